Context: an optimization exercise on an open-source flow, tuned for small area, a short achievable clock period and few clock cycles per item. The choices shown serve that exercise and are no tape-out recipe. In this exercise RTL edits were held to simulation tests only and were not proved equivalent to the original. The runs stand in the order in which they began. Some may have run side by side, so a run need not build on the results above it, and the first need not be the original design. The series may have gaps, and a smaller design here may also do less where the tests do not look.

===== run.sh =====
#!/bin/bash
# synth_recipe.tcl (not shown) runs the flow's synth.tcl, then flattens the netlist and writes it again
# the make line also repeats each setting of config.mk as NAME=value (left out here)
make -C /OpenROAD-flow-scripts/flow DESIGN_CONFIG=/design/flow/config.mk WORK_HOME=/design/flow/orfs CLKGATE_MAP_FILE= SYNTH_SCRIPT=/design/flow/synth_recipe.tcl finish

===== config.mk =====
export PLATFORM = sky130hd
export DESIGN_NAME = oscen_biquad
export DESIGN_NICKNAME = oscen_biquad
export VERILOG_FILES = /design/flow/design.v
export SDC_FILE = /design/flow/constraint.sdc
export NUM_CORES = 4
export LEC_CHECK = 0
export CAP_MARGIN = 20
export CORE_MARGIN = 2
export CORE_UTILIZATION = 40
export PLACE_DENSITY = 0.6
export SLEW_MARGIN = 20

===== constraint.sdc =====
create_clock -name core_clock -period 120.0 [get_ports {clk}]
set_input_delay 24.0000 -clock core_clock [delete_from_list [all_inputs] [get_ports {clk}]]
set_output_delay 24.0000 -clock core_clock [all_outputs]
set_load 0.01 [all_outputs]

===== design.v =====
module fp32_mul (
    input  wire [31:0] a,
    input  wire [31:0] b,
    output reg  [31:0] y
);
    localparam [31:0] QNAN = 32'h7FC00000;
    wire        sa = a[31];
    wire        sb = b[31];
    wire [7:0]  ea = a[30:23];
    wire [7:0]  eb = b[30:23];
    wire [22:0] fa = a[22:0];
    wire [22:0] fb = b[22:0];
    wire        sy = sa ^ sb;
    wire a_emax = &ea;
    wire b_emax = &eb;
    wire a_fz   = ~|fa;
    wire b_fz   = ~|fb;
    wire a_nan  = a_emax & ~a_fz;
    wire b_nan  = b_emax & ~b_fz;
    wire a_inf  = a_emax & a_fz;
    wire b_inf  = b_emax & b_fz;
    wire a_zero = ~|ea & a_fz;
    wire b_zero = ~|eb & b_fz;
    wire [23:0] man, mbn;
    wire [4:0]  lza, lzb;
    fp_norm24 na (.m({|ea, fa}), .n(man), .lz(lza));
    fp_norm24 nb (.m({|eb, fb}), .n(mbn), .lz(lzb));
    wire signed [10:0] e1 = $signed({3'b000, ea | {7'd0, ~|ea}}) - $signed({6'd0, lza})
                          + $signed({3'b000, eb | {7'd0, ~|eb}}) - $signed({6'd0, lzb})
                          - 11'sd126;
    wire [47:0] prod;
    mul24_booth mu (.a(man), .b(mbn), .p(prod));
    wire signed [10:0] t  = 11'sd1 - e1;
    wire        sub = (e1 < 11'sd2);
    wire [4:0]  sh  = (t > 11'sd25) ? 5'd25 : t[4:0];
    wire        nrm  = prod[47];
    wire [23:0] m_n  = nrm ? prod[47:24] : prod[46:23];
    wire        g_n  = nrm ? prod[23] : prod[22];
    wire        s_n  = (|prod[21:0]) | (nrm & prod[22]);
    wire signed [10:0] e_n = nrm ? e1 : e1 - 11'sd1;
    wire [47:0] w    = prod >> sh;
    wire [47:0] lowm = ~(48'hFFFFFFFFFFFF << ({1'b0, sh} + 6'd23));
    wire [23:0] m_s  = w[47:24];
    wire        g_s  = w[23];
    wire        s_s  = |(prod & lowm);
    reg [23:0] m;
    reg [7:0]  ef;
    reg        g, s, inc, ovf;
    reg [30:0] mag;
    always @* begin
        if (sub) begin
            m   = m_s;
            g   = g_s;
            s   = s_s;
            ef  = {7'd0, m_s[23]};
            ovf = 1'b0;
        end else begin
            m   = m_n;
            g   = g_n;
            s   = s_n;
            ef  = e_n[7:0];
            ovf = (e_n > 11'sd254);
        end
        inc = g & (s | m[0]);
        mag = {ef, m[22:0]} + {30'd0, inc};
        if (a_nan || b_nan || (a_inf && b_zero) || (a_zero && b_inf))
            y = QNAN;
        else if (a_inf || b_inf)
            y = {sy, 8'hFF, 23'd0};
        else if (a_zero || b_zero)
            y = {sy, 31'd0};
        else if (ovf || mag[30:23] == 8'hFF)
            y = {sy, 8'hFF, 23'd0};
        else
            y = {sy, mag};
    end
endmodule
module fp_norm24 (
    input  wire [23:0] m,
    output wire [23:0] n,
    output wire [4:0]  lz
);
    wire [31:0] v0 = {m, 8'h00};
    wire        z4 = ~|v0[31:16];
    wire [31:0] v1 = z4 ? {v0[15:0], 16'd0} : v0;
    wire        z3 = ~|v1[31:24];
    wire [31:0] v2 = z3 ? {v1[23:0], 8'd0} : v1;
    wire        z2 = ~|v2[31:28];
    wire [31:0] v3 = z2 ? {v2[27:0], 4'd0} : v2;
    wire        z1 = ~|v3[31:30];
    wire [31:0] v4 = z1 ? {v3[29:0], 2'd0} : v3;
    wire        z0 = ~v4[31];
    wire [31:0] v5 = z0 ? {v4[30:0], 1'd0} : v4;
    assign n  = v5[31:8];
    assign lz = {z4, z3, z2, z1, z0};
endmodule
module mul24_booth (
    input  wire [23:0] a,
    input  wire [23:0] b,
    output wire [47:0] p
);
    wire [26:0] bx = {3'b000, b};
    wire [47:0] rows [0:12];
    wire [12:0] negv;
    genvar i;
    generate
        for (i = 0; i < 13; i = i + 1) begin : g
            wire bm1 = (i == 0) ? 1'b0 : bx[2*i-1];
            wire b0  = bx[2*i];
            wire b1  = bx[2*i+1];
            wire neg = b1 & ~(b0 & bm1);
            wire one = b0 ^ bm1;
            wire two = (b1 & ~b0 & ~bm1) | (~b1 & b0 & bm1);
            wire [24:0] m = ({25{one}} & {1'b0, a}) | ({25{two}} & {a, 1'b0});
            wire [24:0] e = m ^ {25{neg}};
            wire [47:0] r = {22'd0, ~neg, e};
            assign rows[i] = r << (2*i);
            assign negv[i] = neg;
        end
    endgenerate
    wire [47:0] negs = {22'd0, negv[12], 1'b0, negv[11], 1'b0, negv[10], 1'b0, negv[9], 1'b0,
                        negv[8], 1'b0, negv[7], 1'b0, negv[6], 1'b0, negv[5], 1'b0, negv[4], 1'b0,
                        negv[3], 1'b0, negv[2], 1'b0, negv[1], 1'b0, negv[0]};
    assign p = rows[0] + rows[1] + rows[2] + rows[3] + rows[4] + rows[5] + rows[6]
             + rows[7] + rows[8] + rows[9] + rows[10] + rows[11] + rows[12]
             + negs + 48'h555556000000;
endmodule
module fp32_add (
    input  wire [31:0] a,
    input  wire [31:0] b,
    input  wire        sub,
    output reg  [31:0] y
);
    localparam [31:0] QNAN = 32'h7FC00000;
    wire [31:0] bb = {b[31] ^ sub, b[30:0]};
    wire a_emax = &a[30:23];
    wire b_emax = &b[30:23];
    wire a_fz   = ~|a[22:0];
    wire b_fz   = ~|b[22:0];
    wire a_nan  = a_emax & ~a_fz;
    wire b_nan  = b_emax & ~b_fz;
    wire a_inf  = a_emax & a_fz;
    wire b_inf  = b_emax & b_fz;
    wire        swap = bb[30:0] > a[30:0];
    wire [31:0] p = swap ? bb : a;
    wire [31:0] q = swap ? a : bb;
    wire [7:0]  xa  = a[30:23]  | {7'd0, ~|a[30:23]};
    wire [7:0]  xb  = bb[30:23] | {7'd0, ~|bb[30:23]};
    wire [7:0]  dab = xa - xb;
    wire [7:0]  dba = xb - xa;
    wire [7:0]  d   = swap ? dba : dab;
    wire [7:0]  ep  = swap ? xb : xa;
    wire [23:0] mp = {|p[30:23], p[22:0]};
    wire [23:0] mq = {|q[30:23], q[22:0]};
    wire        eff_sub = p[31] ^ q[31];
    wire [4:0]  dsh = (d > 8'd27) ? 5'd27 : d[4:0];
    wire [26:0] wq  = {mq, 3'b000};
    wire        st  = |(wq & ~(27'h7FFFFFF << dsh));
    wire [26:0] qa  = (wq >> dsh) | {26'd0, st};
    wire [27:0] sum = eff_sub ? ({1'b0, mp, 3'b000} - {1'b0, qa})
                              : ({1'b0, mp, 3'b000} + {1'b0, qa});
    wire [27:0] lim = (ep <= 8'd27) ? (28'h8000000 >> ep[4:0]) : 28'd0;
    wire [4:0]  lsh;
    fp_lzc28 lz (.x(sum | lim), .n(lsh));
    wire [27:0] n  = sum << lsh;
    wire [8:0]  er = {1'b0, ep} + 9'd1 - {4'd0, lsh};
    wire [23:0] m   = n[27:4];
    wire        g   = n[3];
    wire        s   = |n[2:0];
    wire        inc = g & (s | m[0]);
    wire [30:0] mag = {m[23] ? er[7:0] : 8'd0, m[22:0]} + {30'd0, inc};
    always @* begin
        if (a_nan || b_nan || (a_inf && b_inf && eff_sub))
            y = QNAN;
        else if (a_inf || b_inf)
            y = {p[31], 8'hFF, 23'd0};
        else if (sum == 28'd0)
            y = {p[31] & q[31], 31'd0};
        else if ((m[23] && er >= 9'd255) || mag[30:23] == 8'hFF)
            y = {p[31], 8'hFF, 23'd0};
        else
            y = {p[31], mag};
    end
endmodule
module fp_lzc28 (
    input  wire [27:0] x,
    output wire [4:0]  n
);
    wire [31:0] v = {x, 4'hF};
    wire [15:0] a1;             
    wire [15:0] c1;             
    genvar i;
    generate
        for (i = 0; i < 16; i = i + 1) begin : l1
            assign a1[i] = v[2*i+1] | v[2*i];
            assign c1[i] = ~v[2*i+1];
        end
    endgenerate
    wire [7:0]  a2;
    wire [15:0] c2;
    generate
        for (i = 0; i < 8; i = i + 1) begin : l2
            assign a2[i] = a1[2*i+1] | a1[2*i];
            assign c2[2*i+1:2*i] = a1[2*i+1] ? {1'b0, c1[2*i+1]} : {1'b1, c1[2*i]};
        end
    endgenerate
    wire [3:0]  a3;
    wire [11:0] c3;
    generate
        for (i = 0; i < 4; i = i + 1) begin : l3
            assign a3[i] = a2[2*i+1] | a2[2*i];
            assign c3[3*i+2:3*i] = a2[2*i+1] ? {1'b0, c2[4*i+3:4*i+2]} : {1'b1, c2[4*i+1:4*i]};
        end
    endgenerate
    wire [1:0]  a4;
    wire [7:0]  c4;
    generate
        for (i = 0; i < 2; i = i + 1) begin : l4
            assign a4[i] = a3[2*i+1] | a3[2*i];
            assign c4[4*i+3:4*i] = a3[2*i+1] ? {1'b0, c3[6*i+5:6*i+3]} : {1'b1, c3[6*i+2:6*i]};
        end
    endgenerate
    assign n = a4[1] ? {1'b0, c4[7:4]} : {1'b1, c4[3:0]};
endmodule
module oscen_biquad (
    input  wire        clk,
    input  wire        rst,
    input  wire        in_valid,
    output wire        in_ready,
    input  wire [1:0]  in_op,
    input  wire        in_unit,
    input  wire [2:0]  in_sel,
    input  wire [31:0] in_data,
    output reg         out_valid,
    output reg  [31:0] out_data
);
    localparam NFLT = 2;
    localparam [1:0] OP_PROCESS = 2'd0;
    localparam [1:0] OP_SETCOEF = 2'd1;
    localparam [1:0] OP_RESET   = 2'd2;
    reg [31:0] b0 [0:NFLT-1];
    reg [31:0] b1 [0:NFLT-1];
    reg [31:0] b2 [0:NFLT-1];
    reg [31:0] a1 [0:NFLT-1];
    reg [31:0] a2 [0:NFLT-1];
    reg [31:0] x1 [0:NFLT-1];
    reg [31:0] x2 [0:NFLT-1];
    reg [31:0] y1 [0:NFLT-1];
    reg [31:0] y2 [0:NFLT-1];
    reg        v1;
    reg [1:0]  op1;
    reg        u1;
    reg [2:0]  sel1;
    reg [31:0] d1;
    reg        pv2, pv3;
    reg        u2, u3;
    reg [31:0] r0, r1, r2;
    wire pr1 = v1 && (op1 == OP_PROCESS);
    wire rs1 = v1 && (op1 == OP_RESET);
    wire sc1 = v1 && (op1 == OP_SETCOEF);
    assign in_ready = ~pr1;
    wire [31:0] pa, pb, pc;
    fp32_mul mA (.a(pv2 ? a1[u2] : b0[u1]), .b(pv2 ? y1[u2] : d1),     .y(pa));
    fp32_mul mB (.a(pv2 ? a2[u2] : b1[u1]), .b(pv2 ? y2[u2] : x1[u1]), .y(pb));
    fp32_mul mC (.a(b2[u1]),                .b(x2[u1]),                .y(pc));
    wire [31:0] s, t;
    fp32_add adA (.a(r0), .b(r1), .sub(pv3), .y(s));
    fp32_add adB (.a(s),  .b(r2), .sub(pv3), .y(t));
    integer k;
    always @(posedge clk) begin
        if (rst) begin
            v1        <= 1'b0;
            pv2       <= 1'b0;
            pv3       <= 1'b0;
            out_valid <= 1'b0;
            for (k = 0; k < NFLT; k = k + 1) begin
                b0[k] <= 32'd0; b1[k] <= 32'd0; b2[k] <= 32'd0;
                a1[k] <= 32'd0; a2[k] <= 32'd0;
                x1[k] <= 32'd0; x2[k] <= 32'd0;
                y1[k] <= 32'd0; y2[k] <= 32'd0;
            end
        end else begin
            v1  <= in_valid & in_ready;
            pv2 <= pr1;
            pv3 <= pv2;
            out_valid <= pv3;
            if (pv3) begin
                y2[u3] <= y1[u3];
                y1[u3] <= t;
            end
            if (sc1) begin
                case (sel1)
                    3'd0: b0[u1] <= d1;
                    3'd1: b1[u1] <= d1;
                    3'd2: b2[u1] <= d1;
                    3'd3: a1[u1] <= d1;
                    3'd4: a2[u1] <= d1;
                    default: ;
                endcase
            end
            if (pr1) begin
                x2[u1] <= x1[u1];
                x1[u1] <= d1;
            end
            if (rs1) begin
                x1[u1] <= 32'd0;
                x2[u1] <= 32'd0;
                y1[u1] <= 32'd0;
                y2[u1] <= 32'd0;
            end
        end
    end
    always @(posedge clk) begin
        if (in_valid & in_ready) begin
            op1  <= in_op;
            u1   <= in_unit;
            sel1 <= in_sel;
            d1   <= in_data;
        end
        if (pr1) begin
            u2 <= u1;
            r0 <= pa;
            r1 <= pb;
            r2 <= pc;
        end
        if (pv2) begin
            u3 <= u2;
            r0 <= t;
            r1 <= pa;
            r2 <= pb;
        end
        if (pv3) out_data <= t;
    end
endmodule

==> results of run 1 <==
cells by family (layout without fill, tap and decap cells):
family | count (synthesis) | after routing | share of synthesized area [%]
adders and majority gates | 1547 | 1547 | 19.9
muxes | 683 | 683 | 5.81
xor gates and xnor gates | 1315 | 1315 | 9.30
AOI/OAI and AO/OA | 4212 | 4212 | 22.7
and+or+nand+nor | 4627 | 4627 | 18.4
other | 0 | 3 | 0
buffers and inverters | 2193 | 1777 | 6.78
DFF | 751 | 751 | 17.1
registers in the layout, indices dropped and copies added (netlist names), 64 cells and up, named ones only:
signal  flops
a1         64
a2         64
b0         64
b1         64
b2         64
x1         64
x2         64
y1         64
y2         64
layout make-up:
cell class | instances | area, µm² | area share [%]
Tap cell | 4120 | 5150 | 3.90
Clock inverter | 42 | 483 | 0.366
Clock buffer | 101 | 2120 | 1.61
Timing Repair Buffer | 469 | 3710 | 2.81
Sequential cell | 751 | 21200 | 16.1
Multi-Input combinational cell | 12400 | 95000 | 71.9
Inverter | 1165 | 4380 | 3.31
Antenna cell | 3 | 7.51 | 0.00568
critical path: cells and delay by family, from the launching register on:
family,cells,cell delay [ps]
XOR/XNOR,4,810
AND/OR/NAND/NOR,43,11730
buffers and inverters,12,3190
adder cells (fa/ha/maj),8,2750
flip-flops,1,520
multiplexers,4,1630
AO/OA/AOI/OAI,60,13130
worst paths after layout:
path         slack (ps)  depth (start not counted)       end     start
min reg2reg         460                          2  y1[1][0]  y1[1][0]
max               85990                        131    r0[21]    r0[27]
min                 460                          2  y1[1][0]  y1[1][0]
max reg2reg       85990                        131    r0[21]    r0[27]
cells in the mapped netlist, types with 488 or more instances:
library cell,n
a21oi_1,986
a22oi_1,797
clkbuf_1,836
edfxtp_1,616
fa_1,713
ha_1,833
inv_1,1129
mux2i_1,488
nand2_1,1291
nor2_1,1136
o21ai_0,631
xnor2_1,1059
layer usage:
| metal | part of all wire, % | vias to the layer above | wire length (µm) | global-route usage (%) |
|---|---|---|---|---|
| li1 | - | 53900 | - | - |
| met1 | 42 | 57500 | 207000 | 41.2 |
| met2 | 44 | 6128 | 218000 | 46.9 |
| met3 | 8.9 | 1053 | 44000 | 4.96 |
| met4 | 4.9 | 6 | 24100 | 12.8 |
| met5 | 0.0087 | - | 43 | 0 |
placed cells by master (no fill, tap or decap), types with 458 or more instances in the layout:
cell type	count
a21oi_1	978
a22oi_1	797
edfxtp_1	616
fa_1	713
ha_1	833
inv_1	1128
mux2i_1	458
nand2_1	1288
nor2_1	1104
o21ai_0	630
xnor2_1	1059
stage by stage:
step	cells	area [µm²]	setup WS (ps)	hold slack, ps
floorplan	15300	124000	92760	432
global placement	18900	129000	87100	450
detailed placement	18900	129000	87000	457
CTS	19000	132000	86920	465
global route	19000	132000	83480	489
finish	19000	132000	85990	463
==> impl_metrics.py, run 1 <==
metrics = {
    "setup_path": {
        "cp-end-kind": "register",
        "cp_slowest_cell": "a2111oi_0",
        "cpMostUsedCell": "a21oi_1",
        "crit_arrival_ps": 34510,
        "slowest_delay_ps": 830,
        "critical_path_peak_fanout": 55,
        "worst-setup-path-type": "reg -> reg",
        "required_ps": 120490,
        "startpoint_type": "register",
    },
    "clocking": {
        "htree_levels": 3,
        "cts.clk_slew.worst_paths_ps": 60,
        "cts_resized": 0,
        "hold_buffers": 0,
        "cts_buffer_depth": 3,
        "post_cts.repair.setup_buffers": 0,
        "clock_latency_ps": 730,
        "cts-root-buf": "clkbuf_16",
        "cts_tree": "built",
        "cts_buffers": 79,
        "cts.sinks": 751,
    },
    "floorplan": {
        "rows": 204,
        "ios": 75,
        "die_h_um": 561,
        "initial_utilization_pct": 40.2,
        "coreArea_um2": 309000,
        "die_x_um": 561,
        "dieArea_um2": 314000,
    },
    "synth": {
        "synth_edf_count": 616,
        "syn_inst": 15300,
        "postSynth.asyncResetShare_pct": 0,
        "synth_top_cell_by_area": "edfxtp_1",
        "ys_seq_elements": 751,
        "netlist_top_cells_area": "edfxtp_1, fa_1, ha_1",
        "ys_seq_area_share_pct": 17.1,
        "synth-main-ff-cell": "edfxtp_1",
        "synth_top_area_share_pct": 14.9,
        "synth_cell_types": 131,
        "synth_area_um2": 124000,
        "syn_area_per_cell_um2": 8.09,
        "yosys_warnings": 4,
        "syn_nets": 16900,
    },
    "place": {
        "numPortBuffers": 74,
        "place.gp.congestion": 1.02,
        "hpwl_um": 368000,
    },
    "cells_and_area": {
        "nets": 16400,
        "drive_above_1_share_pct": 7.32,
        "final.fill_count": 31200,
        "synthToLayoutAreaGrowth_pct": 6.56,
        "post-route-util_pct": 42.8,
    },
    "sta": {
        "setup_viol_count_final": 0,
        "final_max_slew_viol_count": 0,
        "tns_ps": 0,
        "hold_viol": 0,
        "slew_headroom_pct": 11.5,
        "final.period_utilization_pct": 28.3,
        "skew_ps": 73.5,
        "rsz0062_at_grt": "false",
        "fmax_mhz": 29.4,
        "worstMarginPinSlew_ps": 1320,
        "period_minus_slack_ps": 34010,
    },
    "drt": {
        "drc": 0,
        "detail-route-antenna-nets": 0,
        "drt-total-wl_um": 493000,
        "drt-initial-drc-count": 13900,
        "drt-pass1-iter-count": 11,
        "num_vias": 119000,
        "via_per_inst": 6.23,
        "wl_per_cell_um": 25.9,
    },
    "global_route": {
        "grt_pass1_vias": 112000,
        "grt_pass1_wl_um": 735000,
        "overflow": 0,
        "grtUsageTotal_pct": 30.1,
        "grt_max_degree": 114,
        "grt_antenna_before_repair": 12,
    },
    "outcome": {
        "outcome": "finished clean",
    },
    "hold_path": {
        "hold_class": "reg -> reg",
    },
    "run": {
        "drv_cap": 0,
    },
}
Testbench counts, summed over its fixed seeds: cycles 32,424, items 16,000.
Power of run 1 is not shown: default switching activity piles up to over one toggle a cycle in this logic, so the estimate is an artifact.
==> inputs of run 2 (changes only) <==
--- a/config.mk
+++ b/config.mk
@@ -5,6 +5,7 @@
 export SDC_FILE = /design/flow/constraint.sdc
 export NUM_CORES = 4
 export LEC_CHECK = 0
+export ABC_AREA = 1
 export CAP_MARGIN = 20
 export CORE_MARGIN = 2
 export CORE_UTILIZATION = 40
==> run 2 against run 1 <==
Via count down 2.1%; cell count up 6.6%; fmax grew 20%; largest cell class unchanged.
==> impl_metrics.py, run 2 <==
metrics = {
    "outcome": {
        "outcome": "finished clean",
    },
    "synth": {
        "yosys_warnings": 4,
        "synth_area_um2": 118000,
        "yosysMostFrequentCell": "nand2_1",
        "synth-xor-area-share_pct": 9.47,
        "synthMuxAreaShare_pct": 0.492,
        "syn_nets": 18400,
        "ys_seq_elements": 751,
        "syn_area_per_cell_um2": 7.02,
        "synth_top_cell_by_area": "edfxtp_1",
        "synth_compound_area_share_pct": 16.6,
        "synth-main-ff-cell": "edfxtp_1",
        "synth_edf_count": 616,
        "synth_cell_types": 87,
        "syn_inst": 16800,
        "postSynth.asyncResetShare_pct": 0,
        "ys_top_cells_by_count": "nand2_1, inv_1, nor2_1",
        "synth_top_area_share_pct": 15.7,
        "ys_seq_area_share_pct": 18.0,
        "synth_comb_area_leader": "simple AND/OR/NAND/NOR gates",
        "synthAdderAreaFrac_pct": 20.9,
        "synthSimpleGateAreaFrac_pct": 24.3,
        "netlist_top_cells_area": "edfxtp_1, fa_1, nand2_1",
    },
    "sta": {
        "tns_ps": 0,
        "fmax_mhz": 35.3,
        "final_max_slew_viol_count": 0,
        "skew_ps": 62.6,
        "final.period_utilization_pct": 23.6,
        "setup_viol_count_final": 0,
        "worstMarginPinSlew_ps": 1290,
        "period_minus_slack_ps": 28290,
        "hold_viol": 0,
        "slew_headroom_pct": 13.1,
        "rsz0062_at_grt": "false",
    },
    "floorplan": {
        "die_h_um": 547,
        "coreArea_um2": 294000,
        "rows": 199,
        "dieArea_um2": 299000,
        "initial_utilization_pct": 40.2,
        "ios": 75,
        "die_x_um": 547,
    },
    "cells_and_area": {
        "synthToLayoutAreaGrowth_pct": 5.32,
        "final_cell_mix": "nand2_1, inv_1, nor2_1",
        "nets": 17900,
        "final_common_cell": "nand2_1",
        "final.fill_count": 31000,
        "drive_above_1_share_pct": 4.49,
    },
    "setup_path": {
        "crit_arrival_ps": 28690,
        "critical_path_peak_fanout": 113,
        "cp_slowest_cell": "nand2_4",
        "startpoint_type": "register",
        "cpMostUsedCell": "nand2_1",
        "cp-end-kind": "register",
        "worst-setup-path-type": "reg -> reg",
        "slowest_delay_ps": 770,
        "required_ps": 120400,
    },
    "drt": {
        "drc": 0,
        "drt-total-wl_um": 443000,
        "via_per_inst": 5.72,
        "detail-route-antenna-nets": 0,
        "drt-pass1-iter-count": 27,
        "drt-initial-drc-count": 14000,
        "wl_per_cell_um": 21.8,
        "num_vias": 116000,
    },
    "global_route": {
        "grt_pass1_wl_um": 668000,
        "overflow": 0,
        "grt_pass1_vias": 107000,
        "grt_max_degree": 114,
        "grtUsageTotal_pct": 28.5,
        "grt_antenna_before_repair": 18,
    },
    "clocking": {
        "cts.clk_slew.worst_paths_ps": 70,
        "cts_tree": "built",
        "cts_resized": 0,
        "htree_levels": 3,
        "cts_buffers": 81,
        "cts_buffer_depth": 3,
        "cts.sinks": 751,
        "cts-root-buf": "clkbuf_16",
        "hold_buffers": 0,
        "post_cts.repair.setup_buffers": 0,
        "clock_latency_ps": 740,
    },
    "place": {
        "hpwl_um": 339000,
        "numPortBuffers": 74,
        "place.gp.congestion": 0.989,
    },
    "hold_path": {
        "hold_class": "reg -> reg",
    },
    "run": {
        "drv_cap": 0,
    },
}
==> run 2: cell families after synthesis <==
| logic type | count (synthesis) |
|---|---|
| simple gates | 6738 |
| compound gates | 3419 |
| buf+inv | 3023 |
| fa+ha+maj | 1546 |
| xor+xnor | 1276 |
| flops | 751 |
| mux | 58 |
==> run 2: through the flow <==
| step | util [%] | cell area, µm² | std cells | hold slack, ps | setup WS [ps] |
|---|---|---|---|---|---|
| floorplan | - | 118000 | 16800 | 424 | 93000 |
| global placement | 41.4 | 122000 | 20100 | 445 | 92330 |
| detailed placement | 41.4 | 122000 | 20100 | 452 | 92010 |
| CTS | 42.3 | 124000 | 20300 | 462 | 91910 |
| global route | 42.3 | 124000 | 20300 | 476 | 89220 |
| finish | 42.3 | 124000 | 20300 | 461 | 91710 |
==> run 2: final timing paths <==
check	startpoint	to	slack, ps	cells past startpoint
max reg2reg	r1[26]	r0[12]	91710	150
min reg2reg	y2[1][11]	y2[1][11]	460	2
max	r1[26]	r0[12]	91710	150
min	y2[1][11]	y2[1][11]	460	2
==> run 2: area by class of cell <==
type	count	area, µm²	share of cell area [%]
Multi-Input combinational cell	13000	85000	68.3
Sequential cell	751	21200	17.1
Inverter	2071	7790	6.26
Tap cell	3919	4900	3.94
Timing Repair Buffer	354	2850	2.29
Clock buffer	97	2090	1.68
Clock inverter	44	478	0.384
Antenna cell	10	25.0	0.0201
==> run 2: layer usage <==
layer / wire [µm] / track usage (%)
met1: 192000 / 40.2
met5: 13 / 0
met4: 18600 / 10.8
met3: 42200 / 5.04
met2: 190000 / 43.2
==> run 2: worst max-delay path: cells and delay by family, from the launching register on <==
| kind | cells | cell delay, ps |
|---|---|---|
| simple gates | 84 | 13670 |
| compound gates | 32 | 5940 |
| buf+inv | 23 | 4470 |
| fa+ha+maj | 9 | 3050 |
| flops | 1 | 380 |
| xor+xnor | 2 | 320 |
Power of run 2 is left out for the same reason.
==> inputs of run 3 (changes only) <==
--- a/design.v
+++ b/design.v
@@ -1,35 +1,51 @@
+module fp_unpack (
+    input  wire [31:0] x,
+    output wire [33:0] u
+);
+    wire [7:0]  e   = x[30:23];
+    wire [22:0] f   = x[22:0];
+    wire        sub = ~|e;
+    wire [31:0] v0 = {f, 9'd0};
+    wire        z4 = ~|v0[31:16];
+    wire [31:0] v1 = z4 ? {v0[15:0], 16'd0} : v0;
+    wire        z3 = ~|v1[31:24];
+    wire [31:0] v2 = z3 ? {v1[23:0], 8'd0} : v1;
+    wire        z2 = ~|v2[31:28];
+    wire [31:0] v3 = z2 ? {v2[27:0], 4'd0} : v2;
+    wire        z1 = ~|v3[31:30];
+    wire [31:0] v4 = z1 ? {v3[29:0], 2'd0} : v3;
+    wire        z0 = ~v4[31];
+    wire [31:0] v5 = z0 ? {v4[30:0], 1'd0} : v4;
+    wire [4:0]  lz = {z4, z3, z2, z1, z0};
+    wire        zero = sub & ~|f;
+    assign u = {x[31], zero,
+                zero ? 9'd0  : sub ? 9'd0 - {4'd0, lz} : {1'b0, e},
+                zero ? 23'd0 : sub ? v5[30:8] : f};
+endmodule
 module fp32_mul (
-    input  wire [31:0] a,
-    input  wire [31:0] b,
+    input  wire [33:0] a,
+    input  wire [33:0] b,
     output reg  [31:0] y
 );
     localparam [31:0] QNAN = 32'h7FC00000;
-    wire        sa = a[31];
-    wire        sb = b[31];
-    wire [7:0]  ea = a[30:23];
-    wire [7:0]  eb = b[30:23];
+    wire        sa = a[33];
+    wire        sb = b[33];
+    wire [8:0]  ea = a[31:23];
+    wire [8:0]  eb = b[31:23];
     wire [22:0] fa = a[22:0];
     wire [22:0] fb = b[22:0];
     wire        sy = sa ^ sb;
-    wire a_emax = &ea;
-    wire b_emax = &eb;
-    wire a_fz   = ~|fa;
-    wire b_fz   = ~|fb;
-    wire a_nan  = a_emax & ~a_fz;
-    wire b_nan  = b_emax & ~b_fz;
-    wire a_inf  = a_emax & a_fz;
-    wire b_inf  = b_emax & b_fz;
-    wire a_zero = ~|ea & a_fz;
-    wire b_zero = ~|eb & b_fz;
-    wire [23:0] man, mbn;
-    wire [4:0]  lza, lzb;
-    fp_norm24 na (.m({|ea, fa}), .n(man), .lz(lza));
-    fp_norm24 nb (.m({|eb, fb}), .n(mbn), .lz(lzb));
-    wire signed [10:0] e1 = $signed({3'b000, ea | {7'd0, ~|ea}}) - $signed({6'd0, lza})
-                          + $signed({3'b000, eb | {7'd0, ~|eb}}) - $signed({6'd0, lzb})
-                          - 11'sd126;
+    wire a_zero = a[32];
+    wire b_zero = b[32];
+    wire a_emax = ~a_zero & (ea == 9'd255);
+    wire b_emax = ~b_zero & (eb == 9'd255);
+    wire a_nan  = a_emax & |fa;
+    wire b_nan  = b_emax & |fb;
+    wire a_inf  = a_emax & ~|fa;
+    wire b_inf  = b_emax & ~|fb;
+    wire signed [10:0] e1 = $signed({{2{ea[8]}}, ea}) + $signed({{2{eb[8]}}, eb}) - 11'sd126;
     wire [47:0] prod;
-    mul24_booth mu (.a(man), .b(mbn), .p(prod));
+    mul24_booth mu (.a({1'b1, fa}), .b({1'b1, fb}), .p(prod));
     wire signed [10:0] t  = 11'sd1 - e1;
     wire        sub = (e1 < 11'sd2);
     wire [4:0]  sh  = (t > 11'sd25) ? 5'd25 : t[4:0];
@@ -75,55 +91,1177 @@
             y = {sy, mag};
     end
 endmodule
-module fp_norm24 (
-    input  wire [23:0] m,
-    output wire [23:0] n,
-    output wire [4:0]  lz
-);
-    wire [31:0] v0 = {m, 8'h00};
-    wire        z4 = ~|v0[31:16];
-    wire [31:0] v1 = z4 ? {v0[15:0], 16'd0} : v0;
-    wire        z3 = ~|v1[31:24];
-    wire [31:0] v2 = z3 ? {v1[23:0], 8'd0} : v1;
-    wire        z2 = ~|v2[31:28];
-    wire [31:0] v3 = z2 ? {v2[27:0], 4'd0} : v2;
-    wire        z1 = ~|v3[31:30];
-    wire [31:0] v4 = z1 ? {v3[29:0], 2'd0} : v3;
-    wire        z0 = ~v4[31];
-    wire [31:0] v5 = z0 ? {v4[30:0], 1'd0} : v4;
-    assign n  = v5[31:8];
-    assign lz = {z4, z3, z2, z1, z0};
-endmodule
 module mul24_booth (
     input  wire [23:0] a,
     input  wire [23:0] b,
     output wire [47:0] p
 );
     wire [26:0] bx = {3'b000, b};
-    wire [47:0] rows [0:12];
-    wire [12:0] negv;
-    genvar i;
-    generate
-        for (i = 0; i < 13; i = i + 1) begin : g
-            wire bm1 = (i == 0) ? 1'b0 : bx[2*i-1];
-            wire b0  = bx[2*i];
-            wire b1  = bx[2*i+1];
-            wire neg = b1 & ~(b0 & bm1);
-            wire one = b0 ^ bm1;
-            wire two = (b1 & ~b0 & ~bm1) | (~b1 & b0 & bm1);
-            wire [24:0] m = ({25{one}} & {1'b0, a}) | ({25{two}} & {a, 1'b0});
-            wire [24:0] e = m ^ {25{neg}};
-            wire [47:0] r = {22'd0, ~neg, e};
-            assign rows[i] = r << (2*i);
-            assign negv[i] = neg;
-        end
-    endgenerate
-    wire [47:0] negs = {22'd0, negv[12], 1'b0, negv[11], 1'b0, negv[10], 1'b0, negv[9], 1'b0,
-                        negv[8], 1'b0, negv[7], 1'b0, negv[6], 1'b0, negv[5], 1'b0, negv[4], 1'b0,
-                        negv[3], 1'b0, negv[2], 1'b0, negv[1], 1'b0, negv[0]};
-    assign p = rows[0] + rows[1] + rows[2] + rows[3] + rows[4] + rows[5] + rows[6]
-             + rows[7] + rows[8] + rows[9] + rows[10] + rows[11] + rows[12]
-             + negs + 48'h555556000000;
+    wire [25:0] ax = {1'b0, a, 1'b0};    
+    wire n0 = bx[1] & ~(bx[0] & 1'b0);
+    wire o0 = bx[0] ^ 1'b0;
+    wire t0 = (bx[1] & ~bx[0] & ~1'b0) | (~bx[1] & bx[0] & 1'b0);
+    wire [24:0] e0;
+    assign e0[0] = ((o0 & ax[1]) | (t0 & ax[0])) ^ n0;
+    assign e0[1] = ((o0 & ax[2]) | (t0 & ax[1])) ^ n0;
+    assign e0[2] = ((o0 & ax[3]) | (t0 & ax[2])) ^ n0;
+    assign e0[3] = ((o0 & ax[4]) | (t0 & ax[3])) ^ n0;
+    assign e0[4] = ((o0 & ax[5]) | (t0 & ax[4])) ^ n0;
+    assign e0[5] = ((o0 & ax[6]) | (t0 & ax[5])) ^ n0;
+    assign e0[6] = ((o0 & ax[7]) | (t0 & ax[6])) ^ n0;
+    assign e0[7] = ((o0 & ax[8]) | (t0 & ax[7])) ^ n0;
+    assign e0[8] = ((o0 & ax[9]) | (t0 & ax[8])) ^ n0;
+    assign e0[9] = ((o0 & ax[10]) | (t0 & ax[9])) ^ n0;
+    assign e0[10] = ((o0 & ax[11]) | (t0 & ax[10])) ^ n0;
+    assign e0[11] = ((o0 & ax[12]) | (t0 & ax[11])) ^ n0;
+    assign e0[12] = ((o0 & ax[13]) | (t0 & ax[12])) ^ n0;
+    assign e0[13] = ((o0 & ax[14]) | (t0 & ax[13])) ^ n0;
+    assign e0[14] = ((o0 & ax[15]) | (t0 & ax[14])) ^ n0;
+    assign e0[15] = ((o0 & ax[16]) | (t0 & ax[15])) ^ n0;
+    assign e0[16] = ((o0 & ax[17]) | (t0 & ax[16])) ^ n0;
+    assign e0[17] = ((o0 & ax[18]) | (t0 & ax[17])) ^ n0;
+    assign e0[18] = ((o0 & ax[19]) | (t0 & ax[18])) ^ n0;
+    assign e0[19] = ((o0 & ax[20]) | (t0 & ax[19])) ^ n0;
+    assign e0[20] = ((o0 & ax[21]) | (t0 & ax[20])) ^ n0;
+    assign e0[21] = ((o0 & ax[22]) | (t0 & ax[21])) ^ n0;
+    assign e0[22] = ((o0 & ax[23]) | (t0 & ax[22])) ^ n0;
+    assign e0[23] = ((o0 & ax[24]) | (t0 & ax[23])) ^ n0;
+    assign e0[24] = ((o0 & ax[25]) | (t0 & ax[24])) ^ n0;
+    wire n1 = bx[3] & ~(bx[2] & bx[1]);
+    wire o1 = bx[2] ^ bx[1];
+    wire t1 = (bx[3] & ~bx[2] & ~bx[1]) | (~bx[3] & bx[2] & bx[1]);
+    wire [24:0] e1;
+    assign e1[0] = ((o1 & ax[1]) | (t1 & ax[0])) ^ n1;
+    assign e1[1] = ((o1 & ax[2]) | (t1 & ax[1])) ^ n1;
+    assign e1[2] = ((o1 & ax[3]) | (t1 & ax[2])) ^ n1;
+    assign e1[3] = ((o1 & ax[4]) | (t1 & ax[3])) ^ n1;
+    assign e1[4] = ((o1 & ax[5]) | (t1 & ax[4])) ^ n1;
+    assign e1[5] = ((o1 & ax[6]) | (t1 & ax[5])) ^ n1;
+    assign e1[6] = ((o1 & ax[7]) | (t1 & ax[6])) ^ n1;
+    assign e1[7] = ((o1 & ax[8]) | (t1 & ax[7])) ^ n1;
+    assign e1[8] = ((o1 & ax[9]) | (t1 & ax[8])) ^ n1;
+    assign e1[9] = ((o1 & ax[10]) | (t1 & ax[9])) ^ n1;
+    assign e1[10] = ((o1 & ax[11]) | (t1 & ax[10])) ^ n1;
+    assign e1[11] = ((o1 & ax[12]) | (t1 & ax[11])) ^ n1;
+    assign e1[12] = ((o1 & ax[13]) | (t1 & ax[12])) ^ n1;
+    assign e1[13] = ((o1 & ax[14]) | (t1 & ax[13])) ^ n1;
+    assign e1[14] = ((o1 & ax[15]) | (t1 & ax[14])) ^ n1;
+    assign e1[15] = ((o1 & ax[16]) | (t1 & ax[15])) ^ n1;
+    assign e1[16] = ((o1 & ax[17]) | (t1 & ax[16])) ^ n1;
+    assign e1[17] = ((o1 & ax[18]) | (t1 & ax[17])) ^ n1;
+    assign e1[18] = ((o1 & ax[19]) | (t1 & ax[18])) ^ n1;
+    assign e1[19] = ((o1 & ax[20]) | (t1 & ax[19])) ^ n1;
+    assign e1[20] = ((o1 & ax[21]) | (t1 & ax[20])) ^ n1;
+    assign e1[21] = ((o1 & ax[22]) | (t1 & ax[21])) ^ n1;
+    assign e1[22] = ((o1 & ax[23]) | (t1 & ax[22])) ^ n1;
+    assign e1[23] = ((o1 & ax[24]) | (t1 & ax[23])) ^ n1;
+    assign e1[24] = ((o1 & ax[25]) | (t1 & ax[24])) ^ n1;
+    wire n2 = bx[5] & ~(bx[4] & bx[3]);
+    wire o2 = bx[4] ^ bx[3];
+    wire t2 = (bx[5] & ~bx[4] & ~bx[3]) | (~bx[5] & bx[4] & bx[3]);
+    wire [24:0] e2;
+    assign e2[0] = ((o2 & ax[1]) | (t2 & ax[0])) ^ n2;
+    assign e2[1] = ((o2 & ax[2]) | (t2 & ax[1])) ^ n2;
+    assign e2[2] = ((o2 & ax[3]) | (t2 & ax[2])) ^ n2;
+    assign e2[3] = ((o2 & ax[4]) | (t2 & ax[3])) ^ n2;
+    assign e2[4] = ((o2 & ax[5]) | (t2 & ax[4])) ^ n2;
+    assign e2[5] = ((o2 & ax[6]) | (t2 & ax[5])) ^ n2;
+    assign e2[6] = ((o2 & ax[7]) | (t2 & ax[6])) ^ n2;
+    assign e2[7] = ((o2 & ax[8]) | (t2 & ax[7])) ^ n2;
+    assign e2[8] = ((o2 & ax[9]) | (t2 & ax[8])) ^ n2;
+    assign e2[9] = ((o2 & ax[10]) | (t2 & ax[9])) ^ n2;
+    assign e2[10] = ((o2 & ax[11]) | (t2 & ax[10])) ^ n2;
+    assign e2[11] = ((o2 & ax[12]) | (t2 & ax[11])) ^ n2;
+    assign e2[12] = ((o2 & ax[13]) | (t2 & ax[12])) ^ n2;
+    assign e2[13] = ((o2 & ax[14]) | (t2 & ax[13])) ^ n2;
+    assign e2[14] = ((o2 & ax[15]) | (t2 & ax[14])) ^ n2;
+    assign e2[15] = ((o2 & ax[16]) | (t2 & ax[15])) ^ n2;
+    assign e2[16] = ((o2 & ax[17]) | (t2 & ax[16])) ^ n2;
+    assign e2[17] = ((o2 & ax[18]) | (t2 & ax[17])) ^ n2;
+    assign e2[18] = ((o2 & ax[19]) | (t2 & ax[18])) ^ n2;
+    assign e2[19] = ((o2 & ax[20]) | (t2 & ax[19])) ^ n2;
+    assign e2[20] = ((o2 & ax[21]) | (t2 & ax[20])) ^ n2;
+    assign e2[21] = ((o2 & ax[22]) | (t2 & ax[21])) ^ n2;
+    assign e2[22] = ((o2 & ax[23]) | (t2 & ax[22])) ^ n2;
+    assign e2[23] = ((o2 & ax[24]) | (t2 & ax[23])) ^ n2;
+    assign e2[24] = ((o2 & ax[25]) | (t2 & ax[24])) ^ n2;
+    wire n3 = bx[7] & ~(bx[6] & bx[5]);
+    wire o3 = bx[6] ^ bx[5];
+    wire t3 = (bx[7] & ~bx[6] & ~bx[5]) | (~bx[7] & bx[6] & bx[5]);
+    wire [24:0] e3;
+    assign e3[0] = ((o3 & ax[1]) | (t3 & ax[0])) ^ n3;
+    assign e3[1] = ((o3 & ax[2]) | (t3 & ax[1])) ^ n3;
+    assign e3[2] = ((o3 & ax[3]) | (t3 & ax[2])) ^ n3;
+    assign e3[3] = ((o3 & ax[4]) | (t3 & ax[3])) ^ n3;
+    assign e3[4] = ((o3 & ax[5]) | (t3 & ax[4])) ^ n3;
+    assign e3[5] = ((o3 & ax[6]) | (t3 & ax[5])) ^ n3;
+    assign e3[6] = ((o3 & ax[7]) | (t3 & ax[6])) ^ n3;
+    assign e3[7] = ((o3 & ax[8]) | (t3 & ax[7])) ^ n3;
+    assign e3[8] = ((o3 & ax[9]) | (t3 & ax[8])) ^ n3;
+    assign e3[9] = ((o3 & ax[10]) | (t3 & ax[9])) ^ n3;
+    assign e3[10] = ((o3 & ax[11]) | (t3 & ax[10])) ^ n3;
+    assign e3[11] = ((o3 & ax[12]) | (t3 & ax[11])) ^ n3;
+    assign e3[12] = ((o3 & ax[13]) | (t3 & ax[12])) ^ n3;
+    assign e3[13] = ((o3 & ax[14]) | (t3 & ax[13])) ^ n3;
+    assign e3[14] = ((o3 & ax[15]) | (t3 & ax[14])) ^ n3;
+    assign e3[15] = ((o3 & ax[16]) | (t3 & ax[15])) ^ n3;
+    assign e3[16] = ((o3 & ax[17]) | (t3 & ax[16])) ^ n3;
+    assign e3[17] = ((o3 & ax[18]) | (t3 & ax[17])) ^ n3;
+    assign e3[18] = ((o3 & ax[19]) | (t3 & ax[18])) ^ n3;
+    assign e3[19] = ((o3 & ax[20]) | (t3 & ax[19])) ^ n3;
+    assign e3[20] = ((o3 & ax[21]) | (t3 & ax[20])) ^ n3;
+    assign e3[21] = ((o3 & ax[22]) | (t3 & ax[21])) ^ n3;
+    assign e3[22] = ((o3 & ax[23]) | (t3 & ax[22])) ^ n3;
+    assign e3[23] = ((o3 & ax[24]) | (t3 & ax[23])) ^ n3;
+    assign e3[24] = ((o3 & ax[25]) | (t3 & ax[24])) ^ n3;
+    wire n4 = bx[9] & ~(bx[8] & bx[7]);
+    wire o4 = bx[8] ^ bx[7];
+    wire t4 = (bx[9] & ~bx[8] & ~bx[7]) | (~bx[9] & bx[8] & bx[7]);
+    wire [24:0] e4;
+    assign e4[0] = ((o4 & ax[1]) | (t4 & ax[0])) ^ n4;
+    assign e4[1] = ((o4 & ax[2]) | (t4 & ax[1])) ^ n4;
+    assign e4[2] = ((o4 & ax[3]) | (t4 & ax[2])) ^ n4;
+    assign e4[3] = ((o4 & ax[4]) | (t4 & ax[3])) ^ n4;
+    assign e4[4] = ((o4 & ax[5]) | (t4 & ax[4])) ^ n4;
+    assign e4[5] = ((o4 & ax[6]) | (t4 & ax[5])) ^ n4;
+    assign e4[6] = ((o4 & ax[7]) | (t4 & ax[6])) ^ n4;
+    assign e4[7] = ((o4 & ax[8]) | (t4 & ax[7])) ^ n4;
+    assign e4[8] = ((o4 & ax[9]) | (t4 & ax[8])) ^ n4;
+    assign e4[9] = ((o4 & ax[10]) | (t4 & ax[9])) ^ n4;
+    assign e4[10] = ((o4 & ax[11]) | (t4 & ax[10])) ^ n4;
+    assign e4[11] = ((o4 & ax[12]) | (t4 & ax[11])) ^ n4;
+    assign e4[12] = ((o4 & ax[13]) | (t4 & ax[12])) ^ n4;
+    assign e4[13] = ((o4 & ax[14]) | (t4 & ax[13])) ^ n4;
+    assign e4[14] = ((o4 & ax[15]) | (t4 & ax[14])) ^ n4;
+    assign e4[15] = ((o4 & ax[16]) | (t4 & ax[15])) ^ n4;
+    assign e4[16] = ((o4 & ax[17]) | (t4 & ax[16])) ^ n4;
+    assign e4[17] = ((o4 & ax[18]) | (t4 & ax[17])) ^ n4;
+    assign e4[18] = ((o4 & ax[19]) | (t4 & ax[18])) ^ n4;
+    assign e4[19] = ((o4 & ax[20]) | (t4 & ax[19])) ^ n4;
+    assign e4[20] = ((o4 & ax[21]) | (t4 & ax[20])) ^ n4;
+    assign e4[21] = ((o4 & ax[22]) | (t4 & ax[21])) ^ n4;
+    assign e4[22] = ((o4 & ax[23]) | (t4 & ax[22])) ^ n4;
+    assign e4[23] = ((o4 & ax[24]) | (t4 & ax[23])) ^ n4;
+    assign e4[24] = ((o4 & ax[25]) | (t4 & ax[24])) ^ n4;
+    wire n5 = bx[11] & ~(bx[10] & bx[9]);
+    wire o5 = bx[10] ^ bx[9];
+    wire t5 = (bx[11] & ~bx[10] & ~bx[9]) | (~bx[11] & bx[10] & bx[9]);
+    wire [24:0] e5;
+    assign e5[0] = ((o5 & ax[1]) | (t5 & ax[0])) ^ n5;
+    assign e5[1] = ((o5 & ax[2]) | (t5 & ax[1])) ^ n5;
+    assign e5[2] = ((o5 & ax[3]) | (t5 & ax[2])) ^ n5;
+    assign e5[3] = ((o5 & ax[4]) | (t5 & ax[3])) ^ n5;
+    assign e5[4] = ((o5 & ax[5]) | (t5 & ax[4])) ^ n5;
+    assign e5[5] = ((o5 & ax[6]) | (t5 & ax[5])) ^ n5;
+    assign e5[6] = ((o5 & ax[7]) | (t5 & ax[6])) ^ n5;
+    assign e5[7] = ((o5 & ax[8]) | (t5 & ax[7])) ^ n5;
+    assign e5[8] = ((o5 & ax[9]) | (t5 & ax[8])) ^ n5;
+    assign e5[9] = ((o5 & ax[10]) | (t5 & ax[9])) ^ n5;
+    assign e5[10] = ((o5 & ax[11]) | (t5 & ax[10])) ^ n5;
+    assign e5[11] = ((o5 & ax[12]) | (t5 & ax[11])) ^ n5;
+    assign e5[12] = ((o5 & ax[13]) | (t5 & ax[12])) ^ n5;
+    assign e5[13] = ((o5 & ax[14]) | (t5 & ax[13])) ^ n5;
+    assign e5[14] = ((o5 & ax[15]) | (t5 & ax[14])) ^ n5;
+    assign e5[15] = ((o5 & ax[16]) | (t5 & ax[15])) ^ n5;
+    assign e5[16] = ((o5 & ax[17]) | (t5 & ax[16])) ^ n5;
+    assign e5[17] = ((o5 & ax[18]) | (t5 & ax[17])) ^ n5;
+    assign e5[18] = ((o5 & ax[19]) | (t5 & ax[18])) ^ n5;
+    assign e5[19] = ((o5 & ax[20]) | (t5 & ax[19])) ^ n5;
+    assign e5[20] = ((o5 & ax[21]) | (t5 & ax[20])) ^ n5;
+    assign e5[21] = ((o5 & ax[22]) | (t5 & ax[21])) ^ n5;
+    assign e5[22] = ((o5 & ax[23]) | (t5 & ax[22])) ^ n5;
+    assign e5[23] = ((o5 & ax[24]) | (t5 & ax[23])) ^ n5;
+    assign e5[24] = ((o5 & ax[25]) | (t5 & ax[24])) ^ n5;
+    wire n6 = bx[13] & ~(bx[12] & bx[11]);
+    wire o6 = bx[12] ^ bx[11];
+    wire t6 = (bx[13] & ~bx[12] & ~bx[11]) | (~bx[13] & bx[12] & bx[11]);
+    wire [24:0] e6;
+    assign e6[0] = ((o6 & ax[1]) | (t6 & ax[0])) ^ n6;
+    assign e6[1] = ((o6 & ax[2]) | (t6 & ax[1])) ^ n6;
+    assign e6[2] = ((o6 & ax[3]) | (t6 & ax[2])) ^ n6;
+    assign e6[3] = ((o6 & ax[4]) | (t6 & ax[3])) ^ n6;
+    assign e6[4] = ((o6 & ax[5]) | (t6 & ax[4])) ^ n6;
+    assign e6[5] = ((o6 & ax[6]) | (t6 & ax[5])) ^ n6;
+    assign e6[6] = ((o6 & ax[7]) | (t6 & ax[6])) ^ n6;
+    assign e6[7] = ((o6 & ax[8]) | (t6 & ax[7])) ^ n6;
+    assign e6[8] = ((o6 & ax[9]) | (t6 & ax[8])) ^ n6;
+    assign e6[9] = ((o6 & ax[10]) | (t6 & ax[9])) ^ n6;
+    assign e6[10] = ((o6 & ax[11]) | (t6 & ax[10])) ^ n6;
+    assign e6[11] = ((o6 & ax[12]) | (t6 & ax[11])) ^ n6;
+    assign e6[12] = ((o6 & ax[13]) | (t6 & ax[12])) ^ n6;
+    assign e6[13] = ((o6 & ax[14]) | (t6 & ax[13])) ^ n6;
+    assign e6[14] = ((o6 & ax[15]) | (t6 & ax[14])) ^ n6;
+    assign e6[15] = ((o6 & ax[16]) | (t6 & ax[15])) ^ n6;
+    assign e6[16] = ((o6 & ax[17]) | (t6 & ax[16])) ^ n6;
+    assign e6[17] = ((o6 & ax[18]) | (t6 & ax[17])) ^ n6;
+    assign e6[18] = ((o6 & ax[19]) | (t6 & ax[18])) ^ n6;
+    assign e6[19] = ((o6 & ax[20]) | (t6 & ax[19])) ^ n6;
+    assign e6[20] = ((o6 & ax[21]) | (t6 & ax[20])) ^ n6;
+    assign e6[21] = ((o6 & ax[22]) | (t6 & ax[21])) ^ n6;
+    assign e6[22] = ((o6 & ax[23]) | (t6 & ax[22])) ^ n6;
+    assign e6[23] = ((o6 & ax[24]) | (t6 & ax[23])) ^ n6;
+    assign e6[24] = ((o6 & ax[25]) | (t6 & ax[24])) ^ n6;
+    wire n7 = bx[15] & ~(bx[14] & bx[13]);
+    wire o7 = bx[14] ^ bx[13];
+    wire t7 = (bx[15] & ~bx[14] & ~bx[13]) | (~bx[15] & bx[14] & bx[13]);
+    wire [24:0] e7;
+    assign e7[0] = ((o7 & ax[1]) | (t7 & ax[0])) ^ n7;
+    assign e7[1] = ((o7 & ax[2]) | (t7 & ax[1])) ^ n7;
+    assign e7[2] = ((o7 & ax[3]) | (t7 & ax[2])) ^ n7;
+    assign e7[3] = ((o7 & ax[4]) | (t7 & ax[3])) ^ n7;
+    assign e7[4] = ((o7 & ax[5]) | (t7 & ax[4])) ^ n7;
+    assign e7[5] = ((o7 & ax[6]) | (t7 & ax[5])) ^ n7;
+    assign e7[6] = ((o7 & ax[7]) | (t7 & ax[6])) ^ n7;
+    assign e7[7] = ((o7 & ax[8]) | (t7 & ax[7])) ^ n7;
+    assign e7[8] = ((o7 & ax[9]) | (t7 & ax[8])) ^ n7;
+    assign e7[9] = ((o7 & ax[10]) | (t7 & ax[9])) ^ n7;
+    assign e7[10] = ((o7 & ax[11]) | (t7 & ax[10])) ^ n7;
+    assign e7[11] = ((o7 & ax[12]) | (t7 & ax[11])) ^ n7;
+    assign e7[12] = ((o7 & ax[13]) | (t7 & ax[12])) ^ n7;
+    assign e7[13] = ((o7 & ax[14]) | (t7 & ax[13])) ^ n7;
+    assign e7[14] = ((o7 & ax[15]) | (t7 & ax[14])) ^ n7;
+    assign e7[15] = ((o7 & ax[16]) | (t7 & ax[15])) ^ n7;
+    assign e7[16] = ((o7 & ax[17]) | (t7 & ax[16])) ^ n7;
+    assign e7[17] = ((o7 & ax[18]) | (t7 & ax[17])) ^ n7;
+    assign e7[18] = ((o7 & ax[19]) | (t7 & ax[18])) ^ n7;
+    assign e7[19] = ((o7 & ax[20]) | (t7 & ax[19])) ^ n7;
+    assign e7[20] = ((o7 & ax[21]) | (t7 & ax[20])) ^ n7;
+    assign e7[21] = ((o7 & ax[22]) | (t7 & ax[21])) ^ n7;
+    assign e7[22] = ((o7 & ax[23]) | (t7 & ax[22])) ^ n7;
+    assign e7[23] = ((o7 & ax[24]) | (t7 & ax[23])) ^ n7;
+    assign e7[24] = ((o7 & ax[25]) | (t7 & ax[24])) ^ n7;
+    wire n8 = bx[17] & ~(bx[16] & bx[15]);
+    wire o8 = bx[16] ^ bx[15];
+    wire t8 = (bx[17] & ~bx[16] & ~bx[15]) | (~bx[17] & bx[16] & bx[15]);
+    wire [24:0] e8;
+    assign e8[0] = ((o8 & ax[1]) | (t8 & ax[0])) ^ n8;
+    assign e8[1] = ((o8 & ax[2]) | (t8 & ax[1])) ^ n8;
+    assign e8[2] = ((o8 & ax[3]) | (t8 & ax[2])) ^ n8;
+    assign e8[3] = ((o8 & ax[4]) | (t8 & ax[3])) ^ n8;
+    assign e8[4] = ((o8 & ax[5]) | (t8 & ax[4])) ^ n8;
+    assign e8[5] = ((o8 & ax[6]) | (t8 & ax[5])) ^ n8;
+    assign e8[6] = ((o8 & ax[7]) | (t8 & ax[6])) ^ n8;
+    assign e8[7] = ((o8 & ax[8]) | (t8 & ax[7])) ^ n8;
+    assign e8[8] = ((o8 & ax[9]) | (t8 & ax[8])) ^ n8;
+    assign e8[9] = ((o8 & ax[10]) | (t8 & ax[9])) ^ n8;
+    assign e8[10] = ((o8 & ax[11]) | (t8 & ax[10])) ^ n8;
+    assign e8[11] = ((o8 & ax[12]) | (t8 & ax[11])) ^ n8;
+    assign e8[12] = ((o8 & ax[13]) | (t8 & ax[12])) ^ n8;
+    assign e8[13] = ((o8 & ax[14]) | (t8 & ax[13])) ^ n8;
+    assign e8[14] = ((o8 & ax[15]) | (t8 & ax[14])) ^ n8;
+    assign e8[15] = ((o8 & ax[16]) | (t8 & ax[15])) ^ n8;
+    assign e8[16] = ((o8 & ax[17]) | (t8 & ax[16])) ^ n8;
+    assign e8[17] = ((o8 & ax[18]) | (t8 & ax[17])) ^ n8;
+    assign e8[18] = ((o8 & ax[19]) | (t8 & ax[18])) ^ n8;
+    assign e8[19] = ((o8 & ax[20]) | (t8 & ax[19])) ^ n8;
+    assign e8[20] = ((o8 & ax[21]) | (t8 & ax[20])) ^ n8;
+    assign e8[21] = ((o8 & ax[22]) | (t8 & ax[21])) ^ n8;
+    assign e8[22] = ((o8 & ax[23]) | (t8 & ax[22])) ^ n8;
+    assign e8[23] = ((o8 & ax[24]) | (t8 & ax[23])) ^ n8;
+    assign e8[24] = ((o8 & ax[25]) | (t8 & ax[24])) ^ n8;
+    wire n9 = bx[19] & ~(bx[18] & bx[17]);
+    wire o9 = bx[18] ^ bx[17];
+    wire t9 = (bx[19] & ~bx[18] & ~bx[17]) | (~bx[19] & bx[18] & bx[17]);
+    wire [24:0] e9;
+    assign e9[0] = ((o9 & ax[1]) | (t9 & ax[0])) ^ n9;
+    assign e9[1] = ((o9 & ax[2]) | (t9 & ax[1])) ^ n9;
+    assign e9[2] = ((o9 & ax[3]) | (t9 & ax[2])) ^ n9;
+    assign e9[3] = ((o9 & ax[4]) | (t9 & ax[3])) ^ n9;
+    assign e9[4] = ((o9 & ax[5]) | (t9 & ax[4])) ^ n9;
+    assign e9[5] = ((o9 & ax[6]) | (t9 & ax[5])) ^ n9;
+    assign e9[6] = ((o9 & ax[7]) | (t9 & ax[6])) ^ n9;
+    assign e9[7] = ((o9 & ax[8]) | (t9 & ax[7])) ^ n9;
+    assign e9[8] = ((o9 & ax[9]) | (t9 & ax[8])) ^ n9;
+    assign e9[9] = ((o9 & ax[10]) | (t9 & ax[9])) ^ n9;
+    assign e9[10] = ((o9 & ax[11]) | (t9 & ax[10])) ^ n9;
+    assign e9[11] = ((o9 & ax[12]) | (t9 & ax[11])) ^ n9;
+    assign e9[12] = ((o9 & ax[13]) | (t9 & ax[12])) ^ n9;
+    assign e9[13] = ((o9 & ax[14]) | (t9 & ax[13])) ^ n9;
+    assign e9[14] = ((o9 & ax[15]) | (t9 & ax[14])) ^ n9;
+    assign e9[15] = ((o9 & ax[16]) | (t9 & ax[15])) ^ n9;
+    assign e9[16] = ((o9 & ax[17]) | (t9 & ax[16])) ^ n9;
+    assign e9[17] = ((o9 & ax[18]) | (t9 & ax[17])) ^ n9;
+    assign e9[18] = ((o9 & ax[19]) | (t9 & ax[18])) ^ n9;
+    assign e9[19] = ((o9 & ax[20]) | (t9 & ax[19])) ^ n9;
+    assign e9[20] = ((o9 & ax[21]) | (t9 & ax[20])) ^ n9;
+    assign e9[21] = ((o9 & ax[22]) | (t9 & ax[21])) ^ n9;
+    assign e9[22] = ((o9 & ax[23]) | (t9 & ax[22])) ^ n9;
+    assign e9[23] = ((o9 & ax[24]) | (t9 & ax[23])) ^ n9;
+    assign e9[24] = ((o9 & ax[25]) | (t9 & ax[24])) ^ n9;
+    wire n10 = bx[21] & ~(bx[20] & bx[19]);
+    wire o10 = bx[20] ^ bx[19];
+    wire t10 = (bx[21] & ~bx[20] & ~bx[19]) | (~bx[21] & bx[20] & bx[19]);
+    wire [24:0] e10;
+    assign e10[0] = ((o10 & ax[1]) | (t10 & ax[0])) ^ n10;
+    assign e10[1] = ((o10 & ax[2]) | (t10 & ax[1])) ^ n10;
+    assign e10[2] = ((o10 & ax[3]) | (t10 & ax[2])) ^ n10;
+    assign e10[3] = ((o10 & ax[4]) | (t10 & ax[3])) ^ n10;
+    assign e10[4] = ((o10 & ax[5]) | (t10 & ax[4])) ^ n10;
+    assign e10[5] = ((o10 & ax[6]) | (t10 & ax[5])) ^ n10;
+    assign e10[6] = ((o10 & ax[7]) | (t10 & ax[6])) ^ n10;
+    assign e10[7] = ((o10 & ax[8]) | (t10 & ax[7])) ^ n10;
+    assign e10[8] = ((o10 & ax[9]) | (t10 & ax[8])) ^ n10;
+    assign e10[9] = ((o10 & ax[10]) | (t10 & ax[9])) ^ n10;
+    assign e10[10] = ((o10 & ax[11]) | (t10 & ax[10])) ^ n10;
+    assign e10[11] = ((o10 & ax[12]) | (t10 & ax[11])) ^ n10;
+    assign e10[12] = ((o10 & ax[13]) | (t10 & ax[12])) ^ n10;
+    assign e10[13] = ((o10 & ax[14]) | (t10 & ax[13])) ^ n10;
+    assign e10[14] = ((o10 & ax[15]) | (t10 & ax[14])) ^ n10;
+    assign e10[15] = ((o10 & ax[16]) | (t10 & ax[15])) ^ n10;
+    assign e10[16] = ((o10 & ax[17]) | (t10 & ax[16])) ^ n10;
+    assign e10[17] = ((o10 & ax[18]) | (t10 & ax[17])) ^ n10;
+    assign e10[18] = ((o10 & ax[19]) | (t10 & ax[18])) ^ n10;
+    assign e10[19] = ((o10 & ax[20]) | (t10 & ax[19])) ^ n10;
+    assign e10[20] = ((o10 & ax[21]) | (t10 & ax[20])) ^ n10;
+    assign e10[21] = ((o10 & ax[22]) | (t10 & ax[21])) ^ n10;
+    assign e10[22] = ((o10 & ax[23]) | (t10 & ax[22])) ^ n10;
+    assign e10[23] = ((o10 & ax[24]) | (t10 & ax[23])) ^ n10;
+    assign e10[24] = ((o10 & ax[25]) | (t10 & ax[24])) ^ n10;
+    wire n11 = bx[23] & ~(bx[22] & bx[21]);
+    wire o11 = bx[22] ^ bx[21];
+    wire t11 = (bx[23] & ~bx[22] & ~bx[21]) | (~bx[23] & bx[22] & bx[21]);
+    wire [24:0] e11;
+    assign e11[0] = ((o11 & ax[1]) | (t11 & ax[0])) ^ n11;
+    assign e11[1] = ((o11 & ax[2]) | (t11 & ax[1])) ^ n11;
+    assign e11[2] = ((o11 & ax[3]) | (t11 & ax[2])) ^ n11;
+    assign e11[3] = ((o11 & ax[4]) | (t11 & ax[3])) ^ n11;
+    assign e11[4] = ((o11 & ax[5]) | (t11 & ax[4])) ^ n11;
+    assign e11[5] = ((o11 & ax[6]) | (t11 & ax[5])) ^ n11;
+    assign e11[6] = ((o11 & ax[7]) | (t11 & ax[6])) ^ n11;
+    assign e11[7] = ((o11 & ax[8]) | (t11 & ax[7])) ^ n11;
+    assign e11[8] = ((o11 & ax[9]) | (t11 & ax[8])) ^ n11;
+    assign e11[9] = ((o11 & ax[10]) | (t11 & ax[9])) ^ n11;
+    assign e11[10] = ((o11 & ax[11]) | (t11 & ax[10])) ^ n11;
+    assign e11[11] = ((o11 & ax[12]) | (t11 & ax[11])) ^ n11;
+    assign e11[12] = ((o11 & ax[13]) | (t11 & ax[12])) ^ n11;
+    assign e11[13] = ((o11 & ax[14]) | (t11 & ax[13])) ^ n11;
+    assign e11[14] = ((o11 & ax[15]) | (t11 & ax[14])) ^ n11;
+    assign e11[15] = ((o11 & ax[16]) | (t11 & ax[15])) ^ n11;
+    assign e11[16] = ((o11 & ax[17]) | (t11 & ax[16])) ^ n11;
+    assign e11[17] = ((o11 & ax[18]) | (t11 & ax[17])) ^ n11;
+    assign e11[18] = ((o11 & ax[19]) | (t11 & ax[18])) ^ n11;
+    assign e11[19] = ((o11 & ax[20]) | (t11 & ax[19])) ^ n11;
+    assign e11[20] = ((o11 & ax[21]) | (t11 & ax[20])) ^ n11;
+    assign e11[21] = ((o11 & ax[22]) | (t11 & ax[21])) ^ n11;
+    assign e11[22] = ((o11 & ax[23]) | (t11 & ax[22])) ^ n11;
+    assign e11[23] = ((o11 & ax[24]) | (t11 & ax[23])) ^ n11;
+    assign e11[24] = ((o11 & ax[25]) | (t11 & ax[24])) ^ n11;
+    wire n12 = bx[25] & ~(bx[24] & bx[23]);
+    wire o12 = bx[24] ^ bx[23];
+    wire t12 = (bx[25] & ~bx[24] & ~bx[23]) | (~bx[25] & bx[24] & bx[23]);
+    wire [24:0] e12;
+    assign e12[0] = ((o12 & ax[1]) | (t12 & ax[0])) ^ n12;
+    assign e12[1] = ((o12 & ax[2]) | (t12 & ax[1])) ^ n12;
+    assign e12[2] = ((o12 & ax[3]) | (t12 & ax[2])) ^ n12;
+    assign e12[3] = ((o12 & ax[4]) | (t12 & ax[3])) ^ n12;
+    assign e12[4] = ((o12 & ax[5]) | (t12 & ax[4])) ^ n12;
+    assign e12[5] = ((o12 & ax[6]) | (t12 & ax[5])) ^ n12;
+    assign e12[6] = ((o12 & ax[7]) | (t12 & ax[6])) ^ n12;
+    assign e12[7] = ((o12 & ax[8]) | (t12 & ax[7])) ^ n12;
+    assign e12[8] = ((o12 & ax[9]) | (t12 & ax[8])) ^ n12;
+    assign e12[9] = ((o12 & ax[10]) | (t12 & ax[9])) ^ n12;
+    assign e12[10] = ((o12 & ax[11]) | (t12 & ax[10])) ^ n12;
+    assign e12[11] = ((o12 & ax[12]) | (t12 & ax[11])) ^ n12;
+    assign e12[12] = ((o12 & ax[13]) | (t12 & ax[12])) ^ n12;
+    assign e12[13] = ((o12 & ax[14]) | (t12 & ax[13])) ^ n12;
+    assign e12[14] = ((o12 & ax[15]) | (t12 & ax[14])) ^ n12;
+    assign e12[15] = ((o12 & ax[16]) | (t12 & ax[15])) ^ n12;
+    assign e12[16] = ((o12 & ax[17]) | (t12 & ax[16])) ^ n12;
+    assign e12[17] = ((o12 & ax[18]) | (t12 & ax[17])) ^ n12;
+    assign e12[18] = ((o12 & ax[19]) | (t12 & ax[18])) ^ n12;
+    assign e12[19] = ((o12 & ax[20]) | (t12 & ax[19])) ^ n12;
+    assign e12[20] = ((o12 & ax[21]) | (t12 & ax[20])) ^ n12;
+    assign e12[21] = ((o12 & ax[22]) | (t12 & ax[21])) ^ n12;
+    assign e12[22] = ((o12 & ax[23]) | (t12 & ax[22])) ^ n12;
+    assign e12[23] = ((o12 & ax[24]) | (t12 & ax[23])) ^ n12;
+    assign e12[24] = ((o12 & ax[25]) | (t12 & ax[24])) ^ n12;
+    wire w1 = e0[24] ^ e1[22];
+    wire w2 = e0[24] & e1[22];
+    wire w3 = ~n0 ^ e1[23] ^ e2[21];
+    wire w4 = (~n0 & e1[23]) | (~n0 & e2[21]) | (e1[23] & e2[21]);
+    wire w5 = e1[24] ^ e2[22];
+    wire w6 = e1[24] & e2[22];
+    wire w7 = e0[16] ^ e1[14];
+    wire w8 = e0[16] & e1[14];
+    wire w9 = e0[17] ^ e1[15];
+    wire w10 = e0[17] & e1[15];
+    wire w11 = e0[18] ^ e1[16] ^ e2[14];
+    wire w12 = (e0[18] & e1[16]) | (e0[18] & e2[14]) | (e1[16] & e2[14]);
+    wire w13 = e3[12] ^ e4[10];
+    wire w14 = e3[12] & e4[10];
+    wire w15 = e0[19] ^ e1[17] ^ e2[15];
+    wire w16 = (e0[19] & e1[17]) | (e0[19] & e2[15]) | (e1[17] & e2[15]);
+    wire w17 = e3[13] ^ e4[11];
+    wire w18 = e3[13] & e4[11];
+    wire w19 = e0[20] ^ e1[18] ^ e2[16];
+    wire w20 = (e0[20] & e1[18]) | (e0[20] & e2[16]) | (e1[18] & e2[16]);
+    wire w21 = e3[14] ^ e4[12] ^ e5[10];
+    wire w22 = (e3[14] & e4[12]) | (e3[14] & e5[10]) | (e4[12] & e5[10]);
+    wire w23 = e6[8] ^ e7[6];
+    wire w24 = e6[8] & e7[6];
+    wire w25 = e0[21] ^ e1[19] ^ e2[17];
+    wire w26 = (e0[21] & e1[19]) | (e0[21] & e2[17]) | (e1[19] & e2[17]);
+    wire w27 = e3[15] ^ e4[13] ^ e5[11];
+    wire w28 = (e3[15] & e4[13]) | (e3[15] & e5[11]) | (e4[13] & e5[11]);
+    wire w29 = e6[9] ^ e7[7];
+    wire w30 = e6[9] & e7[7];
+    wire w31 = e0[22] ^ e1[20] ^ e2[18];
+    wire w32 = (e0[22] & e1[20]) | (e0[22] & e2[18]) | (e1[20] & e2[18]);
+    wire w33 = e3[16] ^ e4[14] ^ e5[12];
+    wire w34 = (e3[16] & e4[14]) | (e3[16] & e5[12]) | (e4[14] & e5[12]);
+    wire w35 = e6[10] ^ e7[8] ^ e8[6];
+    wire w36 = (e6[10] & e7[8]) | (e6[10] & e8[6]) | (e7[8] & e8[6]);
+    wire w37 = e9[4] ^ e10[2];
+    wire w38 = e9[4] & e10[2];
+    wire w39 = e0[23] ^ e1[21] ^ e2[19];
+    wire w40 = (e0[23] & e1[21]) | (e0[23] & e2[19]) | (e1[21] & e2[19]);
+    wire w41 = e3[17] ^ e4[15] ^ e5[13];
+    wire w42 = (e3[17] & e4[15]) | (e3[17] & e5[13]) | (e4[15] & e5[13]);
+    wire w43 = e6[11] ^ e7[9] ^ e8[7];
+    wire w44 = (e6[11] & e7[9]) | (e6[11] & e8[7]) | (e7[9] & e8[7]);
+    wire w45 = e9[5] ^ e10[3];
+    wire w46 = e9[5] & e10[3];
+    wire w47 = e2[20] ^ e3[18] ^ e4[16];
+    wire w48 = (e2[20] & e3[18]) | (e2[20] & e4[16]) | (e3[18] & e4[16]);
+    wire w49 = e5[14] ^ e6[12] ^ e7[10];
+    wire w50 = (e5[14] & e6[12]) | (e5[14] & e7[10]) | (e6[12] & e7[10]);
+    wire w51 = e8[8] ^ e9[6] ^ e10[4];
+    wire w52 = (e8[8] & e9[6]) | (e8[8] & e10[4]) | (e9[6] & e10[4]);
+    wire w53 = e11[2] ^ e12[0] ^ n12;
+    wire w54 = (e11[2] & e12[0]) | (e11[2] & n12) | (e12[0] & n12);
+    wire w55 = e3[19] ^ e4[17] ^ e5[15];
+    wire w56 = (e3[19] & e4[17]) | (e3[19] & e5[15]) | (e4[17] & e5[15]);
+    wire w57 = e6[13] ^ e7[11] ^ e8[9];
+    wire w58 = (e6[13] & e7[11]) | (e6[13] & e8[9]) | (e7[11] & e8[9]);
+    wire w59 = e9[7] ^ e10[5] ^ e11[3];
+    wire w60 = (e9[7] & e10[5]) | (e9[7] & e11[3]) | (e10[5] & e11[3]);
+    wire w61 = e12[1] ^ 1'b1 ^ w3;
+    wire w62 = (e12[1] & 1'b1) | (e12[1] & w3) | (1'b1 & w3);
+    wire w63 = e3[20] ^ e4[18] ^ e5[16];
+    wire w64 = (e3[20] & e4[18]) | (e3[20] & e5[16]) | (e4[18] & e5[16]);
+    wire w65 = e6[14] ^ e7[12] ^ e8[10];
+    wire w66 = (e6[14] & e7[12]) | (e6[14] & e8[10]) | (e7[12] & e8[10]);
+    wire w67 = e9[8] ^ e10[6] ^ e11[4];
+    wire w68 = (e9[8] & e10[6]) | (e9[8] & e11[4]) | (e10[6] & e11[4]);
+    wire w69 = e12[2] ^ 1'b1 ^ w5;
+    wire w70 = (e12[2] & 1'b1) | (e12[2] & w5) | (1'b1 & w5);
+    wire w71 = ~n1 ^ e2[23] ^ e3[21];
+    wire w72 = (~n1 & e2[23]) | (~n1 & e3[21]) | (e2[23] & e3[21]);
+    wire w73 = e4[19] ^ e5[17] ^ e6[15];
+    wire w74 = (e4[19] & e5[17]) | (e4[19] & e6[15]) | (e5[17] & e6[15]);
+    wire w75 = e7[13] ^ e8[11] ^ e9[9];
+    wire w76 = (e7[13] & e8[11]) | (e7[13] & e9[9]) | (e8[11] & e9[9]);
+    wire w77 = e10[7] ^ e11[5] ^ e12[3];
+    wire w78 = (e10[7] & e11[5]) | (e10[7] & e12[3]) | (e11[5] & e12[3]);
+    wire w79 = e2[24] ^ e3[22] ^ e4[20];
+    wire w80 = (e2[24] & e3[22]) | (e2[24] & e4[20]) | (e3[22] & e4[20]);
+    wire w81 = e5[18] ^ e6[16] ^ e7[14];
+    wire w82 = (e5[18] & e6[16]) | (e5[18] & e7[14]) | (e6[16] & e7[14]);
+    wire w83 = e8[12] ^ e9[10] ^ e10[8];
+    wire w84 = (e8[12] & e9[10]) | (e8[12] & e10[8]) | (e9[10] & e10[8]);
+    wire w85 = e11[6] ^ e12[4];
+    wire w86 = e11[6] & e12[4];
+    wire w87 = ~n2 ^ e3[23] ^ e4[21];
+    wire w88 = (~n2 & e3[23]) | (~n2 & e4[21]) | (e3[23] & e4[21]);
+    wire w89 = e5[19] ^ e6[17] ^ e7[15];
+    wire w90 = (e5[19] & e6[17]) | (e5[19] & e7[15]) | (e6[17] & e7[15]);
+    wire w91 = e8[13] ^ e9[11] ^ e10[9];
+    wire w92 = (e8[13] & e9[11]) | (e8[13] & e10[9]) | (e9[11] & e10[9]);
+    wire w93 = e3[24] ^ e4[22] ^ e5[20];
+    wire w94 = (e3[24] & e4[22]) | (e3[24] & e5[20]) | (e4[22] & e5[20]);
+    wire w95 = e6[18] ^ e7[16] ^ e8[14];
+    wire w96 = (e6[18] & e7[16]) | (e6[18] & e8[14]) | (e7[16] & e8[14]);
+    wire w97 = e9[12] ^ e10[10];
+    wire w98 = e9[12] & e10[10];
+    wire w99 = ~n3 ^ e4[23] ^ e5[21];
+    wire w100 = (~n3 & e4[23]) | (~n3 & e5[21]) | (e4[23] & e5[21]);
+    wire w101 = e6[19] ^ e7[17] ^ e8[15];
+    wire w102 = (e6[19] & e7[17]) | (e6[19] & e8[15]) | (e7[17] & e8[15]);
+    wire w103 = e4[24] ^ e5[22] ^ e6[20];
+    wire w104 = (e4[24] & e5[22]) | (e4[24] & e6[20]) | (e5[22] & e6[20]);
+    wire w105 = e7[18] ^ e8[16];
+    wire w106 = e7[18] & e8[16];
+    wire w107 = ~n4 ^ e5[23] ^ e6[21];
+    wire w108 = (~n4 & e5[23]) | (~n4 & e6[21]) | (e5[23] & e6[21]);
+    wire w109 = e5[24] ^ e6[22];
+    wire w110 = e5[24] & e6[22];
+    wire w111 = e0[10] ^ e1[8];
+    wire w112 = e0[10] & e1[8];
+    wire w113 = e0[11] ^ e1[9];
+    wire w114 = e0[11] & e1[9];
+    wire w115 = e0[12] ^ e1[10] ^ e2[8];
+    wire w116 = (e0[12] & e1[10]) | (e0[12] & e2[8]) | (e1[10] & e2[8]);
+    wire w117 = e3[6] ^ e4[4];
+    wire w118 = e3[6] & e4[4];
+    wire w119 = e0[13] ^ e1[11] ^ e2[9];
+    wire w120 = (e0[13] & e1[11]) | (e0[13] & e2[9]) | (e1[11] & e2[9]);
+    wire w121 = e3[7] ^ e4[5];
+    wire w122 = e3[7] & e4[5];
+    wire w123 = e0[14] ^ e1[12] ^ e2[10];
+    wire w124 = (e0[14] & e1[12]) | (e0[14] & e2[10]) | (e1[12] & e2[10]);
+    wire w125 = e3[8] ^ e4[6] ^ e5[4];
+    wire w126 = (e3[8] & e4[6]) | (e3[8] & e5[4]) | (e4[6] & e5[4]);
+    wire w127 = e6[2] ^ e7[0];
+    wire w128 = e6[2] & e7[0];
+    wire w129 = e0[15] ^ e1[13] ^ e2[11];
+    wire w130 = (e0[15] & e1[13]) | (e0[15] & e2[11]) | (e1[13] & e2[11]);
+    wire w131 = e3[9] ^ e4[7] ^ e5[5];
+    wire w132 = (e3[9] & e4[7]) | (e3[9] & e5[5]) | (e4[7] & e5[5]);
+    wire w133 = e6[3] ^ e7[1];
+    wire w134 = e6[3] & e7[1];
+    wire w135 = e2[12] ^ e3[10] ^ e4[8];
+    wire w136 = (e2[12] & e3[10]) | (e2[12] & e4[8]) | (e3[10] & e4[8]);
+    wire w137 = e5[6] ^ e6[4] ^ e7[2];
+    wire w138 = (e5[6] & e6[4]) | (e5[6] & e7[2]) | (e6[4] & e7[2]);
+    wire w139 = e8[0] ^ n8 ^ w7;
+    wire w140 = (e8[0] & n8) | (e8[0] & w7) | (n8 & w7);
+    wire w141 = e2[13] ^ e3[11] ^ e4[9];
+    wire w142 = (e2[13] & e3[11]) | (e2[13] & e4[9]) | (e3[11] & e4[9]);
+    wire w143 = e5[7] ^ e6[5] ^ e7[3];
+    wire w144 = (e5[7] & e6[5]) | (e5[7] & e7[3]) | (e6[5] & e7[3]);
+    wire w145 = e8[1] ^ w9 ^ w8;
+    wire w146 = (e8[1] & w9) | (e8[1] & w8) | (w9 & w8);
+    wire w147 = e5[8] ^ e6[6] ^ e7[4];
+    wire w148 = (e5[8] & e6[6]) | (e5[8] & e7[4]) | (e6[6] & e7[4]);
+    wire w149 = e8[2] ^ e9[0] ^ n9;
+    wire w150 = (e8[2] & e9[0]) | (e8[2] & n9) | (e9[0] & n9);
+    wire w151 = w11 ^ w13 ^ w10;
+    wire w152 = (w11 & w13) | (w11 & w10) | (w13 & w10);
+    wire w153 = e5[9] ^ e6[7] ^ e7[5];
+    wire w154 = (e5[9] & e6[7]) | (e5[9] & e7[5]) | (e6[7] & e7[5]);
+    wire w155 = e8[3] ^ e9[1] ^ w15;
+    wire w156 = (e8[3] & e9[1]) | (e8[3] & w15) | (e9[1] & w15);
+    wire w157 = w17 ^ w12 ^ w14;
+    wire w158 = (w17 & w12) | (w17 & w14) | (w12 & w14);
+    wire w159 = e8[4] ^ e9[2] ^ e10[0];
+    wire w160 = (e8[4] & e9[2]) | (e8[4] & e10[0]) | (e9[2] & e10[0]);
+    wire w161 = n10 ^ w19 ^ w21;
+    wire w162 = (n10 & w19) | (n10 & w21) | (w19 & w21);
+    wire w163 = w23 ^ w16 ^ w18;
+    wire w164 = (w23 & w16) | (w23 & w18) | (w16 & w18);
+    wire w165 = e8[5] ^ e9[3] ^ e10[1];
+    wire w166 = (e8[5] & e9[3]) | (e8[5] & e10[1]) | (e9[3] & e10[1]);
+    wire w167 = w25 ^ w27 ^ w29;
+    wire w168 = (w25 & w27) | (w25 & w29) | (w27 & w29);
+    wire w169 = w20 ^ w22 ^ w24;
+    wire w170 = (w20 & w22) | (w20 & w24) | (w22 & w24);
+    wire w171 = e11[0] ^ n11 ^ w31;
+    wire w172 = (e11[0] & n11) | (e11[0] & w31) | (n11 & w31);
+    wire w173 = w33 ^ w35 ^ w37;
+    wire w174 = (w33 & w35) | (w33 & w37) | (w35 & w37);
+    wire w175 = w26 ^ w28 ^ w30;
+    wire w176 = (w26 & w28) | (w26 & w30) | (w28 & w30);
+    wire w177 = e11[1] ^ w39 ^ w41;
+    wire w178 = (e11[1] & w39) | (e11[1] & w41) | (w39 & w41);
+    wire w179 = w43 ^ w45 ^ w32;
+    wire w180 = (w43 & w45) | (w43 & w32) | (w45 & w32);
+    wire w181 = w34 ^ w36 ^ w38;
+    wire w182 = (w34 & w36) | (w34 & w38) | (w36 & w38);
+    wire w183 = w1 ^ w47 ^ w49;
+    wire w184 = (w1 & w47) | (w1 & w49) | (w47 & w49);
+    wire w185 = w51 ^ w53 ^ w40;
+    wire w186 = (w51 & w53) | (w51 & w40) | (w53 & w40);
+    wire w187 = w42 ^ w44 ^ w46;
+    wire w188 = (w42 & w44) | (w42 & w46) | (w44 & w46);
+    wire w189 = w2 ^ w55 ^ w57;
+    wire w190 = (w2 & w55) | (w2 & w57) | (w55 & w57);
+    wire w191 = w59 ^ w61 ^ w48;
+    wire w192 = (w59 & w61) | (w59 & w48) | (w61 & w48);
+    wire w193 = w50 ^ w52 ^ w54;
+    wire w194 = (w50 & w52) | (w50 & w54) | (w52 & w54);
+    wire w195 = w4 ^ w63 ^ w65;
+    wire w196 = (w4 & w63) | (w4 & w65) | (w63 & w65);
+    wire w197 = w67 ^ w69 ^ w56;
+    wire w198 = (w67 & w69) | (w67 & w56) | (w69 & w56);
+    wire w199 = w58 ^ w60 ^ w62;
+    wire w200 = (w58 & w60) | (w58 & w62) | (w60 & w62);
+    wire w201 = w6 ^ w71 ^ w73;
+    wire w202 = (w6 & w71) | (w6 & w73) | (w71 & w73);
+    wire w203 = w75 ^ w77 ^ w64;
+    wire w204 = (w75 & w77) | (w75 & w64) | (w77 & w64);
+    wire w205 = w66 ^ w68 ^ w70;
+    wire w206 = (w66 & w68) | (w66 & w70) | (w68 & w70);
+    wire w207 = 1'b1 ^ w79 ^ w81;
+    wire w208 = (1'b1 & w79) | (1'b1 & w81) | (w79 & w81);
+    wire w209 = w83 ^ w85 ^ w72;
+    wire w210 = (w83 & w85) | (w83 & w72) | (w85 & w72);
+    wire w211 = w74 ^ w76 ^ w78;
+    wire w212 = (w74 & w76) | (w74 & w78) | (w76 & w78);
+    wire w213 = e11[7] ^ e12[5] ^ w87;
+    wire w214 = (e11[7] & e12[5]) | (e11[7] & w87) | (e12[5] & w87);
+    wire w215 = w89 ^ w91 ^ w80;
+    wire w216 = (w89 & w91) | (w89 & w80) | (w91 & w80);
+    wire w217 = w82 ^ w84 ^ w86;
+    wire w218 = (w82 & w84) | (w82 & w86) | (w84 & w86);
+    wire w219 = e11[8] ^ e12[6] ^ 1'b1;
+    wire w220 = (e11[8] & e12[6]) | (e11[8] & 1'b1) | (e12[6] & 1'b1);
+    wire w221 = w93 ^ w95 ^ w97;
+    wire w222 = (w93 & w95) | (w93 & w97) | (w95 & w97);
+    wire w223 = w88 ^ w90 ^ w92;
+    wire w224 = (w88 & w90) | (w88 & w92) | (w90 & w92);
+    wire w225 = e9[13] ^ e10[11] ^ e11[9];
+    wire w226 = (e9[13] & e10[11]) | (e9[13] & e11[9]) | (e10[11] & e11[9]);
+    wire w227 = e12[7] ^ w99 ^ w101;
+    wire w228 = (e12[7] & w99) | (e12[7] & w101) | (w99 & w101);
+    wire w229 = w94 ^ w96 ^ w98;
+    wire w230 = (w94 & w96) | (w94 & w98) | (w96 & w98);
+    wire w231 = e9[14] ^ e10[12] ^ e11[10];
+    wire w232 = (e9[14] & e10[12]) | (e9[14] & e11[10]) | (e10[12] & e11[10]);
+    wire w233 = e12[8] ^ 1'b1 ^ w103;
+    wire w234 = (e12[8] & 1'b1) | (e12[8] & w103) | (1'b1 & w103);
+    wire w235 = w105 ^ w100 ^ w102;
+    wire w236 = (w105 & w100) | (w105 & w102) | (w100 & w102);
+    wire w237 = e7[19] ^ e8[17] ^ e9[15];
+    wire w238 = (e7[19] & e8[17]) | (e7[19] & e9[15]) | (e8[17] & e9[15]);
+    wire w239 = e10[13] ^ e11[11] ^ e12[9];
+    wire w240 = (e10[13] & e11[11]) | (e10[13] & e12[9]) | (e11[11] & e12[9]);
+    wire w241 = w107 ^ w104 ^ w106;
+    wire w242 = (w107 & w104) | (w107 & w106) | (w104 & w106);
+    wire w243 = e7[20] ^ e8[18] ^ e9[16];
+    wire w244 = (e7[20] & e8[18]) | (e7[20] & e9[16]) | (e8[18] & e9[16]);
+    wire w245 = e10[14] ^ e11[12] ^ e12[10];
+    wire w246 = (e10[14] & e11[12]) | (e10[14] & e12[10]) | (e11[12] & e12[10]);
+    wire w247 = 1'b1 ^ w109 ^ w108;
+    wire w248 = (1'b1 & w109) | (1'b1 & w108) | (w109 & w108);
+    wire w249 = ~n5 ^ e6[23] ^ e7[21];
+    wire w250 = (~n5 & e6[23]) | (~n5 & e7[21]) | (e6[23] & e7[21]);
+    wire w251 = e8[19] ^ e9[17] ^ e10[15];
+    wire w252 = (e8[19] & e9[17]) | (e8[19] & e10[15]) | (e9[17] & e10[15]);
+    wire w253 = e11[13] ^ e12[11] ^ w110;
+    wire w254 = (e11[13] & e12[11]) | (e11[13] & w110) | (e12[11] & w110);
+    wire w255 = e6[24] ^ e7[22] ^ e8[20];
+    wire w256 = (e6[24] & e7[22]) | (e6[24] & e8[20]) | (e7[22] & e8[20]);
+    wire w257 = e9[18] ^ e10[16] ^ e11[14];
+    wire w258 = (e9[18] & e10[16]) | (e9[18] & e11[14]) | (e10[16] & e11[14]);
+    wire w259 = e12[12] ^ 1'b1;
+    wire w260 = e12[12] & 1'b1;
+    wire w261 = ~n6 ^ e7[23] ^ e8[21];
+    wire w262 = (~n6 & e7[23]) | (~n6 & e8[21]) | (e7[23] & e8[21]);
+    wire w263 = e9[19] ^ e10[17] ^ e11[15];
+    wire w264 = (e9[19] & e10[17]) | (e9[19] & e11[15]) | (e10[17] & e11[15]);
+    wire w265 = e7[24] ^ e8[22] ^ e9[20];
+    wire w266 = (e7[24] & e8[22]) | (e7[24] & e9[20]) | (e8[22] & e9[20]);
+    wire w267 = e10[18] ^ e11[16];
+    wire w268 = e10[18] & e11[16];
+    wire w269 = ~n7 ^ e8[23] ^ e9[21];
+    wire w270 = (~n7 & e8[23]) | (~n7 & e9[21]) | (e8[23] & e9[21]);
+    wire w271 = e8[24] ^ e9[22];
+    wire w272 = e8[24] & e9[22];
+    wire w273 = e0[6] ^ e1[4];
+    wire w274 = e0[6] & e1[4];
+    wire w275 = e0[7] ^ e1[5];
+    wire w276 = e0[7] & e1[5];
+    wire w277 = e0[8] ^ e1[6] ^ e2[4];
+    wire w278 = (e0[8] & e1[6]) | (e0[8] & e2[4]) | (e1[6] & e2[4]);
+    wire w279 = e3[2] ^ e4[0];
+    wire w280 = e3[2] & e4[0];
+    wire w281 = e0[9] ^ e1[7] ^ e2[5];
+    wire w282 = (e0[9] & e1[7]) | (e0[9] & e2[5]) | (e1[7] & e2[5]);
+    wire w283 = e3[3] ^ e4[1];
+    wire w284 = e3[3] & e4[1];
+    wire w285 = e2[6] ^ e3[4] ^ e4[2];
+    wire w286 = (e2[6] & e3[4]) | (e2[6] & e4[2]) | (e3[4] & e4[2]);
+    wire w287 = e5[0] ^ n5 ^ w111;
+    wire w288 = (e5[0] & n5) | (e5[0] & w111) | (n5 & w111);
+    wire w289 = e2[7] ^ e3[5] ^ e4[3];
+    wire w290 = (e2[7] & e3[5]) | (e2[7] & e4[3]) | (e3[5] & e4[3]);
+    wire w291 = e5[1] ^ w113 ^ w112;
+    wire w292 = (e5[1] & w113) | (e5[1] & w112) | (w113 & w112);
+    wire w293 = e5[2] ^ e6[0] ^ n6;
+    wire w294 = (e5[2] & e6[0]) | (e5[2] & n6) | (e6[0] & n6);
+    wire w295 = w115 ^ w117 ^ w114;
+    wire w296 = (w115 & w117) | (w115 & w114) | (w117 & w114);
+    wire w297 = e5[3] ^ e6[1] ^ w119;
+    wire w298 = (e5[3] & e6[1]) | (e5[3] & w119) | (e6[1] & w119);
+    wire w299 = w121 ^ w116 ^ w118;
+    wire w300 = (w121 & w116) | (w121 & w118) | (w116 & w118);
+    wire w301 = n7 ^ w123 ^ w125;
+    wire w302 = (n7 & w123) | (n7 & w125) | (w123 & w125);
+    wire w303 = w127 ^ w120 ^ w122;
+    wire w304 = (w127 & w120) | (w127 & w122) | (w120 & w122);
+    wire w305 = w129 ^ w131 ^ w133;
+    wire w306 = (w129 & w131) | (w129 & w133) | (w131 & w133);
+    wire w307 = w124 ^ w126 ^ w128;
+    wire w308 = (w124 & w126) | (w124 & w128) | (w126 & w128);
+    wire w309 = w135 ^ w137 ^ w139;
+    wire w310 = (w135 & w137) | (w135 & w139) | (w137 & w139);
+    wire w311 = w130 ^ w132 ^ w134;
+    wire w312 = (w130 & w132) | (w130 & w134) | (w132 & w134);
+    wire w313 = w141 ^ w143 ^ w145;
+    wire w314 = (w141 & w143) | (w141 & w145) | (w143 & w145);
+    wire w315 = w136 ^ w138 ^ w140;
+    wire w316 = (w136 & w138) | (w136 & w140) | (w138 & w140);
+    wire w317 = w147 ^ w149 ^ w151;
+    wire w318 = (w147 & w149) | (w147 & w151) | (w149 & w151);
+    wire w319 = w142 ^ w144 ^ w146;
+    wire w320 = (w142 & w144) | (w142 & w146) | (w144 & w146);
+    wire w321 = w153 ^ w155 ^ w157;
+    wire w322 = (w153 & w155) | (w153 & w157) | (w155 & w157);
+    wire w323 = w148 ^ w150 ^ w152;
+    wire w324 = (w148 & w150) | (w148 & w152) | (w150 & w152);
+    wire w325 = w159 ^ w161 ^ w163;
+    wire w326 = (w159 & w161) | (w159 & w163) | (w161 & w163);
+    wire w327 = w154 ^ w156 ^ w158;
+    wire w328 = (w154 & w156) | (w154 & w158) | (w156 & w158);
+    wire w329 = w165 ^ w167 ^ w169;
+    wire w330 = (w165 & w167) | (w165 & w169) | (w167 & w169);
+    wire w331 = w160 ^ w162 ^ w164;
+    wire w332 = (w160 & w162) | (w160 & w164) | (w162 & w164);
+    wire w333 = w171 ^ w173 ^ w175;
+    wire w334 = (w171 & w173) | (w171 & w175) | (w173 & w175);
+    wire w335 = w166 ^ w168 ^ w170;
+    wire w336 = (w166 & w168) | (w166 & w170) | (w168 & w170);
+    wire w337 = w177 ^ w179 ^ w181;
+    wire w338 = (w177 & w179) | (w177 & w181) | (w179 & w181);
+    wire w339 = w172 ^ w174 ^ w176;
+    wire w340 = (w172 & w174) | (w172 & w176) | (w174 & w176);
+    wire w341 = w183 ^ w185 ^ w187;
+    wire w342 = (w183 & w185) | (w183 & w187) | (w185 & w187);
+    wire w343 = w178 ^ w180 ^ w182;
+    wire w344 = (w178 & w180) | (w178 & w182) | (w180 & w182);
+    wire w345 = w189 ^ w191 ^ w193;
+    wire w346 = (w189 & w191) | (w189 & w193) | (w191 & w193);
+    wire w347 = w184 ^ w186 ^ w188;
+    wire w348 = (w184 & w186) | (w184 & w188) | (w186 & w188);
+    wire w349 = w195 ^ w197 ^ w199;
+    wire w350 = (w195 & w197) | (w195 & w199) | (w197 & w199);
+    wire w351 = w190 ^ w192 ^ w194;
+    wire w352 = (w190 & w192) | (w190 & w194) | (w192 & w194);
+    wire w353 = w201 ^ w203 ^ w205;
+    wire w354 = (w201 & w203) | (w201 & w205) | (w203 & w205);
+    wire w355 = w196 ^ w198 ^ w200;
+    wire w356 = (w196 & w198) | (w196 & w200) | (w198 & w200);
+    wire w357 = w207 ^ w209 ^ w211;
+    wire w358 = (w207 & w209) | (w207 & w211) | (w209 & w211);
+    wire w359 = w202 ^ w204 ^ w206;
+    wire w360 = (w202 & w204) | (w202 & w206) | (w204 & w206);
+    wire w361 = w213 ^ w215 ^ w217;
+    wire w362 = (w213 & w215) | (w213 & w217) | (w215 & w217);
+    wire w363 = w208 ^ w210 ^ w212;
+    wire w364 = (w208 & w210) | (w208 & w212) | (w210 & w212);
+    wire w365 = w219 ^ w221 ^ w223;
+    wire w366 = (w219 & w221) | (w219 & w223) | (w221 & w223);
+    wire w367 = w214 ^ w216 ^ w218;
+    wire w368 = (w214 & w216) | (w214 & w218) | (w216 & w218);
+    wire w369 = w225 ^ w227 ^ w229;
+    wire w370 = (w225 & w227) | (w225 & w229) | (w227 & w229);
+    wire w371 = w220 ^ w222 ^ w224;
+    wire w372 = (w220 & w222) | (w220 & w224) | (w222 & w224);
+    wire w373 = w231 ^ w233 ^ w235;
+    wire w374 = (w231 & w233) | (w231 & w235) | (w233 & w235);
+    wire w375 = w226 ^ w228 ^ w230;
+    wire w376 = (w226 & w228) | (w226 & w230) | (w228 & w230);
+    wire w377 = w237 ^ w239 ^ w241;
+    wire w378 = (w237 & w239) | (w237 & w241) | (w239 & w241);
+    wire w379 = w232 ^ w234 ^ w236;
+    wire w380 = (w232 & w234) | (w232 & w236) | (w234 & w236);
+    wire w381 = w243 ^ w245 ^ w247;
+    wire w382 = (w243 & w245) | (w243 & w247) | (w245 & w247);
+    wire w383 = w238 ^ w240 ^ w242;
+    wire w384 = (w238 & w240) | (w238 & w242) | (w240 & w242);
+    wire w385 = w249 ^ w251 ^ w253;
+    wire w386 = (w249 & w251) | (w249 & w253) | (w251 & w253);
+    wire w387 = w244 ^ w246 ^ w248;
+    wire w388 = (w244 & w246) | (w244 & w248) | (w246 & w248);
+    wire w389 = w255 ^ w257 ^ w259;
+    wire w390 = (w255 & w257) | (w255 & w259) | (w257 & w259);
+    wire w391 = w250 ^ w252 ^ w254;
+    wire w392 = (w250 & w252) | (w250 & w254) | (w252 & w254);
+    wire w393 = e12[13] ^ w261 ^ w263;
+    wire w394 = (e12[13] & w261) | (e12[13] & w263) | (w261 & w263);
+    wire w395 = w256 ^ w258 ^ w260;
+    wire w396 = (w256 & w258) | (w256 & w260) | (w258 & w260);
+    wire w397 = e12[14] ^ 1'b1 ^ w265;
+    wire w398 = (e12[14] & 1'b1) | (e12[14] & w265) | (1'b1 & w265);
+    wire w399 = w267 ^ w262 ^ w264;
+    wire w400 = (w267 & w262) | (w267 & w264) | (w262 & w264);
+    wire w401 = e10[19] ^ e11[17] ^ e12[15];
+    wire w402 = (e10[19] & e11[17]) | (e10[19] & e12[15]) | (e11[17] & e12[15]);
+    wire w403 = w269 ^ w266 ^ w268;
+    wire w404 = (w269 & w266) | (w269 & w268) | (w266 & w268);
+    wire w405 = e10[20] ^ e11[18] ^ e12[16];
+    wire w406 = (e10[20] & e11[18]) | (e10[20] & e12[16]) | (e11[18] & e12[16]);
+    wire w407 = 1'b1 ^ w271 ^ w270;
+    wire w408 = (1'b1 & w271) | (1'b1 & w270) | (w271 & w270);
+    wire w409 = ~n8 ^ e9[23] ^ e10[21];
+    wire w410 = (~n8 & e9[23]) | (~n8 & e10[21]) | (e9[23] & e10[21]);
+    wire w411 = e11[19] ^ e12[17] ^ w272;
+    wire w412 = (e11[19] & e12[17]) | (e11[19] & w272) | (e12[17] & w272);
+    wire w413 = e9[24] ^ e10[22] ^ e11[20];
+    wire w414 = (e9[24] & e10[22]) | (e9[24] & e11[20]) | (e10[22] & e11[20]);
+    wire w415 = e12[18] ^ 1'b1;
+    wire w416 = e12[18] & 1'b1;
+    wire w417 = ~n9 ^ e10[23] ^ e11[21];
+    wire w418 = (~n9 & e10[23]) | (~n9 & e11[21]) | (e10[23] & e11[21]);
+    wire w419 = e10[24] ^ e11[22];
+    wire w420 = e10[24] & e11[22];
+    wire w421 = e0[4] ^ e1[2];
+    wire w422 = e0[4] & e1[2];
+    wire w423 = e0[5] ^ e1[3];
+    wire w424 = e0[5] & e1[3];
+    wire w425 = e2[2] ^ e3[0] ^ n3;
+    wire w426 = (e2[2] & e3[0]) | (e2[2] & n3) | (e3[0] & n3);
+    wire w427 = e2[3] ^ e3[1] ^ w275;
+    wire w428 = (e2[3] & e3[1]) | (e2[3] & w275) | (e3[1] & w275);
+    wire w429 = n4 ^ w277 ^ w279;
+    wire w430 = (n4 & w277) | (n4 & w279) | (w277 & w279);
+    wire w431 = w281 ^ w283 ^ w278;
+    wire w432 = (w281 & w283) | (w281 & w278) | (w283 & w278);
+    wire w433 = w285 ^ w287 ^ w282;
+    wire w434 = (w285 & w287) | (w285 & w282) | (w287 & w282);
+    wire w435 = w289 ^ w291 ^ w286;
+    wire w436 = (w289 & w291) | (w289 & w286) | (w291 & w286);
+    wire w437 = w293 ^ w295 ^ w290;
+    wire w438 = (w293 & w295) | (w293 & w290) | (w295 & w290);
+    wire w439 = w297 ^ w299 ^ w294;
+    wire w440 = (w297 & w299) | (w297 & w294) | (w299 & w294);
+    wire w441 = w301 ^ w303 ^ w298;
+    wire w442 = (w301 & w303) | (w301 & w298) | (w303 & w298);
+    wire w443 = w305 ^ w307 ^ w302;
+    wire w444 = (w305 & w307) | (w305 & w302) | (w307 & w302);
+    wire w445 = w309 ^ w311 ^ w306;
+    wire w446 = (w309 & w311) | (w309 & w306) | (w311 & w306);
+    wire w447 = w313 ^ w315 ^ w310;
+    wire w448 = (w313 & w315) | (w313 & w310) | (w315 & w310);
+    wire w449 = w317 ^ w319 ^ w314;
+    wire w450 = (w317 & w319) | (w317 & w314) | (w319 & w314);
+    wire w451 = w321 ^ w323 ^ w318;
+    wire w452 = (w321 & w323) | (w321 & w318) | (w323 & w318);
+    wire w453 = w325 ^ w327 ^ w322;
+    wire w454 = (w325 & w327) | (w325 & w322) | (w327 & w322);
+    wire w455 = w329 ^ w331 ^ w326;
+    wire w456 = (w329 & w331) | (w329 & w326) | (w331 & w326);
+    wire w457 = w333 ^ w335 ^ w330;
+    wire w458 = (w333 & w335) | (w333 & w330) | (w335 & w330);
+    wire w459 = w337 ^ w339 ^ w334;
+    wire w460 = (w337 & w339) | (w337 & w334) | (w339 & w334);
+    wire w461 = w341 ^ w343 ^ w338;
+    wire w462 = (w341 & w343) | (w341 & w338) | (w343 & w338);
+    wire w463 = w345 ^ w347 ^ w342;
+    wire w464 = (w345 & w347) | (w345 & w342) | (w347 & w342);
+    wire w465 = w349 ^ w351 ^ w346;
+    wire w466 = (w349 & w351) | (w349 & w346) | (w351 & w346);
+    wire w467 = w353 ^ w355 ^ w350;
+    wire w468 = (w353 & w355) | (w353 & w350) | (w355 & w350);
+    wire w469 = w357 ^ w359 ^ w354;
+    wire w470 = (w357 & w359) | (w357 & w354) | (w359 & w354);
+    wire w471 = w361 ^ w363 ^ w358;
+    wire w472 = (w361 & w363) | (w361 & w358) | (w363 & w358);
+    wire w473 = w365 ^ w367 ^ w362;
+    wire w474 = (w365 & w367) | (w365 & w362) | (w367 & w362);
+    wire w475 = w369 ^ w371 ^ w366;
+    wire w476 = (w369 & w371) | (w369 & w366) | (w371 & w366);
+    wire w477 = w373 ^ w375 ^ w370;
+    wire w478 = (w373 & w375) | (w373 & w370) | (w375 & w370);
+    wire w479 = w377 ^ w379 ^ w374;
+    wire w480 = (w377 & w379) | (w377 & w374) | (w379 & w374);
+    wire w481 = w381 ^ w383 ^ w378;
+    wire w482 = (w381 & w383) | (w381 & w378) | (w383 & w378);
+    wire w483 = w385 ^ w387 ^ w382;
+    wire w484 = (w385 & w387) | (w385 & w382) | (w387 & w382);
+    wire w485 = w389 ^ w391 ^ w386;
+    wire w486 = (w389 & w391) | (w389 & w386) | (w391 & w386);
+    wire w487 = w393 ^ w395 ^ w390;
+    wire w488 = (w393 & w395) | (w393 & w390) | (w395 & w390);
+    wire w489 = w397 ^ w399 ^ w394;
+    wire w490 = (w397 & w399) | (w397 & w394) | (w399 & w394);
+    wire w491 = w401 ^ w403 ^ w398;
+    wire w492 = (w401 & w403) | (w401 & w398) | (w403 & w398);
+    wire w493 = w405 ^ w407 ^ w402;
+    wire w494 = (w405 & w407) | (w405 & w402) | (w407 & w402);
+    wire w495 = w409 ^ w411 ^ w406;
+    wire w496 = (w409 & w411) | (w409 & w406) | (w411 & w406);
+    wire w497 = w413 ^ w415 ^ w410;
+    wire w498 = (w413 & w415) | (w413 & w410) | (w415 & w410);
+    wire w499 = e12[19] ^ w417 ^ w414;
+    wire w500 = (e12[19] & w417) | (e12[19] & w414) | (w417 & w414);
+    wire w501 = e12[20] ^ 1'b1 ^ w419;
+    wire w502 = (e12[20] & 1'b1) | (e12[20] & w419) | (1'b1 & w419);
+    wire w503 = ~n10 ^ e11[23] ^ e12[21];
+    wire w504 = (~n10 & e11[23]) | (~n10 & e12[21]) | (e11[23] & e12[21]);
+    wire w505 = e11[24] ^ e12[22];
+    wire w506 = e11[24] & e12[22];
+    wire w507 = e0[2] ^ e1[0];
+    wire w508 = e0[2] & e1[0];
+    wire w509 = e0[3] ^ e1[1];
+    wire w510 = e0[3] & e1[1];
+    wire w511 = e2[0] ^ n2 ^ w421;
+    wire w512 = (e2[0] & n2) | (e2[0] & w421) | (n2 & w421);
+    wire w513 = e2[1] ^ w423 ^ w422;
+    wire w514 = (e2[1] & w423) | (e2[1] & w422) | (w423 & w422);
+    wire w515 = w273 ^ w425 ^ w424;
+    wire w516 = (w273 & w425) | (w273 & w424) | (w425 & w424);
+    wire w517 = w274 ^ w427 ^ w426;
+    wire w518 = (w274 & w427) | (w274 & w426) | (w427 & w426);
+    wire w519 = w276 ^ w429 ^ w428;
+    wire w520 = (w276 & w429) | (w276 & w428) | (w429 & w428);
+    wire w521 = w280 ^ w431 ^ w430;
+    wire w522 = (w280 & w431) | (w280 & w430) | (w431 & w430);
+    wire w523 = w284 ^ w433 ^ w432;
+    wire w524 = (w284 & w433) | (w284 & w432) | (w433 & w432);
+    wire w525 = w288 ^ w435 ^ w434;
+    wire w526 = (w288 & w435) | (w288 & w434) | (w435 & w434);
+    wire w527 = w292 ^ w437 ^ w436;
+    wire w528 = (w292 & w437) | (w292 & w436) | (w437 & w436);
+    wire w529 = w296 ^ w439 ^ w438;
+    wire w530 = (w296 & w439) | (w296 & w438) | (w439 & w438);
+    wire w531 = w300 ^ w441 ^ w440;
+    wire w532 = (w300 & w441) | (w300 & w440) | (w441 & w440);
+    wire w533 = w304 ^ w443 ^ w442;
+    wire w534 = (w304 & w443) | (w304 & w442) | (w443 & w442);
+    wire w535 = w308 ^ w445 ^ w444;
+    wire w536 = (w308 & w445) | (w308 & w444) | (w445 & w444);
+    wire w537 = w312 ^ w447 ^ w446;
+    wire w538 = (w312 & w447) | (w312 & w446) | (w447 & w446);
+    wire w539 = w316 ^ w449 ^ w448;
+    wire w540 = (w316 & w449) | (w316 & w448) | (w449 & w448);
+    wire w541 = w320 ^ w451 ^ w450;
+    wire w542 = (w320 & w451) | (w320 & w450) | (w451 & w450);
+    wire w543 = w324 ^ w453 ^ w452;
+    wire w544 = (w324 & w453) | (w324 & w452) | (w453 & w452);
+    wire w545 = w328 ^ w455 ^ w454;
+    wire w546 = (w328 & w455) | (w328 & w454) | (w455 & w454);
+    wire w547 = w332 ^ w457 ^ w456;
+    wire w548 = (w332 & w457) | (w332 & w456) | (w457 & w456);
+    wire w549 = w336 ^ w459 ^ w458;
+    wire w550 = (w336 & w459) | (w336 & w458) | (w459 & w458);
+    wire w551 = w340 ^ w461 ^ w460;
+    wire w552 = (w340 & w461) | (w340 & w460) | (w461 & w460);
+    wire w553 = w344 ^ w463 ^ w462;
+    wire w554 = (w344 & w463) | (w344 & w462) | (w463 & w462);
+    wire w555 = w348 ^ w465 ^ w464;
+    wire w556 = (w348 & w465) | (w348 & w464) | (w465 & w464);
+    wire w557 = w352 ^ w467 ^ w466;
+    wire w558 = (w352 & w467) | (w352 & w466) | (w467 & w466);
+    wire w559 = w356 ^ w469 ^ w468;
+    wire w560 = (w356 & w469) | (w356 & w468) | (w469 & w468);
+    wire w561 = w360 ^ w471 ^ w470;
+    wire w562 = (w360 & w471) | (w360 & w470) | (w471 & w470);
+    wire w563 = w364 ^ w473 ^ w472;
+    wire w564 = (w364 & w473) | (w364 & w472) | (w473 & w472);
+    wire w565 = w368 ^ w475 ^ w474;
+    wire w566 = (w368 & w475) | (w368 & w474) | (w475 & w474);
+    wire w567 = w372 ^ w477 ^ w476;
+    wire w568 = (w372 & w477) | (w372 & w476) | (w477 & w476);
+    wire w569 = w376 ^ w479 ^ w478;
+    wire w570 = (w376 & w479) | (w376 & w478) | (w479 & w478);
+    wire w571 = w380 ^ w481 ^ w480;
+    wire w572 = (w380 & w481) | (w380 & w480) | (w481 & w480);
+    wire w573 = w384 ^ w483 ^ w482;
+    wire w574 = (w384 & w483) | (w384 & w482) | (w483 & w482);
+    wire w575 = w388 ^ w485 ^ w484;
+    wire w576 = (w388 & w485) | (w388 & w484) | (w485 & w484);
+    wire w577 = w392 ^ w487 ^ w486;
+    wire w578 = (w392 & w487) | (w392 & w486) | (w487 & w486);
+    wire w579 = w396 ^ w489 ^ w488;
+    wire w580 = (w396 & w489) | (w396 & w488) | (w489 & w488);
+    wire w581 = w400 ^ w491 ^ w490;
+    wire w582 = (w400 & w491) | (w400 & w490) | (w491 & w490);
+    wire w583 = w404 ^ w493 ^ w492;
+    wire w584 = (w404 & w493) | (w404 & w492) | (w493 & w492);
+    wire w585 = w408 ^ w495 ^ w494;
+    wire w586 = (w408 & w495) | (w408 & w494) | (w495 & w494);
+    wire w587 = w412 ^ w497 ^ w496;
+    wire w588 = (w412 & w497) | (w412 & w496) | (w497 & w496);
+    wire w589 = w416 ^ w499 ^ w498;
+    wire w590 = (w416 & w499) | (w416 & w498) | (w499 & w498);
+    wire w591 = w418 ^ w501 ^ w500;
+    wire w592 = (w418 & w501) | (w418 & w500) | (w501 & w500);
+    wire w593 = w420 ^ w503 ^ w502;
+    wire w594 = (w420 & w503) | (w420 & w502) | (w503 & w502);
+    wire w595 = 1'b1 ^ w505 ^ w504;
+    wire w596 = (1'b1 & w505) | (1'b1 & w504) | (w505 & w504);
+    wire w597 = ~n11 ^ e12[23] ^ w506;
+    wire w598 = (~n11 & e12[23]) | (~n11 & w506) | (e12[23] & w506);
+    wire [47:0] ra = {w597 , w595 , w593 , w591 , w589 , w587 , w585 , w583 , w581 , w579 , w577 , w575 , w573 , w571 , w569 , w567 , w565 , w563 , w561 , w559 , w557 , w555 , w553 , w551 , w549 , w547 , w545 , w543 , w541 , w539 , w537 , w535 , w533 , w531 , w529 , w527 , w525 , w523 , w521 , w519 , w517 , w515 , w513 , w511 , w509 , n1 , e0[1] , e0[0]};
+    wire [47:0] rb = {w596 , w594 , w592 , w590 , w588 , w586 , w584 , w582 , w580 , w578 , w576 , w574 , w572 , w570 , w568 , w566 , w564 , w562 , w560 , w558 , w556 , w554 , w552 , w550 , w548 , w546 , w544 , w542 , w540 , w538 , w536 , w534 , w532 , w530 , w528 , w526 , w524 , w522 , w520 , w518 , w516 , w514 , w512 , w510 , w508 , w507 , 1'b0 , n0};
+    cpa48 cpa (.a(ra), .b(rb), .s(p));
+endmodule
+module cpa48 (
+    input  wire [47:0] a,
+    input  wire [47:0] b,
+    output wire [47:0] s
+);
+    wire [47:0] g0 = a & b;
+    wire [47:0] p0 = a ^ b;
+    wire G1 = g0[1] | (p0[1] & g0[0]);
+    wire P1 = p0[1] & p0[0];
+    wire G2 = g0[3] | (p0[3] & g0[2]);
+    wire P2 = p0[3] & p0[2];
+    wire G3 = g0[5] | (p0[5] & g0[4]);
+    wire P3 = p0[5] & p0[4];
+    wire G4 = g0[7] | (p0[7] & g0[6]);
+    wire P4 = p0[7] & p0[6];
+    wire G5 = g0[9] | (p0[9] & g0[8]);
+    wire P5 = p0[9] & p0[8];
+    wire G6 = g0[11] | (p0[11] & g0[10]);
+    wire P6 = p0[11] & p0[10];
+    wire G7 = g0[13] | (p0[13] & g0[12]);
+    wire P7 = p0[13] & p0[12];
+    wire G8 = g0[15] | (p0[15] & g0[14]);
+    wire P8 = p0[15] & p0[14];
+    wire G9 = g0[17] | (p0[17] & g0[16]);
+    wire P9 = p0[17] & p0[16];
+    wire G10 = g0[19] | (p0[19] & g0[18]);
+    wire P10 = p0[19] & p0[18];
+    wire G11 = g0[21] | (p0[21] & g0[20]);
+    wire P11 = p0[21] & p0[20];
+    wire G12 = g0[23] | (p0[23] & g0[22]);
+    wire P12 = p0[23] & p0[22];
+    wire G13 = g0[25] | (p0[25] & g0[24]);
+    wire P13 = p0[25] & p0[24];
+    wire G14 = g0[27] | (p0[27] & g0[26]);
+    wire P14 = p0[27] & p0[26];
+    wire G15 = g0[29] | (p0[29] & g0[28]);
+    wire P15 = p0[29] & p0[28];
+    wire G16 = g0[31] | (p0[31] & g0[30]);
+    wire P16 = p0[31] & p0[30];
+    wire G17 = g0[33] | (p0[33] & g0[32]);
+    wire P17 = p0[33] & p0[32];
+    wire G18 = g0[35] | (p0[35] & g0[34]);
+    wire P18 = p0[35] & p0[34];
+    wire G19 = g0[37] | (p0[37] & g0[36]);
+    wire P19 = p0[37] & p0[36];
+    wire G20 = g0[39] | (p0[39] & g0[38]);
+    wire P20 = p0[39] & p0[38];
+    wire G21 = g0[41] | (p0[41] & g0[40]);
+    wire P21 = p0[41] & p0[40];
+    wire G22 = g0[43] | (p0[43] & g0[42]);
+    wire P22 = p0[43] & p0[42];
+    wire G23 = g0[45] | (p0[45] & g0[44]);
+    wire P23 = p0[45] & p0[44];
+    wire G24 = g0[47] | (p0[47] & g0[46]);
+    wire P24 = p0[47] & p0[46];
+    wire G25 = G2 | (P2 & G1);
+    wire P25 = P2 & P1;
+    wire G26 = G4 | (P4 & G3);
+    wire P26 = P4 & P3;
+    wire G27 = G6 | (P6 & G5);
+    wire P27 = P6 & P5;
+    wire G28 = G8 | (P8 & G7);
+    wire P28 = P8 & P7;
+    wire G29 = G10 | (P10 & G9);
+    wire P29 = P10 & P9;
+    wire G30 = G12 | (P12 & G11);
+    wire P30 = P12 & P11;
+    wire G31 = G14 | (P14 & G13);
+    wire P31 = P14 & P13;
+    wire G32 = G16 | (P16 & G15);
+    wire P32 = P16 & P15;
+    wire G33 = G18 | (P18 & G17);
+    wire P33 = P18 & P17;
+    wire G34 = G20 | (P20 & G19);
+    wire P34 = P20 & P19;
+    wire G35 = G22 | (P22 & G21);
+    wire P35 = P22 & P21;
+    wire G36 = G24 | (P24 & G23);
+    wire P36 = P24 & P23;
+    wire G37 = G26 | (P26 & G25);
+    wire P37 = P26 & P25;
+    wire G38 = G28 | (P28 & G27);
+    wire P38 = P28 & P27;
+    wire G39 = G30 | (P30 & G29);
+    wire P39 = P30 & P29;
+    wire G40 = G32 | (P32 & G31);
+    wire P40 = P32 & P31;
+    wire G41 = G34 | (P34 & G33);
+    wire P41 = P34 & P33;
+    wire G42 = G36 | (P36 & G35);
+    wire P42 = P36 & P35;
+    wire G43 = G38 | (P38 & G37);
+    wire P43 = P38 & P37;
+    wire G44 = G40 | (P40 & G39);
+    wire P44 = P40 & P39;
+    wire G45 = G42 | (P42 & G41);
+    wire P45 = P42 & P41;
+    wire G46 = G44 | (P44 & G43);
+    wire P46 = P44 & P43;
+    wire G47 = G45 | (P45 & G46);
+    wire P47 = P45 & P46;
+    wire G48 = G39 | (P39 & G43);
+    wire P48 = P39 & P43;
+    wire G49 = G41 | (P41 & G46);
+    wire P49 = P41 & P46;
+    wire G50 = G27 | (P27 & G37);
+    wire P50 = P27 & P37;
+    wire G51 = G29 | (P29 & G43);
+    wire P51 = P29 & P43;
+    wire G52 = G31 | (P31 & G48);
+    wire P52 = P31 & P48;
+    wire G53 = G33 | (P33 & G46);
+    wire P53 = P33 & P46;
+    wire G54 = G35 | (P35 & G49);
+    wire P54 = P35 & P49;
+    wire G55 = G3 | (P3 & G25);
+    wire P55 = P3 & P25;
+    wire G56 = G5 | (P5 & G37);
+    wire P56 = P5 & P37;
+    wire G57 = G7 | (P7 & G50);
+    wire P57 = P7 & P50;
+    wire G58 = G9 | (P9 & G43);
+    wire P58 = P9 & P43;
+    wire G59 = G11 | (P11 & G51);
+    wire P59 = P11 & P51;
+    wire G60 = G13 | (P13 & G48);
+    wire P60 = P13 & P48;
+    wire G61 = G15 | (P15 & G52);
+    wire P61 = P15 & P52;
+    wire G62 = G17 | (P17 & G46);
+    wire P62 = P17 & P46;
+    wire G63 = G19 | (P19 & G53);
+    wire P63 = P19 & P53;
+    wire G64 = G21 | (P21 & G49);
+    wire P64 = P21 & P49;
+    wire G65 = G23 | (P23 & G54);
+    wire P65 = P23 & P54;
+    wire G66 = g0[2] | (p0[2] & G1);
+    wire P66 = p0[2] & P1;
+    wire G67 = g0[4] | (p0[4] & G25);
+    wire P67 = p0[4] & P25;
+    wire G68 = g0[6] | (p0[6] & G55);
+    wire P68 = p0[6] & P55;
+    wire G69 = g0[8] | (p0[8] & G37);
+    wire P69 = p0[8] & P37;
+    wire G70 = g0[10] | (p0[10] & G56);
+    wire P70 = p0[10] & P56;
+    wire G71 = g0[12] | (p0[12] & G50);
+    wire P71 = p0[12] & P50;
+    wire G72 = g0[14] | (p0[14] & G57);
+    wire P72 = p0[14] & P57;
+    wire G73 = g0[16] | (p0[16] & G43);
+    wire P73 = p0[16] & P43;
+    wire G74 = g0[18] | (p0[18] & G58);
+    wire P74 = p0[18] & P58;
+    wire G75 = g0[20] | (p0[20] & G51);
+    wire P75 = p0[20] & P51;
+    wire G76 = g0[22] | (p0[22] & G59);
+    wire P76 = p0[22] & P59;
+    wire G77 = g0[24] | (p0[24] & G48);
+    wire P77 = p0[24] & P48;
+    wire G78 = g0[26] | (p0[26] & G60);
+    wire P78 = p0[26] & P60;
+    wire G79 = g0[28] | (p0[28] & G52);
+    wire P79 = p0[28] & P52;
+    wire G80 = g0[30] | (p0[30] & G61);
+    wire P80 = p0[30] & P61;
+    wire G81 = g0[32] | (p0[32] & G46);
+    wire P81 = p0[32] & P46;
+    wire G82 = g0[34] | (p0[34] & G62);
+    wire P82 = p0[34] & P62;
+    wire G83 = g0[36] | (p0[36] & G53);
+    wire P83 = p0[36] & P53;
+    wire G84 = g0[38] | (p0[38] & G63);
+    wire P84 = p0[38] & P63;
+    wire G85 = g0[40] | (p0[40] & G49);
+    wire P85 = p0[40] & P49;
+    wire G86 = g0[42] | (p0[42] & G64);
+    wire P86 = p0[42] & P64;
+    wire G87 = g0[44] | (p0[44] & G54);
+    wire P87 = p0[44] & P54;
+    wire G88 = g0[46] | (p0[46] & G65);
+    wire P88 = p0[46] & P65;
+    wire [47:0] c = {G88, G65, G87, G54, G86, G64, G85, G49, G84, G63, G83, G53, G82, G62, G81, G46, G80, G61, G79, G52, G78, G60, G77, G48, G76, G59, G75, G51, G74, G58, G73, G43, G72, G57, G71, G50, G70, G56, G69, G37, G68, G55, G67, G25, G66, G1, g0[0], 1'b0};
+    assign s = p0 ^ c;
 endmodule
 module fp32_add (
     input  wire [31:0] a,
@@ -238,15 +1376,16 @@
     localparam [1:0] OP_PROCESS = 2'd0;
     localparam [1:0] OP_SETCOEF = 2'd1;
     localparam [1:0] OP_RESET   = 2'd2;
-    reg [31:0] b0 [0:NFLT-1];
-    reg [31:0] b1 [0:NFLT-1];
-    reg [31:0] b2 [0:NFLT-1];
-    reg [31:0] a1 [0:NFLT-1];
-    reg [31:0] a2 [0:NFLT-1];
-    reg [31:0] x1 [0:NFLT-1];
-    reg [31:0] x2 [0:NFLT-1];
+    reg [33:0] b0 [0:NFLT-1];
+    reg [33:0] b1 [0:NFLT-1];
+    reg [33:0] b2 [0:NFLT-1];
+    reg [33:0] a1 [0:NFLT-1];
+    reg [33:0] a2 [0:NFLT-1];
+    reg [33:0] x1 [0:NFLT-1];
+    reg [33:0] x2 [0:NFLT-1];
     reg [31:0] y1 [0:NFLT-1];
-    reg [31:0] y2 [0:NFLT-1];
+    reg        y1z [0:NFLT-1];      
+    reg [33:0] y2 [0:NFLT-1];
     reg        v1;
     reg [1:0]  op1;
     reg        u1;
@@ -259,8 +1398,12 @@
     wire rs1 = v1 && (op1 == OP_RESET);
     wire sc1 = v1 && (op1 == OP_SETCOEF);
     assign in_ready = ~pr1;
+    wire [33:0] xn, yy, yn;
+    fp_unpack ux (.x(d1),     .u(xn));
+    fp_unpack uy (.x(y1[u2]), .u(yy));
+    assign yn = {y1z[u2] ? 2'b01 : yy[33:32], yy[31:0]};
     wire [31:0] pa, pb, pc;
-    fp32_mul mA (.a(pv2 ? a1[u2] : b0[u1]), .b(pv2 ? y1[u2] : d1),     .y(pa));
+    fp32_mul mA (.a(pv2 ? a1[u2] : b0[u1]), .b(pv2 ? yn : xn),         .y(pa));
     fp32_mul mB (.a(pv2 ? a2[u2] : b1[u1]), .b(pv2 ? y2[u2] : x1[u1]), .y(pb));
     fp32_mul mC (.a(b2[u1]),                .b(x2[u1]),                .y(pc));
     wire [31:0] s, t;
@@ -274,39 +1417,41 @@
             pv3       <= 1'b0;
             out_valid <= 1'b0;
             for (k = 0; k < NFLT; k = k + 1) begin
-                b0[k] <= 32'd0; b1[k] <= 32'd0; b2[k] <= 32'd0;
-                a1[k] <= 32'd0; a2[k] <= 32'd0;
-                x1[k] <= 32'd0; x2[k] <= 32'd0;
-                y1[k] <= 32'd0; y2[k] <= 32'd0;
+                b0[k][33:32] <= 2'b01; b1[k][33:32] <= 2'b01; b2[k][33:32] <= 2'b01;
+                a1[k][33:32] <= 2'b01; a2[k][33:32] <= 2'b01;
+                x1[k][33:32] <= 2'b01; x2[k][33:32] <= 2'b01;
+                y1z[k] <= 1'b1;        y2[k][33:32] <= 2'b01;
             end
         end else begin
             v1  <= in_valid & in_ready;
             pv2 <= pr1;
             pv3 <= pv2;
             out_valid <= pv3;
+            if (pv2)
+                y2[u2] <= yn;
             if (pv3) begin
-                y2[u3] <= y1[u3];
-                y1[u3] <= t;
+                y1[u3]  <= t;
+                y1z[u3] <= 1'b0;
             end
             if (sc1) begin
                 case (sel1)
-                    3'd0: b0[u1] <= d1;
-                    3'd1: b1[u1] <= d1;
-                    3'd2: b2[u1] <= d1;
-                    3'd3: a1[u1] <= d1;
-                    3'd4: a2[u1] <= d1;
+                    3'd0: b0[u1] <= xn;
+                    3'd1: b1[u1] <= xn;
+                    3'd2: b2[u1] <= xn;
+                    3'd3: a1[u1] <= xn;
+                    3'd4: a2[u1] <= xn;
                     default: ;
                 endcase
             end
             if (pr1) begin
                 x2[u1] <= x1[u1];
-                x1[u1] <= d1;
+                x1[u1] <= xn;
             end
             if (rs1) begin
-                x1[u1] <= 32'd0;
-                x2[u1] <= 32'd0;
-                y1[u1] <= 32'd0;
-                y2[u1] <= 32'd0;
+                x1[u1][33:32] <= 2'b01;
+                x2[u1][33:32] <= 2'b01;
+                y1z[u1]       <= 1'b1;
+                y2[u1][33:32] <= 2'b01;
             end
         end
     end
==> run 3 against run 2 <==
Count of clock-buffer cells in the layout increased by 9; critical path depth fell by 16; die area is 8.6% lower; area after synthesis is 8.7% lower; worst setup slack lost 9.4 ps; non-clock buffer count increased by 24; flip-flop and latch count increased by 33; synthesized cell count shrank 14%; cell count down 13%; critical endpoint is now y1[1][10]; largest cell class unchanged.
==> impl_metrics.py, run 3 <==
metrics = {
    "synth": {
        "yosysMostFrequentCell": "nand2_1",
        "synth_cell_types": 81,
        "synth-main-ff-cell": "edfxtp_1",
        "ys_top_cells_by_count": "nand2_1, inv_1, nor2_1",
        "syn_inst": 14400,
        "ys_seq_area_share_pct": 21.7,
        "netlist_top_cells_area": "edfxtp_1, fa_1, nand2_1",
        "syn_nets": 15800,
        "syn_area_per_cell_um2": 7.49,
        "synth_edf_count": 772,
        "ys_seq_elements": 784,
        "synth_top_area_share_pct": 21.5,
        "synth_top_cell_by_area": "edfxtp_1",
        "synth_area_um2": 108000,
        "postSynth.asyncResetShare_pct": 0,
        "yosys_warnings": 3,
    },
    "place": {
        "place.gp.congestion": 0.989,
        "hpwl_um": 317000,
        "numPortBuffers": 74,
    },
    "cells_and_area": {
        "final_cell_mix": "nand2_1, inv_1, nor2_1",
        "post-route-util_pct": 43.1,
        "final.fill_count": 27600,
        "final_common_cell": "nand2_1",
        "drive_above_1_share_pct": 5.55,
        "synthToLayoutAreaGrowth_pct": 7.18,
        "multiInputGateArea_um2": 73400,
        "seqCellArea_um2": 23400,
        "nets": 15500,
    },
    "sta": {
        "setup_viol_count_final": 0,
        "fmax_mhz": 35.3,
        "skew_ps": 37.3,
        "period_minus_slack_ps": 28300,
        "final_max_slew_viol_count": 0,
        "tns_ps": 0,
        "worstMarginPinSlew_ps": 1230,
        "rsz0062_at_grt": "false",
        "slew_headroom_pct": 17.1,
        "final.period_utilization_pct": 23.6,
        "hold_viol": 0,
    },
    "setup_path": {
        "cp-end-kind": "register",
        "rrSetupSlack_ps": 91700,
        "required_ps": 120420,
        "cpMostUsedCell": "nand2_1",
        "worst-setup-path-type": "reg -> reg",
        "critical_path_peak_fanout": 78,
        "crit_arrival_ps": 28720,
        "cp_slowest_cell": "a21boi_1",
        "slowest_delay_ps": 910,
        "startpoint_type": "register",
    },
    "floorplan": {
        "rows": 190,
        "coreArea_um2": 268000,
        "die_x_um": 523,
        "die_h_um": 523,
        "initial_utilization_pct": 40.2,
        "ios": 75,
        "dieArea_um2": 274000,
    },
    "drt": {
        "num_vias": 102000,
        "drc": 0,
        "via_per_inst": 5.76,
        "drt-total-wl_um": 422000,
        "wl_met2_um": 184000,
        "top_layer_used": "met5",
        "drt-pass1-iter-count": 7,
        "drt-initial-drc-count": 12200,
        "detail-route-antenna-nets": 0,
        "drt-met1-wl_um": 174000,
        "wl_per_cell_um": 23.8,
        "route.met3.wl_um": 43100,
    },
    "clocking": {
        "cts.clk_slew.worst_paths_ps": 60,
        "cts_resized": 0,
        "cts_tree": "built",
        "post_cts.repair.setup_buffers": 0,
        "htree_levels": 3,
        "cts_buffers": 86,
        "cts-root-buf": "clkbuf_16",
        "cts.sinks": 784,
        "hold_buffers": 0,
        "cts_buffer_depth": 3,
        "clock_latency_ps": 730,
    },
    "run": {
        "drv_cap": 0,
    },
    "global_route": {
        "grtUsageTotal_pct": 29.9,
        "grt_pass1_wl_um": 621000,
        "grt_antenna_before_repair": 14,
        "overflow": 0,
        "grt_pass1_vias": 96500,
        "grt_max_degree": 107,
    },
    "hold_path": {
        "hold_class": "reg -> reg",
    },
    "outcome": {
        "outcome": "finished clean",
    },
}
run 3: cell count changes after synthesis, sizes merged, moves of 49 or more:
| cell | delta |
|---|---|
| a21oi | -400 |
| clkbuf | -160 |
| dfxtp | -123 |
| edfxtp | +156 |
| fa | +105 |
| ha | -270 |
| inv | +143 |
| nand2 | -728 |
| nand3 | -49 |
| nor2 | -537 |
| nor3 | -59 |
| o21ai | -310 |
| xor2 | -149 |
run 3: final timing paths:
| kind | from | endpoint | cells after the start |
|---|---|---|---|
| min reg2reg | y2[1][33] | y2[1][33] | 2 |
| min | y2[1][33] | y2[1][33] | 2 |
| max reg2reg | r1[29] | y1[1][10] | 134 |
| max | r1[29] | y1[1][10] | 134 |
run 3: critical path: cells and delay by family, from the launching register on:
kind | cells | cell delay [ps]
simple gates | 73 | 12450
flops | 1 | 390
compound gates | 29 | 6340
buf+inv | 20 | 4730
fa+ha+maj | 10 | 3660
xor+xnor | 2 | 350
run 3: logic make-up after synthesis:
kind of cell / synth area share [%]
compound gates: 14.6
buf+inv: 10.6
xor+xnor: 9.16
flops: 21.7
mux: 0.541
simple gates: 21.7
fa+ha+maj: 21.7
run 3: stage by stage:
stage	std cells	hold slack [ps]	instance area (µm²)	worst slack, ps
floorplan	14400	424	108000	92350
finish	17700	471	116000	91700
detailed placement	17600	458	113000	92250
CTS	17700	468	115000	92170
global placement	17600	456	113000	92460
global route	17700	497	116000	88930
run 3: cell type report:
type | instances | area share [%]
diodes | 3 | 0.00650
clock buffers | 106 | 1.93
clock inverters | 53 | 0.475
inverters | 2217 | 7.22
multi-input cells | 10600 | 63.5
flip-flops and latches | 784 | 20.3
well taps | 3552 | 3.85
repair buffers | 378 | 2.74
run 3: per-layer routing:
layer	GRT usage, %	vias to the layer above
met5	0	-
met4	13.1	4
met3	6.77	954
met2	46.1	5328
met1	40.0	48700
li1	-	47100
Testbench counts for the RTL of run 3, summed over its fixed seeds: cycles 32,424, items 16,000.
Power of run 3 is left out for the same reason.
==> inputs of run 4 (changes only) <==
--- a/design.v
+++ b/design.v
@@ -5,22 +5,13 @@
     wire [7:0]  e   = x[30:23];
     wire [22:0] f   = x[22:0];
     wire        sub = ~|e;
-    wire [31:0] v0 = {f, 9'd0};
-    wire        z4 = ~|v0[31:16];
-    wire [31:0] v1 = z4 ? {v0[15:0], 16'd0} : v0;
-    wire        z3 = ~|v1[31:24];
-    wire [31:0] v2 = z3 ? {v1[23:0], 8'd0} : v1;
-    wire        z2 = ~|v2[31:28];
-    wire [31:0] v3 = z2 ? {v2[27:0], 4'd0} : v2;
-    wire        z1 = ~|v3[31:30];
-    wire [31:0] v4 = z1 ? {v3[29:0], 2'd0} : v3;
-    wire        z0 = ~v4[31];
-    wire [31:0] v5 = z0 ? {v4[30:0], 1'd0} : v4;
-    wire [4:0]  lz = {z4, z3, z2, z1, z0};
+    wire [4:0]  lz;
+    fp_lzc28 lzc (.x({f, 5'd0}), .n(lz));
+    wire [22:0] fs  = f << lz;
     wire        zero = sub & ~|f;
     assign u = {x[31], zero,
                 zero ? 9'd0  : sub ? 9'd0 - {4'd0, lz} : {1'b0, e},
-                zero ? 23'd0 : sub ? v5[30:8] : f};
+                zero ? 23'd0 : sub ? {fs[21:0], 1'b0} : f};
 endmodule
 module fp32_mul (
     input  wire [33:0] a,
@@ -1270,7 +1261,8 @@
     output reg  [31:0] y
 );
     localparam [31:0] QNAN = 32'h7FC00000;
-    wire [31:0] bb = {b[31] ^ sub, b[30:0]};
+    wire        sa = a[31];
+    wire        sb = b[31] ^ sub;
     wire a_emax = &a[30:23];
     wire b_emax = &b[30:23];
     wire a_fz   = ~|a[22:0];
@@ -1279,45 +1271,78 @@
     wire b_nan  = b_emax & ~b_fz;
     wire a_inf  = a_emax & a_fz;
     wire b_inf  = b_emax & b_fz;
-    wire        swap = bb[30:0] > a[30:0];
-    wire [31:0] p = swap ? bb : a;
-    wire [31:0] q = swap ? a : bb;
-    wire [7:0]  xa  = a[30:23]  | {7'd0, ~|a[30:23]};
-    wire [7:0]  xb  = bb[30:23] | {7'd0, ~|bb[30:23]};
-    wire [7:0]  dab = xa - xb;
-    wire [7:0]  dba = xb - xa;
-    wire [7:0]  d   = swap ? dba : dab;
-    wire [7:0]  ep  = swap ? xb : xa;
-    wire [23:0] mp = {|p[30:23], p[22:0]};
-    wire [23:0] mq = {|q[30:23], q[22:0]};
-    wire        eff_sub = p[31] ^ q[31];
-    wire [4:0]  dsh = (d > 8'd27) ? 5'd27 : d[4:0];
-    wire [26:0] wq  = {mq, 3'b000};
+    wire a_zero = ~|a[30:23] & a_fz;
+    wire        eff_sub = sa ^ sb;
+    wire [7:0]  xa = a[30:23] | {7'd0, ~|a[30:23]};
+    wire [7:0]  xb = b[30:23] | {7'd0, ~|b[30:23]};
+    wire [23:0] ma = {|a[30:23], a[22:0]};
+    wire [23:0] mb = {|b[30:23], b[22:0]};
+    wire [8:0]  dab = {1'b0, xa} - {1'b0, xb};
+    wire [8:0]  dba = {1'b0, xb} - {1'b0, xa};
+    wire        b_big = dab[8];                     
+    wire        d_eq  = (xa == xb);
+    wire        d_p1  = (dab == 9'd1);              
+    wire        d_m1  = (dba == 9'd1);              
+    wire        near  = eff_sub & (d_eq | d_p1 | d_m1);
+    wire        zero  = (a[30:0] == b[30:0]) & (eff_sub | a_zero);
+    wire [7:0]  epF = b_big ? xb : xa;
+    wire [7:0]  dF  = b_big ? dba[7:0] : dab[7:0];
+    wire [23:0] mpF = b_big ? mb : ma;
+    wire [23:0] mqF = b_big ? ma : mb;
+    wire        spF = b_big ? sb : sa;
+    wire [4:0]  dsh = (dF > 8'd27) ? 5'd27 : dF[4:0];
+    wire [26:0] wq  = {mqF, 3'b000};
     wire        st  = |(wq & ~(27'h7FFFFFF << dsh));
     wire [26:0] qa  = (wq >> dsh) | {26'd0, st};
-    wire [27:0] sum = eff_sub ? ({1'b0, mp, 3'b000} - {1'b0, qa})
-                              : ({1'b0, mp, 3'b000} + {1'b0, qa});
-    wire [27:0] lim = (ep <= 8'd27) ? (28'h8000000 >> ep[4:0]) : 28'd0;
-    wire [4:0]  lsh;
-    fp_lzc28 lz (.x(sum | lim), .n(lsh));
-    wire [27:0] n  = sum << lsh;
-    wire [8:0]  er = {1'b0, ep} + 9'd1 - {4'd0, lsh};
-    wire [23:0] m   = n[27:4];
-    wire        g   = n[3];
-    wire        s   = |n[2:0];
-    wire        inc = g & (s | m[0]);
-    wire [30:0] mag = {m[23] ? er[7:0] : 8'd0, m[22:0]} + {30'd0, inc};
+    wire [27:0] sumF = eff_sub ? ({1'b0, mpF, 3'b000} - {1'b0, qa})
+                               : ({1'b0, mpF, 3'b000} + {1'b0, qa});
+    reg  [23:0] mF;
+    reg         gF, sF;
+    reg  [8:0]  erF;
+    always @* begin
+        if (sumF[27]) begin
+            mF = sumF[27:4]; gF = sumF[3]; sF = |sumF[2:0];
+            erF = {1'b0, epF} + 9'd1;
+        end else if (sumF[26] || epF == 8'd1) begin
+            mF = sumF[26:3]; gF = sumF[2]; sF = |sumF[1:0];
+            erF = {1'b0, epF};
+        end else begin
+            mF = sumF[25:2]; gF = sumF[1]; sF = sumF[0];
+            erF = {1'b0, epF} - 9'd1;
+        end
+    end
+    wire        incF = gF & (sF | mF[0]);
+    wire [30:0] magF = {mF[23] ? erF[7:0] : 8'd0, mF[22:0]} + {30'd0, incF};
+    wire        ovfF = (mF[23] && erF >= 9'd255) || magF[30:23] == 8'hFF;
+    wire [25:0] dX = {1'b0, ma, 1'b0} - (d_p1 ? {2'b00, mb} : {1'b0, mb, 1'b0});
+    wire [25:0] dY = {1'b0, mb, 1'b0} - (d_m1 ? {2'b00, ma} : {1'b0, ma, 1'b0});
+    wire        useY = d_m1 | (d_eq & dX[25]);
+    wire [24:0] dN  = useY ? dY[24:0] : dX[24:0];
+    wire [7:0]  epN = useY ? xb : xa;
+    wire        spN = useY ? sb : sa;
+    wire [24:0] lim = (epN <= 8'd24) ? (25'h1000000 >> (epN - 8'd1)) : 25'd0;
+    wire [4:0]  lz;
+    fp_lzc28 lzn (.x({dN | lim, 3'b000}), .n(lz));
+    wire [24:0] nN  = dN << lz;
+    wire [8:0]  erN = {1'b0, epN} - {4'd0, lz};
+    wire [30:0] magN0 = {nN[24] ? erN[7:0] : 8'd0, nN[23:1]};
+    wire [30:0] magN1 = {dN[24] ? epN : 8'd0, dN[23:1]} + {30'd0, dN[0] & dN[1]};
+    wire [30:0] magN  = (lz == 5'd0) ? magN1 : magN0;
     always @* begin
         if (a_nan || b_nan || (a_inf && b_inf && eff_sub))
             y = QNAN;
-        else if (a_inf || b_inf)
-            y = {p[31], 8'hFF, 23'd0};
-        else if (sum == 28'd0)
-            y = {p[31] & q[31], 31'd0};
-        else if ((m[23] && er >= 9'd255) || mag[30:23] == 8'hFF)
-            y = {p[31], 8'hFF, 23'd0};
+        else if (a_inf)
+            y = {sa, 8'hFF, 23'd0};
+        else if (b_inf)
+            y = {sb, 8'hFF, 23'd0};
+        else if (zero)
+            y = {sa & sb, 31'd0};
+        else if (near)
+            y = {spN, magN};
+        else if (ovfF)
+            y = {spF, 8'hFF, 23'd0};
         else
-            y = {p[31], mag};
+            y = {spF, magF};
     end
 endmodule
 module fp_lzc28 (
@@ -1397,7 +1422,8 @@
     wire pr1 = v1 && (op1 == OP_PROCESS);
     wire rs1 = v1 && (op1 == OP_RESET);
     wire sc1 = v1 && (op1 == OP_SETCOEF);
-    assign in_ready = ~pr1;
+    reg rst_r;
+    assign in_ready = ~pr1 & ~rst_r;
     wire [33:0] xn, yy, yn;
     fp_unpack ux (.x(d1),     .u(xn));
     fp_unpack uy (.x(y1[u2]), .u(yy));
@@ -1411,11 +1437,21 @@
     fp32_add adB (.a(s),  .b(r2), .sub(pv3), .y(t));
     integer k;
     always @(posedge clk) begin
+        rst_r <= rst;
         if (rst) begin
             v1        <= 1'b0;
             pv2       <= 1'b0;
             pv3       <= 1'b0;
             out_valid <= 1'b0;
+        end else begin
+            v1  <= in_valid & in_ready;
+            pv2 <= pr1;
+            pv3 <= pv2;
+            out_valid <= pv3;
+        end
+    end
+    always @(posedge clk) begin
+        if (rst_r) begin
             for (k = 0; k < NFLT; k = k + 1) begin
                 b0[k][33:32] <= 2'b01; b1[k][33:32] <= 2'b01; b2[k][33:32] <= 2'b01;
                 a1[k][33:32] <= 2'b01; a2[k][33:32] <= 2'b01;
@@ -1423,10 +1459,6 @@
                 y1z[k] <= 1'b1;        y2[k][33:32] <= 2'b01;
             end
         end else begin
-            v1  <= in_valid & in_ready;
-            pv2 <= pr1;
-            pv3 <= pv2;
-            out_valid <= pv3;
             if (pv2)
                 y2[u2] <= yn;
             if (pv3) begin
@@ -1456,24 +1488,15 @@
         end
     end
     always @(posedge clk) begin
-        if (in_valid & in_ready) begin
-            op1  <= in_op;
-            u1   <= in_unit;
-            sel1 <= in_sel;
-            d1   <= in_data;
-        end
-        if (pr1) begin
-            u2 <= u1;
-            r0 <= pa;
-            r1 <= pb;
-            r2 <= pc;
-        end
-        if (pv2) begin
-            u3 <= u2;
-            r0 <= t;
-            r1 <= pa;
-            r2 <= pb;
-        end
-        if (pv3) out_data <= t;
+        op1  <= in_op;
+        u1   <= in_unit;
+        sel1 <= in_sel;
+        d1   <= in_data;
+        u2   <= u1;
+        u3   <= u2;
+        r0   <= pv2 ? t  : pa;
+        r1   <= pv2 ? pa : pb;
+        r2   <= pv2 ? pb : pc;
+        out_data <= t;
     end
 endmodule
==> run 4 against run 3 <==
Via count grew 14%; final area grew 7.9%; critical endpoint is now in_ready; cell count grew 14%.
==> impl_metrics.py, run 4 <==
metrics = {
    "place": {
        "dp_slack_ps": 94020,
        "hpwl_um": 356000,
        "numPortBuffers": 74,
        "place.gp.congestion": 1.01,
    },
    "synth": {
        "synth_cell_types": 85,
        "ys_top_cells_by_count": "nand2_1, inv_1, o21ai_0",
        "ys_seq_area_share_pct": 18.5,
        "synth_edf_count": 604,
        "netlist_top_cells_area": "edfxtp_1, fa_1, nand2_1",
        "synth_top_area_share_pct": 15.5,
        "syn_nets": 18100,
        "ys_seq_elements": 783,
        "yosys_warnings": 3,
        "syn_inst": 16600,
        "synth_top_cell_by_area": "edfxtp_1",
        "syn_area_per_cell_um2": 7.05,
        "yosysMostFrequentCell": "nand2_1",
        "synth_area_um2": 117000,
        "synth-main-ff-cell": "edfxtp_1",
        "postSynth.asyncResetShare_pct": 0,
    },
    "hold_path": {
        "hp-start": "y2[0][32]",
        "hold_class": "reg -> reg",
    },
    "floorplan": {
        "die_x_um": 545,
        "rows": 198,
        "die_h_um": 545,
        "ios": 75,
        "dieArea_um2": 297000,
        "initial_utilization_pct": 40.2,
        "coreArea_um2": 291000,
    },
    "cells_and_area": {
        "nets": 17700,
        "seqCellArea_um2": 21700,
        "final.fill_count": 30400,
        "synthToLayoutAreaGrowth_pct": 6.49,
        "multiInputGateArea_um2": 83300,
        "drive_above_1_share_pct": 5.52,
        "final_common_cell": "nand2_1",
        "final_cell_mix": "nand2_1, inv_1, o21ai_0",
    },
    "global_route": {
        "grt_antenna_before_repair": 6,
        "overflow": 0,
        "grtUsageTotal_pct": 30.5,
        "grt_pass1_vias": 110000,
        "grt_pass1_wl_um": 700000,
        "grt_max_degree": 141,
    },
    "sta": {
        "fmax_mhz": 37.5,
        "slew_headroom_pct": 16.3,
        "final.period_utilization_pct": 22.2,
        "worstMarginPinSlew_ps": 1260,
        "setup_slack_ps": 93330,
        "tns_ps": 0,
        "setup_viol_count_final": 0,
        "period_minus_slack_ps": 26670,
        "whs_ps": 486,
        "final_max_slew_viol_count": 0,
        "hold_viol": 0,
        "skew_ps": 76.2,
        "rsz0062_at_grt": "false",
    },
    "clocking": {
        "cts.sinks": 783,
        "cts_resized": 0,
        "cts.clk_slew.worst_paths_ps": 60,
        "cts_buffers": 76,
        "cts_buffer_depth": 3,
        "cts-root-buf": "clkbuf_16",
        "clock_latency_ps": 710,
        "hold_buffers": 0,
        "cts_tree": "built",
        "post_cts.repair.setup_buffers": 0,
        "htree_levels": 3,
    },
    "setup_path": {
        "rr_endpoint": "y1[0][30]",
        "crit_path_cell_trace": "nor2_1, a21oi_1, clkdlybuf4s50_1",
        "startpoint_type": "register",
        "reg2reg_depth": 120,
        "critical_path_peak_fanout": 6,
        "crit_arrival_ps": 2670,
        "critPathLaunch": "op1[1]",
        "rrSetupSlack_ps": 93970,
        "critical_path.endpoint": "in_ready",
        "reg2reg_from": "r0[25]",
        "cp-end-kind": "output pin",
        "required_ps": 96000,
        "cp_slowest_cell": "a21oi_1",
        "slowest_delay_ps": 730,
        "worst-setup-path-type": "reg -> out",
    },
    "drt": {
        "drt-total-wl_um": 471000,
        "via_per_inst": 5.74,
        "num_vias": 116000,
        "wl_per_cell_um": 23.3,
        "drt-pass1-iter-count": 7,
        "drt-initial-drc-count": 13900,
        "drc": 0,
        "detail-route-antenna-nets": 0,
    },
    "run": {
        "drv_cap": 0,
    },
    "outcome": {
        "outcome": "finished clean",
    },
}
[run 4: cell types whose count changed in the layout (fill, tap and decap cells not counted), sizes merged, moves of 125 or more]
| cell | change |
|---|---|
| nand2 | +922 |
| o21ai | +290 |
| inv | +201 |
| a21oi | +195 |
| edfxtp | -168 |
| dfxtp | +167 |
| nor2 | +145 |
| nand3 | +126 |
| xor2 | +125 |
[run 4: how the worst min path moves through the flow]
stage,end,slack (ps),cells after the start
global placement,pv2,470,1
global route,y2[1][32],510,2
floorplan,u3,350,0
CTS,y2[0][32],480,2
detailed placement,y2[1][32],470,2
finish,y2[0][32],490,2
[run 4: worst max-delay path: cells and delay by family, from the launching register on]
| kind | cells | cell delay (ps) |
|---|---|---|
| compound gates | 1 | 730 |
| buf+inv | 1 | 700 |
| flops | 1 | 510 |
| simple gates | 1 | 70 |
[run 4: cell type report]
cell class                 count  share of cell area (%)
clock buffer                 106                    1.73
inverter                    2409                    7.26
antenna                        4                 0.00803
multi-input combinational  12600                    66.8
timing repair buffer         399                    2.57
tap                         3900                    3.91
clock inverter                33                   0.292
sequential                   783                    17.4
[run 4: per-stage QoR]
| step | cell area, µm² | cells | utilization [%] |
|---|---|---|---|
| 2_1_floorplan | 117000 | 16600 | - |
| 3_3_place_gp | 122000 | 20100 | 42.0 |
| 3_5_place_dp | 122000 | 20100 | 42.0 |
| 4_1_cts | 125000 | 20200 | 42.8 |
| 5_1_grt | 125000 | 20200 | 42.8 |
| 6_report | 125000 | 20200 | 42.8 |
[run 4: kinds of logic (layout without fill, tap and decap cells)]
family          after synthesis  after routing  share of synthesized area (%)
simple gates               6634           6634                           24.4
buf+inv                    3229           2947                           10.7
compound gates             3212           3212                           15.9
fa+ha+maj                  1426           1426                           20.5
xor+xnor                   1284           1284                           9.61
flops                       783            783                           18.5
mux                          50             50                          0.427
other cells                   0              4                              0
[run 4: per-layer routing]
| metal | track usage, % | up-vias | wire (µm) |
|---|---|---|---|
| met2 | 46.7 | 6017 | 203000 |
| met5 | 0 | - | 0 |
| met4 | 16.0 | 0 | 28000 |
| met1 | 41.1 | 54900 | 195000 |
| met3 | 5.21 | 1138 | 44100 |
| li1 | - | 54100 | - |
Testbench counts for the RTL of run 4, summed over its fixed seeds: cycles 32,424, items 16,000.
Power of run 4 is left out for the same reason.
==> inputs of run 5 (changes only) <==
--- a/config.mk
+++ b/config.mk
@@ -9,5 +9,5 @@
 export CAP_MARGIN = 20
 export CORE_MARGIN = 2
 export CORE_UTILIZATION = 40
-export PLACE_DENSITY = 0.6
+export PLACE_DENSITY = 0.72
 export SLEW_MARGIN = 20
==> run 5 against run 4 <==
Critical path depth is 1 lower; synthesized cell count unchanged; first-iteration DRC count up 9.6%; still clean on timing, DRC and antenna; area after synthesis did not move; non-clock buffer count shrank 11; core utilization hardly changed; count of clock-buffer cells in the layout decreased by 10; worst setup slack improved by 590 ps; clock skew fell by 54 ps.
==> impl_metrics.py, run 5 <==
metrics = {
    "setup_path": {
        "critical_path.endpoint": "in_ready",
        "cp-end-kind": "output pin",
        "startpoint_type": "register",
        "rrSetupSlack_ps": 93970,
        "worst-setup-path-type": "reg -> out",
        "cp_top_family": "flip-flops",
        "critPathLaunch": "rst_r",
        "cp_slowest_cell": "dfxtp_1",
        "critical_path_peak_fanout": 11,
        "crit_path_cell_trace": "a21oi_1, clkdlybuf4s50_1",
        "slowest_delay_ps": 760,
        "required_ps": 96000,
        "crit_arrival_ps": 2080,
        "rr_endpoint": "y1[0][6]",
        "crit_cells": 2,
        "reg2reg_depth": 120,
        "reg2reg_from": "r0[29]",
        "path_buf_inv": 1,
    },
    "cells_and_area": {
        "final.fill_count": 29900,
        "drive_above_1_share_pct": 5.41,
        "synthToLayoutAreaGrowth_pct": 6.51,
        "final_cells": 20200,
        "final_cell_mix": "nand2_1, inv_1, o21ai_0",
        "final_common_cell": "nand2_1",
        "nets": 17700,
        "finalInstanceArea_um2": 125000,
    },
    "floorplan": {
        "ios": 75,
        "die_h_um": 545,
        "initial_utilization_pct": 40.2,
        "coreArea_um2": 291000,
        "rows": 198,
        "die_x_um": 545,
        "dieArea_um2": 297000,
    },
    "global_route": {
        "overflow": 0,
        "grt_pass1_wl_um": 683000,
        "grt_antenna_before_repair": 7,
        "grtUsageTotal_pct": 29.4,
        "grt_pass1_vias": 112000,
        "grt_max_degree": 135,
    },
    "synth": {
        "syn_nets": 18100,
        "syn_area_per_cell_um2": 7.05,
        "netlist_top_cells_area": "edfxtp_1, fa_1, nand2_1",
        "yosysMostFrequentCell": "nand2_1",
        "ys_seq_elements": 783,
        "synth-main-ff-cell": "edfxtp_1",
        "postSynth.asyncResetShare_pct": 0,
        "synth_top_area_share_pct": 15.5,
        "synth_edf_count": 604,
        "syn_inst": 16600,
        "ys_seq_area_share_pct": 18.5,
        "synth_area_um2": 117000,
        "yosys_warnings": 3,
        "ys_top_cells_by_count": "nand2_1, inv_1, o21ai_0",
        "synth_cell_types": 85,
        "synth_top_cell_by_area": "edfxtp_1",
    },
    "place": {
        "dp.cells": 20100,
        "place_area_um2": 122000,
        "numPortBuffers": 74,
        "place.gp.congestion": 1.05,
        "hpwl_um": 343000,
    },
    "clocking": {
        "cts_tree": "built",
        "cts.sinks": 783,
        "cts-root-buf": "clkbuf_16",
        "htree_levels": 3,
        "cts.clk_slew.worst_paths_ps": 60,
        "clock_latency_ps": 680,
        "cts_resized": 0,
        "post_cts.repair.setup_buffers": 0,
        "hold_buffers": 0,
        "cts_buffer_depth": 3,
        "cts_buffers": 81,
    },
    "sta": {
        "setup_viol_count_final": 0,
        "skew_ps": 21.9,
        "period_minus_slack_ps": 26080,
        "tns_ps": 0,
        "rsz0062_at_grt": "false",
        "worstMarginPinSlew_ps": 1210,
        "whs_ps": 458,
        "final.period_utilization_pct": 21.7,
        "hold_viol": 0,
        "slew_headroom_pct": 18.6,
        "final_max_slew_viol_count": 0,
        "fmax_mhz": 38.3,
    },
    "drt": {
        "drc": 0,
        "detail-route-antenna-nets": 0,
        "drt-initial-drc-count": 15200,
        "via_per_inst": 5.87,
        "drt-pass1-iter-count": 10,
        "drt-total-wl_um": 456000,
        "wl_per_cell_um": 22.5,
        "num_vias": 119000,
    },
    "hold_path": {
        "hold_class": "reg -> reg",
    },
    "run": {
        "drv_cap": 0,
    },
    "outcome": {
        "outcome": "finished clean",
    },
}
-- run 5: cell types whose count changed in the layout (fill, tap and decap cells not counted), sizes merged --
cell,previous run,this run
buf,325,313
bufinv,1,5
clkbuf,106,97
clkinv,48,60
diode,4,7
inv,2391,2394
-- run 5: how the worst min path moves through the flow --
stage / cells past startpoint / slack, ps / to / startpoint
5_1_grt: 2 / 520 / y2[0][32] / y2[0][32]
4_1_cts: 1 / 470 / pv2 / op1[0]
3_5_place_dp: 1 / 460 / pv2 / op1[0]
3_3_place_gp: 1 / 450 / pv2 / op1[0]
6_report: 1 / 460 / pv2 / op1[0]
2_1_floorplan: 0 / 350 / u3 / u2
-- run 5: cells by family (layout without fill, tap and decap cells) --
group                    count (synthesis)  in the layout  synth area share [%]
AND/OR/NAND/NOR                       6634           6634                  24.4
buffers and inverters                 3229           2945                  10.7
AO/OA/AOI/OAI                         3212           3212                  15.9
adder cells (fa/ha/maj)               1426           1426                  20.5
XOR/XNOR                              1284           1284                  9.61
flip-flops                             783            783                  18.5
multiplexers                            50             50                 0.427
other                                    0              7                     0
-- run 5: area by class of cell --
| class | count | area, µm² | share of cell area, % |
|---|---|---|---|
| diodes | 7 | 17.5 | 0.0140 |
| clock buffers | 96 | 2140 | 1.71 |
| clock inverters | 52 | 563 | 0.451 |
| inverters | 2409 | 9060 | 7.26 |
| multi-input cells | 12600 | 83200 | 66.7 |
| flip-flops and latches | 783 | 21700 | 17.4 |
| well taps | 3900 | 4880 | 3.91 |
| repair buffers | 388 | 3140 | 2.51 |
-- run 5: through the flow --
step	worst slack, ps	utilization [%]
after global placement	94670	41.9
after CTS	93950	42.8
after global routing	91910	42.9
final	93920	42.9
after floorplan	95270	-
after detailed placement	94670	41.9
-- run 5: per-layer routing --
metal	track usage (%)	vias to the layer above	wire length, µm
li1	-	54100	-
met1	38.1	55300	176000
met5	0	-	0
met3	7.21	1621	56300
met2	44.7	7669	193000
met4	16.5	0	30900
-- run 5: worst register-to-register path: cells and delay by family, from the launching register on --
kind	cells	cell delay [ps]
simple gates	65	10000
flops	1	330
fa+ha+maj	9	3000
xor+xnor	1	780
buf+inv	22	5710
compound gates	23	5850
Power of run 5 is left out for the same reason.
==> inputs of run 6 (changes only) <==
--- a/design.v
+++ b/design.v
@@ -1294,8 +1294,8 @@
     wire [26:0] wq  = {mqF, 3'b000};
     wire        st  = |(wq & ~(27'h7FFFFFF << dsh));
     wire [26:0] qa  = (wq >> dsh) | {26'd0, st};
-    wire [27:0] sumF = eff_sub ? ({1'b0, mpF, 3'b000} - {1'b0, qa})
-                               : ({1'b0, mpF, 3'b000} + {1'b0, qa});
+    wire [28:0] sumC = {1'b0, mpF, 3'b000, 1'b1} + ({1'b0, qa, eff_sub} ^ {{28{eff_sub}}, 1'b0});
+    wire [27:0] sumF = sumC[28:1];
     reg  [23:0] mF;
     reg         gF, sF;
     reg  [8:0]  erF;
@@ -1389,7 +1389,7 @@
     input  wire        clk,
     input  wire        rst,
     input  wire        in_valid,
-    output wire        in_ready,
+    output reg         in_ready,
     input  wire [1:0]  in_op,
     input  wire        in_unit,
     input  wire [2:0]  in_sel,
@@ -1423,7 +1423,6 @@
     wire rs1 = v1 && (op1 == OP_RESET);
     wire sc1 = v1 && (op1 == OP_SETCOEF);
     reg rst_r;
-    assign in_ready = ~pr1 & ~rst_r;
     wire [33:0] xn, yy, yn;
     fp_unpack ux (.x(d1),     .u(xn));
     fp_unpack uy (.x(y1[u2]), .u(yy));
@@ -1438,6 +1437,7 @@
     integer k;
     always @(posedge clk) begin
         rst_r <= rst;
+        in_ready <= ~rst & ~(in_valid & in_ready & (in_op == OP_PROCESS));
         if (rst) begin
             v1        <= 1'b0;
             pv2       <= 1'b0;
--- a/config.mk
+++ b/config.mk
@@ -9,5 +9,5 @@
 export CAP_MARGIN = 20
 export CORE_MARGIN = 2
 export CORE_UTILIZATION = 40
-export PLACE_DENSITY = 0.72
+export PLACE_DENSITY = 0.6
 export SLEW_MARGIN = 20
==> run 6 against run 5 <==
Highest routed layer unchanged; flip-flop and latch count rose by 1; die area fell by 2.3%; hold slack improved by 14 ps; synthesized cell count fell by 3.8%; register-to-register slack improved by 2600 ps; critical path type unchanged.
==> impl_metrics.py, run 6 <==
metrics = {
    "synth": {
        "postSynth.asyncResetShare_pct": 0,
        "synth_cell_types": 81,
        "ys_seq_area_share_pct": 19.0,
        "ys_top_cells_by_count": "nand2_1, inv_1, o21ai_0",
        "netlist_top_cells_area": "edfxtp_1, fa_1, nand2_1",
        "synth-main-ff-cell": "edfxtp_1",
        "syn_inst": 16000,
        "synth_edf_count": 604,
        "syn_nets": 17400,
        "yosys_warnings": 3,
        "synth_area_um2": 114000,
        "syn_area_per_cell_um2": 7.15,
        "yosysMostFrequentCell": "nand2_1",
        "ys_seq_elements": 784,
        "synth_top_cell_by_area": "edfxtp_1",
        "synth_top_area_share_pct": 15.9,
    },
    "clocking": {
        "hold_buffers": 0,
        "cts-root-buf": "clkbuf_16",
        "post_cts.repair.setup_buffers": 0,
        "cts.sinks": 784,
        "cts_buffer_depth": 3,
        "cts_resized": 0,
        "cts_tree": "built",
        "cts_buffers": 81,
        "clock_latency_ps": 670,
        "cts.clk_slew.worst_paths_ps": 70,
        "htree_levels": 3,
    },
    "outcome": {
        "outcome": "finished clean",
    },
    "cells_and_area": {
        "drive_above_1_share_pct": 5.29,
        "post-route-util_pct": 42.8,
        "final.fill_count": 29700,
        "nets": 17100,
        "multiInputGateArea_um2": 81000,
        "final_common_cell": "nand2_1",
        "finalInstanceArea_um2": 122000,
        "seqCellArea_um2": 21800,
        "synthToLayoutAreaGrowth_pct": 6.59,
        "final_cell_mix": "nand2_1, inv_1, o21ai_0",
    },
    "setup_path": {
        "worst-setup-path-type": "reg -> out",
        "required_ps": 96000,
        "cp_top_family": "flip-flops",
        "rr_endpoint": "y1[1][9]",
        "cp_slowest_cell": "dfxtp_1",
        "reg2reg_depth": 109,
        "critPathLaunch": "out_valid",
        "critical_path_peak_fanout": 1,
        "path_buf_inv": 1,
        "crit_arrival_ps": 1930,
        "crit_cells": 1,
        "reg2reg_from": "r0[27]",
        "startpoint_type": "register",
        "critical_path.endpoint": "out_valid",
        "cp-end-kind": "output pin",
        "rrSetupSlack_ps": 96600,
        "slowest_delay_ps": 640,
        "crit_path_cell_trace": "clkdlybuf4s50_1",
    },
    "place": {
        "place_area_um2": 119000,
        "hpwl_um": 340000,
        "dp_slack_ps": 94750,
        "numPortBuffers": 74,
        "place.gp.congestion": 0.998,
    },
    "sta": {
        "final_max_slew_viol_count": 0,
        "final.period_utilization_pct": 21.6,
        "hold_viol": 0,
        "skew_ps": 39.4,
        "setup_slack_ps": 94070,
        "rsz0062_at_grt": "false",
        "setup_viol_count_final": 0,
        "slew_headroom_pct": 7.50,
        "period_minus_slack_ps": 25930,
        "fmax_mhz": 38.6,
        "worstMarginPinSlew_ps": 1380,
        "tns_ps": 0,
    },
    "global_route": {
        "overflow": 0,
        "grt_pass1_vias": 107000,
        "grt_pass1_wl_um": 679000,
        "grt_max_degree": 121,
        "grtUsageTotal_pct": 30.2,
        "grt_antenna_before_repair": 4,
    },
    "drt": {
        "drc": 0,
        "via_per_inst": 5.78,
        "wl_per_cell_um": 23.3,
        "num_vias": 113000,
        "drt-pass1-iter-count": 8,
        "drt-initial-drc-count": 12100,
        "detail-route-antenna-nets": 0,
        "drt-total-wl_um": 454000,
    },
    "floorplan": {
        "ios": 75,
        "die_h_um": 539,
        "coreArea_um2": 285000,
        "die_x_um": 539,
        "dieArea_um2": 290000,
        "rows": 196,
        "initial_utilization_pct": 40.2,
    },
    "hold_path": {
        "hold_class": "reg -> reg",
    },
    "run": {
        "drv_cap": 0,
    },
}
==> run 6: cell types whose count changed in the layout (fill, tap and decap cells not counted), moves of 23 or more <==
| cell | change |
|---|---|
| nor2_1 | -41 |
| ha_1 | -48 |
| nand2_1 | -316 |
| a21oi_1 | -87 |
| xnor2_1 | +46 |
| inv_2 | -23 |
| inv_1 | -72 |
| nand3_1 | -138 |
==> run 6: worst min-delay path by stage <==
stage	from	cells past startpoint	slack [ps]	endpoint
2_1_floorplan	u1	0	330	u2
3_3_place_gp	y2[0][32]	2	470	y2[0][32]
3_5_place_dp	in_ready	2	470	v1
4_1_cts	in_ready	2	480	v1
5_1_grt	in_ready	2	490	v1
6_report	in_ready	2	470	v1
==> run 6: metal layers <==
layer | share of wire (%) | track usage (%)
met3 | 8.9 | 4.72
met5 | 0 | 0
met4 | 4.8 | 12.6
met1 | 42 | 40.5
met2 | 45 | 48.3
==> run 6: cell families after synthesis <==
family / Yosys count / synth area share [%]
AO/OA/AOI/OAI: 3198 / 16.3
buffers and inverters: 3113 / 10.5
flip-flops: 784 / 19.0
XOR/XNOR: 1312 / 10.1
adder cells (fa/ha/maj): 1376 / 20.4
AND/OR/NAND/NOR: 6145 / 23.1
multiplexers: 59 / 0.516
==> run 6: cell type report <==
type	instances	share of cell area, %
Antenna cell	4	0.00821
Clock buffer	111	1.87
Clock inverter	40	0.350
Inverter	2318	7.15
Multi-Input combinational cell	12100	66.5
Sequential cell	784	17.8
Tap cell	3762	3.86
Timing Repair Buffer	370	2.44
==> run 6: worst min-delay path: cells and delay by family (launching register included) <==
| family | cells | cell delay (ps) |
|---|---|---|
| DFF | 1 | 310 |
| and+or+nand+nor | 2 | 120 |
==> run 6: through the flow <==
stage | std cells | hold slack, ps
after CTS | 19500 | 479
after floorplan | 16000 | 329
after global routing | 19500 | 494
final | 19500 | 473
after global placement | 19300 | 469
after detailed placement | 19300 | 470
Testbench counts for the RTL of run 6, summed over its fixed seeds: cycles 32,424, items 16,000.
Power of run 6 is left out for the same reason.
==> inputs of run 7 (changes only) <==
--- a/config.mk
+++ b/config.mk
@@ -6,8 +6,8 @@
 export NUM_CORES = 4
 export LEC_CHECK = 0
 export ABC_AREA = 1
-export CAP_MARGIN = 20
+export CAP_MARGIN = 0
 export CORE_MARGIN = 2
 export CORE_UTILIZATION = 40
 export PLACE_DENSITY = 0.6
-export SLEW_MARGIN = 20
+export SLEW_MARGIN = 0
==> run 7 against run 6 <==
Critical path type unchanged; register-to-register slack better by 80 ps; still clean on timing, DRC and antenna; fmax is 0.24% lower; die area stayed put; count of clock-buffer cells in the layout is 6 lower; flip-flop and latch count stayed put; core utilization is 0.050 points higher; hold slack hardly changed; first-iteration DRC count is 2.8% higher; non-clock buffer count is 1 lower; critical path depth stayed put.
==> impl_metrics.py, run 7 <==
metrics = {
    "sta": {
        "whs_ps": 473,
        "skew_ps": 47.8,
        "period_minus_slack_ps": 25990,
        "hold_viol": 0,
        "worstMarginPinSlew_ps": 1300,
        "final.period_utilization_pct": 21.7,
        "fmax_mhz": 38.5,
        "final_max_slew_viol_count": 0,
        "tns_ps": 0,
        "rsz0062_at_grt": "false",
        "slew_headroom_pct": 13.0,
        "setup_viol_count_final": 0,
    },
    "setup_path": {
        "crit_arrival_ps": 1990,
        "slowest_delay_ps": 670,
        "required_ps": 96000,
        "cp_slowest_cell": "dfxtp_1",
        "path_buf_inv": 1,
        "cp-end-kind": "output pin",
        "startpoint_type": "register",
        "worst-setup-path-type": "reg -> out",
        "crit_path_cell_trace": "clkdlybuf4s50_1",
        "critical_path_peak_fanout": 1,
        "cp_top_family": "flip-flops",
    },
    "clocking": {
        "hold_buffers": 0,
        "htree_levels": 3,
        "cts_resized": 0,
        "cts_buffer_depth": 3,
        "clock_latency_ps": 690,
        "cts_tree": "built",
        "cts-root-buf": "clkbuf_16",
        "cts.sinks": 784,
        "cts_buffers": 83,
        "post_cts.repair.setup_buffers": 0,
        "cts.clk_slew.worst_paths_ps": 70,
    },
    "synth": {
        "synth-main-ff-cell": "edfxtp_1",
        "ys_seq_area_share_pct": 19.0,
        "synth_area_um2": 114000,
        "synth_top_area_share_pct": 15.9,
        "synth-xor-area-share_pct": 10.1,
        "ys_seq_elements": 784,
        "netlist_top_cells_area": "edfxtp_1, fa_1, nand2_1",
        "yosysMostFrequentCell": "nand2_1",
        "yosys_warnings": 3,
        "synthSimpleGateAreaFrac_pct": 23.1,
        "syn_area_per_cell_um2": 7.15,
        "synthMuxAreaShare_pct": 0.516,
        "postSynth.asyncResetShare_pct": 0,
        "synthAdderAreaFrac_pct": 20.4,
        "syn_inst": 16000,
        "synth_top_cell_by_area": "edfxtp_1",
        "synth_edf_count": 604,
        "synth_comb_area_leader": "simple AND/OR/NAND/NOR gates",
        "ys_top_cells_by_count": "nand2_1, inv_1, o21ai_0",
        "synth_compound_area_share_pct": 16.3,
        "syn_nets": 17400,
        "synth_cell_types": 81,
    },
    "floorplan": {
        "ios": 75,
        "die_h_um": 539,
        "die_x_um": 539,
        "initial_utilization_pct": 40.2,
        "coreArea_um2": 285000,
        "rows": 196,
        "dieArea_um2": 290000,
    },
    "drt": {
        "via_per_inst": 5.77,
        "drt-pass1-iter-count": 7,
        "drt-initial-drc-count": 12500,
        "detail-route-antenna-nets": 0,
        "drc": 0,
        "wl_per_cell_um": 23.3,
        "num_vias": 112000,
        "drt-total-wl_um": 454000,
    },
    "cells_and_area": {
        "nets": 17100,
        "final.fill_count": 29700,
        "seqCellArea_um2": 21800,
        "final_cells": 19500,
        "final_cell_mix": "nand2_1, inv_1, o21ai_0",
        "synthToLayoutAreaGrowth_pct": 6.71,
        "drive_above_1_share_pct": 5.31,
        "final_common_cell": "nand2_1",
        "multiInputGateArea_um2": 81000,
    },
    "global_route": {
        "grt_util_met3_pct": 4.64,
        "grt_pass1_vias": 107000,
        "top_usage_layer": "met2",
        "use_met2_pct": 48.6,
        "grt_pass1_wl_um": 679000,
        "grtUsageTotal_pct": 30.3,
        "grt_max_degree": 121,
        "overflow": 0,
        "grt_use_met1_pct": 40.5,
        "grt_antenna_before_repair": 7,
    },
    "place": {
        "hpwl_um": 340000,
        "place.gp.congestion": 0.998,
        "dp.cells": 19300,
        "numPortBuffers": 74,
    },
    "hold_path": {
        "hold_class": "reg -> reg",
    },
    "outcome": {
        "outcome": "finished clean",
    },
    "run": {
        "drv_cap": 0,
    },
}
## run 7: cell counts after synthesis
Identical to the previous run, type by type.
## run 7: metrics by stage
stage / setup slack [ps] / area [µm²] / utilization (%)
6_report: 94010 / 122000 / 42.9
4_1_cts: 93990 / 122000 / 42.9
3_5_place_dp: 94750 / 119000 / 41.8
5_1_grt: 94040 / 122000 / 42.9
3_3_place_gp: 94740 / 119000 / 41.8
2_1_floorplan: 95650 / 114000 / -
## run 7: cell families (layout without fill, tap and decap cells)
family,count (synthesis),count (layout)
compound gates,3198,3198
xor+xnor,1312,1312
fa+ha+maj,1376,1376
buf+inv,3113,2839
flops,784,784
mux,59,59
other cells,0,3
simple gates,6145,6145
## run 7: cell type report
class	instances	area share, %
Sequential cell	784	17.8
Clock buffer	105	1.93
Antenna cell	3	0.00615
Clock inverter	47	0.446
Inverter	2318	7.14
Timing Repair Buffer	369	2.42
Multi-Input combinational cell	12100	66.4
Tap cell	3762	3.86
## run 7: worst reg2reg max path, delay by kind of cell (launching register included)
kind / cells / cell delay, ps
simple gates: 62 / 9650
compound gates: 19 / 5040
buf+inv: 19 / 4970
fa+ha+maj: 8 / 2520
flops: 1 / 490
xor+xnor: 2 / 310
## run 7: layer usage
metal | up-vias | part of all wire, %
met1 | 53500 | 41
met5 | - | 0.0057
met4 | 4 | 4.7
li1 | 52300 | -
met3 | 1061 | 9.0
met2 | 5540 | 45
## run 7: path summary, 6_finish.rpt
check	startpoint	endpoint	slack [ps]	depth (start not counted)
max	out_valid	out_valid	94010	1
min	in_ready	v1	470	2
max reg2reg	r1[24]	y1[0][9]	96680	110
min reg2reg	in_ready	v1	470	2
Power of run 7 is left out for the same reason.
==> inputs of run 8 (changes only) <==
--- a/design.v
+++ b/design.v
@@ -1345,6 +1345,63 @@
             y = {spF, magF};
     end
 endmodule
+module fp32_add_sp (
+    input  wire [31:0] a,
+    input  wire [31:0] b,
+    input  wire        sub,
+    output reg  [31:0] y
+);
+    localparam [31:0] QNAN = 32'h7FC00000;
+    wire [31:0] bb = {b[31] ^ sub, b[30:0]};
+    wire a_emax = &a[30:23];
+    wire b_emax = &b[30:23];
+    wire a_fz   = ~|a[22:0];
+    wire b_fz   = ~|b[22:0];
+    wire a_nan  = a_emax & ~a_fz;
+    wire b_nan  = b_emax & ~b_fz;
+    wire a_inf  = a_emax & a_fz;
+    wire b_inf  = b_emax & b_fz;
+    wire        swap = bb[30:0] > a[30:0];
+    wire [31:0] p = swap ? bb : a;
+    wire [31:0] q = swap ? a : bb;
+    wire [7:0]  xa  = a[30:23]  | {7'd0, ~|a[30:23]};
+    wire [7:0]  xb  = bb[30:23] | {7'd0, ~|bb[30:23]};
+    wire [7:0]  dab = xa - xb;
+    wire [7:0]  dba = xb - xa;
+    wire [7:0]  d   = swap ? dba : dab;
+    wire [7:0]  ep  = swap ? xb : xa;
+    wire [23:0] mp = {|p[30:23], p[22:0]};
+    wire [23:0] mq = {|q[30:23], q[22:0]};
+    wire        eff_sub = p[31] ^ q[31];
+    wire [4:0]  dsh = (d > 8'd27) ? 5'd27 : d[4:0];
+    wire [26:0] wq  = {mq, 3'b000};
+    wire        st  = |(wq & ~(27'h7FFFFFF << dsh));
+    wire [26:0] qa  = (wq >> dsh) | {26'd0, st};
+    wire [28:0] sumC = {1'b0, mp, 3'b000, 1'b1} + ({1'b0, qa, eff_sub} ^ {{28{eff_sub}}, 1'b0});
+    wire [27:0] sum  = sumC[28:1];
+    wire [27:0] lim = (ep <= 8'd27) ? (28'h8000000 >> ep[4:0]) : 28'd0;
+    wire [4:0]  lsh;
+    fp_lzc28 lz (.x(sum | lim), .n(lsh));
+    wire [27:0] n  = sum << lsh;
+    wire [8:0]  er = {1'b0, ep} + 9'd1 - {4'd0, lsh};
+    wire [23:0] m   = n[27:4];
+    wire        g   = n[3];
+    wire        s   = |n[2:0];
+    wire        inc = g & (s | m[0]);
+    wire [30:0] mag = {m[23] ? er[7:0] : 8'd0, m[22:0]} + {30'd0, inc};
+    always @* begin
+        if (a_nan || b_nan || (a_inf && b_inf && eff_sub))
+            y = QNAN;
+        else if (a_inf || b_inf)
+            y = {p[31], 8'hFF, 23'd0};
+        else if (sum == 28'd0)
+            y = {p[31] & q[31], 31'd0};
+        else if ((m[23] && er >= 9'd255) || mag[30:23] == 8'hFF)
+            y = {p[31], 8'hFF, 23'd0};
+        else
+            y = {p[31], mag};
+    end
+endmodule
 module fp_lzc28 (
     input  wire [27:0] x,
     output wire [4:0]  n
@@ -1432,7 +1489,7 @@
     fp32_mul mB (.a(pv2 ? a2[u2] : b1[u1]), .b(pv2 ? y2[u2] : x1[u1]), .y(pb));
     fp32_mul mC (.a(b2[u1]),                .b(x2[u1]),                .y(pc));
     wire [31:0] s, t;
-    fp32_add adA (.a(r0), .b(r1), .sub(pv3), .y(s));
+    fp32_add_sp adA (.a(r0), .b(r1), .sub(pv3), .y(s));
     fp32_add adB (.a(s),  .b(r2), .sub(pv3), .y(t));
     integer k;
     always @(posedge clk) begin
--- a/config.mk
+++ b/config.mk
@@ -6,8 +6,8 @@
 export NUM_CORES = 4
 export LEC_CHECK = 0
 export ABC_AREA = 1
-export CAP_MARGIN = 0
+export CAP_MARGIN = 20
 export CORE_MARGIN = 2
 export CORE_UTILIZATION = 40
 export PLACE_DENSITY = 0.6
-export SLEW_MARGIN = 0
+export SLEW_MARGIN = 20
==> run 8 against run 7 <==
Still clean on timing, DRC and antenna; clock skew rose by 44 ps; critical path depth is the same; non-clock buffer count fell by 17; cell count shrank 6.8%; die area is 4.7% lower; core utilization hardly changed; count of clock-buffer cells in the layout increased by 5.
==> impl_metrics.py, run 8 <==
metrics = {
    "synth": {
        "ys_seq_area_share_pct": 20.0,
        "syn_inst": 14900,
        "syn_nets": 16300,
        "synth_cell_types": 84,
        "synth_top_area_share_pct": 16.7,
        "synth-main-ff-cell": "edfxtp_1",
        "synth_edf_count": 604,
        "synth_top_cell_by_area": "edfxtp_1",
        "yosysMostFrequentCell": "nand2_1",
        "syn_area_per_cell_um2": 7.33,
        "ys_top_cells_by_count": "nand2_1, inv_1, o21ai_0",
        "netlist_top_cells_area": "edfxtp_1, fa_1, nand2_1",
        "synth_area_um2": 109000,
        "postSynth.asyncResetShare_pct": 0,
        "ys_seq_elements": 784,
        "yosys_warnings": 4,
    },
    "clocking": {
        "cts_buffer_depth": 3,
        "hold_buffers": 0,
        "cts_resized": 0,
        "cts_buffers": 83,
        "cts.sinks": 784,
        "htree_levels": 3,
        "post_cts.repair.setup_buffers": 0,
        "cts_tree": "built",
        "cts-root-buf": "clkbuf_16",
        "clock_latency_ps": 750,
        "cts.clk_slew.worst_paths_ps": 60,
    },
    "setup_path": {
        "critical_path.endpoint": "out_data[28]",
        "required_ps": 96000,
        "reg2reg_depth": 131,
        "critPathLaunch": "out_data[28]",
        "cp-end-kind": "output pin",
        "cp_top_family": "buffers and inverters",
        "rr_endpoint": "y1[0][29]",
        "slowest_delay_ps": 540,
        "startpoint_type": "register",
        "crit_cells": 1,
        "crit_path_cell_trace": "clkdlybuf4s50_1",
        "rrSetupSlack_ps": 95980,
        "critical_path_peak_fanout": 1,
        "cp_slowest_cell": "clkdlybuf4s50_1",
        "worst-setup-path-type": "reg -> out",
        "reg2reg_from": "r1[27]",
        "path_buf_inv": 1,
        "crit_arrival_ps": 1550,
    },
    "sta": {
        "setup_viol_count_final": 0,
        "worstMarginPinSlew_ps": 1210,
        "final_max_slew_viol_count": 0,
        "tns_ps": 0,
        "rsz0062_at_grt": "false",
        "slew_headroom_pct": 18.0,
        "hold_viol": 0,
        "final.period_utilization_pct": 21.3,
        "period_minus_slack_ps": 25550,
        "skew_ps": 91.3,
        "fmax_mhz": 39.1,
    },
    "floorplan": {
        "initial_utilization_pct": 40.2,
        "die_h_um": 526,
        "ios": 75,
        "coreArea_um2": 271000,
        "die_x_um": 526,
        "rows": 191,
        "dieArea_um2": 276000,
    },
    "global_route": {
        "grtUsageTotal_pct": 28.7,
        "grt_pass1_vias": 98500,
        "grt_max_degree": 125,
        "grt_antenna_before_repair": 3,
        "overflow": 0,
        "grt_pass1_wl_um": 616000,
    },
    "hold_path": {
        "hold_depth": 2,
        "hold_class": "reg -> reg",
    },
    "place": {
        "numPortBuffers": 74,
        "place.gp.congestion": 1.03,
        "hpwl_um": 304000,
    },
    "drt": {
        "drc": 0,
        "wl_per_cell_um": 22.6,
        "via_per_inst": 5.72,
        "drt-pass1-iter-count": 8,
        "drt-initial-drc-count": 11300,
        "drt-total-wl_um": 410000,
        "detail-route-antenna-nets": 0,
        "num_vias": 104000,
    },
    "cells_and_area": {
        "multiInputGateArea_um2": 76200,
        "nets": 15900,
        "seqCellArea_um2": 21800,
        "final_cell_mix": "nand2_1, inv_1, o21ai_0",
        "final_common_cell": "nand2_1",
        "synthToLayoutAreaGrowth_pct": 6.54,
        "drive_above_1_share_pct": 5.53,
        "final.fill_count": 27800,
    },
    "run": {
        "drv_cap": 0,
    },
    "outcome": {
        "outcome": "finished clean",
    },
}
==> run 8: final cells by class <==
class                      instances  area share [%]
tap                             3570            3.85
clock buffer                     110            1.99
inverter                        2136            6.93
timing repair buffer             352            2.48
clock inverter                    40           0.364
multi-input combinational      11200            65.6
sequential                       784            18.7
antenna                            3         0.00647
==> run 8: worst min path at each step <==
stage                      endpoint       from
after detailed placement  y2[0][32]  y2[0][32]
after floorplan                  u3         u2
after global routing      y2[0][32]  y2[0][32]
after CTS                        v1   in_ready
after global placement    y2[0][33]  y2[0][33]
final                            v1   in_ready
==> run 8: metal layers <==
| layer | part of all wire [%] | vias to the layer above | GRT usage, % |
|---|---|---|---|
| li1 | - | 48500 | - |
| met5 | 0.0032 | - | 0 |
| met2 | 44 | 5221 | 45.0 |
| met3 | 9.4 | 979 | 5.07 |
| met1 | 41 | 49200 | 38.7 |
| met4 | 5.0 | 2 | 12.7 |
==> run 8: per-stage QoR <==
step / instance area, µm² / setup WS [ps] / cells / util, % / hold slack (ps)
2_1_floorplan: 109000 / 95650 / 14900 / - / 329
3_3_place_gp: 113000 / 95080 / 18000 / 41.8 / 467
3_5_place_dp: 113000 / 95130 / 18000 / 41.8 / 466
4_1_cts: 116000 / 94400 / 18200 / 42.8 / 474
5_1_grt: 116000 / 93580 / 18200 / 42.8 / 497
6_report: 116000 / 94450 / 18200 / 42.9 / 469
==> run 8: logic make-up after synthesis <==
logic type / Yosys count / synth area share, %
mux: 53 / 0.487
simple gates: 5572 / 22.1
compound gates: 2921 / 15.7
xor+xnor: 1261 / 10.1
fa+ha+maj: 1353 / 21.2
buf+inv: 2916 / 10.4
flops: 784 / 20.0
Testbench counts for the RTL of run 8, summed over its fixed seeds: cycles 32,424, items 16,000.
Power of run 8 is left out for the same reason.
==> inputs of run 9 (changes only) <==
--- a/design.v
+++ b/design.v
@@ -1312,8 +1312,6 @@
         end
     end
     wire        incF = gF & (sF | mF[0]);
-    wire [30:0] magF = {mF[23] ? erF[7:0] : 8'd0, mF[22:0]} + {30'd0, incF};
-    wire        ovfF = (mF[23] && erF >= 9'd255) || magF[30:23] == 8'hFF;
     wire [25:0] dX = {1'b0, ma, 1'b0} - (d_p1 ? {2'b00, mb} : {1'b0, mb, 1'b0});
     wire [25:0] dY = {1'b0, mb, 1'b0} - (d_m1 ? {2'b00, ma} : {1'b0, ma, 1'b0});
     wire        useY = d_m1 | (d_eq & dX[25]);
@@ -1326,8 +1324,12 @@
     wire [24:0] nN  = dN << lz;
     wire [8:0]  erN = {1'b0, epN} - {4'd0, lz};
     wire [30:0] magN0 = {nN[24] ? erN[7:0] : 8'd0, nN[23:1]};
-    wire [30:0] magN1 = {dN[24] ? epN : 8'd0, dN[23:1]} + {30'd0, dN[0] & dN[1]};
-    wire [30:0] magN  = (lz == 5'd0) ? magN1 : magN0;
+    wire [30:0] magN1 = {dN[24] ? epN : 8'd0, dN[23:1]};
+    wire        incN  = (lz == 5'd0) & dN[0] & dN[1];
+    wire [30:0] pre = near ? ((lz == 5'd0) ? magN1 : magN0)
+                           : {mF[23] ? erF[7:0] : 8'd0, mF[22:0]};
+    wire [30:0] mag = pre + {30'd0, near ? incN : incF};
+    wire        ovfF = (mF[23] && erF >= 9'd255) || mag[30:23] == 8'hFF;
     always @* begin
         if (a_nan || b_nan || (a_inf && b_inf && eff_sub))
             y = QNAN;
@@ -1338,68 +1340,11 @@
         else if (zero)
             y = {sa & sb, 31'd0};
         else if (near)
-            y = {spN, magN};
+            y = {spN, mag};
         else if (ovfF)
             y = {spF, 8'hFF, 23'd0};
         else
-            y = {spF, magF};
-    end
-endmodule
-module fp32_add_sp (
-    input  wire [31:0] a,
-    input  wire [31:0] b,
-    input  wire        sub,
-    output reg  [31:0] y
-);
-    localparam [31:0] QNAN = 32'h7FC00000;
-    wire [31:0] bb = {b[31] ^ sub, b[30:0]};
-    wire a_emax = &a[30:23];
-    wire b_emax = &b[30:23];
-    wire a_fz   = ~|a[22:0];
-    wire b_fz   = ~|b[22:0];
-    wire a_nan  = a_emax & ~a_fz;
-    wire b_nan  = b_emax & ~b_fz;
-    wire a_inf  = a_emax & a_fz;
-    wire b_inf  = b_emax & b_fz;
-    wire        swap = bb[30:0] > a[30:0];
-    wire [31:0] p = swap ? bb : a;
-    wire [31:0] q = swap ? a : bb;
-    wire [7:0]  xa  = a[30:23]  | {7'd0, ~|a[30:23]};
-    wire [7:0]  xb  = bb[30:23] | {7'd0, ~|bb[30:23]};
-    wire [7:0]  dab = xa - xb;
-    wire [7:0]  dba = xb - xa;
-    wire [7:0]  d   = swap ? dba : dab;
-    wire [7:0]  ep  = swap ? xb : xa;
-    wire [23:0] mp = {|p[30:23], p[22:0]};
-    wire [23:0] mq = {|q[30:23], q[22:0]};
-    wire        eff_sub = p[31] ^ q[31];
-    wire [4:0]  dsh = (d > 8'd27) ? 5'd27 : d[4:0];
-    wire [26:0] wq  = {mq, 3'b000};
-    wire        st  = |(wq & ~(27'h7FFFFFF << dsh));
-    wire [26:0] qa  = (wq >> dsh) | {26'd0, st};
-    wire [28:0] sumC = {1'b0, mp, 3'b000, 1'b1} + ({1'b0, qa, eff_sub} ^ {{28{eff_sub}}, 1'b0});
-    wire [27:0] sum  = sumC[28:1];
-    wire [27:0] lim = (ep <= 8'd27) ? (28'h8000000 >> ep[4:0]) : 28'd0;
-    wire [4:0]  lsh;
-    fp_lzc28 lz (.x(sum | lim), .n(lsh));
-    wire [27:0] n  = sum << lsh;
-    wire [8:0]  er = {1'b0, ep} + 9'd1 - {4'd0, lsh};
-    wire [23:0] m   = n[27:4];
-    wire        g   = n[3];
-    wire        s   = |n[2:0];
-    wire        inc = g & (s | m[0]);
-    wire [30:0] mag = {m[23] ? er[7:0] : 8'd0, m[22:0]} + {30'd0, inc};
-    always @* begin
-        if (a_nan || b_nan || (a_inf && b_inf && eff_sub))
-            y = QNAN;
-        else if (a_inf || b_inf)
-            y = {p[31], 8'hFF, 23'd0};
-        else if (sum == 28'd0)
-            y = {p[31] & q[31], 31'd0};
-        else if ((m[23] && er >= 9'd255) || mag[30:23] == 8'hFF)
-            y = {p[31], 8'hFF, 23'd0};
-        else
-            y = {p[31], mag};
+            y = {spF, mag};
     end
 endmodule
 module fp_lzc28 (
@@ -1489,7 +1434,7 @@
     fp32_mul mB (.a(pv2 ? a2[u2] : b1[u1]), .b(pv2 ? y2[u2] : x1[u1]), .y(pb));
     fp32_mul mC (.a(b2[u1]),                .b(x2[u1]),                .y(pc));
     wire [31:0] s, t;
-    fp32_add_sp adA (.a(r0), .b(r1), .sub(pv3), .y(s));
+    fp32_add adA (.a(r0), .b(r1), .sub(pv3), .y(s));
     fp32_add adB (.a(s),  .b(r2), .sub(pv3), .y(t));
     integer k;
     always @(posedge clk) begin
==> run 9 against run 8 <==
Cell count is 4.0% higher; die area is 3.9% higher; hold slack better by 0.53 ps; non-clock buffer count is 11 higher; critical path depth stayed put; routed wire length is 6.0% higher.
==> impl_metrics.py, run 9 <==
metrics = {
    "run": {
        "drv_cap": 0,
    },
    "sta": {
        "slew_headroom_pct": 21.2,
        "final.period_utilization_pct": 21.6,
        "setup_viol_count_final": 0,
        "worstMarginPinSlew_ps": 1180,
        "fmax_mhz": 38.6,
        "final_max_slew_viol_count": 0,
        "period_minus_slack_ps": 25880,
        "skew_ps": 29.0,
        "hold_viol": 0,
        "tns_ps": 0,
        "rsz0062_at_grt": "false",
    },
    "setup_path": {
        "cp_top_family": "buffers and inverters",
        "reg2reg_from": "r0[27]",
        "critical_path_peak_fanout": 1,
        "cp-end-kind": "output pin",
        "critPathLaunch": "out_valid",
        "crit_path_cell_trace": "clkdlybuf4s50_1",
        "crit_arrival_ps": 1880,
        "worst-setup-path-type": "reg -> out",
        "slowest_delay_ps": 630,
        "required_ps": 96000,
        "cp_slowest_cell": "clkdlybuf4s50_1",
        "startpoint_type": "register",
        "path_buf_inv": 1,
        "rrSetupSlack_ps": 95770,
    },
    "cells_and_area": {
        "final.fill_count": 29100,
        "drive_above_1_share_pct": 6.52,
        "nets": 16500,
        "final_common_cell": "nand2_1",
        "synthToLayoutAreaGrowth_pct": 6.17,
        "final_cell_mix": "nand2_1, inv_1, o21ai_0",
    },
    "drt": {
        "drt-pass1-iter-count": 8,
        "drc": 0,
        "via_per_inst": 5.75,
        "drt-initial-drc-count": 12200,
        "detail-route-antenna-nets": 0,
        "num_vias": 109000,
        "drt-total-wl_um": 435000,
        "wl_per_cell_um": 23.0,
    },
    "floorplan": {
        "initial_utilization_pct": 40.1,
        "ios": 75,
        "die_h_um": 536,
        "dieArea_um2": 287000,
        "coreArea_um2": 282000,
        "rows": 195,
        "die_x_um": 536,
    },
    "global_route": {
        "grt_pass1_wl_um": 648000,
        "grt_pass1_vias": 102000,
        "overflow": 0,
        "grtUsageTotal_pct": 29.4,
        "grt_antenna_before_repair": 7,
        "grt_max_degree": 153,
    },
    "clocking": {
        "cts_buffers": 83,
        "htree_levels": 3,
        "cts.clk_slew.worst_paths_ps": 60,
        "post_cts.repair.setup_buffers": 0,
        "cts_resized": 0,
        "hold_buffers": 0,
        "cts_buffer_depth": 3,
        "cts_tree": "built",
        "cts.sinks": 784,
        "clock_latency_ps": 690,
        "cts-root-buf": "clkbuf_16",
    },
    "hold_path": {
        "hold_class": "reg -> reg",
        "hp-start": "y2[1][33]",
    },
    "synth": {
        "synth-main-ff-cell": "edfxtp_1",
        "ys_seq_area_share_pct": 19.2,
        "syn_area_per_cell_um2": 7.33,
        "netlist_top_cells_area": "edfxtp_1, fa_1, nand2_1",
        "ys_seq_elements": 784,
        "syn_nets": 16800,
        "yosys_warnings": 3,
        "ys_top_cells_by_count": "nand2_1, inv_1, o21ai_0",
        "postSynth.asyncResetShare_pct": 0,
        "synth_top_cell_by_area": "edfxtp_1",
        "yosysMostFrequentCell": "nand2_1",
        "synth_edf_count": 604,
        "synth_top_area_share_pct": 16.0,
        "synth_cell_types": 97,
        "synth_area_um2": 113000,
        "syn_inst": 15400,
    },
    "place": {
        "place.gp.congestion": 1.01,
        "hpwl_um": 326000,
        "numPortBuffers": 74,
    },
    "outcome": {
        "outcome": "finished clean",
    },
}
run 9: logic make-up (layout without fill, tap and decap cells):
kind of cell	Yosys count	after routing	synth area share [%]
simple gates	5672	5672	22.1
xor+xnor	1303	1303	10.1
other cells	0	2	0
flops	784	784	19.2
buf+inv	3033	2751	10.8
mux	68	68	0.602
compound gates	3191	3191	16.5
fa+ha+maj	1375	1375	20.6
run 9: metrics by stage:
step	cells	worst slack (ps)	util, %	hold WS [ps]	cell area, µm²
6_report	18900	94120	42.6	470	120000
5_1_grt	18900	93670	42.6	499	120000
4_1_cts	18900	94190	42.6	474	120000
3_5_place_dp	18700	94710	41.6	458	117000
3_3_place_gp	18700	94720	41.6	453	117000
2_1_floorplan	15400	95650	-	359	113000
run 9: cell type report:
cell class | instances | area, µm² | share of cell area (%)
multi-input cells | 11600 | 79500 | 66.2
flip-flops and latches | 784 | 21800 | 18.1
inverters | 2239 | 8440 | 7.03
well taps | 3743 | 4680 | 3.90
repair buffers | 363 | 2950 | 2.45
clock buffers | 97 | 2200 | 1.83
clock inverters | 52 | 609 | 0.507
diodes | 2 | 5.00 | 0.00417
run 9: final timing paths:
check                    to  cells after the start
setup / recovery  out_valid                      1
hold / removal    y2[1][33]                      2
setup reg to reg  y1[0][11]                    143
hold reg to reg   y2[1][33]                      2
run 9: layer usage:
metal,GRT usage [%],vias up,wire length (µm)
met4,13.0,6,22700
met5,0.300,-,146
met3,4.96,984,41800
met2,45.2,5694,188000
li1,-,50400,-
met1,40.3,51500,182000
run 9: worst register-to-register path: cells and delay by family, from the launching register on:
| kind | cells | cell delay (ps) |
|---|---|---|
| AOI/OAI and AO/OA | 13 | 3270 |
| xor gates and xnor gates | 1 | 260 |
| adders and majority gates | 11 | 3080 |
| buffers and inverters | 20 | 2640 |
| DFF | 1 | 360 |
| and+or+nand+nor | 98 | 14380 |
Testbench counts for the RTL of run 9, summed over its fixed seeds: cycles 32,424, items 16,000.
Power of run 9 is left out for the same reason.

==> afterwards: timing with drivers on the ports <==
No port has a modelled driver above. Below, the same layouts with a new extraction and two added sets of constraints. Step 1 sets driving cells, clkbuf_16 on the clock port and buf_2 on the other inputs (assumed; they add their load-dependent delay and slew). Step 2 moves the port delays by t, midway between the first and last clock arrival at a register: inputs arrive t later, outputs are due t later. That takes back most of the time a late clock gives input paths. Slacks: no drivers / after step 1 / after step 2; pairs: no drivers / after step 1.
run	shift t [ns]	setup WS [ns]	hold slack, ns
run 1	0.767	85.989 / 85.989 / 85.989	0.463 / 0.463 / 0.463
run 2	0.772	91.706 / 91.706 / 91.706	0.461 / 0.461 / 0.461
run 3	0.788	91.697 / 91.697 / 91.697	0.471 / 0.471 / 0.471
run 4	0.726	93.330 / 93.275 / 93.975	0.486 / 0.486 / 0.486
run 5	0.736	93.918 / 93.861 / 93.974	0.458 / 0.458 / 0.458
run 6	0.714	94.067 / 94.008 / 94.722	0.473 / 0.473 / 0.473
run 7	0.730	94.006 / 93.948 / 94.678	0.473 / 0.473 / 0.473
run 8	0.764	94.453 / 94.390 / 95.092	0.469 / 0.469 / 0.469
run 9	0.748	94.119 / 94.047 / 94.681	0.470 / 0.470 / 0.470
After both steps every run listed still meets setup and hold.
